Context: an optimization exercise on an open-source flow, tuned for small area, a short achievable clock period and few clock cycles per item. The choices shown serve that exercise and are no tape-out recipe.
Where RTL was checked, it was by simulation tests only, not by an equivalence proof against the original.
Runs are listed by start time; runs that overlapped did not see each other's results, and the first one shown may already differ from the original design.
Not every run is shown, and edits may drop behaviour that the tests do not exercise.
Only the layout flow was run in runs 3 and 4; the RTL was not checked for function there.
Power is estimated from default activity; no workload was simulated.

==> flow/design.v <==
module mix_frame #(
    parameter NP = 16,
    parameter W  = 16
) (
    input  wire              clk,
    input  wire              rst,
    input  wire              in_valid,
    output wire              in_ready,
    input  wire              in_conf,
    input  wire              in_bypass,
    input  wire [NP-1:0]     in_contrib,
    input  wire [NP-1:0]     in_outen,
    input  wire [NP*W-1:0]   in_samples,
    output reg               out_valid,
    input  wire              out_ready,
    output reg  [NP-1:0]     out_push,
    output reg  [NP*W-1:0]   out_samples
);
    localparam SW = W + $clog2(NP) + 1;    
    localparam signed [SW-1:0] CLAMP_MAX = 32767;
    localparam signed [SW-1:0] CLAMP_MIN = -32767;
    reg signed [SW-1:0] sum;
    integer i;
    always @(*) begin
        sum = {SW{1'b0}};
        for (i = 0; i < NP; i = i + 1)
            if (in_contrib[i])
                sum = sum + {{(SW-W){in_samples[i*W+W-1]}}, in_samples[i*W +: W]};
    end
    reg          byp_any;
    reg [NP-1:0] byp_sel;        
    reg [W-1:0]  byp_sample;
    integer j;
    always @(*) begin
        byp_any    = 1'b0;
        byp_sel    = {NP{1'b0}};
        byp_sample = {W{1'b0}};
        for (j = 0; j < NP; j = j + 1)
            if (in_contrib[j] && !byp_any) begin
                byp_any    = 1'b1;
                byp_sel[j] = 1'b1;
                byp_sample = in_samples[j*W +: W];
            end
    end
    wire [NP-1:0]   nxt_push;
    wire [NP*W-1:0] nxt_samples;
    genvar o;
    generate
        for (o = 0; o < NP; o = o + 1) begin : g_port
            wire signed [SW-1:0] own  = {{(SW-W){in_samples[o*W+W-1]}}, in_samples[o*W +: W]};
            wire signed [SW-1:0] diff = (in_conf && in_contrib[o]) ? sum - own : sum;
            wire        [W-1:0]  clamped = (diff > CLAMP_MAX) ? CLAMP_MAX[W-1:0] :
                                           (diff < CLAMP_MIN) ? CLAMP_MIN[W-1:0] :
                                                                diff[W-1:0];
            wire mix_push = in_outen[o];
            wire byp_push = in_outen[o] && byp_any && !(in_conf && byp_sel[o]);
            wire push     = in_bypass ? byp_push : mix_push;
            assign nxt_push[o] = push;
            assign nxt_samples[o*W +: W] = !push    ? {W{1'b0}} :
                                           in_bypass ? byp_sample : clamped;
        end
    endgenerate
    assign in_ready = !out_valid || out_ready;
    always @(posedge clk) begin
        if (rst) begin
            out_valid <= 1'b0;
        end else if (in_ready) begin
            out_valid <= in_valid;
        end
    end
    always @(posedge clk) begin
        if (in_ready && in_valid) begin
            out_push    <= nxt_push;
            out_samples <= nxt_samples;
        end
    end
endmodule
==> flow/run.sh <==
#!/bin/bash
# synth_recipe.tcl (not shown) runs the flow's synth.tcl, then flattens the netlist and writes it again
# the make line also repeats each setting of config.mk as NAME=value (left out here)
make -C /OpenROAD-flow-scripts/flow DESIGN_CONFIG=/design/flow/config.mk WORK_HOME=/design/flow/orfs CLKGATE_MAP_FILE= SYNTH_SCRIPT=/design/flow/synth_recipe.tcl finish
==> flow/config.mk <==
export PLATFORM = sky130hd
export DESIGN_NAME = mix_frame
export DESIGN_NICKNAME = mix_frame
export VERILOG_FILES = /design/flow/design.v
export SDC_FILE = /design/flow/constraint.sdc
export NUM_CORES = 4
export LEC_CHECK = 0
export CAP_MARGIN = 20
export CORE_MARGIN = 2
export CORE_UTILIZATION = 35
export SLEW_MARGIN = 20
==> flow/constraint.sdc <==
create_clock -name core_clock -period 35.0 [get_ports {clk}]
set_input_delay 7.0000 -clock core_clock [delete_from_list [all_inputs] [get_ports {clk}]]
set_output_delay 7.0000 -clock core_clock [all_outputs]
set_load 0.01 [all_outputs]
==> impl_metrics.yaml, run 1 <==
die:
  pin_count: 568
  die_h_um: 396
  coreArea_sq_um: 152000
  num_rows: 143
  die_width_um: 396
  dieArea_sq_um: 157000
  start_util_pct: 35.3
global_routing:
  grt.total_usage_pct: 38.0
  grt.overflow.total: 0
  grt_max_degree: 85
  antenna_found_initial: 30
  grt_pass1_vias: 57303
  grt_first_pass_wirelength_um: 431000
timing:
  finalClockSkew_ps: 27.8
  finalSetupViolCount: 0
  rsz0062_at_grt: "no"
  fin_crit_ps: 33900
  worstMarginPinSlew_ps: 1400
  hold_viol: 0
  setup_tns_ps: 0
  slew_headroom_pct: 5.72
  fmax_mhz: 29.5
  final_min_period_over_clock_period_pct: 96.9
  final_max_slew_viol_count: 0
worst_setup_path:
  worstPathArrival_ps: 34190
  worstRegToRegCells: 6
  slowest_stage: "a221oi_1"
  critPathCaptureType: "flip-flop"
  slowest_delay_ps: 680
  r2r-end: "out_samples[251]"
  cp_common_cell: "ha_1"
  rrSetupSlack_ps: 30910
  path_max_fanout: 9
  path_class: "in -> reg"
  crit_required_ps: 35290
  timing.rr.start: "out_valid"
  start_kind: "primary input"
worst_hold_path:
  whs_endpoint: "out_valid"
  hold_class: "reg -> reg"
  min_from: "out_valid"
  hold_depth: 2
yosys:
  synth_sequential_area_ratio_pct: 15.2
  synth_area_per_cell_sq_um: 7.31
  synth_fa_ha_area_share_pct: 15.4
  synth-simple-area-share_pct: 22.0
  synthCells: 7361
  yosysWarnings: 1
  yosys.area.top_type: "edfxtp_1"
  yosys.area.top_type_share_pct: 15.2
  synth_comb_area_leader: "compound AO/OA/AOI/OAI gates"
  synth-seq-cells: 273
  synth_flop_cell: "edfxtp_1"
  synth_compound_area_share_pct: 32.6
  syn_area_sq_um: 53800
  synth-xor-area-share_pct: 7.38
  synth_edf_count: 272
  ys_top_cells_by_area: "edfxtp_1 (15%), ha_1 (14%), a21oi_1 (6.7%)"
  netlist-cell-type-count: 123
  async_flop_share_pct: 0
  synth_mux_area_share_pct: 1.89
routing:
  routed_wl_um: 314000
  num_vias: 63799
  avgRoutedWirePerCell_um: 31.7
  ant_nets: 0
  drtIter0Drc: 9297
  vias_per_cell: 6.44
  first_pass_iters: 7
  drcViolationCount: 0
finish:
  fin_nets: 8773
  area_delta_synth_final_pct: 17.6
  stdcell_count: 9900
  drive_gt1_share_pct: 5.94
  post-route-util_pct: 41.5
clock_network:
  clk_root_buffer_cell: "clkbuf_16"
  clkTransAtPathRegs_ps: 70
  cts_setup_buffers: 0
  clock_tree.buffer_depth: 3
  cts.sinks: 273
  cts_tree: "done"
  cts.hold.buffers_added: 0
  numCtsBuffers: 28
  htree_levels: 1
  clk_latency_ps: 610
placement:
  gp_congestion: 1.07
  port_buffers: 567
  place_inst: 9834
  dp_hpwl_um: 254000
outcome:
  outcome: "complete, no violations"
run:
  cap_violations: 0
## metrics by stage
step / hold slack, ps / setup WS [ps] / instance area, sq um
2_1_floorplan: 593 / 6430 / 53800
3_3_place_gp: 505 / 79.8 / 62200
3_5_place_dp: 530 / 56.5 / 62200
4_1_cts: 542 / 596 / 63200
5_1_grt: 580 / 64.9 / 63300
6_report: 541 / 1100 / 63300
## cells in the final DEF (no fill, tap or decap), types with 29 or more instances in the layout
cell             synthesis  routed
a31oi_1                104     102
nand3b_1                30      30
nand2_1                752     751
nor3_1                 215     211
and2_1                  66      64
o21bai_1                39      38
nor2_1                 678     670
clkdlybuf4s50_1          0     558
ha_1                   614     614
o211ai_1                91      91
a21boi_0                46      45
inv_1                  462     461
mux2i_1                 52      52
clkbuf_16                0      29
mux2_2                  44      44
nand2b_1               121     121
and3_1                  72      72
xnor2_1                266     266
nand4_1                 48      48
a22oi_1                 60      60
xor2_1                 155     155
nor2b_1                 92      92
or2_2                   40      40
a21oi_1                717     716
o21ai_1                 33      33
edfxtp_1               272     272
a211oi_1               108     108
o31ai_1                 54      51
a211o_1                 40      40
fa_1                    30      30
nand3_1                156     156
o21a_1                 199     199
o31a_1                  40      39
buf_4                    7     161
o21ai_0                549     548
or3_1                   79      79
a21o_1                 169     169
## worst max-delay path, delay by kind of cell
kind | cells | cell delay [ps]
xor+xnor | 9 | 1750
fa+ha+maj | 16 | 5610
buf+inv | 10 | 2110
compound gates | 44 | 11420
mux | 3 | 720
simple gates | 31 | 5540
## Yosys cell counts, drive strengths merged (169+ instances only)
cell type / count
a21o: 169
a21oi: 718
clkbuf: 209
edfxtp: 272
ha: 614
inv: 468
nand2: 757
nor2: 684
nor3: 215
o21a: 199
o21ai: 584
xnor2: 274
## kinds of logic after synthesis
logic type                 after synthesis
and+or+nand+nor                       2496
buffers and inverters                  760
xor gates and xnor gates               434
AOI/OAI and AO/OA                     2658
DFF                                    273
muxes                                   96
adders and majority gates              644
## repair_timing
action	4_1_cts	5_1_grt
resized for setup	0	9
endpoints found under the hold margin	0	0
setup endpoints to repair	0	254
## layer usage
metal / global-route usage (%) / part of all wire [%] / up-vias
li1: - / - / 28312
met1: 53.1 / 42 / 30294
met2: 52.3 / 39 / 4357
met3: 10.0 / 13 / 806
met4: 20.7 / 6.5 / 30
met5: 0 / 0.066 / -
## registers in the layout (all words and copies together) (netlist names)
register     flops
out_push        16
out_samples    256
out_valid        1
## layout make-up
cell class                      instances  area, sq um
Clock inverter                         22          239
Timing Repair Buffer                  731         6910
Multi-Input combinational cell       6328        42900
Clock buffer                           29          726
Inverter                              473         1780
Sequential cell                       273         8190
Antenna cell                           14         35.0
Fill cell                           15931        89100
Tap cell                             2030         2540
## how the worst max path moves through the flow
stage | start | endpoint | cells after the start
2_1_floorplan | in_contrib[1] | out_samples[193] | 114
5_1_grt | in_samples[1] | out_samples[166] | 114
3_3_place_gp | in_samples[1] | out_samples[247] | 111
4_1_cts | in_samples[1] | out_samples[247] | 110
6_report | in_samples[1] | out_samples[176] | 113
3_5_place_dp | in_samples[1] | out_samples[247] | 110
Testbench counts, summed over its fixed seeds: cycles 32,008, items 32,000.
Power of run 1 is not shown: default switching activity piles up to over one toggle a cycle in this logic, so the estimate is an artifact.
==> run 2, diff against run 1 <==
==> flow/design.v (replaced) <==
module mix_frame #(
    parameter NP = 16,
    parameter W  = 16
) (
    input  wire              clk,
    input  wire              rst,
    input  wire              in_valid,
    output wire              in_ready,
    input  wire              in_conf,
    input  wire              in_bypass,
    input  wire [NP-1:0]     in_contrib,
    input  wire [NP-1:0]     in_outen,
    input  wire [NP*W-1:0]   in_samples,
    output reg               out_valid,
    input  wire              out_ready,
    output wire [NP-1:0]     out_push,
    output wire [NP*W-1:0]   out_samples
);
    wire [NP-1:0] lower_any;             
    assign lower_any[0] = 1'b0;
    genvar i;
    generate
        for (i = 1; i < NP; i = i + 1) begin : g_pre
            assign lower_any[i] = |in_contrib[i-1:0];
        end
    endgenerate
    wire [NP-1:0] first   = in_contrib & ~lower_any;
    wire          any     = |in_contrib;
    wire [NP-1:0] ce      = in_bypass ? first : in_contrib;
    wire [NP-1:0] cself   = ce & {NP{in_conf}};
    wire [NP-1:0] push_a  = in_bypass ? (in_outen & {NP{any}} & ~cself) : in_outen;
    wire [W-1:0] u [0:NP-1];
    wire [NP*W-1:0] nown_a;
    generate
        for (i = 0; i < NP; i = i + 1) begin : g_op
            wire [W-1:0] s = in_samples[i*W +: W];
            assign u[i] = {~(s[W-1] & ce[i]), s[W-2:0] & {(W-1){ce[i]}}};
            assign nown_a[i*W +: W] = ~(s & {W{cself[i]}});
        end
    endgenerate
    wire fs0 = u[0][0] ^ u[1][0] ^ u[2][0];
    wire fc0 = (u[0][0] & u[1][0]) | (u[0][0] & u[2][0]) | (u[1][0] & u[2][0]);
    wire hs0 = u[3][0] ^ u[4][0];
    wire hc0 = u[3][0] & u[4][0];
    wire fs1 = u[0][1] ^ u[1][1] ^ u[2][1];
    wire fc1 = (u[0][1] & u[1][1]) | (u[0][1] & u[2][1]) | (u[1][1] & u[2][1]);
    wire fs2 = u[3][1] ^ u[4][1] ^ u[5][1];
    wire fc2 = (u[3][1] & u[4][1]) | (u[3][1] & u[5][1]) | (u[4][1] & u[5][1]);
    wire hs1 = u[6][1] ^ u[7][1];
    wire hc1 = u[6][1] & u[7][1];
    wire fs3 = u[0][2] ^ u[1][2] ^ u[2][2];
    wire fc3 = (u[0][2] & u[1][2]) | (u[0][2] & u[2][2]) | (u[1][2] & u[2][2]);
    wire fs4 = u[3][2] ^ u[4][2] ^ u[5][2];
    wire fc4 = (u[3][2] & u[4][2]) | (u[3][2] & u[5][2]) | (u[4][2] & u[5][2]);
    wire fs5 = u[6][2] ^ u[7][2] ^ u[8][2];
    wire fc5 = (u[6][2] & u[7][2]) | (u[6][2] & u[8][2]) | (u[7][2] & u[8][2]);
    wire fs6 = u[0][3] ^ u[1][3] ^ u[2][3];
    wire fc6 = (u[0][3] & u[1][3]) | (u[0][3] & u[2][3]) | (u[1][3] & u[2][3]);
    wire fs7 = u[3][3] ^ u[4][3] ^ u[5][3];
    wire fc7 = (u[3][3] & u[4][3]) | (u[3][3] & u[5][3]) | (u[4][3] & u[5][3]);
    wire fs8 = u[6][3] ^ u[7][3] ^ u[8][3];
    wire fc8 = (u[6][3] & u[7][3]) | (u[6][3] & u[8][3]) | (u[7][3] & u[8][3]);
    wire fs9 = u[0][4] ^ u[1][4] ^ u[2][4];
    wire fc9 = (u[0][4] & u[1][4]) | (u[0][4] & u[2][4]) | (u[1][4] & u[2][4]);
    wire fs10 = u[3][4] ^ u[4][4] ^ u[5][4];
    wire fc10 = (u[3][4] & u[4][4]) | (u[3][4] & u[5][4]) | (u[4][4] & u[5][4]);
    wire fs11 = u[6][4] ^ u[7][4] ^ u[8][4];
    wire fc11 = (u[6][4] & u[7][4]) | (u[6][4] & u[8][4]) | (u[7][4] & u[8][4]);
    wire fs12 = u[0][5] ^ u[1][5] ^ u[2][5];
    wire fc12 = (u[0][5] & u[1][5]) | (u[0][5] & u[2][5]) | (u[1][5] & u[2][5]);
    wire fs13 = u[3][5] ^ u[4][5] ^ u[5][5];
    wire fc13 = (u[3][5] & u[4][5]) | (u[3][5] & u[5][5]) | (u[4][5] & u[5][5]);
    wire fs14 = u[6][5] ^ u[7][5] ^ u[8][5];
    wire fc14 = (u[6][5] & u[7][5]) | (u[6][5] & u[8][5]) | (u[7][5] & u[8][5]);
    wire fs15 = u[0][6] ^ u[1][6] ^ u[2][6];
    wire fc15 = (u[0][6] & u[1][6]) | (u[0][6] & u[2][6]) | (u[1][6] & u[2][6]);
    wire fs16 = u[3][6] ^ u[4][6] ^ u[5][6];
    wire fc16 = (u[3][6] & u[4][6]) | (u[3][6] & u[5][6]) | (u[4][6] & u[5][6]);
    wire fs17 = u[6][6] ^ u[7][6] ^ u[8][6];
    wire fc17 = (u[6][6] & u[7][6]) | (u[6][6] & u[8][6]) | (u[7][6] & u[8][6]);
    wire fs18 = u[0][7] ^ u[1][7] ^ u[2][7];
    wire fc18 = (u[0][7] & u[1][7]) | (u[0][7] & u[2][7]) | (u[1][7] & u[2][7]);
    wire fs19 = u[3][7] ^ u[4][7] ^ u[5][7];
    wire fc19 = (u[3][7] & u[4][7]) | (u[3][7] & u[5][7]) | (u[4][7] & u[5][7]);
    wire fs20 = u[6][7] ^ u[7][7] ^ u[8][7];
    wire fc20 = (u[6][7] & u[7][7]) | (u[6][7] & u[8][7]) | (u[7][7] & u[8][7]);
    wire fs21 = u[0][8] ^ u[1][8] ^ u[2][8];
    wire fc21 = (u[0][8] & u[1][8]) | (u[0][8] & u[2][8]) | (u[1][8] & u[2][8]);
    wire fs22 = u[3][8] ^ u[4][8] ^ u[5][8];
    wire fc22 = (u[3][8] & u[4][8]) | (u[3][8] & u[5][8]) | (u[4][8] & u[5][8]);
    wire fs23 = u[6][8] ^ u[7][8] ^ u[8][8];
    wire fc23 = (u[6][8] & u[7][8]) | (u[6][8] & u[8][8]) | (u[7][8] & u[8][8]);
    wire fs24 = u[0][9] ^ u[1][9] ^ u[2][9];
    wire fc24 = (u[0][9] & u[1][9]) | (u[0][9] & u[2][9]) | (u[1][9] & u[2][9]);
    wire fs25 = u[3][9] ^ u[4][9] ^ u[5][9];
    wire fc25 = (u[3][9] & u[4][9]) | (u[3][9] & u[5][9]) | (u[4][9] & u[5][9]);
    wire fs26 = u[6][9] ^ u[7][9] ^ u[8][9];
    wire fc26 = (u[6][9] & u[7][9]) | (u[6][9] & u[8][9]) | (u[7][9] & u[8][9]);
    wire fs27 = u[0][10] ^ u[1][10] ^ u[2][10];
    wire fc27 = (u[0][10] & u[1][10]) | (u[0][10] & u[2][10]) | (u[1][10] & u[2][10]);
    wire fs28 = u[3][10] ^ u[4][10] ^ u[5][10];
    wire fc28 = (u[3][10] & u[4][10]) | (u[3][10] & u[5][10]) | (u[4][10] & u[5][10]);
    wire fs29 = u[6][10] ^ u[7][10] ^ u[8][10];
    wire fc29 = (u[6][10] & u[7][10]) | (u[6][10] & u[8][10]) | (u[7][10] & u[8][10]);
    wire fs30 = u[0][11] ^ u[1][11] ^ u[2][11];
    wire fc30 = (u[0][11] & u[1][11]) | (u[0][11] & u[2][11]) | (u[1][11] & u[2][11]);
    wire fs31 = u[3][11] ^ u[4][11] ^ u[5][11];
    wire fc31 = (u[3][11] & u[4][11]) | (u[3][11] & u[5][11]) | (u[4][11] & u[5][11]);
    wire fs32 = u[6][11] ^ u[7][11] ^ u[8][11];
    wire fc32 = (u[6][11] & u[7][11]) | (u[6][11] & u[8][11]) | (u[7][11] & u[8][11]);
    wire fs33 = u[0][12] ^ u[1][12] ^ u[2][12];
    wire fc33 = (u[0][12] & u[1][12]) | (u[0][12] & u[2][12]) | (u[1][12] & u[2][12]);
    wire fs34 = u[3][12] ^ u[4][12] ^ u[5][12];
    wire fc34 = (u[3][12] & u[4][12]) | (u[3][12] & u[5][12]) | (u[4][12] & u[5][12]);
    wire fs35 = u[6][12] ^ u[7][12] ^ u[8][12];
    wire fc35 = (u[6][12] & u[7][12]) | (u[6][12] & u[8][12]) | (u[7][12] & u[8][12]);
    wire fs36 = u[0][13] ^ u[1][13] ^ u[2][13];
    wire fc36 = (u[0][13] & u[1][13]) | (u[0][13] & u[2][13]) | (u[1][13] & u[2][13]);
    wire fs37 = u[3][13] ^ u[4][13] ^ u[5][13];
    wire fc37 = (u[3][13] & u[4][13]) | (u[3][13] & u[5][13]) | (u[4][13] & u[5][13]);
    wire fs38 = u[6][13] ^ u[7][13] ^ u[8][13];
    wire fc38 = (u[6][13] & u[7][13]) | (u[6][13] & u[8][13]) | (u[7][13] & u[8][13]);
    wire fs39 = u[0][14] ^ u[1][14] ^ u[2][14];
    wire fc39 = (u[0][14] & u[1][14]) | (u[0][14] & u[2][14]) | (u[1][14] & u[2][14]);
    wire fs40 = u[3][14] ^ u[4][14] ^ u[5][14];
    wire fc40 = (u[3][14] & u[4][14]) | (u[3][14] & u[5][14]) | (u[4][14] & u[5][14]);
    wire fs41 = u[6][14] ^ u[7][14] ^ u[8][14];
    wire fc41 = (u[6][14] & u[7][14]) | (u[6][14] & u[8][14]) | (u[7][14] & u[8][14]);
    wire fs42 = u[0][15] ^ u[1][15] ^ u[2][15];
    wire fc42 = (u[0][15] & u[1][15]) | (u[0][15] & u[2][15]) | (u[1][15] & u[2][15]);
    wire fs43 = u[3][15] ^ u[4][15] ^ u[5][15];
    wire fc43 = (u[3][15] & u[4][15]) | (u[3][15] & u[5][15]) | (u[4][15] & u[5][15]);
    wire fs44 = u[6][15] ^ u[7][15] ^ u[8][15];
    wire fc44 = (u[6][15] & u[7][15]) | (u[6][15] & u[8][15]) | (u[7][15] & u[8][15]);
    wire fs45 = fs0 ^ hs0 ^ u[5][0];
    wire fc45 = (fs0 & hs0) | (fs0 & u[5][0]) | (hs0 & u[5][0]);
    wire fs46 = u[6][0] ^ u[7][0] ^ u[8][0];
    wire fc46 = (u[6][0] & u[7][0]) | (u[6][0] & u[8][0]) | (u[7][0] & u[8][0]);
    wire fs47 = fs1 ^ fs2 ^ hs1;
    wire fc47 = (fs1 & fs2) | (fs1 & hs1) | (fs2 & hs1);
    wire fs48 = u[8][1] ^ u[9][1] ^ u[10][1];
    wire fc48 = (u[8][1] & u[9][1]) | (u[8][1] & u[10][1]) | (u[9][1] & u[10][1]);
    wire fs49 = u[11][1] ^ u[12][1] ^ u[13][1];
    wire fc49 = (u[11][1] & u[12][1]) | (u[11][1] & u[13][1]) | (u[12][1] & u[13][1]);
    wire fs50 = fs3 ^ fs4 ^ fs5;
    wire fc50 = (fs3 & fs4) | (fs3 & fs5) | (fs4 & fs5);
    wire fs51 = u[9][2] ^ u[10][2] ^ u[11][2];
    wire fc51 = (u[9][2] & u[10][2]) | (u[9][2] & u[11][2]) | (u[10][2] & u[11][2]);
    wire fs52 = u[12][2] ^ u[13][2] ^ u[14][2];
    wire fc52 = (u[12][2] & u[13][2]) | (u[12][2] & u[14][2]) | (u[13][2] & u[14][2]);
    wire hs2 = u[15][2] ^ fc1;
    wire hc2 = u[15][2] & fc1;
    wire fs53 = fs6 ^ fs7 ^ fs8;
    wire fc53 = (fs6 & fs7) | (fs6 & fs8) | (fs7 & fs8);
    wire fs54 = u[9][3] ^ u[10][3] ^ u[11][3];
    wire fc54 = (u[9][3] & u[10][3]) | (u[9][3] & u[11][3]) | (u[10][3] & u[11][3]);
    wire fs55 = u[12][3] ^ u[13][3] ^ u[14][3];
    wire fc55 = (u[12][3] & u[13][3]) | (u[12][3] & u[14][3]) | (u[13][3] & u[14][3]);
    wire fs56 = u[15][3] ^ fc3 ^ fc4;
    wire fc56 = (u[15][3] & fc3) | (u[15][3] & fc4) | (fc3 & fc4);
    wire fs57 = fs9 ^ fs10 ^ fs11;
    wire fc57 = (fs9 & fs10) | (fs9 & fs11) | (fs10 & fs11);
    wire fs58 = u[9][4] ^ u[10][4] ^ u[11][4];
    wire fc58 = (u[9][4] & u[10][4]) | (u[9][4] & u[11][4]) | (u[10][4] & u[11][4]);
    wire fs59 = u[12][4] ^ u[13][4] ^ u[14][4];
    wire fc59 = (u[12][4] & u[13][4]) | (u[12][4] & u[14][4]) | (u[13][4] & u[14][4]);
    wire fs60 = u[15][4] ^ fc6 ^ fc7;
    wire fc60 = (u[15][4] & fc6) | (u[15][4] & fc7) | (fc6 & fc7);
    wire fs61 = fs12 ^ fs13 ^ fs14;
    wire fc61 = (fs12 & fs13) | (fs12 & fs14) | (fs13 & fs14);
    wire fs62 = u[9][5] ^ u[10][5] ^ u[11][5];
    wire fc62 = (u[9][5] & u[10][5]) | (u[9][5] & u[11][5]) | (u[10][5] & u[11][5]);
    wire fs63 = u[12][5] ^ u[13][5] ^ u[14][5];
    wire fc63 = (u[12][5] & u[13][5]) | (u[12][5] & u[14][5]) | (u[13][5] & u[14][5]);
    wire fs64 = u[15][5] ^ fc9 ^ fc10;
    wire fc64 = (u[15][5] & fc9) | (u[15][5] & fc10) | (fc9 & fc10);
    wire fs65 = fs15 ^ fs16 ^ fs17;
    wire fc65 = (fs15 & fs16) | (fs15 & fs17) | (fs16 & fs17);
    wire fs66 = u[9][6] ^ u[10][6] ^ u[11][6];
    wire fc66 = (u[9][6] & u[10][6]) | (u[9][6] & u[11][6]) | (u[10][6] & u[11][6]);
    wire fs67 = u[12][6] ^ u[13][6] ^ u[14][6];
    wire fc67 = (u[12][6] & u[13][6]) | (u[12][6] & u[14][6]) | (u[13][6] & u[14][6]);
    wire fs68 = u[15][6] ^ fc12 ^ fc13;
    wire fc68 = (u[15][6] & fc12) | (u[15][6] & fc13) | (fc12 & fc13);
    wire fs69 = fs18 ^ fs19 ^ fs20;
    wire fc69 = (fs18 & fs19) | (fs18 & fs20) | (fs19 & fs20);
    wire fs70 = u[9][7] ^ u[10][7] ^ u[11][7];
    wire fc70 = (u[9][7] & u[10][7]) | (u[9][7] & u[11][7]) | (u[10][7] & u[11][7]);
    wire fs71 = u[12][7] ^ u[13][7] ^ u[14][7];
    wire fc71 = (u[12][7] & u[13][7]) | (u[12][7] & u[14][7]) | (u[13][7] & u[14][7]);
    wire fs72 = u[15][7] ^ fc15 ^ fc16;
    wire fc72 = (u[15][7] & fc15) | (u[15][7] & fc16) | (fc15 & fc16);
    wire fs73 = fs21 ^ fs22 ^ fs23;
    wire fc73 = (fs21 & fs22) | (fs21 & fs23) | (fs22 & fs23);
    wire fs74 = u[9][8] ^ u[10][8] ^ u[11][8];
    wire fc74 = (u[9][8] & u[10][8]) | (u[9][8] & u[11][8]) | (u[10][8] & u[11][8]);
    wire fs75 = u[12][8] ^ u[13][8] ^ u[14][8];
    wire fc75 = (u[12][8] & u[13][8]) | (u[12][8] & u[14][8]) | (u[13][8] & u[14][8]);
    wire fs76 = u[15][8] ^ fc18 ^ fc19;
    wire fc76 = (u[15][8] & fc18) | (u[15][8] & fc19) | (fc18 & fc19);
    wire fs77 = fs24 ^ fs25 ^ fs26;
    wire fc77 = (fs24 & fs25) | (fs24 & fs26) | (fs25 & fs26);
    wire fs78 = u[9][9] ^ u[10][9] ^ u[11][9];
    wire fc78 = (u[9][9] & u[10][9]) | (u[9][9] & u[11][9]) | (u[10][9] & u[11][9]);
    wire fs79 = u[12][9] ^ u[13][9] ^ u[14][9];
    wire fc79 = (u[12][9] & u[13][9]) | (u[12][9] & u[14][9]) | (u[13][9] & u[14][9]);
    wire fs80 = u[15][9] ^ fc21 ^ fc22;
    wire fc80 = (u[15][9] & fc21) | (u[15][9] & fc22) | (fc21 & fc22);
    wire fs81 = fs27 ^ fs28 ^ fs29;
    wire fc81 = (fs27 & fs28) | (fs27 & fs29) | (fs28 & fs29);
    wire fs82 = u[9][10] ^ u[10][10] ^ u[11][10];
    wire fc82 = (u[9][10] & u[10][10]) | (u[9][10] & u[11][10]) | (u[10][10] & u[11][10]);
    wire fs83 = u[12][10] ^ u[13][10] ^ u[14][10];
    wire fc83 = (u[12][10] & u[13][10]) | (u[12][10] & u[14][10]) | (u[13][10] & u[14][10]);
    wire fs84 = u[15][10] ^ fc24 ^ fc25;
    wire fc84 = (u[15][10] & fc24) | (u[15][10] & fc25) | (fc24 & fc25);
    wire fs85 = fs30 ^ fs31 ^ fs32;
    wire fc85 = (fs30 & fs31) | (fs30 & fs32) | (fs31 & fs32);
    wire fs86 = u[9][11] ^ u[10][11] ^ u[11][11];
    wire fc86 = (u[9][11] & u[10][11]) | (u[9][11] & u[11][11]) | (u[10][11] & u[11][11]);
    wire fs87 = u[12][11] ^ u[13][11] ^ u[14][11];
    wire fc87 = (u[12][11] & u[13][11]) | (u[12][11] & u[14][11]) | (u[13][11] & u[14][11]);
    wire fs88 = u[15][11] ^ fc27 ^ fc28;
    wire fc88 = (u[15][11] & fc27) | (u[15][11] & fc28) | (fc27 & fc28);
    wire fs89 = fs33 ^ fs34 ^ fs35;
    wire fc89 = (fs33 & fs34) | (fs33 & fs35) | (fs34 & fs35);
    wire fs90 = u[9][12] ^ u[10][12] ^ u[11][12];
    wire fc90 = (u[9][12] & u[10][12]) | (u[9][12] & u[11][12]) | (u[10][12] & u[11][12]);
    wire fs91 = u[12][12] ^ u[13][12] ^ u[14][12];
    wire fc91 = (u[12][12] & u[13][12]) | (u[12][12] & u[14][12]) | (u[13][12] & u[14][12]);
    wire fs92 = u[15][12] ^ fc30 ^ fc31;
    wire fc92 = (u[15][12] & fc30) | (u[15][12] & fc31) | (fc30 & fc31);
    wire fs93 = fs36 ^ fs37 ^ fs38;
    wire fc93 = (fs36 & fs37) | (fs36 & fs38) | (fs37 & fs38);
    wire fs94 = u[9][13] ^ u[10][13] ^ u[11][13];
    wire fc94 = (u[9][13] & u[10][13]) | (u[9][13] & u[11][13]) | (u[10][13] & u[11][13]);
    wire fs95 = u[12][13] ^ u[13][13] ^ u[14][13];
    wire fc95 = (u[12][13] & u[13][13]) | (u[12][13] & u[14][13]) | (u[13][13] & u[14][13]);
    wire fs96 = u[15][13] ^ fc33 ^ fc34;
    wire fc96 = (u[15][13] & fc33) | (u[15][13] & fc34) | (fc33 & fc34);
    wire fs97 = fs39 ^ fs40 ^ fs41;
    wire fc97 = (fs39 & fs40) | (fs39 & fs41) | (fs40 & fs41);
    wire fs98 = u[9][14] ^ u[10][14] ^ u[11][14];
    wire fc98 = (u[9][14] & u[10][14]) | (u[9][14] & u[11][14]) | (u[10][14] & u[11][14]);
    wire fs99 = u[12][14] ^ u[13][14] ^ u[14][14];
    wire fc99 = (u[12][14] & u[13][14]) | (u[12][14] & u[14][14]) | (u[13][14] & u[14][14]);
    wire fs100 = u[15][14] ^ fc36 ^ fc37;
    wire fc100 = (u[15][14] & fc36) | (u[15][14] & fc37) | (fc36 & fc37);
    wire fs101 = fs42 ^ fs43 ^ fs44;
    wire fc101 = (fs42 & fs43) | (fs42 & fs44) | (fs43 & fs44);
    wire fs102 = u[9][15] ^ u[10][15] ^ u[11][15];
    wire fc102 = (u[9][15] & u[10][15]) | (u[9][15] & u[11][15]) | (u[10][15] & u[11][15]);
    wire fs103 = u[12][15] ^ u[13][15] ^ u[14][15];
    wire fc103 = (u[12][15] & u[13][15]) | (u[12][15] & u[14][15]) | (u[13][15] & u[14][15]);
    wire fs104 = u[15][15] ^ fc39 ^ fc40;
    wire fc104 = (u[15][15] & fc39) | (u[15][15] & fc40) | (fc39 & fc40);
    wire fs105 = fs45 ^ fs46 ^ u[9][0];
    wire fc105 = (fs45 & fs46) | (fs45 & u[9][0]) | (fs46 & u[9][0]);
    wire hs3 = u[10][0] ^ u[11][0];
    wire hc3 = u[10][0] & u[11][0];
    wire fs106 = fs47 ^ fs48 ^ fs49;
    wire fc106 = (fs47 & fs48) | (fs47 & fs49) | (fs48 & fs49);
    wire fs107 = u[14][1] ^ u[15][1] ^ fc0;
    wire fc107 = (u[14][1] & u[15][1]) | (u[14][1] & fc0) | (u[15][1] & fc0);
    wire hs4 = hc0 ^ fc45;
    wire hc4 = hc0 & fc45;
    wire fs108 = fs50 ^ fs51 ^ fs52;
    wire fc108 = (fs50 & fs51) | (fs50 & fs52) | (fs51 & fs52);
    wire fs109 = hs2 ^ fc2 ^ hc1;
    wire fc109 = (hs2 & fc2) | (hs2 & hc1) | (fc2 & hc1);
    wire fs110 = fc47 ^ fc48 ^ fc49;
    wire fc110 = (fc47 & fc48) | (fc47 & fc49) | (fc48 & fc49);
    wire fs111 = fs53 ^ fs54 ^ fs55;
    wire fc111 = (fs53 & fs54) | (fs53 & fs55) | (fs54 & fs55);
    wire fs112 = fs56 ^ fc5 ^ fc50;
    wire fc112 = (fs56 & fc5) | (fs56 & fc50) | (fc5 & fc50);
    wire fs113 = fc51 ^ fc52 ^ hc2;
    wire fc113 = (fc51 & fc52) | (fc51 & hc2) | (fc52 & hc2);
    wire fs114 = fs57 ^ fs58 ^ fs59;
    wire fc114 = (fs57 & fs58) | (fs57 & fs59) | (fs58 & fs59);
    wire fs115 = fs60 ^ fc8 ^ fc53;
    wire fc115 = (fs60 & fc8) | (fs60 & fc53) | (fc8 & fc53);
    wire fs116 = fc54 ^ fc55 ^ fc56;
    wire fc116 = (fc54 & fc55) | (fc54 & fc56) | (fc55 & fc56);
    wire fs117 = fs61 ^ fs62 ^ fs63;
    wire fc117 = (fs61 & fs62) | (fs61 & fs63) | (fs62 & fs63);
    wire fs118 = fs64 ^ fc11 ^ fc57;
    wire fc118 = (fs64 & fc11) | (fs64 & fc57) | (fc11 & fc57);
    wire fs119 = fc58 ^ fc59 ^ fc60;
    wire fc119 = (fc58 & fc59) | (fc58 & fc60) | (fc59 & fc60);
    wire fs120 = fs65 ^ fs66 ^ fs67;
    wire fc120 = (fs65 & fs66) | (fs65 & fs67) | (fs66 & fs67);
    wire fs121 = fs68 ^ fc14 ^ fc61;
    wire fc121 = (fs68 & fc14) | (fs68 & fc61) | (fc14 & fc61);
    wire fs122 = fc62 ^ fc63 ^ fc64;
    wire fc122 = (fc62 & fc63) | (fc62 & fc64) | (fc63 & fc64);
    wire fs123 = fs69 ^ fs70 ^ fs71;
    wire fc123 = (fs69 & fs70) | (fs69 & fs71) | (fs70 & fs71);
    wire fs124 = fs72 ^ fc17 ^ fc65;
    wire fc124 = (fs72 & fc17) | (fs72 & fc65) | (fc17 & fc65);
    wire fs125 = fc66 ^ fc67 ^ fc68;
    wire fc125 = (fc66 & fc67) | (fc66 & fc68) | (fc67 & fc68);
    wire fs126 = fs73 ^ fs74 ^ fs75;
    wire fc126 = (fs73 & fs74) | (fs73 & fs75) | (fs74 & fs75);
    wire fs127 = fs76 ^ fc20 ^ fc69;
    wire fc127 = (fs76 & fc20) | (fs76 & fc69) | (fc20 & fc69);
    wire fs128 = fc70 ^ fc71 ^ fc72;
    wire fc128 = (fc70 & fc71) | (fc70 & fc72) | (fc71 & fc72);
    wire fs129 = fs77 ^ fs78 ^ fs79;
    wire fc129 = (fs77 & fs78) | (fs77 & fs79) | (fs78 & fs79);
    wire fs130 = fs80 ^ fc23 ^ fc73;
    wire fc130 = (fs80 & fc23) | (fs80 & fc73) | (fc23 & fc73);
    wire fs131 = fc74 ^ fc75 ^ fc76;
    wire fc131 = (fc74 & fc75) | (fc74 & fc76) | (fc75 & fc76);
    wire fs132 = fs81 ^ fs82 ^ fs83;
    wire fc132 = (fs81 & fs82) | (fs81 & fs83) | (fs82 & fs83);
    wire fs133 = fs84 ^ fc26 ^ fc77;
    wire fc133 = (fs84 & fc26) | (fs84 & fc77) | (fc26 & fc77);
    wire fs134 = fc78 ^ fc79 ^ fc80;
    wire fc134 = (fc78 & fc79) | (fc78 & fc80) | (fc79 & fc80);
    wire fs135 = fs85 ^ fs86 ^ fs87;
    wire fc135 = (fs85 & fs86) | (fs85 & fs87) | (fs86 & fs87);
    wire fs136 = fs88 ^ fc29 ^ fc81;
    wire fc136 = (fs88 & fc29) | (fs88 & fc81) | (fc29 & fc81);
    wire fs137 = fc82 ^ fc83 ^ fc84;
    wire fc137 = (fc82 & fc83) | (fc82 & fc84) | (fc83 & fc84);
    wire fs138 = fs89 ^ fs90 ^ fs91;
    wire fc138 = (fs89 & fs90) | (fs89 & fs91) | (fs90 & fs91);
    wire fs139 = fs92 ^ fc32 ^ fc85;
    wire fc139 = (fs92 & fc32) | (fs92 & fc85) | (fc32 & fc85);
    wire fs140 = fc86 ^ fc87 ^ fc88;
    wire fc140 = (fc86 & fc87) | (fc86 & fc88) | (fc87 & fc88);
    wire fs141 = fs93 ^ fs94 ^ fs95;
    wire fc141 = (fs93 & fs94) | (fs93 & fs95) | (fs94 & fs95);
    wire fs142 = fs96 ^ fc35 ^ fc89;
    wire fc142 = (fs96 & fc35) | (fs96 & fc89) | (fc35 & fc89);
    wire fs143 = fc90 ^ fc91 ^ fc92;
    wire fc143 = (fc90 & fc91) | (fc90 & fc92) | (fc91 & fc92);
    wire fs144 = fs97 ^ fs98 ^ fs99;
    wire fc144 = (fs97 & fs98) | (fs97 & fs99) | (fs98 & fs99);
    wire fs145 = fs100 ^ fc38 ^ fc93;
    wire fc145 = (fs100 & fc38) | (fs100 & fc93) | (fc38 & fc93);
    wire fs146 = fc94 ^ fc95 ^ fc96;
    wire fc146 = (fc94 & fc95) | (fc94 & fc96) | (fc95 & fc96);
    wire fs147 = fs101 ^ fs102 ^ fs103;
    wire fc147 = (fs101 & fs102) | (fs101 & fs103) | (fs102 & fs103);
    wire fs148 = fs104 ^ fc41 ^ fc97;
    wire fc148 = (fs104 & fc41) | (fs104 & fc97) | (fc41 & fc97);
    wire fs149 = fc98 ^ fc99 ^ fc100;
    wire fc149 = (fc98 & fc99) | (fc98 & fc100) | (fc99 & fc100);
    wire fs150 = fc42 ^ fc43 ^ fc44;
    wire fc150 = (fc42 & fc43) | (fc42 & fc44) | (fc43 & fc44);
    wire fs151 = fc101 ^ fc102 ^ fc103;
    wire fc151 = (fc101 & fc102) | (fc101 & fc103) | (fc102 & fc103);
    wire fs152 = fs105 ^ hs3 ^ u[12][0];
    wire fc152 = (fs105 & hs3) | (fs105 & u[12][0]) | (hs3 & u[12][0]);
    wire fs153 = fs106 ^ fs107 ^ hs4;
    wire fc153 = (fs106 & fs107) | (fs106 & hs4) | (fs107 & hs4);
    wire hs5 = fc46 ^ fc105;
    wire hc5 = fc46 & fc105;
    wire fs154 = fs108 ^ fs109 ^ fs110;
    wire fc154 = (fs108 & fs109) | (fs108 & fs110) | (fs109 & fs110);
    wire fs155 = fc106 ^ fc107 ^ hc4;
    wire fc155 = (fc106 & fc107) | (fc106 & hc4) | (fc107 & hc4);
    wire fs156 = fs111 ^ fs112 ^ fs113;
    wire fc156 = (fs111 & fs112) | (fs111 & fs113) | (fs112 & fs113);
    wire fs157 = fc108 ^ fc109 ^ fc110;
    wire fc157 = (fc108 & fc109) | (fc108 & fc110) | (fc109 & fc110);
    wire fs158 = fs114 ^ fs115 ^ fs116;
    wire fc158 = (fs114 & fs115) | (fs114 & fs116) | (fs115 & fs116);
    wire fs159 = fc111 ^ fc112 ^ fc113;
    wire fc159 = (fc111 & fc112) | (fc111 & fc113) | (fc112 & fc113);
    wire fs160 = fs117 ^ fs118 ^ fs119;
    wire fc160 = (fs117 & fs118) | (fs117 & fs119) | (fs118 & fs119);
    wire fs161 = fc114 ^ fc115 ^ fc116;
    wire fc161 = (fc114 & fc115) | (fc114 & fc116) | (fc115 & fc116);
    wire fs162 = fs120 ^ fs121 ^ fs122;
    wire fc162 = (fs120 & fs121) | (fs120 & fs122) | (fs121 & fs122);
    wire fs163 = fc117 ^ fc118 ^ fc119;
    wire fc163 = (fc117 & fc118) | (fc117 & fc119) | (fc118 & fc119);
    wire fs164 = fs123 ^ fs124 ^ fs125;
    wire fc164 = (fs123 & fs124) | (fs123 & fs125) | (fs124 & fs125);
    wire fs165 = fc120 ^ fc121 ^ fc122;
    wire fc165 = (fc120 & fc121) | (fc120 & fc122) | (fc121 & fc122);
    wire fs166 = fs126 ^ fs127 ^ fs128;
    wire fc166 = (fs126 & fs127) | (fs126 & fs128) | (fs127 & fs128);
    wire fs167 = fc123 ^ fc124 ^ fc125;
    wire fc167 = (fc123 & fc124) | (fc123 & fc125) | (fc124 & fc125);
    wire fs168 = fs129 ^ fs130 ^ fs131;
    wire fc168 = (fs129 & fs130) | (fs129 & fs131) | (fs130 & fs131);
    wire fs169 = fc126 ^ fc127 ^ fc128;
    wire fc169 = (fc126 & fc127) | (fc126 & fc128) | (fc127 & fc128);
    wire fs170 = fs132 ^ fs133 ^ fs134;
    wire fc170 = (fs132 & fs133) | (fs132 & fs134) | (fs133 & fs134);
    wire fs171 = fc129 ^ fc130 ^ fc131;
    wire fc171 = (fc129 & fc130) | (fc129 & fc131) | (fc130 & fc131);
    wire fs172 = fs135 ^ fs136 ^ fs137;
    wire fc172 = (fs135 & fs136) | (fs135 & fs137) | (fs136 & fs137);
    wire fs173 = fc132 ^ fc133 ^ fc134;
    wire fc173 = (fc132 & fc133) | (fc132 & fc134) | (fc133 & fc134);
    wire fs174 = fs138 ^ fs139 ^ fs140;
    wire fc174 = (fs138 & fs139) | (fs138 & fs140) | (fs139 & fs140);
    wire fs175 = fc135 ^ fc136 ^ fc137;
    wire fc175 = (fc135 & fc136) | (fc135 & fc137) | (fc136 & fc137);
    wire fs176 = fs141 ^ fs142 ^ fs143;
    wire fc176 = (fs141 & fs142) | (fs141 & fs143) | (fs142 & fs143);
    wire fs177 = fc138 ^ fc139 ^ fc140;
    wire fc177 = (fc138 & fc139) | (fc138 & fc140) | (fc139 & fc140);
    wire fs178 = fs144 ^ fs145 ^ fs146;
    wire fc178 = (fs144 & fs145) | (fs144 & fs146) | (fs145 & fs146);
    wire fs179 = fc141 ^ fc142 ^ fc143;
    wire fc179 = (fc141 & fc142) | (fc141 & fc143) | (fc142 & fc143);
    wire fs180 = fs147 ^ fs148 ^ fs149;
    wire fc180 = (fs147 & fs148) | (fs147 & fs149) | (fs148 & fs149);
    wire fs181 = fc144 ^ fc145 ^ fc146;
    wire fc181 = (fc144 & fc145) | (fc144 & fc146) | (fc145 & fc146);
    wire fs182 = fs150 ^ fs151 ^ fc104;
    wire fc182 = (fs150 & fs151) | (fs150 & fc104) | (fs151 & fc104);
    wire fs183 = fc147 ^ fc148 ^ fc149;
    wire fc183 = (fc147 & fc148) | (fc147 & fc149) | (fc148 & fc149);
    wire hs6 = fs152 ^ u[13][0];
    wire hc6 = fs152 & u[13][0];
    wire fs184 = fs153 ^ hs5 ^ hc3;
    wire fc184 = (fs153 & hs5) | (fs153 & hc3) | (hs5 & hc3);
    wire fs185 = fs154 ^ fs155 ^ fc153;
    wire fc185 = (fs154 & fs155) | (fs154 & fc153) | (fs155 & fc153);
    wire fs186 = fs156 ^ fs157 ^ fc154;
    wire fc186 = (fs156 & fs157) | (fs156 & fc154) | (fs157 & fc154);
    wire fs187 = fs158 ^ fs159 ^ fc156;
    wire fc187 = (fs158 & fs159) | (fs158 & fc156) | (fs159 & fc156);
    wire fs188 = fs160 ^ fs161 ^ fc158;
    wire fc188 = (fs160 & fs161) | (fs160 & fc158) | (fs161 & fc158);
    wire fs189 = fs162 ^ fs163 ^ fc160;
    wire fc189 = (fs162 & fs163) | (fs162 & fc160) | (fs163 & fc160);
    wire fs190 = fs164 ^ fs165 ^ fc162;
    wire fc190 = (fs164 & fs165) | (fs164 & fc162) | (fs165 & fc162);
    wire fs191 = fs166 ^ fs167 ^ fc164;
    wire fc191 = (fs166 & fs167) | (fs166 & fc164) | (fs167 & fc164);
    wire fs192 = fs168 ^ fs169 ^ fc166;
    wire fc192 = (fs168 & fs169) | (fs168 & fc166) | (fs169 & fc166);
    wire fs193 = fs170 ^ fs171 ^ fc168;
    wire fc193 = (fs170 & fs171) | (fs170 & fc168) | (fs171 & fc168);
    wire fs194 = fs172 ^ fs173 ^ fc170;
    wire fc194 = (fs172 & fs173) | (fs172 & fc170) | (fs173 & fc170);
    wire fs195 = fs174 ^ fs175 ^ fc172;
    wire fc195 = (fs174 & fs175) | (fs174 & fc172) | (fs175 & fc172);
    wire fs196 = fs176 ^ fs177 ^ fc174;
    wire fc196 = (fs176 & fs177) | (fs176 & fc174) | (fs177 & fc174);
    wire fs197 = fs178 ^ fs179 ^ fc176;
    wire fc197 = (fs178 & fs179) | (fs178 & fc176) | (fs179 & fc176);
    wire fs198 = fs180 ^ fs181 ^ fc178;
    wire fc198 = (fs180 & fs181) | (fs180 & fc178) | (fs181 & fc178);
    wire fs199 = fs182 ^ fs183 ^ fc180;
    wire fc199 = (fs182 & fs183) | (fs182 & fc180) | (fs183 & fc180);
    wire fs200 = fc150 ^ fc151 ^ fc182;
    wire fc200 = (fc150 & fc151) | (fc150 & fc182) | (fc151 & fc182);
    wire hs7 = hs6 ^ u[14][0];
    wire hc7 = hs6 & u[14][0];
    wire fs201 = fs184 ^ fc152 ^ hc6;
    wire fc201 = (fs184 & fc152) | (fs184 & hc6) | (fc152 & hc6);
    wire fs202 = fs185 ^ hc5 ^ fc184;
    wire fc202 = (fs185 & hc5) | (fs185 & fc184) | (hc5 & fc184);
    wire fs203 = fs186 ^ fc155 ^ fc185;
    wire fc203 = (fs186 & fc155) | (fs186 & fc185) | (fc155 & fc185);
    wire fs204 = fs187 ^ fc157 ^ fc186;
    wire fc204 = (fs187 & fc157) | (fs187 & fc186) | (fc157 & fc186);
    wire fs205 = fs188 ^ fc159 ^ fc187;
    wire fc205 = (fs188 & fc159) | (fs188 & fc187) | (fc159 & fc187);
    wire fs206 = fs189 ^ fc161 ^ fc188;
    wire fc206 = (fs189 & fc161) | (fs189 & fc188) | (fc161 & fc188);
    wire fs207 = fs190 ^ fc163 ^ fc189;
    wire fc207 = (fs190 & fc163) | (fs190 & fc189) | (fc163 & fc189);
    wire fs208 = fs191 ^ fc165 ^ fc190;
    wire fc208 = (fs191 & fc165) | (fs191 & fc190) | (fc165 & fc190);
    wire fs209 = fs192 ^ fc167 ^ fc191;
    wire fc209 = (fs192 & fc167) | (fs192 & fc191) | (fc167 & fc191);
    wire fs210 = fs193 ^ fc169 ^ fc192;
    wire fc210 = (fs193 & fc169) | (fs193 & fc192) | (fc169 & fc192);
    wire fs211 = fs194 ^ fc171 ^ fc193;
    wire fc211 = (fs194 & fc171) | (fs194 & fc193) | (fc171 & fc193);
    wire fs212 = fs195 ^ fc173 ^ fc194;
    wire fc212 = (fs195 & fc173) | (fs195 & fc194) | (fc173 & fc194);
    wire fs213 = fs196 ^ fc175 ^ fc195;
    wire fc213 = (fs196 & fc175) | (fs196 & fc195) | (fc175 & fc195);
    wire fs214 = fs197 ^ fc177 ^ fc196;
    wire fc214 = (fs197 & fc177) | (fs197 & fc196) | (fc177 & fc196);
    wire fs215 = fs198 ^ fc179 ^ fc197;
    wire fc215 = (fs198 & fc179) | (fs198 & fc197) | (fc179 & fc197);
    wire fs216 = fs199 ^ fc181 ^ fc198;
    wire fc216 = (fs199 & fc181) | (fs199 & fc198) | (fc181 & fc198);
    wire fs217 = fs200 ^ fc183 ^ fc199;
    wire fc217 = (fs200 & fc183) | (fs200 & fc199) | (fc183 & fc199);
    wire [19:0] ra = {1'b0, fc200, fs217, fs216, fs215, fs214, fs213, fs212, fs211, fs210, fs209, fs208, fs207, fs206, fs205, fs204, fs203, fs202, fs201, hs7};
    wire [19:0] rb = {1'b0, fc217, fc216, fc215, fc214, fc213, fc212, fc211, fc210, fc209, fc208, fc207, fc206, fc205, fc204, fc203, fc202, fc201, hc7, u[15][0]};
    wire [19:0] usum  = ra + rb;
    wire [19:0] sum_a = {~usum[19], usum[18:0]};
    assign in_ready = !out_valid || out_ready;
    always @(posedge clk) begin
        if (rst) begin
            out_valid <= 1'b0;
        end else if (in_ready) begin
            out_valid <= in_valid;
        end
    end
    reg [19:0]     sum_r;
    reg [NP*W-1:0] nown_r;
    reg [NP-1:0]   push_r;
    reg            byp_r;
    always @(posedge clk) begin
        if (in_ready) begin
            byp_r  <= in_bypass;
            sum_r  <= sum_a;
            nown_r <= nown_a;
            push_r <= push_a;
        end
    end
    assign out_push = push_r;
    wire signed [4:0] H = sum_r[19:15];
    wire pos_m1 = H >= 5'sd2;     
    wire pos_0  = H >= 5'sd1;
    wire pos_p1 = H >= 5'sd0;
    wire neg_m1 = H <= -5'sd1;    
    wire neg_0  = H <= -5'sd2;
    wire neg_p1 = H <= -5'sd3;
    wire lt_m1  = H <= 5'sd0;     
    wire lt_0   = H <= -5'sd1;
    wire lt_p1  = H <= -5'sd2;
    genvar o;
    generate
        for (o = 0; o < NP; o = o + 1) begin : g_port
            wire [W-1:0] no  = nown_r[o*W +: W];    
            wire         o15 = ~no[W-1];
            wire [15:0] c;
            wire [14:0] d;
            assign c[0] = 1'b1;
            genvar b;
            for (b = 0; b < 15; b = b + 1) begin : g_bit
                assign d[b]   = sum_r[b] ^ no[b] ^ c[b];
                assign c[b+1] = (sum_r[b] & no[b]) | (sum_r[b] & c[b]) | (no[b] & c[b]);
            end
            wire nb = c[15];             
            wire sat_p = o15 ? (nb ? pos_p1 : pos_0) : (nb ? pos_0 : pos_m1);
            wire sat_n = o15 ? (nb ? neg_p1 : neg_0) : (nb ? neg_0 : neg_m1);
            wire neg   = o15 ? (nb ? lt_p1  : lt_0 ) : (nb ? lt_0  : lt_m1 );
            wire zlow  = ~|d;
            wire p     = push_r[o];
            wire en_s  = p & sat_p;
            wire en_n  = p & sat_n;
            wire en_d  = p & ~sat_p & ~sat_n;
            assign out_samples[o*W +: W] = {
                p & neg,
                {14{en_s}} | ({14{en_d}} & d[14:1]),
                en_s | en_n | (en_d & (d[0] | (neg & zlow & ~byp_r)))
            };
        end
    endgenerate
endmodule
==> run 2 against run 1 <==
Against the previous run:
- core utilization rose by 4.1 points
- non-clock buffer count decreased by 131
- sequential share of layout area increased by 12 points
- clock skew is 7.9 ps lower
- final area fell by 44%
- synthesized cell count is 64% lower
- critical path depth fell by 90
- clock-buffer cell count is 17 higher
- area after synthesis fell by 49%
- global-route usage fell by 8.5 points
- cell count fell by 57%
==> impl_metrics.yaml, run 2 <==
outcome:
  outcome: "complete, no violations"
yosys:
  ys_top_cells_by_area: "fa_1 (32%), edfxtp_1 (32%), inv_1 (6.7%)"
  synth_area_per_cell_sq_um: 10.4
  netlist-cell-type-count: 63
  synth_edf_count: 293
  synth_sequential_area_ratio_pct: 32.0
  yosysWarnings: 1
  yosysMostFrequentCell: "inv_1"
  yosys.area.top_type_share_pct: 32.2
  synth-seq-cells: 294
  syn_area_sq_um: 27500
  synthCells: 2643
  async_flop_share_pct: 0
  synth_common_cells: "inv_1 (494), fa_1 (443), nand2_1 (341)"
  synth_flop_cell: "edfxtp_1"
  yosys.area.top_type: "fa_1"
finish:
  final_common_cell: "clkdlybuf4s50_1"
  area_delta_synth_final_pct: 28.7
  most-common-layout-cells: "clkdlybuf4s50_1 (566), inv_1 (482), fa_1 (443)"
  fin_nets: 3938
  fin_area_sq_um: 35400
  post-route-util_pct: 45.6
  largest_register: "nown_r"
  largest_reg_flops: 256
  drive_gt1_share_pct: 3.58
  largestRegisters: "nown_r x256, sum_r x20, push_r x16"
  stdcell_count: 4237
run:
  cap_violations: 0
die:
  start_util_pct: 35.5
  pin_count: 568
  die_width_um: 284
  dieArea_sq_um: 80900
  coreArea_sq_um: 77600
  die_h_um: 284
  num_rows: 102
placement:
  place_area_sq_um: 34200
  port_buffers: 567
  dp_hpwl_um: 95100
  place_inst: 4156
  gp_congestion: 0.932
worst_setup_path:
  worstPathArrival_ps: 9310
  crit_required_ps: 28000
  start_kind: "flip-flop"
  path_cells: "clkinv_1 > buf_4 > fa_1 > fa_1 > fa_1 > fa_1 > fa_1 > fa_1 > fa_1 > fa_1 > fa_1 > fa_1 > fa_1 > fa_1 > inv_1 > fa_1 > fa_1 > nand2b_1 > a21oi_1 > o221ai_1 > o211ai_1 > o21ai_0 > clkdlybuf4s50_1"
  path_max_fanout: 14
  timing.rr.start: "out_valid"
  slowest_delay_ps: 600
  r2r-end: "nown_r[172]"
  rrSetupSlack_ps: 32310
  cp.depth: 23
  endpoint: "out_samples[21]"
  slowest_stage: "clkinv_1"
  critPathLaunch: "sum_r[1]"
  path_class: "reg -> out"
  worstRegToRegCells: 3
  critical_path_buf_inv_count: 4
  critPathCaptureType: "output pin"
  crit_family: "adder cells"
  cp_common_cell: "fa_1"
timing:
  rsz0062_at_grt: "no"
  finalSetupViolCount: 0
  fmax_mhz: 61.3
  fin_crit_ps: 16310
  hold_viol: 0
  slew_headroom_pct: 23.5
  hold_slack_ps: 880
  finalClockSkew_ps: 19.9
  final_min_period_over_clock_period_pct: 46.6
  final_max_slew_viol_count: 0
  setup_tns_ps: 0
  worstMarginPinSlew_ps: 1140
routing:
  drcViolationCount: 0
  num_vias: 22551
  first_pass_iters: 7
  vias_per_cell: 5.32
  ant_nets: 0
  avgRoutedWirePerCell_um: 28.4
  routed_wl_um: 120000
  drtIter0Drc: 2422
clock_network:
  clk_latency_ps: 560
  cts.hold.buffers_added: 0
  htree_levels: 2
  clk_root_buffer_cell: "clkbuf_16"
  clock_tree.buffer_depth: 3
  numCtsBuffers: 38
  cts_tree: "done"
  cts_resized: 0
  cts_setup_buffers: 0
  clkTransAtPathRegs_ps: 60
  cts.sinks: 294
global_routing:
  grt_pass1_vias: 23019
  antenna_found_initial: 15
  grt.overflow.total: 0
  grt.total_usage_pct: 29.5
  grt_first_pass_wirelength_um: 167000
  grt_max_degree: 158
power:
  ir_worst_vdd_v: 0.0000529
  power.density_nw_per_um2: 77.7
  total_leakage_power_nw: 15.6
worst_hold_path:
  hold_depth: 2
  hold_class: "reg -> reg"
## run 2: changes by cell type in the layout (fill, tap and decap cells not counted), moves of 117 or more
| cell | before | now |
|---|---|---|
| a21oi_1 | 716 | 64 |
| o21ai_0 | 548 | 241 |
| xor2_1 | 155 | 3 |
| o21a_1 | 199 | 3 |
| buf_4 | 161 | 32 |
| a21o_1 | 169 | 21 |
| nand2_1 | 751 | 341 |
| fa_1 | 30 | 443 |
| xnor2_1 | 266 | 13 |
| nor2_1 | 670 | 19 |
| nor3_1 | 211 | 11 |
| nand3_1 | 156 | 39 |
| ha_1 | 614 | 44 |
## run 2: layout make-up
| cell class | count | area, sq um |
|---|---|---|
| timing repair buffer | 600 | 5940 |
| antenna | 12 | 30.0 |
| clock inverter | 22 | 161 |
| clock buffer | 46 | 1000 |
| tap | 1040 | 1300 |
| fill | 7483 | 42200 |
| sequential | 294 | 8820 |
| multi-input combinational | 1729 | 16300 |
| inverter | 494 | 1850 |
## run 2: worst reg2reg max path: stages (launching register included)
cell,delay (ps)
dfxtp_1,330
nand2b_4,380
buf_4,750
buf_4,820
## run 2: logic make-up (layout without fill, tap and decap cells)
kind of cell / count (synthesis) / in the layout / share of synthesized area, %
flip-flops: 294 / 294 / 32.0
XOR/XNOR: 16 / 16 / 0.509
AO/OA/AOI/OAI: 441 / 441 / 9.74
other: 0 / 12 / 0
buffers and inverters: 620 / 1162 / 8.89
multiplexers: 4 / 4 / 0.150
AND/OR/NAND/NOR: 778 / 778 / 14.3
adder cells (fa/ha/maj): 490 / 490 / 34.3
## run 2: worst min path at each step
| stage | startpoint | end | slack [ps] |
|---|---|---|---|
| finish | out_valid | out_valid | 880 |
| global placement | out_valid | out_valid | 890 |
| detailed placement | out_valid | out_valid | 890 |
| floorplan | out_valid | out_valid | 6540 |
| global route | out_valid | out_valid | 940 |
| CTS | out_valid | out_valid | 900 |
## run 2: routing by layer
metal / GRT usage [%] / up-vias / wire length [um]
met3: 5.21 / 219 / 9570
met2: 48.8 / 1149 / 58300
met4: 11.9 / 4 / 5130
met1: 38.4 / 11510 / 47200
met5: 0 / - / 26
li1: - / 9669 / -
## run 2: power breakdown
group | switching [mW] | internal (mW) | total, mW | leakage (nW)
clock network | 0.166 | 0.218 | 0.384 | 0.568
logic | 1.14 | 0.769 | 1.91 | 12.6
registers | 0.0155 | 0.446 | 0.461 | 2.47
## run 2: stage by stage
stage	setup slack (ps)	power, mW
2_1_floorplan	13910	1.49
3_3_place_gp	19350	2.34
3_5_place_dp	19330	2.34
4_1_cts	18720	2.74
5_1_grt	18370	2.92
6_report	18690	2.75
Testbench counts for the RTL of run 2, summed over its fixed seeds: cycles 32,008, items 32,000.
==> run 3, diff against run 2 <==
--- a/flow/design.v
+++ b/flow/design.v
@@ -495,4 +495,21 @@
     wire [19:0] usum  = ra + rb;
     wire [19:0] sum_a = {~usum[19], usum[18:0]};
+    localparam K = 4;
+    wire [NP*K-1:0] dlo_a;
+    wire [NP-1:0]   clo_a;
+    generate
+        for (i = 0; i < NP; i = i + 1) begin : g_lo
+            wire [K:0] c;
+            assign c[0] = 1'b1;
+            genvar b;
+            for (b = 0; b < K; b = b + 1) begin : g_bit
+                wire x = sum_a[b];
+                wire y = nown_a[i*W+b];
+                assign dlo_a[i*K+b] = x ^ y ^ c[b];
+                assign c[b+1] = (x & y) | (x & c[b]) | (y & c[b]);
+            end
+            assign clo_a[i] = c[K];
+        end
+    endgenerate
     assign in_ready = !out_valid || out_ready;
     always @(posedge clk) begin
@@ -503,13 +520,19 @@
         end
     end
-    reg [19:0]     sum_r;
-    reg [NP*W-1:0] nown_r;
+    reg [19:K]     sum_r;
+    reg [NP*K-1:0] dlo_r;
+    reg [NP-1:0]   clo_r;
+    reg [NP*(W-K)-1:0] nown_r;   
     reg [NP-1:0]   push_r;
     reg            byp_r;
+    integer q;
     always @(posedge clk) begin
         if (in_ready) begin
             byp_r  <= in_bypass;
-            sum_r  <= sum_a;
-            nown_r <= nown_a;
+            sum_r  <= sum_a[19:K];
+            dlo_r  <= dlo_a;
+            clo_r  <= clo_a;
+            for (q = 0; q < NP; q = q + 1)
+                nown_r[q*(W-K) +: W-K] <= nown_a[q*W+K +: W-K];
             push_r <= push_a;
         end
@@ -529,11 +552,12 @@
     generate
         for (o = 0; o < NP; o = o + 1) begin : g_port
-            wire [W-1:0] no  = nown_r[o*W +: W];    
+            wire [W-1:0] no  = {nown_r[o*(W-K) +: W-K], {K{1'b0}}};    
             wire         o15 = ~no[W-1];
             wire [15:0] c;
             wire [14:0] d;
-            assign c[0] = 1'b1;
+            assign c[K] = clo_r[o];
+            assign d[K-1:0] = dlo_r[o*K +: K];
             genvar b;
-            for (b = 0; b < 15; b = b + 1) begin : g_bit
+            for (b = K; b < 15; b = b + 1) begin : g_bit
                 assign d[b]   = sum_r[b] ^ no[b] ^ c[b];
                 assign c[b+1] = (sum_r[b] & no[b]) | (sum_r[b] & c[b]) | (no[b] & c[b]);
==> flow/flow/run.sh (new file) <==
#!/bin/bash
set -euo pipefail
export BUFFER_PORTS_ARGS="-buffer_cell sky130_fd_sc_hd__buf_1"
bash standard.sh finish > flow_standard.log 2>&1
==> flow/standard.sh (new file) <==
#!/bin/bash
# synth_recipe.tcl (not shown) runs the flow's synth.tcl, then flattens the netlist and writes it again
# the make line also repeats each setting of config.mk as NAME=value (left out here)
make -C /OpenROAD-flow-scripts/flow DESIGN_CONFIG=/design/flow/config.mk WORK_HOME=/design/flow/orfs CLKGATE_MAP_FILE= SYNTH_SCRIPT=/design/flow/synth_recipe.tcl "${@:-finish}"
removed: flow/run.sh
==> run 3 against run 2 <==
Against the previous run:
- hold slack improved by 0.60 ps
- synthesized cell count rose by 5.0%
- first-iteration DRC count rose by 18%
- worst setup slack improved by 1600 ps
- core utilization fell by 4.5 points
- register-to-register slack improved by 650 ps
- non-clock buffer count rose by 17
- sequential power rose by 35%
- via count rose by 5.2%
- final area fell by 6.6%
- die area rose by 3.1%
- critical path depth fell by 20
- largest power group unchanged
- highest routed layer unchanged
==> impl_metrics.yaml, run 3 <==
global_routing:
  grt_first_pass_wirelength_um: 169000
  grt_pass1_vias: 23548
  grt.total_usage_pct: 29.2
  grt.overflow.total: 0
  antenna_found_initial: 17
  grt_max_degree: 163
worst_setup_path:
  path_max_fanout: 26
  slowest_stage: "nand2b_4"
  critPathCaptureType: "output pin"
  slowest_delay_ps: 410
  crit_required_ps: 28000
  cp_common_cell: "buf_1"
  start_kind: "primary input"
  worstPathArrival_ps: 7720
  path_cells: "buf_1 > nand2b_4 > buf_1"
  path_class: "in -> out"
power:
  power_mw: 3.04
  p_sw_share_pct: 51.1
  clkPwrFrac_pct: 14.3
  p_int_mw: 1.49
  ir_worst_vdd_v: 0.000106
  p_sw_mw: 1.55
  pwr-share-comb_pct: 65.2
  seq_power_share_pct: 20.5
  power.density_nw_per_um2: 91.9
  total_leakage_power_nw: 14.3
die:
  die_width_um: 289
  pin_count: 568
  dieArea_sq_um: 83400
  start_util_pct: 35.3
  coreArea_sq_um: 80400
  num_rows: 104
  die_h_um: 289
finish:
  largest_register: "nown_r"
  largestRegisters: "nown_r x192, dlo_r x64"
  seq_area_sq_um: 9180
  nFillCells: 8100
  multiInputGateArea_sq_um: 16800
  most-common-layout-cells: "buf_1 (565), inv_1 (479), fa_1 (443)"
  area_delta_synth_final_pct: 16.4
  fin_nets: 4078
  largest_reg_flops: 192
  drive_gt1_share_pct: 4.39
  final_common_cell: "buf_1"
outcome:
  outcome: "complete, no violations"
yosys:
  synth_flop_cell: "edfxtp_1"
  syn_area_sq_um: 28400
  yosys.area.top_type: "edfxtp_1"
  ys_top_cells_by_area: "edfxtp_1 (32%), fa_1 (31%), inv_1 (6.4%)"
  yosys.area.top_type_share_pct: 32.3
  synth_edf_count: 305
  async_flop_share_pct: 0
  synthCells: 2775
  yosysWarnings: 1
  yosysMostFrequentCell: "inv_1"
  synth_common_cells: "inv_1 (487), fa_1 (443), nand2_1 (376)"
  synth_area_per_cell_sq_um: 10.2
  netlist-cell-type-count: 71
  synth_sequential_area_ratio_pct: 32.3
  synth-seq-cells: 306
timing:
  worstMarginPinSlew_ps: 1100
  rsz0062_at_grt: "no"
  fin_crit_ps: 14720
  finalSetupViolCount: 0
  finalClockSkew_ps: 22.5
  slew_headroom_pct: 26.3
  setup_tns_ps: 0
  hold_viol: 0
  fmax_mhz: 67.9
  final_max_slew_viol_count: 0
  final_min_period_over_clock_period_pct: 42.1
clock_network:
  cts_resized: 0
  cts.sinks: 306
  htree_levels: 2
  cts.hold.buffers_added: 0
  cts_setup_buffers: 0
  numCtsBuffers: 39
  clkTransAtPathRegs_ps: 50
  clock_tree.buffer_depth: 3
  clk_root_buffer_cell: "clkbuf_16"
  cts_tree: "done"
  clk_latency_ps: 580
routing:
  avgRoutedWirePerCell_um: 28.1
  met1_length_um: 47300
  drtIter0Drc: 2869
  drcViolationCount: 0
  routed_wl_um: 124000
  highest_layer: "met5"
  vias_per_cell: 5.39
  ant_nets: 0
  num_vias: 23714
  first_pass_iters: 8
  wl_met3_um: 13500
  dr_wl_met2_um: 57000
worst_hold_path:
  hold_class: "reg -> reg"
placement:
  port_buffers: 567
  gp_congestion: 0.996
  dp_hpwl_um: 99300
run:
  cap_violations: 0
[run 3: cell types whose count changed after synthesis, moves of 16 or more]
cell      before  now
nand4_1       67   30
nand2_1      341  376
nor2_1        20   54
o211ai_1      30    9
a21o_1        21   40
and3_1        75   94
a41o_1        16    0
[run 3: power groups by stage]
stage	registers [mW]	logic (mW)	clock network (mW)
final	0.624	1.98	0.434
after global routing	0.629	2.16	0.449
after CTS	0.622	1.96	0.436
after detailed placement	0.629	1.95	0
after global placement	0.632	1.92	0
after floorplan	0.609	1.19	0
[run 3: final cells by class]
type | count | area share (%)
Antenna cell | 9 | 0.0681
Clock buffer | 42 | 2.99
Inverter | 488 | 5.54
Tap cell | 1060 | 4.01
Sequential cell | 306 | 27.8
Clock inverter | 30 | 1.04
Multi-Input combinational cell | 1845 | 50.9
Timing Repair Buffer | 617 | 7.65
[run 3: final timing paths]
path              startpoint           to  slack (ps)  depth (start not counted)
hold reg to reg    out_valid    out_valid         880                          2
setup reg to reg   out_valid  nown_r[128]       32960                          2
hold / removal     out_valid    out_valid         880                          2
setup / recovery   out_ready     in_ready       20280                          3
[run 3: through the flow]
| stage | setup WS, ps | instances | hold slack, ps | area [sq um] | utilization (%) |
|---|---|---|---|---|---|
| floorplan | 13620 | 2775 | 6780 | 28400 | - |
| global placement | 20260 | 4315 | 885 | 31700 | 39.4 |
| detailed placement | 20250 | 4316 | 904 | 31700 | 39.4 |
| CTS | 20270 | 4388 | 908 | 33000 | 41.1 |
| global route | 20050 | 4388 | 965 | 33000 | 41.1 |
| finish | 20280 | 4397 | 881 | 33100 | 41.1 |
[run 3: kinds of logic after synthesis]
family	after synthesis	share of synthesized area (%)
AOI/OAI and AO/OA	485	10.2
xor gates and xnor gates	17	0.524
adders and majority gates	490	33.3
buffers and inverters	624	8.58
DFF	306	32.3
muxes	1	0.0352
and+or+nand+nor	852	15.1
[run 3: worst max-delay path: cells and delay by family]
| kind | cells | cell delay, ps |
|---|---|---|
| buffers and inverters | 2 | 260 |
| AND/OR/NAND/NOR | 1 | 410 |
[run 3: routing by layer]
layer,global-route usage (%),vias up
met5,0,-
met4,11.9,14
met3,7.61,243
met2,46.6,1404
met1,38.0,11943
li1,-,10110
==> run 4, diff against run 3 <==
==> flow/design.v (replaced) <==
module mf_fa (
    input  wire a,
    input  wire b,
    input  wire c,
    output wire s,
    output wire co
);
    assign s  = a ^ b ^ c;
    assign co = (a & b) | (a & c) | (b & c);
endmodule
module mf_ha (
    input  wire a,
    input  wire b,
    output wire s,
    output wire co
);
    assign s  = a ^ b;
    assign co = a & b;
endmodule
module mix_frame #(
    parameter NP = 16,
    parameter W  = 16
) (
    input  wire              clk,
    input  wire              rst,
    input  wire              in_valid,
    output wire              in_ready,
    input  wire              in_conf,
    input  wire              in_bypass,
    input  wire [NP-1:0]     in_contrib,
    input  wire [NP-1:0]     in_outen,
    input  wire [NP*W-1:0]   in_samples,
    output reg               out_valid,
    input  wire              out_ready,
    output wire [NP-1:0]     out_push,
    output wire [NP*W-1:0]   out_samples
);
    localparam K = 4;            
    wire [NP-1:0] lower_any;             
    assign lower_any[0] = 1'b0;
    genvar i;
    generate
        for (i = 1; i < NP; i = i + 1) begin : g_pre
            assign lower_any[i] = |in_contrib[i-1:0];
        end
    endgenerate
    wire          any     = |in_contrib;
    wire [NP-1:0] ce      = in_contrib & ~({NP{in_bypass}} & lower_any);
    wire [NP-1:0] cself   = ce & {NP{in_conf}};
    wire [NP-1:0] push_a  = in_bypass ? (in_outen & {NP{any}} & ~cself) : in_outen;
    wire [W-1:0] u [0:NP-1];
    wire [NP*W-1:0] nown_a;
    generate
        for (i = 0; i < NP; i = i + 1) begin : g_op
            wire [W-1:0] s = in_samples[i*W +: W];
            assign u[i] = {~(s[W-1] & ce[i]), s[W-2:0] & {(W-1){ce[i]}}};
            assign nown_a[i*W +: W] = ~(s & {W{cself[i]}});
        end
    endgenerate
    wire ts0, tc0;
    mf_fa u_fa0 (.a(u[0][0]), .b(u[1][0]), .c(u[2][0]), .s(ts0), .co(tc0));
    wire hs0, hc0;
    mf_ha u_ha0 (.a(u[3][0]), .b(u[4][0]), .s(hs0), .co(hc0));
    wire ts1, tc1;
    mf_fa u_fa1 (.a(u[0][1]), .b(u[1][1]), .c(u[2][1]), .s(ts1), .co(tc1));
    wire ts2, tc2;
    mf_fa u_fa2 (.a(u[3][1]), .b(u[4][1]), .c(u[5][1]), .s(ts2), .co(tc2));
    wire hs1, hc1;
    mf_ha u_ha1 (.a(u[6][1]), .b(u[7][1]), .s(hs1), .co(hc1));
    wire ts3, tc3;
    mf_fa u_fa3 (.a(u[0][2]), .b(u[1][2]), .c(u[2][2]), .s(ts3), .co(tc3));
    wire ts4, tc4;
    mf_fa u_fa4 (.a(u[3][2]), .b(u[4][2]), .c(u[5][2]), .s(ts4), .co(tc4));
    wire ts5, tc5;
    mf_fa u_fa5 (.a(u[6][2]), .b(u[7][2]), .c(u[8][2]), .s(ts5), .co(tc5));
    wire ts6, tc6;
    mf_fa u_fa6 (.a(u[0][3]), .b(u[1][3]), .c(u[2][3]), .s(ts6), .co(tc6));
    wire ts7, tc7;
    mf_fa u_fa7 (.a(u[3][3]), .b(u[4][3]), .c(u[5][3]), .s(ts7), .co(tc7));
    wire ts8, tc8;
    mf_fa u_fa8 (.a(u[6][3]), .b(u[7][3]), .c(u[8][3]), .s(ts8), .co(tc8));
    wire ts9, tc9;
    mf_fa u_fa9 (.a(u[0][4]), .b(u[1][4]), .c(u[2][4]), .s(ts9), .co(tc9));
    wire ts10, tc10;
    mf_fa u_fa10 (.a(u[3][4]), .b(u[4][4]), .c(u[5][4]), .s(ts10), .co(tc10));
    wire ts11, tc11;
    mf_fa u_fa11 (.a(u[6][4]), .b(u[7][4]), .c(u[8][4]), .s(ts11), .co(tc11));
    wire ts12, tc12;
    mf_fa u_fa12 (.a(u[0][5]), .b(u[1][5]), .c(u[2][5]), .s(ts12), .co(tc12));
    wire ts13, tc13;
    mf_fa u_fa13 (.a(u[3][5]), .b(u[4][5]), .c(u[5][5]), .s(ts13), .co(tc13));
    wire ts14, tc14;
    mf_fa u_fa14 (.a(u[6][5]), .b(u[7][5]), .c(u[8][5]), .s(ts14), .co(tc14));
    wire ts15, tc15;
    mf_fa u_fa15 (.a(u[0][6]), .b(u[1][6]), .c(u[2][6]), .s(ts15), .co(tc15));
    wire ts16, tc16;
    mf_fa u_fa16 (.a(u[3][6]), .b(u[4][6]), .c(u[5][6]), .s(ts16), .co(tc16));
    wire ts17, tc17;
    mf_fa u_fa17 (.a(u[6][6]), .b(u[7][6]), .c(u[8][6]), .s(ts17), .co(tc17));
    wire ts18, tc18;
    mf_fa u_fa18 (.a(u[0][7]), .b(u[1][7]), .c(u[2][7]), .s(ts18), .co(tc18));
    wire ts19, tc19;
    mf_fa u_fa19 (.a(u[3][7]), .b(u[4][7]), .c(u[5][7]), .s(ts19), .co(tc19));
    wire ts20, tc20;
    mf_fa u_fa20 (.a(u[6][7]), .b(u[7][7]), .c(u[8][7]), .s(ts20), .co(tc20));
    wire ts21, tc21;
    mf_fa u_fa21 (.a(u[0][8]), .b(u[1][8]), .c(u[2][8]), .s(ts21), .co(tc21));
    wire ts22, tc22;
    mf_fa u_fa22 (.a(u[3][8]), .b(u[4][8]), .c(u[5][8]), .s(ts22), .co(tc22));
    wire ts23, tc23;
    mf_fa u_fa23 (.a(u[6][8]), .b(u[7][8]), .c(u[8][8]), .s(ts23), .co(tc23));
    wire ts24, tc24;
    mf_fa u_fa24 (.a(u[0][9]), .b(u[1][9]), .c(u[2][9]), .s(ts24), .co(tc24));
    wire ts25, tc25;
    mf_fa u_fa25 (.a(u[3][9]), .b(u[4][9]), .c(u[5][9]), .s(ts25), .co(tc25));
    wire ts26, tc26;
    mf_fa u_fa26 (.a(u[6][9]), .b(u[7][9]), .c(u[8][9]), .s(ts26), .co(tc26));
    wire ts27, tc27;
    mf_fa u_fa27 (.a(u[0][10]), .b(u[1][10]), .c(u[2][10]), .s(ts27), .co(tc27));
    wire ts28, tc28;
    mf_fa u_fa28 (.a(u[3][10]), .b(u[4][10]), .c(u[5][10]), .s(ts28), .co(tc28));
    wire ts29, tc29;
    mf_fa u_fa29 (.a(u[6][10]), .b(u[7][10]), .c(u[8][10]), .s(ts29), .co(tc29));
    wire ts30, tc30;
    mf_fa u_fa30 (.a(u[0][11]), .b(u[1][11]), .c(u[2][11]), .s(ts30), .co(tc30));
    wire ts31, tc31;
    mf_fa u_fa31 (.a(u[3][11]), .b(u[4][11]), .c(u[5][11]), .s(ts31), .co(tc31));
    wire ts32, tc32;
    mf_fa u_fa32 (.a(u[6][11]), .b(u[7][11]), .c(u[8][11]), .s(ts32), .co(tc32));
    wire ts33, tc33;
    mf_fa u_fa33 (.a(u[0][12]), .b(u[1][12]), .c(u[2][12]), .s(ts33), .co(tc33));
    wire ts34, tc34;
    mf_fa u_fa34 (.a(u[3][12]), .b(u[4][12]), .c(u[5][12]), .s(ts34), .co(tc34));
    wire ts35, tc35;
    mf_fa u_fa35 (.a(u[6][12]), .b(u[7][12]), .c(u[8][12]), .s(ts35), .co(tc35));
    wire ts36, tc36;
    mf_fa u_fa36 (.a(u[0][13]), .b(u[1][13]), .c(u[2][13]), .s(ts36), .co(tc36));
    wire ts37, tc37;
    mf_fa u_fa37 (.a(u[3][13]), .b(u[4][13]), .c(u[5][13]), .s(ts37), .co(tc37));
    wire ts38, tc38;
    mf_fa u_fa38 (.a(u[6][13]), .b(u[7][13]), .c(u[8][13]), .s(ts38), .co(tc38));
    wire ts39, tc39;
    mf_fa u_fa39 (.a(u[0][14]), .b(u[1][14]), .c(u[2][14]), .s(ts39), .co(tc39));
    wire ts40, tc40;
    mf_fa u_fa40 (.a(u[3][14]), .b(u[4][14]), .c(u[5][14]), .s(ts40), .co(tc40));
    wire ts41, tc41;
    mf_fa u_fa41 (.a(u[6][14]), .b(u[7][14]), .c(u[8][14]), .s(ts41), .co(tc41));
    wire ts42, tc42;
    mf_fa u_fa42 (.a(u[0][15]), .b(u[1][15]), .c(u[2][15]), .s(ts42), .co(tc42));
    wire ts43, tc43;
    mf_fa u_fa43 (.a(u[3][15]), .b(u[4][15]), .c(u[5][15]), .s(ts43), .co(tc43));
    wire ts44, tc44;
    mf_fa u_fa44 (.a(u[6][15]), .b(u[7][15]), .c(u[8][15]), .s(ts44), .co(tc44));
    wire ts45, tc45;
    mf_fa u_fa45 (.a(ts0), .b(hs0), .c(u[5][0]), .s(ts45), .co(tc45));
    wire ts46, tc46;
    mf_fa u_fa46 (.a(u[6][0]), .b(u[7][0]), .c(u[8][0]), .s(ts46), .co(tc46));
    wire ts47, tc47;
    mf_fa u_fa47 (.a(ts1), .b(ts2), .c(hs1), .s(ts47), .co(tc47));
    wire ts48, tc48;
    mf_fa u_fa48 (.a(u[8][1]), .b(u[9][1]), .c(u[10][1]), .s(ts48), .co(tc48));
    wire ts49, tc49;
    mf_fa u_fa49 (.a(u[11][1]), .b(u[12][1]), .c(u[13][1]), .s(ts49), .co(tc49));
    wire ts50, tc50;
    mf_fa u_fa50 (.a(ts3), .b(ts4), .c(ts5), .s(ts50), .co(tc50));
    wire ts51, tc51;
    mf_fa u_fa51 (.a(u[9][2]), .b(u[10][2]), .c(u[11][2]), .s(ts51), .co(tc51));
    wire ts52, tc52;
    mf_fa u_fa52 (.a(u[12][2]), .b(u[13][2]), .c(u[14][2]), .s(ts52), .co(tc52));
    wire hs2, hc2;
    mf_ha u_ha2 (.a(u[15][2]), .b(tc1), .s(hs2), .co(hc2));
    wire ts53, tc53;
    mf_fa u_fa53 (.a(ts6), .b(ts7), .c(ts8), .s(ts53), .co(tc53));
    wire ts54, tc54;
    mf_fa u_fa54 (.a(u[9][3]), .b(u[10][3]), .c(u[11][3]), .s(ts54), .co(tc54));
    wire ts55, tc55;
    mf_fa u_fa55 (.a(u[12][3]), .b(u[13][3]), .c(u[14][3]), .s(ts55), .co(tc55));
    wire ts56, tc56;
    mf_fa u_fa56 (.a(u[15][3]), .b(tc3), .c(tc4), .s(ts56), .co(tc56));
    wire ts57, tc57;
    mf_fa u_fa57 (.a(ts9), .b(ts10), .c(ts11), .s(ts57), .co(tc57));
    wire ts58, tc58;
    mf_fa u_fa58 (.a(u[9][4]), .b(u[10][4]), .c(u[11][4]), .s(ts58), .co(tc58));
    wire ts59, tc59;
    mf_fa u_fa59 (.a(u[12][4]), .b(u[13][4]), .c(u[14][4]), .s(ts59), .co(tc59));
    wire ts60, tc60;
    mf_fa u_fa60 (.a(u[15][4]), .b(tc6), .c(tc7), .s(ts60), .co(tc60));
    wire ts61, tc61;
    mf_fa u_fa61 (.a(ts12), .b(ts13), .c(ts14), .s(ts61), .co(tc61));
    wire ts62, tc62;
    mf_fa u_fa62 (.a(u[9][5]), .b(u[10][5]), .c(u[11][5]), .s(ts62), .co(tc62));
    wire ts63, tc63;
    mf_fa u_fa63 (.a(u[12][5]), .b(u[13][5]), .c(u[14][5]), .s(ts63), .co(tc63));
    wire ts64, tc64;
    mf_fa u_fa64 (.a(u[15][5]), .b(tc9), .c(tc10), .s(ts64), .co(tc64));
    wire ts65, tc65;
    mf_fa u_fa65 (.a(ts15), .b(ts16), .c(ts17), .s(ts65), .co(tc65));
    wire ts66, tc66;
    mf_fa u_fa66 (.a(u[9][6]), .b(u[10][6]), .c(u[11][6]), .s(ts66), .co(tc66));
    wire ts67, tc67;
    mf_fa u_fa67 (.a(u[12][6]), .b(u[13][6]), .c(u[14][6]), .s(ts67), .co(tc67));
    wire ts68, tc68;
    mf_fa u_fa68 (.a(u[15][6]), .b(tc12), .c(tc13), .s(ts68), .co(tc68));
    wire ts69, tc69;
    mf_fa u_fa69 (.a(ts18), .b(ts19), .c(ts20), .s(ts69), .co(tc69));
    wire ts70, tc70;
    mf_fa u_fa70 (.a(u[9][7]), .b(u[10][7]), .c(u[11][7]), .s(ts70), .co(tc70));
    wire ts71, tc71;
    mf_fa u_fa71 (.a(u[12][7]), .b(u[13][7]), .c(u[14][7]), .s(ts71), .co(tc71));
    wire ts72, tc72;
    mf_fa u_fa72 (.a(u[15][7]), .b(tc15), .c(tc16), .s(ts72), .co(tc72));
    wire ts73, tc73;
    mf_fa u_fa73 (.a(ts21), .b(ts22), .c(ts23), .s(ts73), .co(tc73));
    wire ts74, tc74;
    mf_fa u_fa74 (.a(u[9][8]), .b(u[10][8]), .c(u[11][8]), .s(ts74), .co(tc74));
    wire ts75, tc75;
    mf_fa u_fa75 (.a(u[12][8]), .b(u[13][8]), .c(u[14][8]), .s(ts75), .co(tc75));
    wire ts76, tc76;
    mf_fa u_fa76 (.a(u[15][8]), .b(tc18), .c(tc19), .s(ts76), .co(tc76));
    wire ts77, tc77;
    mf_fa u_fa77 (.a(ts24), .b(ts25), .c(ts26), .s(ts77), .co(tc77));
    wire ts78, tc78;
    mf_fa u_fa78 (.a(u[9][9]), .b(u[10][9]), .c(u[11][9]), .s(ts78), .co(tc78));
    wire ts79, tc79;
    mf_fa u_fa79 (.a(u[12][9]), .b(u[13][9]), .c(u[14][9]), .s(ts79), .co(tc79));
    wire ts80, tc80;
    mf_fa u_fa80 (.a(u[15][9]), .b(tc21), .c(tc22), .s(ts80), .co(tc80));
    wire ts81, tc81;
    mf_fa u_fa81 (.a(ts27), .b(ts28), .c(ts29), .s(ts81), .co(tc81));
    wire ts82, tc82;
    mf_fa u_fa82 (.a(u[9][10]), .b(u[10][10]), .c(u[11][10]), .s(ts82), .co(tc82));
    wire ts83, tc83;
    mf_fa u_fa83 (.a(u[12][10]), .b(u[13][10]), .c(u[14][10]), .s(ts83), .co(tc83));
    wire ts84, tc84;
    mf_fa u_fa84 (.a(u[15][10]), .b(tc24), .c(tc25), .s(ts84), .co(tc84));
    wire ts85, tc85;
    mf_fa u_fa85 (.a(ts30), .b(ts31), .c(ts32), .s(ts85), .co(tc85));
    wire ts86, tc86;
    mf_fa u_fa86 (.a(u[9][11]), .b(u[10][11]), .c(u[11][11]), .s(ts86), .co(tc86));
    wire ts87, tc87;
    mf_fa u_fa87 (.a(u[12][11]), .b(u[13][11]), .c(u[14][11]), .s(ts87), .co(tc87));
    wire ts88, tc88;
    mf_fa u_fa88 (.a(u[15][11]), .b(tc27), .c(tc28), .s(ts88), .co(tc88));
    wire ts89, tc89;
    mf_fa u_fa89 (.a(ts33), .b(ts34), .c(ts35), .s(ts89), .co(tc89));
    wire ts90, tc90;
    mf_fa u_fa90 (.a(u[9][12]), .b(u[10][12]), .c(u[11][12]), .s(ts90), .co(tc90));
    wire ts91, tc91;
    mf_fa u_fa91 (.a(u[12][12]), .b(u[13][12]), .c(u[14][12]), .s(ts91), .co(tc91));
    wire ts92, tc92;
    mf_fa u_fa92 (.a(u[15][12]), .b(tc30), .c(tc31), .s(ts92), .co(tc92));
    wire ts93, tc93;
    mf_fa u_fa93 (.a(ts36), .b(ts37), .c(ts38), .s(ts93), .co(tc93));
    wire ts94, tc94;
    mf_fa u_fa94 (.a(u[9][13]), .b(u[10][13]), .c(u[11][13]), .s(ts94), .co(tc94));
    wire ts95, tc95;
    mf_fa u_fa95 (.a(u[12][13]), .b(u[13][13]), .c(u[14][13]), .s(ts95), .co(tc95));
    wire ts96, tc96;
    mf_fa u_fa96 (.a(u[15][13]), .b(tc33), .c(tc34), .s(ts96), .co(tc96));
    wire ts97, tc97;
    mf_fa u_fa97 (.a(ts39), .b(ts40), .c(ts41), .s(ts97), .co(tc97));
    wire ts98, tc98;
    mf_fa u_fa98 (.a(u[9][14]), .b(u[10][14]), .c(u[11][14]), .s(ts98), .co(tc98));
    wire ts99, tc99;
    mf_fa u_fa99 (.a(u[12][14]), .b(u[13][14]), .c(u[14][14]), .s(ts99), .co(tc99));
    wire ts100, tc100;
    mf_fa u_fa100 (.a(u[15][14]), .b(tc36), .c(tc37), .s(ts100), .co(tc100));
    wire ts101, tc101;
    mf_fa u_fa101 (.a(ts42), .b(ts43), .c(ts44), .s(ts101), .co(tc101));
    wire ts102, tc102;
    mf_fa u_fa102 (.a(u[9][15]), .b(u[10][15]), .c(u[11][15]), .s(ts102), .co(tc102));
    wire ts103, tc103;
    mf_fa u_fa103 (.a(u[12][15]), .b(u[13][15]), .c(u[14][15]), .s(ts103), .co(tc103));
    wire ts104, tc104;
    mf_fa u_fa104 (.a(u[15][15]), .b(tc39), .c(tc40), .s(ts104), .co(tc104));
    wire ts105, tc105;
    mf_fa u_fa105 (.a(ts45), .b(ts46), .c(u[9][0]), .s(ts105), .co(tc105));
    wire hs3, hc3;
    mf_ha u_ha3 (.a(u[10][0]), .b(u[11][0]), .s(hs3), .co(hc3));
    wire ts106, tc106;
    mf_fa u_fa106 (.a(ts47), .b(ts48), .c(ts49), .s(ts106), .co(tc106));
    wire ts107, tc107;
    mf_fa u_fa107 (.a(u[14][1]), .b(u[15][1]), .c(tc0), .s(ts107), .co(tc107));
    wire hs4, hc4;
    mf_ha u_ha4 (.a(hc0), .b(tc45), .s(hs4), .co(hc4));
    wire ts108, tc108;
    mf_fa u_fa108 (.a(ts50), .b(ts51), .c(ts52), .s(ts108), .co(tc108));
    wire ts109, tc109;
    mf_fa u_fa109 (.a(hs2), .b(tc2), .c(hc1), .s(ts109), .co(tc109));
    wire ts110, tc110;
    mf_fa u_fa110 (.a(tc47), .b(tc48), .c(tc49), .s(ts110), .co(tc110));
    wire ts111, tc111;
    mf_fa u_fa111 (.a(ts53), .b(ts54), .c(ts55), .s(ts111), .co(tc111));
    wire ts112, tc112;
    mf_fa u_fa112 (.a(ts56), .b(tc5), .c(tc50), .s(ts112), .co(tc112));
    wire ts113, tc113;
    mf_fa u_fa113 (.a(tc51), .b(tc52), .c(hc2), .s(ts113), .co(tc113));
    wire ts114, tc114;
    mf_fa u_fa114 (.a(ts57), .b(ts58), .c(ts59), .s(ts114), .co(tc114));
    wire ts115, tc115;
    mf_fa u_fa115 (.a(ts60), .b(tc8), .c(tc53), .s(ts115), .co(tc115));
    wire ts116, tc116;
    mf_fa u_fa116 (.a(tc54), .b(tc55), .c(tc56), .s(ts116), .co(tc116));
    wire ts117, tc117;
    mf_fa u_fa117 (.a(ts61), .b(ts62), .c(ts63), .s(ts117), .co(tc117));
    wire ts118, tc118;
    mf_fa u_fa118 (.a(ts64), .b(tc11), .c(tc57), .s(ts118), .co(tc118));
    wire ts119, tc119;
    mf_fa u_fa119 (.a(tc58), .b(tc59), .c(tc60), .s(ts119), .co(tc119));
    wire ts120, tc120;
    mf_fa u_fa120 (.a(ts65), .b(ts66), .c(ts67), .s(ts120), .co(tc120));
    wire ts121, tc121;
    mf_fa u_fa121 (.a(ts68), .b(tc14), .c(tc61), .s(ts121), .co(tc121));
    wire ts122, tc122;
    mf_fa u_fa122 (.a(tc62), .b(tc63), .c(tc64), .s(ts122), .co(tc122));
    wire ts123, tc123;
    mf_fa u_fa123 (.a(ts69), .b(ts70), .c(ts71), .s(ts123), .co(tc123));
    wire ts124, tc124;
    mf_fa u_fa124 (.a(ts72), .b(tc17), .c(tc65), .s(ts124), .co(tc124));
    wire ts125, tc125;
    mf_fa u_fa125 (.a(tc66), .b(tc67), .c(tc68), .s(ts125), .co(tc125));
    wire ts126, tc126;
    mf_fa u_fa126 (.a(ts73), .b(ts74), .c(ts75), .s(ts126), .co(tc126));
    wire ts127, tc127;
    mf_fa u_fa127 (.a(ts76), .b(tc20), .c(tc69), .s(ts127), .co(tc127));
    wire ts128, tc128;
    mf_fa u_fa128 (.a(tc70), .b(tc71), .c(tc72), .s(ts128), .co(tc128));
    wire ts129, tc129;
    mf_fa u_fa129 (.a(ts77), .b(ts78), .c(ts79), .s(ts129), .co(tc129));
    wire ts130, tc130;
    mf_fa u_fa130 (.a(ts80), .b(tc23), .c(tc73), .s(ts130), .co(tc130));
    wire ts131, tc131;
    mf_fa u_fa131 (.a(tc74), .b(tc75), .c(tc76), .s(ts131), .co(tc131));
    wire ts132, tc132;
    mf_fa u_fa132 (.a(ts81), .b(ts82), .c(ts83), .s(ts132), .co(tc132));
    wire ts133, tc133;
    mf_fa u_fa133 (.a(ts84), .b(tc26), .c(tc77), .s(ts133), .co(tc133));
    wire ts134, tc134;
    mf_fa u_fa134 (.a(tc78), .b(tc79), .c(tc80), .s(ts134), .co(tc134));
    wire ts135, tc135;
    mf_fa u_fa135 (.a(ts85), .b(ts86), .c(ts87), .s(ts135), .co(tc135));
    wire ts136, tc136;
    mf_fa u_fa136 (.a(ts88), .b(tc29), .c(tc81), .s(ts136), .co(tc136));
    wire ts137, tc137;
    mf_fa u_fa137 (.a(tc82), .b(tc83), .c(tc84), .s(ts137), .co(tc137));
    wire ts138, tc138;
    mf_fa u_fa138 (.a(ts89), .b(ts90), .c(ts91), .s(ts138), .co(tc138));
    wire ts139, tc139;
    mf_fa u_fa139 (.a(ts92), .b(tc32), .c(tc85), .s(ts139), .co(tc139));
    wire ts140, tc140;
    mf_fa u_fa140 (.a(tc86), .b(tc87), .c(tc88), .s(ts140), .co(tc140));
    wire ts141, tc141;
    mf_fa u_fa141 (.a(ts93), .b(ts94), .c(ts95), .s(ts141), .co(tc141));
    wire ts142, tc142;
    mf_fa u_fa142 (.a(ts96), .b(tc35), .c(tc89), .s(ts142), .co(tc142));
    wire ts143, tc143;
    mf_fa u_fa143 (.a(tc90), .b(tc91), .c(tc92), .s(ts143), .co(tc143));
    wire ts144, tc144;
    mf_fa u_fa144 (.a(ts97), .b(ts98), .c(ts99), .s(ts144), .co(tc144));
    wire ts145, tc145;
    mf_fa u_fa145 (.a(ts100), .b(tc38), .c(tc93), .s(ts145), .co(tc145));
    wire ts146, tc146;
    mf_fa u_fa146 (.a(tc94), .b(tc95), .c(tc96), .s(ts146), .co(tc146));
    wire ts147, tc147;
    mf_fa u_fa147 (.a(ts101), .b(ts102), .c(ts103), .s(ts147), .co(tc147));
    wire ts148, tc148;
    mf_fa u_fa148 (.a(ts104), .b(tc41), .c(tc97), .s(ts148), .co(tc148));
    wire ts149, tc149;
    mf_fa u_fa149 (.a(tc98), .b(tc99), .c(tc100), .s(ts149), .co(tc149));
    wire ts150, tc150;
    mf_fa u_fa150 (.a(tc42), .b(tc43), .c(tc44), .s(ts150), .co(tc150));
    wire ts151, tc151;
    mf_fa u_fa151 (.a(tc101), .b(tc102), .c(tc103), .s(ts151), .co(tc151));
    wire ts152, tc152;
    mf_fa u_fa152 (.a(ts105), .b(hs3), .c(u[12][0]), .s(ts152), .co(tc152));
    wire ts153, tc153;
    mf_fa u_fa153 (.a(ts106), .b(ts107), .c(hs4), .s(ts153), .co(tc153));
    wire hs5, hc5;
    mf_ha u_ha5 (.a(tc46), .b(tc105), .s(hs5), .co(hc5));
    wire ts154, tc154;
    mf_fa u_fa154 (.a(ts108), .b(ts109), .c(ts110), .s(ts154), .co(tc154));
    wire ts155, tc155;
    mf_fa u_fa155 (.a(tc106), .b(tc107), .c(hc4), .s(ts155), .co(tc155));
    wire ts156, tc156;
    mf_fa u_fa156 (.a(ts111), .b(ts112), .c(ts113), .s(ts156), .co(tc156));
    wire ts157, tc157;
    mf_fa u_fa157 (.a(tc108), .b(tc109), .c(tc110), .s(ts157), .co(tc157));
    wire ts158, tc158;
    mf_fa u_fa158 (.a(ts114), .b(ts115), .c(ts116), .s(ts158), .co(tc158));
    wire ts159, tc159;
    mf_fa u_fa159 (.a(tc111), .b(tc112), .c(tc113), .s(ts159), .co(tc159));
    wire ts160, tc160;
    mf_fa u_fa160 (.a(ts117), .b(ts118), .c(ts119), .s(ts160), .co(tc160));
    wire ts161, tc161;
    mf_fa u_fa161 (.a(tc114), .b(tc115), .c(tc116), .s(ts161), .co(tc161));
    wire ts162, tc162;
    mf_fa u_fa162 (.a(ts120), .b(ts121), .c(ts122), .s(ts162), .co(tc162));
    wire ts163, tc163;
    mf_fa u_fa163 (.a(tc117), .b(tc118), .c(tc119), .s(ts163), .co(tc163));
    wire ts164, tc164;
    mf_fa u_fa164 (.a(ts123), .b(ts124), .c(ts125), .s(ts164), .co(tc164));
    wire ts165, tc165;
    mf_fa u_fa165 (.a(tc120), .b(tc121), .c(tc122), .s(ts165), .co(tc165));
    wire ts166, tc166;
    mf_fa u_fa166 (.a(ts126), .b(ts127), .c(ts128), .s(ts166), .co(tc166));
    wire ts167, tc167;
    mf_fa u_fa167 (.a(tc123), .b(tc124), .c(tc125), .s(ts167), .co(tc167));
    wire ts168, tc168;
    mf_fa u_fa168 (.a(ts129), .b(ts130), .c(ts131), .s(ts168), .co(tc168));
    wire ts169, tc169;
    mf_fa u_fa169 (.a(tc126), .b(tc127), .c(tc128), .s(ts169), .co(tc169));
    wire ts170, tc170;
    mf_fa u_fa170 (.a(ts132), .b(ts133), .c(ts134), .s(ts170), .co(tc170));
    wire ts171, tc171;
    mf_fa u_fa171 (.a(tc129), .b(tc130), .c(tc131), .s(ts171), .co(tc171));
    wire ts172, tc172;
    mf_fa u_fa172 (.a(ts135), .b(ts136), .c(ts137), .s(ts172), .co(tc172));
    wire ts173, tc173;
    mf_fa u_fa173 (.a(tc132), .b(tc133), .c(tc134), .s(ts173), .co(tc173));
    wire ts174, tc174;
    mf_fa u_fa174 (.a(ts138), .b(ts139), .c(ts140), .s(ts174), .co(tc174));
    wire ts175, tc175;
    mf_fa u_fa175 (.a(tc135), .b(tc136), .c(tc137), .s(ts175), .co(tc175));
    wire ts176, tc176;
    mf_fa u_fa176 (.a(ts141), .b(ts142), .c(ts143), .s(ts176), .co(tc176));
    wire ts177, tc177;
    mf_fa u_fa177 (.a(tc138), .b(tc139), .c(tc140), .s(ts177), .co(tc177));
    wire ts178, tc178;
    mf_fa u_fa178 (.a(ts144), .b(ts145), .c(ts146), .s(ts178), .co(tc178));
    wire ts179, tc179;
    mf_fa u_fa179 (.a(tc141), .b(tc142), .c(tc143), .s(ts179), .co(tc179));
    wire ts180, tc180;
    mf_fa u_fa180 (.a(ts147), .b(ts148), .c(ts149), .s(ts180), .co(tc180));
    wire ts181, tc181;
    mf_fa u_fa181 (.a(tc144), .b(tc145), .c(tc146), .s(ts181), .co(tc181));
    wire ts182, tc182;
    mf_fa u_fa182 (.a(ts150), .b(ts151), .c(tc104), .s(ts182), .co(tc182));
    wire ts183, tc183;
    mf_fa u_fa183 (.a(tc147), .b(tc148), .c(tc149), .s(ts183), .co(tc183));
    wire hs6, hc6;
    mf_ha u_ha6 (.a(ts152), .b(u[13][0]), .s(hs6), .co(hc6));
    wire ts184, tc184;
    mf_fa u_fa184 (.a(ts153), .b(hs5), .c(hc3), .s(ts184), .co(tc184));
    wire ts185, tc185;
    mf_fa u_fa185 (.a(ts154), .b(ts155), .c(tc153), .s(ts185), .co(tc185));
    wire ts186, tc186;
    mf_fa u_fa186 (.a(ts156), .b(ts157), .c(tc154), .s(ts186), .co(tc186));
    wire ts187, tc187;
    mf_fa u_fa187 (.a(ts158), .b(ts159), .c(tc156), .s(ts187), .co(tc187));
    wire ts188, tc188;
    mf_fa u_fa188 (.a(ts160), .b(ts161), .c(tc158), .s(ts188), .co(tc188));
    wire ts189, tc189;
    mf_fa u_fa189 (.a(ts162), .b(ts163), .c(tc160), .s(ts189), .co(tc189));
    wire ts190, tc190;
    mf_fa u_fa190 (.a(ts164), .b(ts165), .c(tc162), .s(ts190), .co(tc190));
    wire ts191, tc191;
    mf_fa u_fa191 (.a(ts166), .b(ts167), .c(tc164), .s(ts191), .co(tc191));
    wire ts192, tc192;
    mf_fa u_fa192 (.a(ts168), .b(ts169), .c(tc166), .s(ts192), .co(tc192));
    wire ts193, tc193;
    mf_fa u_fa193 (.a(ts170), .b(ts171), .c(tc168), .s(ts193), .co(tc193));
    wire ts194, tc194;
    mf_fa u_fa194 (.a(ts172), .b(ts173), .c(tc170), .s(ts194), .co(tc194));
    wire ts195, tc195;
    mf_fa u_fa195 (.a(ts174), .b(ts175), .c(tc172), .s(ts195), .co(tc195));
    wire ts196, tc196;
    mf_fa u_fa196 (.a(ts176), .b(ts177), .c(tc174), .s(ts196), .co(tc196));
    wire ts197, tc197;
    mf_fa u_fa197 (.a(ts178), .b(ts179), .c(tc176), .s(ts197), .co(tc197));
    wire ts198, tc198;
    mf_fa u_fa198 (.a(ts180), .b(ts181), .c(tc178), .s(ts198), .co(tc198));
    wire ts199, tc199;
    mf_fa u_fa199 (.a(ts182), .b(ts183), .c(tc180), .s(ts199), .co(tc199));
    wire ts200, tc200;
    mf_fa u_fa200 (.a(tc150), .b(tc151), .c(tc182), .s(ts200), .co(tc200));
    wire hs7, hc7;
    mf_ha u_ha7 (.a(hs6), .b(u[14][0]), .s(hs7), .co(hc7));
    wire ts201, tc201;
    mf_fa u_fa201 (.a(ts184), .b(tc152), .c(hc6), .s(ts201), .co(tc201));
    wire ts202, tc202;
    mf_fa u_fa202 (.a(ts185), .b(hc5), .c(tc184), .s(ts202), .co(tc202));
    wire ts203, tc203;
    mf_fa u_fa203 (.a(ts186), .b(tc155), .c(tc185), .s(ts203), .co(tc203));
    wire ts204, tc204;
    mf_fa u_fa204 (.a(ts187), .b(tc157), .c(tc186), .s(ts204), .co(tc204));
    wire ts205, tc205;
    mf_fa u_fa205 (.a(ts188), .b(tc159), .c(tc187), .s(ts205), .co(tc205));
    wire ts206, tc206;
    mf_fa u_fa206 (.a(ts189), .b(tc161), .c(tc188), .s(ts206), .co(tc206));
    wire ts207, tc207;
    mf_fa u_fa207 (.a(ts190), .b(tc163), .c(tc189), .s(ts207), .co(tc207));
    wire ts208, tc208;
    mf_fa u_fa208 (.a(ts191), .b(tc165), .c(tc190), .s(ts208), .co(tc208));
    wire ts209, tc209;
    mf_fa u_fa209 (.a(ts192), .b(tc167), .c(tc191), .s(ts209), .co(tc209));
    wire ts210, tc210;
    mf_fa u_fa210 (.a(ts193), .b(tc169), .c(tc192), .s(ts210), .co(tc210));
    wire ts211, tc211;
    mf_fa u_fa211 (.a(ts194), .b(tc171), .c(tc193), .s(ts211), .co(tc211));
    wire ts212, tc212;
    mf_fa u_fa212 (.a(ts195), .b(tc173), .c(tc194), .s(ts212), .co(tc212));
    wire ts213, tc213;
    mf_fa u_fa213 (.a(ts196), .b(tc175), .c(tc195), .s(ts213), .co(tc213));
    wire ts214, tc214;
    mf_fa u_fa214 (.a(ts197), .b(tc177), .c(tc196), .s(ts214), .co(tc214));
    wire ts215, tc215;
    mf_fa u_fa215 (.a(ts198), .b(tc179), .c(tc197), .s(ts215), .co(tc215));
    wire ts216, tc216;
    mf_fa u_fa216 (.a(ts199), .b(tc181), .c(tc198), .s(ts216), .co(tc216));
    wire ts217, tc217;
    mf_fa u_fa217 (.a(ts200), .b(tc183), .c(tc199), .s(ts217), .co(tc217));
    wire [19:0] ra = {1'b0, tc200, ts217, ts216, ts215, ts214, ts213, ts212, ts211, ts210, ts209, ts208, ts207, ts206, ts205, ts204, ts203, ts202, ts201, hs7};
    wire [19:0] rb = {1'b0, tc217, tc216, tc215, tc214, tc213, tc212, tc211, tc210, tc209, tc208, tc207, tc206, tc205, tc204, tc203, tc202, tc201, hc7, u[15][0]};
    wire [19:0] usum  = ra + rb;
    wire [19:0] sum_a = {~usum[19], usum[18:0]};
    wire [NP*K-1:0] dlo_a;
    wire [NP-1:0]   clo_a;
    generate
        for (i = 0; i < NP; i = i + 1) begin : g_lo
            wire [K:0] c;
            wire [W-1:0] no = nown_a[i*W +: W];
            assign dlo_a[i*K] = ~(sum_a[0] ^ no[0]);
            assign c[1] = sum_a[0] | no[0];
            genvar b;
            for (b = 1; b < K; b = b + 1) begin : g_bit
                mf_fa u_fa (.a(sum_a[b]), .b(no[b]), .c(c[b]), .s(dlo_a[i*K+b]), .co(c[b+1]));
            end
            assign clo_a[i] = c[K];
        end
    endgenerate
    assign in_ready = !out_valid || out_ready;
    wire   take     = in_valid && (!out_valid || out_ready);
    always @(posedge clk) begin
        if (rst) begin
            out_valid <= 1'b0;
        end else if (in_ready) begin
            out_valid <= in_valid;
        end
    end
    reg [19:K]         sum_r;
    reg [NP*K-1:0]     dlo_r;
    reg [NP-1:0]       clo_r;
    reg [NP*(W-K)-1:0] nown_r;   
    reg [NP-1:0]       push_r;
    reg                byp_r;
    integer q;
    always @(posedge clk) begin
        if (take) begin
            byp_r  <= in_bypass;
            sum_r  <= sum_a[19:K];
            dlo_r  <= dlo_a;
            clo_r  <= clo_a;
            for (q = 0; q < NP; q = q + 1)
                nown_r[q*(W-K) +: W-K] <= nown_a[q*W+K +: W-K];
            push_r <= push_a;
        end
    end
    assign out_push = push_r;
    wire signed [4:0] H = sum_r[19:15];
    wire pos_m1 = H >= 5'sd2;     
    wire pos_0  = H >= 5'sd1;
    wire pos_p1 = H >= 5'sd0;
    wire neg_m1 = H <= -5'sd1;    
    wire neg_0  = H <= -5'sd2;
    wire neg_p1 = H <= -5'sd3;
    wire lt_m1  = H <= 5'sd0;     
    wire lt_0   = H <= -5'sd1;
    wire lt_p1  = H <= -5'sd2;
    genvar o;
    generate
        for (o = 0; o < NP; o = o + 1) begin : g_port
            wire [W-1:K] no  = nown_r[o*(W-K) +: W-K];    
            wire         o15 = ~no[W-1];
            wire         p   = push_r[o];
            wire [15:K] c;
            wire [14:0] d;
            assign c[K] = clo_r[o];
            assign d[K-1:0] = dlo_r[o*K +: K];
            genvar b;
            for (b = K; b < 15; b = b + 1) begin : g_bit
                mf_fa u_fa (.a(sum_r[b]), .b(no[b]), .c(c[b]), .s(d[b]), .co(c[b+1]));
            end
            wire nb = c[15];             
            wire sp1 = o15 ? pos_p1 : pos_0;     
            wire sp0 = o15 ? pos_0  : pos_m1;    
            wire sn1 = o15 ? neg_p1 : neg_0;
            wire sn0 = o15 ? neg_0  : neg_m1;
            wire ng1 = o15 ? lt_p1  : lt_0;
            wire ng0 = o15 ? lt_0   : lt_m1;
            wire es1 = p & sp1;                  
            wire es0 = p & sp0;
            wire en1 = p & sn1;                  
            wire en0 = p & sn0;
            wire ed1 = p & ~sp1 & ~sn1;          
            wire ed0 = p & ~sp0 & ~sn0;
            wire eg1 = p & ng1;                  
            wire eg0 = p & ng0;
            wire es  = nb ? es1 : es0;
            wire en  = nb ? en1 : en0;
            wire ed  = nb ? ed1 : ed0;
            wire eg  = nb ? eg1 : eg0;
            wire zfix = eg & ~byp_r & ~|d[14:1];
            assign out_samples[o*W +: W] = {
                eg,
                {14{es}} | ({14{ed}} & d[14:1]),
                es | en | (ed & (d[0] | zfix))
            };
        end
    endgenerate
endmodule
--- a/flow/config.mk
+++ b/flow/config.mk
@@ -10,2 +10,3 @@
 export CORE_UTILIZATION = 35
 export SLEW_MARGIN = 20
+export SYNTH_HIERARCHICAL = 1
==> run 4 against run 3 <==
Against the previous run:
- combinational power up 16%
- global-route usage up 1.5 points
- clock skew up 4.8 ps
- cell count down 7.5%
- sequential share of layout area up 0.15 points
- largest cell class unchanged
- wire length up 7.2%
- largest power group unchanged
==> impl_metrics.yaml, run 4 <==
routing:
  drcViolationCount: 0
  routed_wl_um: 133000
  vias_per_cell: 5.95
  ant_nets: 0
  num_vias: 24185
  avgRoutedWirePerCell_um: 32.6
  drtIter0Drc: 2881
  first_pass_iters: 8
clock_network:
  htree_levels: 2
  clk_latency_ps: 600
  cts_tree: "done"
  numCtsBuffers: 38
  cts.sinks: 306
  cts_setup_buffers: 0
  clkTransAtPathRegs_ps: 70
  cts_resized: 0
  cts.hold.buffers_added: 0
  clock_tree.buffer_depth: 3
  clk_root_buffer_cell: "clkbuf_16"
global_routing:
  grt.overflow.total: 0
  grt_first_pass_wirelength_um: 181000
  grt.total_usage_pct: 30.8
  grt_max_degree: 75
  grt_pass1_vias: 23465
  antenna_found_initial: 11
timing:
  hold_viol: 0
  fin_crit_ps: 15130
  rsz0062_at_grt: "no"
  final_min_period_over_clock_period_pct: 43.2
  finalClockSkew_ps: 27.3
  fmax_mhz: 66.1
  final_max_slew_viol_count: 0
  setup_tns_ps: 0
  worstMarginPinSlew_ps: 1150
  slew_headroom_pct: 23.4
  finalSetupViolCount: 0
worst_setup_path:
  r2r-end: "dlo_r[44]"
  critPathCaptureType: "output pin"
  path_class: "reg -> out"
  slowest_delay_ps: 890
  worstPathArrival_ps: 8130
  rrSetupSlack_ps: 31960
  crit_family: "adder cells"
  start_kind: "flip-flop"
  path_cells: "buf_4 > fa_1 > fa_1 > fa_1 > fa_1 > fa_1 > fa_1 > fa_1 > fa_1 > fa_1 > fa_1 > fa_1 > o21ai_0 > a31oi_1 > nor3_2 > a221o_1 > buf_1"
  slowest_stage: "nor3_2"
  cp_common_cell: "fa_1"
  critPathLaunch: "sum_r[4]"
  crit_required_ps: 28000
  critical_path_buf_inv_count: 2
  timing.rr.start: "out_valid"
  path_max_fanout: 15
  worstRegToRegCells: 4
yosys:
  yosys.area.top_type_share_pct: 32.0
  syn_area_sq_um: 28600
  yosys.area.top_type: "edfxtp_1"
  synth_sequential_area_ratio_pct: 32.1
  synthCells: 2539
  synth_edf_count: 305
  synth_flop_cell: "edfxtp_1"
  synth-seq-cells: 306
  netlist-cell-type-count: 65
  yosysMostFrequentCell: "fa_1"
  yosysWarnings: 7
  synth_area_per_cell_sq_um: 11.3
  async_flop_share_pct: 0
  ys_top_cells_by_area: "edfxtp_1 (32%), fa_1 (31%), a21o_1 (6.0%)"
  synth_common_cells: "fa_1 (443), nand2_1 (315), edfxtp_1 (305)"
run:
  cap_violations: 0
finish:
  post-route-util_pct: 40.8
  largest_reg_flops: 192
  nFillCells: 7909
  stdcell_count: 4067
  most-common-layout-cells: "buf_1 (564), fa_1 (443), nand2_1 (315)"
  area_delta_synth_final_pct: 15.0
  drive_gt1_share_pct: 5.26
  final_common_cell: "buf_1"
  seq_area_sq_um: 9180
  multiInputGateArea_sq_um: 18300
  fin_nets: 3756
  largest_register: "nown_r"
  largestRegisters: "nown_r x192, dlo_r x64"
worst_hold_path:
  hold_depth: 2
  whs_endpoint: "out_valid"
  hold_class: "reg -> reg"
  min_from: "out_valid"
placement:
  port_buffers: 567
  place_inst: 3993
  dp_hpwl_um: 106000
  gp_congestion: 1.01
power:
  ir_worst_vdd_v: 0.000119
  total_leakage_power_nw: 12.9
  power_mw: 3.33
  power.density_nw_per_um2: 101
die:
  coreArea_sq_um: 80700
  die_h_um: 290
  die_width_um: 290
  start_util_pct: 35.4
  num_rows: 104
  pin_count: 568
  dieArea_sq_um: 84000
outcome:
  outcome: "complete, no violations"
==> run 4: changes by cell type in the layout (fill, tap and decap cells not counted), moves of 20 or more <==
cell and change:
a21o_1 +189, a21oi_1 -20, a31oi_1 +47, and2_1 +45
and3_1 +23, inv_1 -433, nand2_1 -61, nand4_1 -25
nor4_1 +21, o21ai_0 -177, or4_1 +30
==> run 4: how the worst max path moves through the flow <==
stage                       endpoint  slack [ps]  cells after the start
CTS                 out_samples[192]       19890                     17
floorplan                      byp_r       20150                      2
detailed placement         dlo_r[51]       19950                     18
global route        out_samples[224]       19680                     17
global placement           dlo_r[55]       20000                     18
finish              out_samples[224]       19870                     17
==> run 4: layout make-up <==
type	instances	area share, %
clock inverter	22	0.685
multi-input combinational	1956	55.8
inverter	47	0.536
timing repair buffer	626	7.99
tap	1060	4.03
sequential	306	27.9
antenna	4	0.0304
clock buffer	46	3.05
==> run 4: worst reg2reg max path, stage by stage, from the launching register on <==
cell      delay, ps
dfxtp_1         310
nand2b_1        110
and2_4          530
buf_4           710
buf_4           940
==> run 4: through the flow <==
stage / worst slack, ps / hold WS, ps / cell area (sq um)
2_1_floorplan: 20150 / 593 / 28600
3_3_place_gp: 20000 / 522 / 31500
3_5_place_dp: 19950 / 523 / 31600
4_1_cts: 19890 / 536 / 32800
5_1_grt: 19680 / 577 / 32900
6_report: 19870 / 538 / 32900
==> run 4: per-layer routing <==
metal	share of wire, %	global-route usage [%]	wire length [um]	up-vias
li1	-	-	-	9862
met1	37	39.5	48800	12239
met2	45	47.5	59800	1686
met3	11	7.29	14500	388
met4	7.1	18.3	9380	10
met5	0.046	0	61	-
==> run 4: logic make-up (layout without fill, tap and decap cells) <==
| logic type | after synthesis | in the layout | share of synthesized area [%] |
|---|---|---|---|
| mux | 3 | 3 | 0.109 |
| fa+ha+maj | 487 | 487 | 32.9 |
| buf+inv | 277 | 741 | 4.16 |
| other cells | 0 | 4 | 0 |
| flops | 306 | 306 | 32.1 |
| simple gates | 869 | 869 | 15.8 |
| xor+xnor | 12 | 12 | 0.367 |
| compound gates | 585 | 585 | 14.5 |
==> run 4: modules after synthesis (local to each module, per instance) <==
module	flops+latches	copies in the design	cells
mix_frame	306	1	2089
mf_ha	0	8	1
mf_fa	0	442	1
==> run 4: power breakdown <==
group,switching [mW],internal [mW]
logic,1.46,0.832
registers,0.0836,0.555
clock network,0.175,0.228
==> run 5, diff against run 4 <==
==> flow/design.v (replaced) <==
module mf_fa (
    input  wire a,
    input  wire b,
    input  wire c,
    output wire s,
    output wire co
);
    assign s  = a ^ b ^ c;
    assign co = (a & b) | (a & c) | (b & c);
endmodule
module mix_frame #(
    parameter NP = 16,
    parameter W  = 16
) (
    input  wire              clk,
    input  wire              rst,
    input  wire              in_valid,
    output wire              in_ready,
    input  wire              in_conf,
    input  wire              in_bypass,
    input  wire [NP-1:0]     in_contrib,
    input  wire [NP-1:0]     in_outen,
    input  wire [NP*W-1:0]   in_samples,
    output reg               out_valid,
    input  wire              out_ready,
    output wire [NP-1:0]     out_push,
    output wire [NP*W-1:0]   out_samples
);
    localparam K = 4;            
    wire [NP-1:0] lower_any;             
    assign lower_any[0] = 1'b0;
    genvar i;
    generate
        for (i = 1; i < NP; i = i + 1) begin : g_pre
            assign lower_any[i] = |in_contrib[i-1:0];
        end
    endgenerate
    wire          any     = |in_contrib;
    wire [NP-1:0] ce      = in_contrib & ~({NP{in_bypass}} & lower_any);
    wire [NP-1:0] cself   = ce & {NP{in_conf}};
    wire [NP-1:0] push_a  = in_bypass ? (in_outen & {NP{any}} & ~cself) : in_outen;
    wire [W-1:0] nu [0:NP-1];
    wire [NP*W-1:0] own_a;
    generate
        for (i = 0; i < NP; i = i + 1) begin : g_op
            wire [W-1:0] s = in_samples[i*W +: W];
            assign nu[i] = {s[W-1] & ce[i], ~(s[W-2:0] & {(W-1){ce[i]}})};
            assign own_a[i*W +: W] = {nu[i][W-1] & in_conf,
                                      ~(nu[i][W-2:0] | {(W-1){~in_conf}})};
        end
    endgenerate
    wire ts0, tc0;
    mf_fa u_fa0 (.a(nu[0][0]), .b(nu[1][0]), .c(nu[2][0]), .s(ts0), .co(tc0));
    wire ts1, tc1;
    mf_fa u_fa1 (.a(nu[3][0]), .b(nu[4][0]), .c(1'b1), .s(ts1), .co(tc1));
    wire ts2, tc2;
    mf_fa u_fa2 (.a(nu[0][1]), .b(nu[1][1]), .c(nu[2][1]), .s(ts2), .co(tc2));
    wire ts3, tc3;
    mf_fa u_fa3 (.a(nu[3][1]), .b(nu[4][1]), .c(nu[5][1]), .s(ts3), .co(tc3));
    wire ts4, tc4;
    mf_fa u_fa4 (.a(nu[6][1]), .b(nu[7][1]), .c(1'b1), .s(ts4), .co(tc4));
    wire ts5, tc5;
    mf_fa u_fa5 (.a(nu[0][2]), .b(nu[1][2]), .c(nu[2][2]), .s(ts5), .co(tc5));
    wire ts6, tc6;
    mf_fa u_fa6 (.a(nu[3][2]), .b(nu[4][2]), .c(nu[5][2]), .s(ts6), .co(tc6));
    wire ts7, tc7;
    mf_fa u_fa7 (.a(nu[6][2]), .b(nu[7][2]), .c(nu[8][2]), .s(ts7), .co(tc7));
    wire ts8, tc8;
    mf_fa u_fa8 (.a(nu[0][3]), .b(nu[1][3]), .c(nu[2][3]), .s(ts8), .co(tc8));
    wire ts9, tc9;
    mf_fa u_fa9 (.a(nu[3][3]), .b(nu[4][3]), .c(nu[5][3]), .s(ts9), .co(tc9));
    wire ts10, tc10;
    mf_fa u_fa10 (.a(nu[6][3]), .b(nu[7][3]), .c(nu[8][3]), .s(ts10), .co(tc10));
    wire ts11, tc11;
    mf_fa u_fa11 (.a(nu[0][4]), .b(nu[1][4]), .c(nu[2][4]), .s(ts11), .co(tc11));
    wire ts12, tc12;
    mf_fa u_fa12 (.a(nu[3][4]), .b(nu[4][4]), .c(nu[5][4]), .s(ts12), .co(tc12));
    wire ts13, tc13;
    mf_fa u_fa13 (.a(nu[6][4]), .b(nu[7][4]), .c(nu[8][4]), .s(ts13), .co(tc13));
    wire ts14, tc14;
    mf_fa u_fa14 (.a(nu[0][5]), .b(nu[1][5]), .c(nu[2][5]), .s(ts14), .co(tc14));
    wire ts15, tc15;
    mf_fa u_fa15 (.a(nu[3][5]), .b(nu[4][5]), .c(nu[5][5]), .s(ts15), .co(tc15));
    wire ts16, tc16;
    mf_fa u_fa16 (.a(nu[6][5]), .b(nu[7][5]), .c(nu[8][5]), .s(ts16), .co(tc16));
    wire ts17, tc17;
    mf_fa u_fa17 (.a(nu[0][6]), .b(nu[1][6]), .c(nu[2][6]), .s(ts17), .co(tc17));
    wire ts18, tc18;
    mf_fa u_fa18 (.a(nu[3][6]), .b(nu[4][6]), .c(nu[5][6]), .s(ts18), .co(tc18));
    wire ts19, tc19;
    mf_fa u_fa19 (.a(nu[6][6]), .b(nu[7][6]), .c(nu[8][6]), .s(ts19), .co(tc19));
    wire ts20, tc20;
    mf_fa u_fa20 (.a(nu[0][7]), .b(nu[1][7]), .c(nu[2][7]), .s(ts20), .co(tc20));
    wire ts21, tc21;
    mf_fa u_fa21 (.a(nu[3][7]), .b(nu[4][7]), .c(nu[5][7]), .s(ts21), .co(tc21));
    wire ts22, tc22;
    mf_fa u_fa22 (.a(nu[6][7]), .b(nu[7][7]), .c(nu[8][7]), .s(ts22), .co(tc22));
    wire ts23, tc23;
    mf_fa u_fa23 (.a(nu[0][8]), .b(nu[1][8]), .c(nu[2][8]), .s(ts23), .co(tc23));
    wire ts24, tc24;
    mf_fa u_fa24 (.a(nu[3][8]), .b(nu[4][8]), .c(nu[5][8]), .s(ts24), .co(tc24));
    wire ts25, tc25;
    mf_fa u_fa25 (.a(nu[6][8]), .b(nu[7][8]), .c(nu[8][8]), .s(ts25), .co(tc25));
    wire ts26, tc26;
    mf_fa u_fa26 (.a(nu[0][9]), .b(nu[1][9]), .c(nu[2][9]), .s(ts26), .co(tc26));
    wire ts27, tc27;
    mf_fa u_fa27 (.a(nu[3][9]), .b(nu[4][9]), .c(nu[5][9]), .s(ts27), .co(tc27));
    wire ts28, tc28;
    mf_fa u_fa28 (.a(nu[6][9]), .b(nu[7][9]), .c(nu[8][9]), .s(ts28), .co(tc28));
    wire ts29, tc29;
    mf_fa u_fa29 (.a(nu[0][10]), .b(nu[1][10]), .c(nu[2][10]), .s(ts29), .co(tc29));
    wire ts30, tc30;
    mf_fa u_fa30 (.a(nu[3][10]), .b(nu[4][10]), .c(nu[5][10]), .s(ts30), .co(tc30));
    wire ts31, tc31;
    mf_fa u_fa31 (.a(nu[6][10]), .b(nu[7][10]), .c(nu[8][10]), .s(ts31), .co(tc31));
    wire ts32, tc32;
    mf_fa u_fa32 (.a(nu[0][11]), .b(nu[1][11]), .c(nu[2][11]), .s(ts32), .co(tc32));
    wire ts33, tc33;
    mf_fa u_fa33 (.a(nu[3][11]), .b(nu[4][11]), .c(nu[5][11]), .s(ts33), .co(tc33));
    wire ts34, tc34;
    mf_fa u_fa34 (.a(nu[6][11]), .b(nu[7][11]), .c(nu[8][11]), .s(ts34), .co(tc34));
    wire ts35, tc35;
    mf_fa u_fa35 (.a(nu[0][12]), .b(nu[1][12]), .c(nu[2][12]), .s(ts35), .co(tc35));
    wire ts36, tc36;
    mf_fa u_fa36 (.a(nu[3][12]), .b(nu[4][12]), .c(nu[5][12]), .s(ts36), .co(tc36));
    wire ts37, tc37;
    mf_fa u_fa37 (.a(nu[6][12]), .b(nu[7][12]), .c(nu[8][12]), .s(ts37), .co(tc37));
    wire ts38, tc38;
    mf_fa u_fa38 (.a(nu[0][13]), .b(nu[1][13]), .c(nu[2][13]), .s(ts38), .co(tc38));
    wire ts39, tc39;
    mf_fa u_fa39 (.a(nu[3][13]), .b(nu[4][13]), .c(nu[5][13]), .s(ts39), .co(tc39));
    wire ts40, tc40;
    mf_fa u_fa40 (.a(nu[6][13]), .b(nu[7][13]), .c(nu[8][13]), .s(ts40), .co(tc40));
    wire ts41, tc41;
    mf_fa u_fa41 (.a(nu[0][14]), .b(nu[1][14]), .c(nu[2][14]), .s(ts41), .co(tc41));
    wire ts42, tc42;
    mf_fa u_fa42 (.a(nu[3][14]), .b(nu[4][14]), .c(nu[5][14]), .s(ts42), .co(tc42));
    wire ts43, tc43;
    mf_fa u_fa43 (.a(nu[6][14]), .b(nu[7][14]), .c(nu[8][14]), .s(ts43), .co(tc43));
    wire ts44, tc44;
    mf_fa u_fa44 (.a(nu[0][15]), .b(nu[1][15]), .c(nu[2][15]), .s(ts44), .co(tc44));
    wire ts45, tc45;
    mf_fa u_fa45 (.a(nu[3][15]), .b(nu[4][15]), .c(nu[5][15]), .s(ts45), .co(tc45));
    wire ts46, tc46;
    mf_fa u_fa46 (.a(nu[6][15]), .b(nu[7][15]), .c(nu[8][15]), .s(ts46), .co(tc46));
    wire ts47, tc47;
    mf_fa u_fa47 (.a(ts0), .b(ts1), .c(nu[5][0]), .s(ts47), .co(tc47));
    wire ts48, tc48;
    mf_fa u_fa48 (.a(nu[6][0]), .b(nu[7][0]), .c(nu[8][0]), .s(ts48), .co(tc48));
    wire ts49, tc49;
    mf_fa u_fa49 (.a(ts2), .b(ts3), .c(ts4), .s(ts49), .co(tc49));
    wire ts50, tc50;
    mf_fa u_fa50 (.a(nu[8][1]), .b(nu[9][1]), .c(nu[10][1]), .s(ts50), .co(tc50));
    wire ts51, tc51;
    mf_fa u_fa51 (.a(nu[11][1]), .b(nu[12][1]), .c(nu[13][1]), .s(ts51), .co(tc51));
    wire ts52, tc52;
    mf_fa u_fa52 (.a(ts5), .b(ts6), .c(ts7), .s(ts52), .co(tc52));
    wire ts53, tc53;
    mf_fa u_fa53 (.a(nu[9][2]), .b(nu[10][2]), .c(nu[11][2]), .s(ts53), .co(tc53));
    wire ts54, tc54;
    mf_fa u_fa54 (.a(nu[12][2]), .b(nu[13][2]), .c(nu[14][2]), .s(ts54), .co(tc54));
    wire ts55, tc55;
    mf_fa u_fa55 (.a(nu[15][2]), .b(tc2), .c(1'b1), .s(ts55), .co(tc55));
    wire ts56, tc56;
    mf_fa u_fa56 (.a(ts8), .b(ts9), .c(ts10), .s(ts56), .co(tc56));
    wire ts57, tc57;
    mf_fa u_fa57 (.a(nu[9][3]), .b(nu[10][3]), .c(nu[11][3]), .s(ts57), .co(tc57));
    wire ts58, tc58;
    mf_fa u_fa58 (.a(nu[12][3]), .b(nu[13][3]), .c(nu[14][3]), .s(ts58), .co(tc58));
    wire ts59, tc59;
    mf_fa u_fa59 (.a(nu[15][3]), .b(tc5), .c(tc6), .s(ts59), .co(tc59));
    wire ts60, tc60;
    mf_fa u_fa60 (.a(ts11), .b(ts12), .c(ts13), .s(ts60), .co(tc60));
    wire ts61, tc61;
    mf_fa u_fa61 (.a(nu[9][4]), .b(nu[10][4]), .c(nu[11][4]), .s(ts61), .co(tc61));
    wire ts62, tc62;
    mf_fa u_fa62 (.a(nu[12][4]), .b(nu[13][4]), .c(nu[14][4]), .s(ts62), .co(tc62));
    wire ts63, tc63;
    mf_fa u_fa63 (.a(nu[15][4]), .b(tc8), .c(tc9), .s(ts63), .co(tc63));
    wire ts64, tc64;
    mf_fa u_fa64 (.a(ts14), .b(ts15), .c(ts16), .s(ts64), .co(tc64));
    wire ts65, tc65;
    mf_fa u_fa65 (.a(nu[9][5]), .b(nu[10][5]), .c(nu[11][5]), .s(ts65), .co(tc65));
    wire ts66, tc66;
    mf_fa u_fa66 (.a(nu[12][5]), .b(nu[13][5]), .c(nu[14][5]), .s(ts66), .co(tc66));
    wire ts67, tc67;
    mf_fa u_fa67 (.a(nu[15][5]), .b(tc11), .c(tc12), .s(ts67), .co(tc67));
    wire ts68, tc68;
    mf_fa u_fa68 (.a(ts17), .b(ts18), .c(ts19), .s(ts68), .co(tc68));
    wire ts69, tc69;
    mf_fa u_fa69 (.a(nu[9][6]), .b(nu[10][6]), .c(nu[11][6]), .s(ts69), .co(tc69));
    wire ts70, tc70;
    mf_fa u_fa70 (.a(nu[12][6]), .b(nu[13][6]), .c(nu[14][6]), .s(ts70), .co(tc70));
    wire ts71, tc71;
    mf_fa u_fa71 (.a(nu[15][6]), .b(tc14), .c(tc15), .s(ts71), .co(tc71));
    wire ts72, tc72;
    mf_fa u_fa72 (.a(ts20), .b(ts21), .c(ts22), .s(ts72), .co(tc72));
    wire ts73, tc73;
    mf_fa u_fa73 (.a(nu[9][7]), .b(nu[10][7]), .c(nu[11][7]), .s(ts73), .co(tc73));
    wire ts74, tc74;
    mf_fa u_fa74 (.a(nu[12][7]), .b(nu[13][7]), .c(nu[14][7]), .s(ts74), .co(tc74));
    wire ts75, tc75;
    mf_fa u_fa75 (.a(nu[15][7]), .b(tc17), .c(tc18), .s(ts75), .co(tc75));
    wire ts76, tc76;
    mf_fa u_fa76 (.a(ts23), .b(ts24), .c(ts25), .s(ts76), .co(tc76));
    wire ts77, tc77;
    mf_fa u_fa77 (.a(nu[9][8]), .b(nu[10][8]), .c(nu[11][8]), .s(ts77), .co(tc77));
    wire ts78, tc78;
    mf_fa u_fa78 (.a(nu[12][8]), .b(nu[13][8]), .c(nu[14][8]), .s(ts78), .co(tc78));
    wire ts79, tc79;
    mf_fa u_fa79 (.a(nu[15][8]), .b(tc20), .c(tc21), .s(ts79), .co(tc79));
    wire ts80, tc80;
    mf_fa u_fa80 (.a(ts26), .b(ts27), .c(ts28), .s(ts80), .co(tc80));
    wire ts81, tc81;
    mf_fa u_fa81 (.a(nu[9][9]), .b(nu[10][9]), .c(nu[11][9]), .s(ts81), .co(tc81));
    wire ts82, tc82;
    mf_fa u_fa82 (.a(nu[12][9]), .b(nu[13][9]), .c(nu[14][9]), .s(ts82), .co(tc82));
    wire ts83, tc83;
    mf_fa u_fa83 (.a(nu[15][9]), .b(tc23), .c(tc24), .s(ts83), .co(tc83));
    wire ts84, tc84;
    mf_fa u_fa84 (.a(ts29), .b(ts30), .c(ts31), .s(ts84), .co(tc84));
    wire ts85, tc85;
    mf_fa u_fa85 (.a(nu[9][10]), .b(nu[10][10]), .c(nu[11][10]), .s(ts85), .co(tc85));
    wire ts86, tc86;
    mf_fa u_fa86 (.a(nu[12][10]), .b(nu[13][10]), .c(nu[14][10]), .s(ts86), .co(tc86));
    wire ts87, tc87;
    mf_fa u_fa87 (.a(nu[15][10]), .b(tc26), .c(tc27), .s(ts87), .co(tc87));
    wire ts88, tc88;
    mf_fa u_fa88 (.a(ts32), .b(ts33), .c(ts34), .s(ts88), .co(tc88));
    wire ts89, tc89;
    mf_fa u_fa89 (.a(nu[9][11]), .b(nu[10][11]), .c(nu[11][11]), .s(ts89), .co(tc89));
    wire ts90, tc90;
    mf_fa u_fa90 (.a(nu[12][11]), .b(nu[13][11]), .c(nu[14][11]), .s(ts90), .co(tc90));
    wire ts91, tc91;
    mf_fa u_fa91 (.a(nu[15][11]), .b(tc29), .c(tc30), .s(ts91), .co(tc91));
    wire ts92, tc92;
    mf_fa u_fa92 (.a(ts35), .b(ts36), .c(ts37), .s(ts92), .co(tc92));
    wire ts93, tc93;
    mf_fa u_fa93 (.a(nu[9][12]), .b(nu[10][12]), .c(nu[11][12]), .s(ts93), .co(tc93));
    wire ts94, tc94;
    mf_fa u_fa94 (.a(nu[12][12]), .b(nu[13][12]), .c(nu[14][12]), .s(ts94), .co(tc94));
    wire ts95, tc95;
    mf_fa u_fa95 (.a(nu[15][12]), .b(tc32), .c(tc33), .s(ts95), .co(tc95));
    wire ts96, tc96;
    mf_fa u_fa96 (.a(ts38), .b(ts39), .c(ts40), .s(ts96), .co(tc96));
    wire ts97, tc97;
    mf_fa u_fa97 (.a(nu[9][13]), .b(nu[10][13]), .c(nu[11][13]), .s(ts97), .co(tc97));
    wire ts98, tc98;
    mf_fa u_fa98 (.a(nu[12][13]), .b(nu[13][13]), .c(nu[14][13]), .s(ts98), .co(tc98));
    wire ts99, tc99;
    mf_fa u_fa99 (.a(nu[15][13]), .b(tc35), .c(tc36), .s(ts99), .co(tc99));
    wire ts100, tc100;
    mf_fa u_fa100 (.a(ts41), .b(ts42), .c(ts43), .s(ts100), .co(tc100));
    wire ts101, tc101;
    mf_fa u_fa101 (.a(nu[9][14]), .b(nu[10][14]), .c(nu[11][14]), .s(ts101), .co(tc101));
    wire ts102, tc102;
    mf_fa u_fa102 (.a(nu[12][14]), .b(nu[13][14]), .c(nu[14][14]), .s(ts102), .co(tc102));
    wire ts103, tc103;
    mf_fa u_fa103 (.a(nu[15][14]), .b(tc38), .c(tc39), .s(ts103), .co(tc103));
    wire ts104, tc104;
    mf_fa u_fa104 (.a(ts44), .b(ts45), .c(ts46), .s(ts104), .co(tc104));
    wire ts105, tc105;
    mf_fa u_fa105 (.a(nu[9][15]), .b(nu[10][15]), .c(nu[11][15]), .s(ts105), .co(tc105));
    wire ts106, tc106;
    mf_fa u_fa106 (.a(nu[12][15]), .b(nu[13][15]), .c(nu[14][15]), .s(ts106), .co(tc106));
    wire ts107, tc107;
    mf_fa u_fa107 (.a(nu[15][15]), .b(tc41), .c(tc42), .s(ts107), .co(tc107));
    wire ts108, tc108;
    mf_fa u_fa108 (.a(ts47), .b(ts48), .c(nu[9][0]), .s(ts108), .co(tc108));
    wire ts109, tc109;
    mf_fa u_fa109 (.a(nu[10][0]), .b(nu[11][0]), .c(1'b1), .s(ts109), .co(tc109));
    wire ts110, tc110;
    mf_fa u_fa110 (.a(ts49), .b(ts50), .c(ts51), .s(ts110), .co(tc110));
    wire ts111, tc111;
    mf_fa u_fa111 (.a(nu[14][1]), .b(nu[15][1]), .c(tc0), .s(ts111), .co(tc111));
    wire ts112, tc112;
    mf_fa u_fa112 (.a(tc1), .b(tc47), .c(1'b1), .s(ts112), .co(tc112));
    wire ts113, tc113;
    mf_fa u_fa113 (.a(ts52), .b(ts53), .c(ts54), .s(ts113), .co(tc113));
    wire ts114, tc114;
    mf_fa u_fa114 (.a(ts55), .b(tc3), .c(tc4), .s(ts114), .co(tc114));
    wire ts115, tc115;
    mf_fa u_fa115 (.a(tc49), .b(tc50), .c(tc51), .s(ts115), .co(tc115));
    wire ts116, tc116;
    mf_fa u_fa116 (.a(ts56), .b(ts57), .c(ts58), .s(ts116), .co(tc116));
    wire ts117, tc117;
    mf_fa u_fa117 (.a(ts59), .b(tc7), .c(tc52), .s(ts117), .co(tc117));
    wire ts118, tc118;
    mf_fa u_fa118 (.a(tc53), .b(tc54), .c(tc55), .s(ts118), .co(tc118));
    wire ts119, tc119;
    mf_fa u_fa119 (.a(ts60), .b(ts61), .c(ts62), .s(ts119), .co(tc119));
    wire ts120, tc120;
    mf_fa u_fa120 (.a(ts63), .b(tc10), .c(tc56), .s(ts120), .co(tc120));
    wire ts121, tc121;
    mf_fa u_fa121 (.a(tc57), .b(tc58), .c(tc59), .s(ts121), .co(tc121));
    wire ts122, tc122;
    mf_fa u_fa122 (.a(ts64), .b(ts65), .c(ts66), .s(ts122), .co(tc122));
    wire ts123, tc123;
    mf_fa u_fa123 (.a(ts67), .b(tc13), .c(tc60), .s(ts123), .co(tc123));
    wire ts124, tc124;
    mf_fa u_fa124 (.a(tc61), .b(tc62), .c(tc63), .s(ts124), .co(tc124));
    wire ts125, tc125;
    mf_fa u_fa125 (.a(ts68), .b(ts69), .c(ts70), .s(ts125), .co(tc125));
    wire ts126, tc126;
    mf_fa u_fa126 (.a(ts71), .b(tc16), .c(tc64), .s(ts126), .co(tc126));
    wire ts127, tc127;
    mf_fa u_fa127 (.a(tc65), .b(tc66), .c(tc67), .s(ts127), .co(tc127));
    wire ts128, tc128;
    mf_fa u_fa128 (.a(ts72), .b(ts73), .c(ts74), .s(ts128), .co(tc128));
    wire ts129, tc129;
    mf_fa u_fa129 (.a(ts75), .b(tc19), .c(tc68), .s(ts129), .co(tc129));
    wire ts130, tc130;
    mf_fa u_fa130 (.a(tc69), .b(tc70), .c(tc71), .s(ts130), .co(tc130));
    wire ts131, tc131;
    mf_fa u_fa131 (.a(ts76), .b(ts77), .c(ts78), .s(ts131), .co(tc131));
    wire ts132, tc132;
    mf_fa u_fa132 (.a(ts79), .b(tc22), .c(tc72), .s(ts132), .co(tc132));
    wire ts133, tc133;
    mf_fa u_fa133 (.a(tc73), .b(tc74), .c(tc75), .s(ts133), .co(tc133));
    wire ts134, tc134;
    mf_fa u_fa134 (.a(ts80), .b(ts81), .c(ts82), .s(ts134), .co(tc134));
    wire ts135, tc135;
    mf_fa u_fa135 (.a(ts83), .b(tc25), .c(tc76), .s(ts135), .co(tc135));
    wire ts136, tc136;
    mf_fa u_fa136 (.a(tc77), .b(tc78), .c(tc79), .s(ts136), .co(tc136));
    wire ts137, tc137;
    mf_fa u_fa137 (.a(ts84), .b(ts85), .c(ts86), .s(ts137), .co(tc137));
    wire ts138, tc138;
    mf_fa u_fa138 (.a(ts87), .b(tc28), .c(tc80), .s(ts138), .co(tc138));
    wire ts139, tc139;
    mf_fa u_fa139 (.a(tc81), .b(tc82), .c(tc83), .s(ts139), .co(tc139));
    wire ts140, tc140;
    mf_fa u_fa140 (.a(ts88), .b(ts89), .c(ts90), .s(ts140), .co(tc140));
    wire ts141, tc141;
    mf_fa u_fa141 (.a(ts91), .b(tc31), .c(tc84), .s(ts141), .co(tc141));
    wire ts142, tc142;
    mf_fa u_fa142 (.a(tc85), .b(tc86), .c(tc87), .s(ts142), .co(tc142));
    wire ts143, tc143;
    mf_fa u_fa143 (.a(ts92), .b(ts93), .c(ts94), .s(ts143), .co(tc143));
    wire ts144, tc144;
    mf_fa u_fa144 (.a(ts95), .b(tc34), .c(tc88), .s(ts144), .co(tc144));
    wire ts145, tc145;
    mf_fa u_fa145 (.a(tc89), .b(tc90), .c(tc91), .s(ts145), .co(tc145));
    wire ts146, tc146;
    mf_fa u_fa146 (.a(ts96), .b(ts97), .c(ts98), .s(ts146), .co(tc146));
    wire ts147, tc147;
    mf_fa u_fa147 (.a(ts99), .b(tc37), .c(tc92), .s(ts147), .co(tc147));
    wire ts148, tc148;
    mf_fa u_fa148 (.a(tc93), .b(tc94), .c(tc95), .s(ts148), .co(tc148));
    wire ts149, tc149;
    mf_fa u_fa149 (.a(ts100), .b(ts101), .c(ts102), .s(ts149), .co(tc149));
    wire ts150, tc150;
    mf_fa u_fa150 (.a(ts103), .b(tc40), .c(tc96), .s(ts150), .co(tc150));
    wire ts151, tc151;
    mf_fa u_fa151 (.a(tc97), .b(tc98), .c(tc99), .s(ts151), .co(tc151));
    wire ts152, tc152;
    mf_fa u_fa152 (.a(ts104), .b(ts105), .c(ts106), .s(ts152), .co(tc152));
    wire ts153, tc153;
    mf_fa u_fa153 (.a(ts107), .b(tc43), .c(tc100), .s(ts153), .co(tc153));
    wire ts154, tc154;
    mf_fa u_fa154 (.a(tc101), .b(tc102), .c(tc103), .s(ts154), .co(tc154));
    wire ts155, tc155;
    mf_fa u_fa155 (.a(tc44), .b(tc45), .c(tc46), .s(ts155), .co(tc155));
    wire ts156, tc156;
    mf_fa u_fa156 (.a(tc104), .b(tc105), .c(tc106), .s(ts156), .co(tc156));
    wire ts157, tc157;
    mf_fa u_fa157 (.a(ts108), .b(ts109), .c(nu[12][0]), .s(ts157), .co(tc157));
    wire ts158, tc158;
    mf_fa u_fa158 (.a(ts110), .b(ts111), .c(ts112), .s(ts158), .co(tc158));
    wire ts159, tc159;
    mf_fa u_fa159 (.a(tc48), .b(tc108), .c(1'b1), .s(ts159), .co(tc159));
    wire ts160, tc160;
    mf_fa u_fa160 (.a(ts113), .b(ts114), .c(ts115), .s(ts160), .co(tc160));
    wire ts161, tc161;
    mf_fa u_fa161 (.a(tc110), .b(tc111), .c(tc112), .s(ts161), .co(tc161));
    wire ts162, tc162;
    mf_fa u_fa162 (.a(ts116), .b(ts117), .c(ts118), .s(ts162), .co(tc162));
    wire ts163, tc163;
    mf_fa u_fa163 (.a(tc113), .b(tc114), .c(tc115), .s(ts163), .co(tc163));
    wire ts164, tc164;
    mf_fa u_fa164 (.a(ts119), .b(ts120), .c(ts121), .s(ts164), .co(tc164));
    wire ts165, tc165;
    mf_fa u_fa165 (.a(tc116), .b(tc117), .c(tc118), .s(ts165), .co(tc165));
    wire ts166, tc166;
    mf_fa u_fa166 (.a(ts122), .b(ts123), .c(ts124), .s(ts166), .co(tc166));
    wire ts167, tc167;
    mf_fa u_fa167 (.a(tc119), .b(tc120), .c(tc121), .s(ts167), .co(tc167));
    wire ts168, tc168;
    mf_fa u_fa168 (.a(ts125), .b(ts126), .c(ts127), .s(ts168), .co(tc168));
    wire ts169, tc169;
    mf_fa u_fa169 (.a(tc122), .b(tc123), .c(tc124), .s(ts169), .co(tc169));
    wire ts170, tc170;
    mf_fa u_fa170 (.a(ts128), .b(ts129), .c(ts130), .s(ts170), .co(tc170));
    wire ts171, tc171;
    mf_fa u_fa171 (.a(tc125), .b(tc126), .c(tc127), .s(ts171), .co(tc171));
    wire ts172, tc172;
    mf_fa u_fa172 (.a(ts131), .b(ts132), .c(ts133), .s(ts172), .co(tc172));
    wire ts173, tc173;
    mf_fa u_fa173 (.a(tc128), .b(tc129), .c(tc130), .s(ts173), .co(tc173));
    wire ts174, tc174;
    mf_fa u_fa174 (.a(ts134), .b(ts135), .c(ts136), .s(ts174), .co(tc174));
    wire ts175, tc175;
    mf_fa u_fa175 (.a(tc131), .b(tc132), .c(tc133), .s(ts175), .co(tc175));
    wire ts176, tc176;
    mf_fa u_fa176 (.a(ts137), .b(ts138), .c(ts139), .s(ts176), .co(tc176));
    wire ts177, tc177;
    mf_fa u_fa177 (.a(tc134), .b(tc135), .c(tc136), .s(ts177), .co(tc177));
    wire ts178, tc178;
    mf_fa u_fa178 (.a(ts140), .b(ts141), .c(ts142), .s(ts178), .co(tc178));
    wire ts179, tc179;
    mf_fa u_fa179 (.a(tc137), .b(tc138), .c(tc139), .s(ts179), .co(tc179));
    wire ts180, tc180;
    mf_fa u_fa180 (.a(ts143), .b(ts144), .c(ts145), .s(ts180), .co(tc180));
    wire ts181, tc181;
    mf_fa u_fa181 (.a(tc140), .b(tc141), .c(tc142), .s(ts181), .co(tc181));
    wire ts182, tc182;
    mf_fa u_fa182 (.a(ts146), .b(ts147), .c(ts148), .s(ts182), .co(tc182));
    wire ts183, tc183;
    mf_fa u_fa183 (.a(tc143), .b(tc144), .c(tc145), .s(ts183), .co(tc183));
    wire ts184, tc184;
    mf_fa u_fa184 (.a(ts149), .b(ts150), .c(ts151), .s(ts184), .co(tc184));
    wire ts185, tc185;
    mf_fa u_fa185 (.a(tc146), .b(tc147), .c(tc148), .s(ts185), .co(tc185));
    wire ts186, tc186;
    mf_fa u_fa186 (.a(ts152), .b(ts153), .c(ts154), .s(ts186), .co(tc186));
    wire ts187, tc187;
    mf_fa u_fa187 (.a(tc149), .b(tc150), .c(tc151), .s(ts187), .co(tc187));
    wire ts188, tc188;
    mf_fa u_fa188 (.a(ts155), .b(ts156), .c(tc107), .s(ts188), .co(tc188));
    wire ts189, tc189;
    mf_fa u_fa189 (.a(tc152), .b(tc153), .c(tc154), .s(ts189), .co(tc189));
    wire ts190, tc190;
    mf_fa u_fa190 (.a(ts157), .b(nu[13][0]), .c(1'b1), .s(ts190), .co(tc190));
    wire ts191, tc191;
    mf_fa u_fa191 (.a(ts158), .b(ts159), .c(tc109), .s(ts191), .co(tc191));
    wire ts192, tc192;
    mf_fa u_fa192 (.a(ts160), .b(ts161), .c(tc158), .s(ts192), .co(tc192));
    wire ts193, tc193;
    mf_fa u_fa193 (.a(ts162), .b(ts163), .c(tc160), .s(ts193), .co(tc193));
    wire ts194, tc194;
    mf_fa u_fa194 (.a(ts164), .b(ts165), .c(tc162), .s(ts194), .co(tc194));
    wire ts195, tc195;
    mf_fa u_fa195 (.a(ts166), .b(ts167), .c(tc164), .s(ts195), .co(tc195));
    wire ts196, tc196;
    mf_fa u_fa196 (.a(ts168), .b(ts169), .c(tc166), .s(ts196), .co(tc196));
    wire ts197, tc197;
    mf_fa u_fa197 (.a(ts170), .b(ts171), .c(tc168), .s(ts197), .co(tc197));
    wire ts198, tc198;
    mf_fa u_fa198 (.a(ts172), .b(ts173), .c(tc170), .s(ts198), .co(tc198));
    wire ts199, tc199;
    mf_fa u_fa199 (.a(ts174), .b(ts175), .c(tc172), .s(ts199), .co(tc199));
    wire ts200, tc200;
    mf_fa u_fa200 (.a(ts176), .b(ts177), .c(tc174), .s(ts200), .co(tc200));
    wire ts201, tc201;
    mf_fa u_fa201 (.a(ts178), .b(ts179), .c(tc176), .s(ts201), .co(tc201));
    wire ts202, tc202;
    mf_fa u_fa202 (.a(ts180), .b(ts181), .c(tc178), .s(ts202), .co(tc202));
    wire ts203, tc203;
    mf_fa u_fa203 (.a(ts182), .b(ts183), .c(tc180), .s(ts203), .co(tc203));
    wire ts204, tc204;
    mf_fa u_fa204 (.a(ts184), .b(ts185), .c(tc182), .s(ts204), .co(tc204));
    wire ts205, tc205;
    mf_fa u_fa205 (.a(ts186), .b(ts187), .c(tc184), .s(ts205), .co(tc205));
    wire ts206, tc206;
    mf_fa u_fa206 (.a(ts188), .b(ts189), .c(tc186), .s(ts206), .co(tc206));
    wire ts207, tc207;
    mf_fa u_fa207 (.a(tc155), .b(tc156), .c(tc188), .s(ts207), .co(tc207));
    wire ts208, tc208;
    mf_fa u_fa208 (.a(ts190), .b(nu[14][0]), .c(1'b1), .s(ts208), .co(tc208));
    wire ts209, tc209;
    mf_fa u_fa209 (.a(ts191), .b(tc157), .c(tc190), .s(ts209), .co(tc209));
    wire ts210, tc210;
    mf_fa u_fa210 (.a(ts192), .b(tc159), .c(tc191), .s(ts210), .co(tc210));
    wire ts211, tc211;
    mf_fa u_fa211 (.a(ts193), .b(tc161), .c(tc192), .s(ts211), .co(tc211));
    wire ts212, tc212;
    mf_fa u_fa212 (.a(ts194), .b(tc163), .c(tc193), .s(ts212), .co(tc212));
    wire ts213, tc213;
    mf_fa u_fa213 (.a(ts195), .b(tc165), .c(tc194), .s(ts213), .co(tc213));
    wire ts214, tc214;
    mf_fa u_fa214 (.a(ts196), .b(tc167), .c(tc195), .s(ts214), .co(tc214));
    wire ts215, tc215;
    mf_fa u_fa215 (.a(ts197), .b(tc169), .c(tc196), .s(ts215), .co(tc215));
    wire ts216, tc216;
    mf_fa u_fa216 (.a(ts198), .b(tc171), .c(tc197), .s(ts216), .co(tc216));
    wire ts217, tc217;
    mf_fa u_fa217 (.a(ts199), .b(tc173), .c(tc198), .s(ts217), .co(tc217));
    wire ts218, tc218;
    mf_fa u_fa218 (.a(ts200), .b(tc175), .c(tc199), .s(ts218), .co(tc218));
    wire ts219, tc219;
    mf_fa u_fa219 (.a(ts201), .b(tc177), .c(tc200), .s(ts219), .co(tc219));
    wire ts220, tc220;
    mf_fa u_fa220 (.a(ts202), .b(tc179), .c(tc201), .s(ts220), .co(tc220));
    wire ts221, tc221;
    mf_fa u_fa221 (.a(ts203), .b(tc181), .c(tc202), .s(ts221), .co(tc221));
    wire ts222, tc222;
    mf_fa u_fa222 (.a(ts204), .b(tc183), .c(tc203), .s(ts222), .co(tc222));
    wire ts223, tc223;
    mf_fa u_fa223 (.a(ts205), .b(tc185), .c(tc204), .s(ts223), .co(tc223));
    wire ts224, tc224;
    mf_fa u_fa224 (.a(ts206), .b(tc187), .c(tc205), .s(ts224), .co(tc224));
    wire ts225, tc225;
    mf_fa u_fa225 (.a(ts207), .b(tc189), .c(tc206), .s(ts225), .co(tc225));
    wire [19:0] nra = {1'b1, tc207, ts225, ts224, ts223, ts222, ts221, ts220, ts219, ts218, ts217, ts216, ts215, ts214, ts213, ts212, ts211, ts210, ts209, ts208};
    wire [19:0] nrb = {1'b1, tc225, tc224, tc223, tc222, tc221, tc220, tc219, tc218, tc217, tc216, tc215, tc214, tc213, tc212, tc211, tc210, tc209, tc208, nu[15][0]};
    wire [19:0] usum  = ~nra + ~nrb;
    wire [19:0] nsum_a = {usum[19], ~usum[18:0]};
    wire [NP*K-1:0] ndlo_a;
    wire [NP-1:0]   nclo_a;
    generate
        for (i = 0; i < NP; i = i + 1) begin : g_lo
            wire [K:0] nc;
            wire [W-1:0] ow = own_a[i*W +: W];
            assign ndlo_a[i*K] = nsum_a[0] ^ ow[0];
            assign nc[1] = nsum_a[0] & ow[0];
            genvar b;
            for (b = 1; b < K; b = b + 1) begin : g_bit
                mf_fa u_fa (.a(nsum_a[b]), .b(ow[b]), .c(nc[b]), .s(ndlo_a[i*K+b]), .co(nc[b+1]));
            end
            assign nclo_a[i] = nc[K];
        end
    endgenerate
    assign in_ready = !out_valid || out_ready;
    wire   take     = in_valid && (!out_valid || out_ready);
    always @(posedge clk) begin
        if (rst) begin
            out_valid <= 1'b0;
        end else if (in_ready) begin
            out_valid <= in_valid;
        end
    end
    reg [19:K]         nsum_r;
    reg [NP*K-1:0]     ndlo_r;
    reg [NP-1:0]       nclo_r;
    reg [NP*(W-K)-1:0] own_r;    
    reg [NP-1:0]       push_r;
    reg                byp_r;
    integer q;
    always @(posedge clk) begin
        if (take) begin
            byp_r  <= in_bypass;
            nsum_r <= nsum_a[19:K];
            ndlo_r <= ndlo_a;
            nclo_r <= nclo_a;
            for (q = 0; q < NP; q = q + 1)
                own_r[q*(W-K) +: W-K] <= own_a[q*W+K +: W-K];
            push_r <= push_a;
        end
    end
    assign out_push = push_r;
    wire signed [4:0] H = ~nsum_r[19:15];
    wire pos_m1 = H >= 5'sd2;     
    wire pos_0  = H >= 5'sd1;
    wire pos_p1 = H >= 5'sd0;
    wire neg_m1 = H <= -5'sd1;    
    wire neg_0  = H <= -5'sd2;
    wire neg_p1 = H <= -5'sd3;
    wire lt_m1  = H <= 5'sd0;     
    wire lt_0   = H <= -5'sd1;
    wire lt_p1  = H <= -5'sd2;
    genvar o;
    generate
        for (o = 0; o < NP; o = o + 1) begin : g_port
            wire [W-1:K] ow  = own_r[o*(W-K) +: W-K];
            wire         o15 = ow[W-1];
            wire         p   = push_r[o];
            wire [15:K] nc;
            wire [14:0] nd;
            assign nc[K] = nclo_r[o];
            assign nd[K-1:0] = ndlo_r[o*K +: K];
            genvar b;
            for (b = K; b < 15; b = b + 1) begin : g_bit
                mf_fa u_fa (.a(nsum_r[b]), .b(ow[b]), .c(nc[b]), .s(nd[b]), .co(nc[b+1]));
            end
            wire nb = ~nc[15];           
            wire sp1 = o15 ? pos_p1 : pos_0;     
            wire sp0 = o15 ? pos_0  : pos_m1;    
            wire sn1 = o15 ? neg_p1 : neg_0;
            wire sn0 = o15 ? neg_0  : neg_m1;
            wire ng1 = o15 ? lt_p1  : lt_0;
            wire ng0 = o15 ? lt_0   : lt_m1;
            wire es1 = p & sp1;                  
            wire es0 = p & sp0;
            wire en1 = p & sn1;                  
            wire en0 = p & sn0;
            wire ed1 = p & ~sp1 & ~sn1;          
            wire ed0 = p & ~sp0 & ~sn0;
            wire eg1 = p & ng1;                  
            wire eg0 = p & ng0;
            wire es  = nb ? es1 : es0;
            wire en  = nb ? en1 : en0;
            wire ed  = nb ? ed1 : ed0;
            wire eg  = nb ? eg1 : eg0;
            wire zfix = eg & ~byp_r & (&nd[14:1]);
            wire nes = ~es;
            wire ned = ~ed;
            assign out_samples[o*W +: W] = {
                eg,
                ~({14{nes}} & ({14{ned}} | nd[14:1])),
                es | en | (ed & (~nd[0] | zfix))
            };
        end
    endgenerate
endmodule
==> run 5 against run 4 <==
Against the previous run:
- still clean on timing, DRC and antenna
- non-clock buffer count down 10
- worst setup slack worse by 4.0 ps
- clock skew down 0.55 ps
- register-to-register slack better by 540 ps
- clock-buffer cell count up 1
- global-route usage down 0.11 points
- area after synthesis down 3.5%
- core utilization up 0.27 points
- critical endpoint is now out_samples[128]
- largest cell class unchanged
- highest routed layer unchanged
==> impl_metrics.yaml, run 5 <==
worst_setup_path:
  worstPathArrival_ps: 8140
  critPathCaptureType: "output pin"
  slowest_stage: "a41oi_1"
  slowest_delay_ps: 720
  path_cells: "buf_4 > fa_1 > fa_1 > fa_1 > fa_1 > fa_1 > fa_1 > fa_1 > fa_1 > fa_1 > fa_1 > fa_1 > nand3b_1 > or4_1 > a211oi_1 > o21ai_0 > a41oi_1 > buf_1"
  path_class: "reg -> out"
  path_max_fanout: 10
  crit_required_ps: 28000
  rrSetupSlack_ps: 32500
  cp_common_cell: "fa_1"
  start_kind: "flip-flop"
finish:
  largest_reg_flops: 192
  largestRegisters: "own_r x192, ndlo_r x64"
  fin_nets: 3715
  drive_gt1_share_pct: 5.60
  most-common-layout-cells: "buf_1 (565), fa_1 (451), edfxtp_1 (305)"
  fin_area_sq_um: 31900
  largest_register: "own_r"
  final_common_cell: "buf_1"
  area_delta_synth_final_pct: 15.6
die:
  pin_count: 568
  num_rows: 102
  die_h_um: 285
  die_width_um: 285
  dieArea_sq_um: 81100
  coreArea_sq_um: 77700
  start_util_pct: 35.5
yosys:
  synth_sequential_area_ratio_pct: 33.3
  yosysMostFrequentCell: "fa_1"
  ys_top_cells_by_area: "edfxtp_1 (33%), fa_1 (33%), o21ai_0 (5.4%)"
  synthCells: 2474
  yosys.area.top_type_share_pct: 33.2
  synth_common_cells: "fa_1 (451), edfxtp_1 (305), nand2_1 (299)"
  synth_flop_cell: "edfxtp_1"
  synth-seq-cells: 306
  netlist-cell-type-count: 65
  synth_area_per_cell_sq_um: 11.2
  syn_area_sq_um: 27600
  synth_edf_count: 305
  yosys.area.top_type: "edfxtp_1"
  yosysWarnings: 7
  async_flop_share_pct: 0
placement:
  port_buffers: 567
  gp_congestion: 0.987
  place_area_sq_um: 30600
  dp_hpwl_um: 102000
  place_ws_ps: 19970
global_routing:
  grt_max_degree: 165
  grt.total_usage_pct: 30.7
  grt.overflow.total: 0
  grt_pass1_vias: 23087
  antenna_found_initial: 15
  grt_first_pass_wirelength_um: 174000
timing:
  rsz0062_at_grt: "no"
  final_max_slew_viol_count: 0
  slew_headroom_pct: 21.2
  setup_slack_ps: 19860
  finalClockSkew_ps: 26.7
  final_min_period_over_clock_period_pct: 43.2
  worstMarginPinSlew_ps: 1170
  setup_tns_ps: 0
  finalSetupViolCount: 0
  fin_crit_ps: 15140
  hold_viol: 0
  fmax_mhz: 66.1
clock_network:
  numCtsBuffers: 39
  cts_tree: "done"
  clk_latency_ps: 590
  cts.hold.buffers_added: 0
  cts_resized: 0
  cts_setup_buffers: 0
  cts.sinks: 306
  clock_tree.buffer_depth: 3
  clkTransAtPathRegs_ps: 60
  clk_root_buffer_cell: "clkbuf_16"
  htree_levels: 2
routing:
  routed_wl_um: 127000
  num_vias: 23629
  ant_nets: 0
  avgRoutedWirePerCell_um: 31.5
  drtIter0Drc: 3277
  vias_per_cell: 5.89
  first_pass_iters: 6
  drcViolationCount: 0
worst_hold_path:
  hold_class: "reg -> reg"
outcome:
  outcome: "complete, no violations"
run:
  cap_violations: 0
[run 5: cell types whose count changed after synthesis, sizes merged, moves of 46 or more]
cell / previous run / this run
a21o: 229 / 3
a21oi: 52 / 125
a31oi: 49 / 3
and2: 181 / 81
and3: 117 / 183
nand4: 5 / 53
nor4: 50 / 2
o21ai: 79 / 311
[run 5: final timing paths]
| path | from | endpoint | depth (start not counted) |
|---|---|---|---|
| setup / recovery | nsum_r[4] | out_samples[128] | 18 |
| hold / removal | out_valid | out_valid | 2 |
| setup reg to reg | out_valid | own_r[130] | 3 |
| hold reg to reg | out_valid | out_valid | 2 |
[run 5: kinds of logic after synthesis]
group | Yosys count | share of synthesized area [%]
AND/OR/NAND/NOR | 821 | 15.5
AO/OA/AOI/OAI | 547 | 11.5
adder cells (fa/ha/maj) | 487 | 34.4
flip-flops | 306 | 33.3
buffers and inverters | 283 | 4.38
multiplexers | 16 | 0.580
XOR/XNOR | 13 | 0.413
other | 1 | 0.0136
[run 5: through the flow]
step | std cells | util, % | hold WS, ps
final | 4013 | 41.0 | 536
after detailed placement | 3933 | 39.4 | 526
after global routing | 4009 | 41.0 | 583
after global placement | 3932 | 39.4 | 509
after CTS | 4003 | 41.0 | 536
after floorplan | 2481 | - | 593
[run 5: per-module statistics from Yosys, one instance, submodules excluded]
module     times used  area [sq um]  cells inside  flip-flops and latches
mix_frame           1         18600          2024                     306
mf_fa             450          20.0             1                       0
[run 5: layout make-up]
class                      count  area [sq um]
sequential                   306          9180
timing repair buffer         616          2520
clock buffer                  47          1010
tap                         1040          1300
fill                        7652         45800
inverter                      79           297
multi-input combinational   1892         17300
clock inverter                23           231
antenna                       10          25.0
[run 5: per-layer routing]
metal	part of all wire [%]	up-vias	wire length [um]	track usage [%]
li1	-	9609	-	-
met1	38	11992	47900	41.2
met2	45	1689	57200	47.2
met3	11	327	13800	6.42
met4	6.0	12	7590	15.5
met5	0.058	-	73	0
[run 5: worst max-delay path, delay by kind of cell (launching register included)]
family,cells,cell delay (ps)
simple gates,2,600
compound gates,3,1070
buf+inv,2,590
flops,1,690
fa+ha+maj,11,4570
Testbench counts for the RTL of run 5, summed over its fixed seeds: cycles 32,008, items 32,000.
Power of run 5 is not shown: the default activity estimate is doubtful for this run.
==> run 6, diff against run 5 <==
--- a/flow/design.v
+++ b/flow/design.v
@@ -9,4 +9,46 @@
     assign co = (a & b) | (a & c) | (b & c);
 endmodule
+module mf_ce (
+    input  wire [15:0] contrib,
+    input  wire        bypass,
+    output wire [15:0] ce
+);
+    wire [15:0] lower_any;               
+    assign lower_any[0] = 1'b0;
+    genvar i;
+    generate
+        for (i = 1; i < 16; i = i + 1) begin : g_pre
+            assign lower_any[i] = |contrib[i-1:0];
+        end
+    endgenerate
+    assign ce = contrib & ~({16{bypass}} & lower_any);
+endmodule
+module mf_osel (
+    input  wire nb,              
+    input  wire xa, xb,          
+    input  wire ya, yb,          
+    output wire nx,
+    output wire ny
+);
+    assign nx = ~(xa | (xb & nb));
+    assign ny = ~(ya | (yb & nb));
+endmodule
+module mf_own (
+    input  wire [15:0] nu,
+    input  wire        conf,
+    input  wire        nconf,    
+    output wire [15:0] own
+);
+    assign own = {nu[15] & conf, ~(nu[14:0] | {15{nconf}})};
+endmodule
+module mf_ob0 (
+    input  wire nc,              
+    input  wire a1, a0,          
+    input  wire b1, b0,          
+    input  wire z,               
+    output wire y
+);
+    assign y = nc ? (a0 | (b0 & z)) : (a1 | (b1 & z));
+endmodule
 module mix_frame #(
     parameter NP = 16,
@@ -28,24 +70,20 @@
 );
     localparam K = 4;            
-    wire [NP-1:0] lower_any;             
-    assign lower_any[0] = 1'b0;
     genvar i;
-    generate
-        for (i = 1; i < NP; i = i + 1) begin : g_pre
-            assign lower_any[i] = |in_contrib[i-1:0];
-        end
-    endgenerate
+    wire [NP-1:0] ce, ce_h;
+    mf_ce u_ce   (.contrib(in_contrib), .bypass(in_bypass), .ce(ce));
+    mf_ce u_ce_h (.contrib(in_contrib), .bypass(in_bypass), .ce(ce_h));
     wire          any     = |in_contrib;
-    wire [NP-1:0] ce      = in_contrib & ~({NP{in_bypass}} & lower_any);
     wire [NP-1:0] cself   = ce & {NP{in_conf}};
     wire [NP-1:0] push_a  = in_bypass ? (in_outen & {NP{any}} & ~cself) : in_outen;
     wire [W-1:0] nu [0:NP-1];
+    wire nconf = ~in_conf;
     wire [NP*W-1:0] own_a;
     generate
         for (i = 0; i < NP; i = i + 1) begin : g_op
             wire [W-1:0] s = in_samples[i*W +: W];
-            assign nu[i] = {s[W-1] & ce[i], ~(s[W-2:0] & {(W-1){ce[i]}})};
-            assign own_a[i*W +: W] = {nu[i][W-1] & in_conf,
-                                      ~(nu[i][W-2:0] | {(W-1){~in_conf}})};
+            assign nu[i] = {s[W-1] & ce_h[i], ~(s[W-2:8] & {(W-9){ce_h[i]}}),
+                            ~(s[7:0] & {8{ce[i]}})};
+            mf_own u_own (.nu(nu[i]), .conf(in_conf), .nconf(nconf), .own(own_a[i*W +: W]));
         end
     endgenerate
@@ -550,13 +588,12 @@
     assign out_push = push_r;
     wire signed [4:0] H = ~nsum_r[19:15];
-    wire pos_m1 = H >= 5'sd2;     
-    wire pos_0  = H >= 5'sd1;
-    wire pos_p1 = H >= 5'sd0;
-    wire neg_m1 = H <= -5'sd1;    
-    wire neg_0  = H <= -5'sd2;
-    wire neg_p1 = H <= -5'sd3;
-    wire lt_m1  = H <= 5'sd0;     
-    wire lt_0   = H <= -5'sd1;
-    wire lt_p1  = H <= -5'sd2;
+    wire hge2  = H >= 5'sd2;
+    wire hge1  = H >= 5'sd1;
+    wire heq1  = H == 5'sd1;
+    wire heq0  = H == 5'sd0;
+    wire heqm1 = H == -5'sd1;
+    wire heqm2 = H == -5'sd2;
+    wire hlem2 = H <= -5'sd2;
+    wire hlem3 = H <= -5'sd3;
     genvar o;
     generate
@@ -574,29 +611,29 @@
             end
             wire nb = ~nc[15];           
-            wire sp1 = o15 ? pos_p1 : pos_0;     
-            wire sp0 = o15 ? pos_0  : pos_m1;    
-            wire sn1 = o15 ? neg_p1 : neg_0;
-            wire sn0 = o15 ? neg_0  : neg_m1;
-            wire ng1 = o15 ? lt_p1  : lt_0;
-            wire ng0 = o15 ? lt_0   : lt_m1;
-            wire es1 = p & sp1;                  
-            wire es0 = p & sp0;
-            wire en1 = p & sn1;                  
-            wire en0 = p & sn0;
-            wire ed1 = p & ~sp1 & ~sn1;          
-            wire ed0 = p & ~sp0 & ~sn0;
-            wire eg1 = p & ng1;                  
-            wire eg0 = p & ng0;
-            wire es  = nb ? es1 : es0;
-            wire en  = nb ? en1 : en0;
-            wire ed  = nb ? ed1 : ed0;
-            wire eg  = nb ? eg1 : eg0;
-            wire zfix = eg & ~byp_r & (&nd[14:1]);
-            wire nes = ~es;
-            wire ned = ~ed;
+            wire nc15 = nc[15];          
+            wire tg2 = o15 ? hge1  : hge2;      
+            wire t1  = o15 ? heq0  : heq1;      
+            wire t0  = o15 ? heqm1 : heq0;      
+            wire tm1 = o15 ? heqm2 : heqm1;     
+            wire tl2 = o15 ? hlem3 : hlem2;     
+            wire nx_l, ny_l, nx_h, ny_h;
+            mf_osel u_sel_l (.nb(nb), .xa(p & tg2), .xb(p & t1),
+                             .ya(p & (t1 | t0)), .yb(p & tm1), .nx(nx_l), .ny(ny_l));
+            mf_osel u_sel_h (.nb(nb), .xa(p & tg2), .xb(p & t1),
+                             .ya(p & (t1 | t0)), .yb(p & tm1), .nx(nx_h), .ny(ny_h));
+            wire eg = (p & (tl2 | tm1)) | (p & t0 & nc15);
+            wire d0 = ~nd[0];
+            wire a1 = p & (tg2 | t1 | tl2 | (d0 & (t1 | t0 | tm1)));
+            wire a0 = p & (tg2 | tl2 | tm1 | (d0 & (t1 | t0)));
+            wire b1 = p & tm1 & ~byp_r;
+            wire b0 = p & t0 & ~byp_r;
+            wire out0;
+            mf_ob0 u_b0 (.nc(nc15), .a1(a1), .a0(a0), .b1(b1), .b0(b0),
+                         .z(&nd[14:1]), .y(out0));
             assign out_samples[o*W +: W] = {
                 eg,
-                ~({14{nes}} & ({14{ned}} | nd[14:1])),
-                es | en | (ed & (~nd[0] | zfix))
+                ~({7{nx_h}} & ({7{ny_h}} | nd[14:8])),
+                ~({7{nx_l}} & ({7{ny_l}} | nd[7:1])),
+                out0
             };
         end
==> flow/flow/run.sh (replaced) <==
#!/bin/bash
set -euo pipefail
export BUFFER_PORTS_ARGS="-buffer_cell sky130_fd_sc_hd__buf_1"
bash standard.sh ABC_LOAD_IN_FF=1 finish > flow_standard.log 2>&1
==> run 6 against run 5 <==
Against the previous run:
- core utilization fell by 0.49 points
- still clean
- final area barely moved
- die area rose by 0.32%
- non-clock buffer count fell by 12
==> impl_metrics.yaml, run 6 <==
outcome:
  outcome: "complete, no violations"
clock_network:
  clkTransAtPathRegs_ps: 60
  cts_tree: "done"
  cts.sinks: 306
  htree_levels: 2
  clk_root_buffer_cell: "clkbuf_16"
  clock_tree.buffer_depth: 3
  clk_latency_ps: 580
  cts_resized: 0
  numCtsBuffers: 40
  cts.hold.buffers_added: 0
  cts_setup_buffers: 0
run:
  cap_violations: 0
timing:
  setup_tns_ps: 0
  finalClockSkew_ps: 29.9
  worstMarginPinSlew_ps: 1200
  final_max_slew_viol_count: 0
  rsz0062_at_grt: "no"
  hold_viol: 0
  finalSetupViolCount: 0
  final_min_period_over_clock_period_pct: 41.2
  slew_headroom_pct: 19.5
  fin_crit_ps: 14410
  fmax_mhz: 69.4
yosys:
  synth_area_per_cell_sq_um: 11.0
  synth_edf_count: 305
  yosysMostFrequentCell: "fa_1"
  yosys.area.top_type: "edfxtp_1"
  netlist-cell-type-count: 56
  synth_mux_area_share_pct: 0.651
  synth_flop_cell: "edfxtp_1"
  async_flop_share_pct: 0
  synth_common_cells: "fa_1 (451), nand2_1 (372), edfxtp_1 (305)"
  ys_top_cells_by_area: "edfxtp_1 (33%), fa_1 (33%), nand2_1 (5.0%)"
  synth_sequential_area_ratio_pct: 33.2
  synth_comb_area_leader: "adder cells"
  synth-xor-area-share_pct: 0.823
  synth_fa_ha_area_share_pct: 34.2
  syn_area_sq_um: 27700
  yosys.area.top_type_share_pct: 33.1
  synth-seq-cells: 306
  yosysWarnings: 7
  synthCells: 2516
  synth_compound_area_share_pct: 11.5
  synth-simple-area-share_pct: 15.5
die:
  coreArea_sq_um: 78600
  start_util_pct: 35.2
  pin_count: 568
  num_rows: 103
  dieArea_sq_um: 81400
  die_width_um: 285
  die_h_um: 285
worst_setup_path:
  path_cells: "buf_1 > nand2b_1 > buf_1"
  crit_family: "buffers and inverters"
  slowest_delay_ps: 190
  critPathCaptureType: "output pin"
  worstRegToRegCells: 4
  start_kind: "primary input"
  crit_required_ps: 28000
  cp.depth: 3
  critical_path_buf_inv_count: 2
  path_class: "in -> out"
  slowest_stage: "nand2b_1"
  cp_common_cell: "buf_1"
  path_max_fanout: 3
  worstPathArrival_ps: 7410
power:
  total_leakage_power_nw: 11.0
  power.density_nw_per_um2: 92.7
  ir_worst_vdd_v: 0.000143
global_routing:
  grt.total_usage_pct: 31.4
  grt_pass1_vias: 23118
  grt_first_pass_wirelength_um: 176000
  grt.overflow.total: 0
  antenna_found_initial: 24
  grt_max_degree: 92
worst_hold_path:
  hold_class: "reg -> reg"
  hold_depth: 2
finish:
  final_common_cell: "buf_1"
  drive_gt1_share_pct: 4.56
  nFillCells: 7888
  most-common-layout-cells: "buf_1 (565), fa_1 (450), nand2_1 (371)"
  post-route-util_pct: 40.5
  fin_nets: 3796
  area_delta_synth_final_pct: 15.2
  fin_area_sq_um: 31900
  largest_reg_flops: 192
  largestRegisters: "own_r x192, ndlo_r x64"
  largest_register: "own_r"
routing:
  drcViolationCount: 0
  avgRoutedWirePerCell_um: 31.6
  drtIter0Drc: 2818
  first_pass_iters: 5
  num_vias: 23423
  routed_wl_um: 130000
  vias_per_cell: 5.71
  ant_nets: 0
placement:
  port_buffers: 567
  gp_congestion: 1.00
  place_area_sq_um: 30600
  dp_hpwl_um: 106000
[run 6: cell count changes after synthesis, sizes merged, moves of 20 or more]
| cell | before | now |
|---|---|---|
| nor2 | 64 | 295 |
| and3 | 183 | 24 |
| clkbuf | 149 | 72 |
| nand2 | 300 | 376 |
| a21boi | 12 | 63 |
| o21ai | 311 | 270 |
| a41oi | 33 | 1 |
| buf | 55 | 81 |
| a211oi | 21 | 1 |
| a21oi | 125 | 105 |
[run 6: per-module statistics from Yosys (local to each module, per instance)]
module | flops+latches | times used | area (sq um) | cells
mix_frame | 306 | 1 | 16200 | 1616
mf_own | 0 | 16 | 73.8 | 17
mf_ce | 0 | 2 | 228 | 33
mf_ob0 | 0 | 16 | 31.3 | 3
mf_fa | 0 | 450 | 20.0 | 1
mf_osel | 0 | 32 | 10.0 | 2
[run 6: cell type report]
class	instances	area (sq um)	share of cell area, %
multi-input cells	2006	17400	54.7
inverters	58	223	0.699
clock inverters	23	248	0.777
flip-flops and latches	306	9180	28.8
diodes	6	15.0	0.0471
repair buffers	604	2410	7.56
clock buffers	49	1060	3.31
well taps	1050	1310	4.12
[run 6: logic make-up after synthesis]
| group | after synthesis |
|---|---|
| compound gates | 538 |
| simple gates | 932 |
| other cells | 1 |
| fa+ha+maj | 486 |
| flops | 306 |
| mux | 16 |
| buf+inv | 211 |
| xor+xnor | 26 |
[run 6: worst paths after layout]
| kind | start | slack [ps] | endpoint |
|---|---|---|---|
| setup / recovery | out_ready | 20590 | in_ready |
| hold / removal | out_valid | 590 | out_valid |
| setup reg to reg | out_valid | 31810 | ndlo_r[53] |
| hold reg to reg | out_valid | 590 | out_valid |
[run 6: where the power goes]
| part | total, mW | switching (mW) | leakage [nW] | internal (mW) |
|---|---|---|---|---|
| clock | 0.427 | 0.176 | 0.631 | 0.252 |
| sequential | 0.685 | 0.114 | 3.01 | 0.570 |
| combinational | 1.84 | 1.20 | 7.32 | 0.645 |
| total | 2.95 | 1.49 | 11.0 | 1.47 |
[run 6: worst register-to-register path: stages, from the launching register on]
cell,delay (ps)
dfxtp_1,320
nand2b_1,140
and2_4,540
buf_4,770
buf_4,900
[run 6: metrics by stage]
step | total power [mW] | worst slack [ps] | std cells | hold WS, ps
floorplan | 1.76 | 17080 | 2523 | 594
global placement | 2.47 | 20460 | 4024 | 554
detailed placement | 2.52 | 20380 | 4024 | 568
CTS | 2.95 | 20600 | 4096 | 580
global route | 3.15 | 20450 | 4101 | 620
finish | 2.95 | 20590 | 4102 | 588
[run 6: layer usage]
metal,up-vias,track usage (%),wire length [um]
li1,9637,-,-
met1,11980,41.3,50100
met2,1471,48.0,58000
met3,305,8.52,14200
met4,30,15.0,7010
met5,-,0,166
Testbench counts for the RTL of run 6, summed over its fixed seeds: cycles 32,008, items 32,000.
==> run 7, diff against run 6 <==
--- a/flow/config.mk
+++ b/flow/config.mk
@@ -9,4 +9,6 @@
 export CORE_MARGIN = 2
 export CORE_UTILIZATION = 35
+export CTS_CLUSTER_DIAMETER = 100
+export CTS_CLUSTER_SIZE = 25
 export SLEW_MARGIN = 20
 export SYNTH_HIERARCHICAL = 1
==> run 7 against run 6 <==
Against the previous run:
- critical endpoint is now out_samples[32]
- wire length fell by 0.61%
- synthesized cell count did not move
- still clean
- largest power group unchanged
- clock-buffer cell count fell by 30
- core utilization fell by 0.89 points
- first-iteration DRC count rose by 1.2%
- clock skew rose by 4.8 ps
- hold slack improved by 6.4 ps
- worst setup slack got worse by 22 ps
- power fell by 5.9%
- combinational power barely moved
- flip-flop and latch count did not move
- largest cell class unchanged
==> impl_metrics.yaml, run 7 <==
power:
  ir_worst_vdd_v: 0.000146
  power.density_nw_per_um2: 89.2
  total_leakage_power_nw: 10.6
finish:
  drive_gt1_share_pct: 3.73
  final_common_cell: "buf_1"
  post-route-util_pct: 39.7
  largestRegisters: "own_r x192, ndlo_r x64"
  largest_register: "own_r"
  fin_area_sq_um: 31200
  fin_nets: 3775
  nFillCells: 7945
  largest_reg_flops: 192
  most-common-layout-cells: "buf_1 (565), fa_1 (450), nand2_1 (371)"
  area_delta_synth_final_pct: 12.6
yosys:
  synth_comb_area_leader: "adder cells"
  synthCells: 2516
  ys_top_cells_by_area: "edfxtp_1 (33%), fa_1 (33%), nand2_1 (5.0%)"
  synth-xor-area-share_pct: 0.823
  yosys.area.top_type: "edfxtp_1"
  yosysMostFrequentCell: "fa_1"
  synth_fa_ha_area_share_pct: 34.2
  synth_compound_area_share_pct: 11.5
  synth-seq-cells: 306
  syn_area_sq_um: 27700
  async_flop_share_pct: 0
  synth_mux_area_share_pct: 0.651
  synth_sequential_area_ratio_pct: 33.2
  synth_area_per_cell_sq_um: 11.0
  yosysWarnings: 7
  synth-simple-area-share_pct: 15.5
  yosys.area.top_type_share_pct: 33.1
  netlist-cell-type-count: 56
  synth_edf_count: 305
  synth_flop_cell: "edfxtp_1"
  synth_common_cells: "fa_1 (451), nand2_1 (372), edfxtp_1 (305)"
clock_network:
  clk_root_buffer_cell: "clkbuf_16"
  htree_levels: 1
  clkTransAtPathRegs_ps: 110
  numCtsBuffers: 19
  cts_resized: 0
  cts.hold.buffers_added: 0
  clock_tree.buffer_depth: 3
  cts.sinks: 306
  clk_latency_ps: 560
  cts_setup_buffers: 0
  cts_tree: "done"
worst_setup_path:
  slowest_stage: "edfxtp_1"
  path_class: "reg -> out"
  path_cells: "buf_4 > fa_1 > fa_1 > fa_1 > fa_1 > fa_1 > fa_1 > fa_1 > fa_1 > fa_1 > fa_1 > fa_1 > nand4_1 > nor4_1 > a221o_1 > buf_1"
  cp_common_cell: "fa_1"
  slowest_delay_ps: 690
  start_kind: "flip-flop"
  path_max_fanout: 10
  critPathCaptureType: "output pin"
  worstPathArrival_ps: 7430
  crit_required_ps: 28000
timing:
  finalSetupViolCount: 0
  slew_headroom_pct: 20.6
  hold_viol: 0
  fmax_mhz: 69.3
  final_max_slew_viol_count: 0
  setup_slack_ps: 20570
  final_min_period_over_clock_period_pct: 41.2
  rsz0062_at_grt: "no"
  setup_tns_ps: 0
  finalClockSkew_ps: 34.7
  worstMarginPinSlew_ps: 1190
  fin_crit_ps: 14430
routing:
  drcViolationCount: 0
  avgRoutedWirePerCell_um: 31.7
  vias_per_cell: 5.75
  first_pass_iters: 6
  drtIter0Drc: 2851
  ant_nets: 0
  num_vias: 23364
  routed_wl_um: 129000
global_routing:
  antenna_found_initial: 22
  grt.total_usage_pct: 31.0
  grt_pass1_vias: 22957
  grt.overflow.total: 0
  grt_first_pass_wirelength_um: 175000
  grt_max_degree: 92
die:
  coreArea_sq_um: 78600
  die_width_um: 285
  die_h_um: 285
  dieArea_sq_um: 81400
  start_util_pct: 35.2
  num_rows: 103
  pin_count: 568
placement:
  port_buffers: 567
  place_area_sq_um: 30600
  gp_congestion: 1.00
  dp_hpwl_um: 106000
  place_ws_ps: 20380
outcome:
  outcome: "complete, no violations"
run:
  cap_violations: 0
worst_hold_path:
  hold_class: "reg -> reg"
[run 7: cell type report]
class / count / area (sq um) / area share, %
Antenna cell: 11 / 27.5 / 0.0883
Tap cell: 1050 / 1310 / 4.21
Clock buffer: 19 / 475 / 1.53
Timing Repair Buffer: 604 / 2410 / 7.73
Sequential cell: 306 / 9180 / 29.4
Multi-Input combinational cell: 2006 / 17400 / 55.9
Inverter: 58 / 223 / 0.714
Clock inverter: 10 / 116 / 0.373
[run 7: path summary, 6_finish.rpt]
kind,from,endpoint,slack [ps],depth (start not counted)
setup / recovery,nsum_r[4],out_samples[32],20570,16
hold / removal,out_valid,out_valid,590,2
setup reg to reg,out_valid,ndlo_r[53],31850,4
hold reg to reg,out_valid,out_valid,590,2
[run 7: kinds of logic after synthesis]
group | Yosys count
compound gates | 538
xor+xnor | 26
flops | 306
buf+inv | 211
fa+ha+maj | 486
other cells | 1
mux | 16
simple gates | 932
[run 7: where the power goes]
group / leakage (nW) / internal [mW] / switching [mW]
clock: 0.291 / 0.106 / 0.149
sequential: 3.01 / 0.569 / 0.114
combinational: 7.32 / 0.644 / 1.20
total: 10.6 / 1.32 / 1.46
[run 7: stage by stage]
step                      instances  total power, mW  hold WS [ps]
after floorplan                2523             1.76           594
after detailed placement       4024             2.52           568
after global routing           4057             2.97           626
final                          4064             2.78           594
after CTS                      4053             2.77           586
after global placement         4024             2.47           554
[run 7: worst max-delay path: cells and delay by family (launching register included)]
family	cells	cell delay [ps]
AOI/OAI and AO/OA	1	300
buffers and inverters	2	690
adders and majority gates	11	4550
and+or+nand+nor	2	630
DFF	1	690
[run 7: modules after synthesis (local to each module, per instance)]
module / copies in the design / cell area [sq um] / flip-flops and latches / cells
mix_frame: 1 / 16200 / 306 / 1616
mf_own: 16 / 73.8 / 0 / 17
mf_osel: 32 / 10.0 / 0 / 2
mf_ob0: 16 / 31.3 / 0 / 3
mf_fa: 450 / 20.0 / 0 / 1
mf_ce: 2 / 228 / 0 / 33
[run 7: layer usage]
metal | track usage (%) | vias to the layer above | part of all wire, %
met4 | 13.8 | 26 | 5.1
met1 | 41.5 | 11946 | 39
met3 | 7.13 | 289 | 11
met2 | 48.2 | 1530 | 45
met5 | 0 | - | 0.11
li1 | - | 9573 | -

==> re-timing with driven ports <==
How much do the figures lean on ideal ports? The routed layouts below were timed once more, with nothing changed but the port constraints.
Step 1, drivers: a clkbuf_16 drives clk and a buf_2 each remaining input, both assumed.
Step 2, shift: input delay + t, output delay - t, t = (earliest + latest rising clock arrival at the registers) / 2. This alone moves slack from input paths to output paths.
a / b / c = no drivers / after step 1 / after step 2; a / b = the first two.
run | t (ns) | slack for setup (ns) | hold slack, ns | worst setup path at the end | latest minus earliest clock arrival (ns)
run 1 | 0.668 | 1.097 / 1.141 / 0.473 | 0.541 / 0.541 / 0.541 | input to register | 0.042 / 0.042
run 2 | 0.618 | 18.689 / 18.626 / 19.244 | 0.880 / 0.880 / 0.880 | register to output | 0.027 / 0.026
run 3 | 0.637 | 20.281 / 20.256 / 20.258 | 0.881 / 0.881 / 0.881 | input to output | 0.034 / 0.033
run 4 | 0.633 | 19.869 / 19.813 / 20.045 | 0.538 / 0.538 / 0.538 | input to register | 0.045 / 0.045
run 5 | 0.647 | 19.865 / 19.800 / 19.910 | 0.536 / 0.536 / 0.536 | input to register | 0.035 / 0.035
run 6 | 0.628 | 20.594 / 20.560 / 20.354 | 0.588 / 0.588 / 0.588 | input to register | 0.031 / 0.030
run 7 | 0.611 | 20.572 / 20.511 / 20.345 | 0.594 / 0.594 / 0.594 | input to register | 0.044 / 0.044
After both steps setup and hold are still met in every run listed. For run 1, which loses most, drivers alone change the setup slack by +0.044 ns; drivers and shift together by -0.624 ns.
